This design comes from an exercise in tuning for small area on the open sky130 flow, not from production work.
Where RTL was checked, it was by simulation tests only, not by an equivalence proof against the original.
Order is by start time. A run may have started before the one above it ended, and the first run may already hold edits.
Not every run is shown, and edits may drop behaviour that the tests do not exercise.
Only the layout flow was run in runs 3, 12 and 13; the RTL was not checked for function there.
Power figures rest on the tool's default switching activity, not on a simulated workload.

==> flow/design.v <==
module bdsp_analyser (
    input  wire        clk,
    input  wire        rst,
    input  wire        start,
    input  wire [11:0] blob_len,
    input  wire [7:0]  en0,
    input  wire [7:0]  en1,
    input  wire        in_valid,
    input  wire [7:0]  in_data,
    output wire        in_ready,
    output wire        done,
    output reg         malformed,
    output reg  [7:0]  on0,
    output reg  [7:0]  on1,
    output reg  [7:0]  off0,
    output reg  [7:0]  off1,
    output wire [7:0]  gs0,
    output reg  [7:0]  xt0,
    output reg  [7:0]  xt1,
    output reg  [7:0]  ctgt_ae0,
    output reg  [7:0]  ctgt_ae1,
    output reg  [7:0]  ctgt_gen,
    output reg  [7:0]  ctgt_base,
    output reg  [3:0]  ncoef,
    output wire [1:0]  mode,
    output reg  [1:0]  sinsel,
    output reg         genstop,
    output reg  [1:0]  mdir,
    output reg  [1:0]  bdir0,
    output reg  [1:0]  bdir1,
    output reg         reg_valid,
    output reg  [7:0]  reg_flags,
    output reg  [55:0] reg_val,
    output reg  [3:0]  int_app,
    output reg  [15:0] int_addr,
    output reg  [7:0]  int_nbytes
);
    localparam [31:0] TAG_FWCTRL_B = 32'h0000_0100;
    localparam [31:0] TAG_COEF     = 32'h0000_0200;
    localparam [31:0] TAG_REG      = 32'h0000_0300;
    localparam [31:0] N_APP        = 32'd15;
    localparam [7:0]  DIR_STOP     = 8'd0;
    localparam [7:0]  DIR_START    = 8'd1;
    localparam [7:0]  DIR_DC       = 8'd2;
    localparam [7:0]  MB_INT       = 8'd1;
    localparam [31:0] CAP_BYTES    = 32'd160;
    localparam [31:0] SC_ADDR      = 32'h0000_0010;
    localparam [1:0]  SC_BYTE      = 2'd3;
    localparam        SC_BIT       = 0;
    localparam        SC_PIN       = 1'b1;
    localparam        STOP_FLAG    = 7;
    localparam [3:0]  GEN          = 4'd0;
    localparam        ADDR_W       = 16;
    localparam [1:0] MODE_NONE = 2'd0, MODE_HOST = 2'd1, MODE_INT = 2'd2;
    localparam [1:0] SIN_NONE  = 2'd0, SIN_REG   = 2'd1, SIN_PIN  = 2'd2;
    localparam [2:0] K_SKIP = 3'd0, K_FW = 3'd1, K_COEF = 3'd2, K_REG = 3'd3;
    localparam [1:0] S_IDLE = 2'd0, S_HDR = 2'd1, S_BODY = 2'd2, S_DONE = 2'd3;
    reg  [1:0]  state;
    reg  [11:0] blob_rem;      
    reg  [7:0]  en0_q, en1_q;  
    reg  [2:0]  hdr_cnt;       
    reg  [63:0] hdr;           
    reg  [31:0] clen;          
    reg  [31:0] body_pos;      
    reg  [2:0]  kind;
    reg  [3:0]  app;
    reg  [31:0] c_addr;        
    reg  [7:0]  c_mb;
    reg  [31:0] c_n;
    reg         sin_pend;      
    reg  [31:0] sin_pos;       
    reg         seen_fw;
    reg  [14:0] seen_coef;
    reg         seen_reg;
    reg         force_host;
    function [3:0] slot_en;    
        input [3:0] s;
        reg   [3:0] s_m1, s_m8;
        begin
            s_m1 = s - 4'd1;
            s_m8 = s - 4'd8;
            if (s == 4'd0)      slot_en = {1'b0, 3'd7};
            else if (s <= 4'd7) slot_en = {1'b0, s_m1[2:0]};
            else                slot_en = {1'b1, s_m8[2:0]};
        end
    endfunction
    wire        take     = in_valid && in_ready;
    wire        at_chunk = (state == S_HDR) && (hdr_cnt == 3'd0);
    wire        blob_end = at_chunk && (blob_rem == 12'd0);
    wire        trunc    = at_chunk && (blob_rem != 12'd0) && (blob_rem < 12'd8);
    assign in_ready = (state == S_BODY) || ((state == S_HDR) && !blob_end && !trunc);
    assign done     = (state == S_DONE);
    assign gs0  = (genstop && en0_q[7] && !off0[7]) ? 8'h80 : 8'h00;
    assign mode = (ncoef == 4'd0) ? MODE_NONE : (force_host ? MODE_HOST : MODE_INT);
    wire [63:0] hdr_next  = {hdr[55:0], in_data};
    wire [31:0] tag_next  = hdr_next[63:32];
    wire [31:0] len_next  = hdr_next[31:0];
    wire [11:0] rem_next  = blob_rem - 12'd1;
    wire [31:0] n_next    = {c_n[23:0], in_data};
    wire [32:0] need      = 33'd9 + {1'b0, n_next};
    wire [31:0] sin_off   = (SC_ADDR - c_addr) * 4 + {30'd0, SC_BYTE};
    wire [31:0] coef_off  = tag_next - TAG_COEF;
    wire [31:0] reg_off   = tag_next - TAG_REG;
    wire [3:0]  coef_app  = coef_off[3:0];
    wire [3:0]  reg_app   = reg_off[3:0];
    wire [3:0]  app_m1    = app - 4'd1;
    wire [3:0]  app_m8    = app - 4'd8;
    wire [3:0]  slot      = body_pos[3:0];
    wire [3:0]  se        = slot_en(slot);
    integer i;
    always @(posedge clk) begin
        if (rst) begin
            state     <= S_IDLE;
            malformed <= 1'b0;
        end else begin
            case (state)
            S_IDLE: begin
                if (start) begin
                    state      <= S_HDR;
                    blob_rem   <= blob_len;
                    en0_q      <= en0;
                    en1_q      <= en1;
                    hdr_cnt    <= 3'd0;
                    malformed  <= 1'b0;
                    on0 <= 8'd0; on1 <= 8'd0; off0 <= 8'd0; off1 <= 8'd0;
                    xt0 <= 8'd0; xt1 <= 8'd0;
                    ctgt_ae0 <= 8'd0; ctgt_ae1 <= 8'd0;
                    ctgt_gen <= 8'd0; ctgt_base <= 8'd0;
                    ncoef      <= 4'd0;
                    force_host <= 1'b0;
                    sinsel     <= SIN_NONE;
                    genstop    <= 1'b0;
                    mdir  <= DIR_DC[1:0]; bdir0 <= DIR_DC[1:0]; bdir1 <= DIR_DC[1:0];
                    reg_valid  <= 1'b0;
                    seen_fw    <= 1'b0;
                    seen_coef  <= 15'd0;
                    seen_reg   <= 1'b0;
                end
            end
            S_HDR: begin
                if (blob_end) begin
                    state <= S_DONE;
                end else if (trunc) begin
                    malformed <= 1'b1;
                    state     <= S_DONE;
                end else if (take) begin
                    blob_rem <= rem_next;
                    hdr      <= hdr_next;
                    hdr_cnt  <= hdr_cnt + 3'd1;
                    if (hdr_cnt == 3'd7) begin
                        clen     <= len_next;
                        body_pos <= 32'd0;
                        sin_pend <= 1'b0;
                        if (tag_next == TAG_FWCTRL_B) begin
                            kind <= K_FW;
                            app  <= 4'd0;
                        end else if (tag_next >= TAG_COEF && tag_next < TAG_COEF + N_APP) begin
                            kind <= K_COEF;
                            app  <= coef_app;
                        end else if (tag_next >= TAG_REG && tag_next < TAG_REG + N_APP) begin
                            kind <= (reg_app == GEN) ? K_REG : K_SKIP;
                            app  <= reg_app;
                        end else begin
                            kind <= K_SKIP;
                            app  <= 4'd0;
                        end
                        if (len_next > {20'd0, rem_next}) begin
                            malformed <= 1'b1;
                            state     <= S_DONE;
                        end else if (tag_next == TAG_FWCTRL_B) begin
                            if (seen_fw || len_next < 32'd17) begin
                                malformed <= 1'b1;
                                state     <= S_DONE;
                            end else begin
                                seen_fw <= 1'b1;
                                state   <= S_BODY;
                            end
                        end else if (tag_next >= TAG_COEF && tag_next < TAG_COEF + N_APP) begin
                            if (seen_coef[coef_app] || len_next < 32'd9) begin
                                malformed <= 1'b1;
                                state     <= S_DONE;
                            end else begin
                                seen_coef[coef_app] <= 1'b1;
                                state <= S_BODY;
                            end
                        end else if (tag_next >= TAG_REG && tag_next < TAG_REG + N_APP) begin
                            if (len_next < 32'd8) begin
                                malformed <= 1'b1;
                                state     <= S_DONE;
                            end else if (reg_app == GEN) begin
                                if (seen_reg) begin
                                    malformed <= 1'b1;
                                    state     <= S_DONE;
                                end else begin
                                    seen_reg <= 1'b1;
                                    state    <= S_BODY;
                                end
                            end else begin
                                state <= S_BODY;
                            end
                        end else begin
                            state <= (len_next == 32'd0) ? S_HDR : S_BODY;
                        end
                    end
                end
            end
            S_BODY: begin
                if (take) begin
                    blob_rem <= rem_next;
                    body_pos <= body_pos + 32'd1;
                    if (body_pos == clen - 32'd1) begin
                        state   <= S_HDR;
                        hdr_cnt <= 3'd0;
                    end
                    case (kind)
                    K_FW: begin
                        if (body_pos < 32'd17) begin
                            if (in_data != DIR_STOP && in_data != DIR_START && in_data != DIR_DC) begin
                                malformed <= 1'b1;
                                state     <= S_DONE;
                            end else if (body_pos < 32'd14) begin
                                if (se[3] == 1'b0) begin
                                    if (in_data == DIR_START && !en0_q[se[2:0]]) on0[se[2:0]]  <= 1'b1;
                                    if (in_data == DIR_STOP  &&  en0_q[se[2:0]]) off0[se[2:0]] <= 1'b1;
                                end else begin
                                    if (in_data == DIR_START && !en1_q[se[2:0]]) on1[se[2:0]]  <= 1'b1;
                                    if (in_data == DIR_STOP  &&  en1_q[se[2:0]]) off1[se[2:0]] <= 1'b1;
                                end
                            end else if (body_pos == 32'd14) begin
                                mdir  <= in_data[1:0];
                            end else if (body_pos == 32'd15) begin
                                bdir0 <= in_data[1:0];
                            end else begin
                                bdir1 <= in_data[1:0];
                            end
                        end
                    end
                    K_COEF: begin
                        if (body_pos < 32'd4) begin
                            c_addr <= {c_addr[23:0], in_data};
                        end else if (body_pos == 32'd4) begin
                            c_mb <= in_data;
                        end else if (body_pos < 32'd8) begin
                            c_n <= n_next;
                        end else if (body_pos == 32'd8) begin
                            c_n <= n_next;
                            if (c_addr >= (32'd1 << ADDR_W) || n_next[31] ||
                                n_next[1:0] != 2'd0 || need > {1'b0, clen}) begin
                                malformed <= 1'b1;
                                state     <= S_DONE;
                            end else if (n_next != 32'd0) begin
                                ncoef <= ncoef + 4'd1;
                                if (ncoef != 4'd0 || n_next > CAP_BYTES || c_mb != MB_INT)
                                    force_host <= 1'b1;
                                if (app == GEN)
                                    ctgt_gen[0] <= 1'b1;
                                else if (app <= 4'd7)
                                    ctgt_ae0[app_m1[2:0]] <= 1'b1;
                                else if (app <= 4'd13)
                                    ctgt_ae1[app_m8[2:0]] <= 1'b1;
                                else
                                    ctgt_base[0] <= 1'b1;
                                if (app == GEN)
                                    xt0[7] <= 1'b1;
                                else if (app <= 4'd7)
                                    xt0[app_m1[2:0]] <= 1'b1;
                                else if (app <= 4'd13)
                                    xt1[app_m8[2:0]] <= 1'b1;
                                int_app    <= app;
                                int_addr   <= c_addr[15:0];
                                int_nbytes <= n_next[7:0];
                                if (app == GEN && c_addr <= SC_ADDR && sin_off < n_next) begin
                                    sin_pend <= 1'b1;
                                    sin_pos  <= 32'd9 + sin_off;
                                end
                            end
                        end else if (sin_pend && body_pos == sin_pos) begin
                            sin_pend <= 1'b0;
                            sinsel   <= (in_data[SC_BIT] == SC_PIN) ? SIN_PIN : SIN_REG;
                        end
                    end
                    K_REG: begin
                        if (body_pos == 32'd0) begin
                            reg_valid <= 1'b1;
                            reg_flags <= in_data;
                            if (in_data[STOP_FLAG]) genstop <= 1'b1;
                        end else if (body_pos < 32'd8) begin
                            for (i = 1; i < 8; i = i + 1)
                                if (body_pos == i) reg_val[(i-1)*8 +: 8] <= in_data;
                        end
                    end
                    default: ;
                    endcase
                end
            end
            S_DONE: begin
                state <= S_IDLE;
            end
            endcase
        end
    end
endmodule
==> flow/run.sh <==
#!/bin/bash
# synth_recipe.tcl (not shown) runs the flow's synth.tcl, then flattens the netlist and writes it again
# the make line also repeats each setting of config.mk as NAME=value (left out here)
make -C /OpenROAD-flow-scripts/flow DESIGN_CONFIG=/design/flow/config.mk WORK_HOME=/design/flow/orfs CLKGATE_MAP_FILE= SYNTH_SCRIPT=/design/flow/synth_recipe.tcl finish
==> flow/config.mk <==
export PLATFORM = sky130hd
export DESIGN_NAME = bdsp_analyser
export DESIGN_NICKNAME = bdsp_analyser
export VERILOG_FILES = /design/flow/design.v
export SDC_FILE = /design/flow/constraint.sdc
export NUM_CORES = 4
export LEC_CHECK = 0
export CAP_MARGIN = 20
export CORE_MARGIN = 2
export CORE_UTILIZATION = 40
export PLACE_DENSITY = 0.6
export SLEW_MARGIN = 20
==> flow/constraint.sdc <==
create_clock -name core_clock -period 6.0 [get_ports {clk}]
set_input_delay 1.2000 -clock core_clock [delete_from_list [all_inputs] [get_ports {clk}]]
set_output_delay 1.2000 -clock core_clock [all_outputs]
set_load 0.01 [all_outputs]
==> results.tsv, run 1 <==
metric	value	unit
crit_family	simple AND/OR/NAND/NOR gates	
cts_tree	done	
path_max_fanout	15	
finClkSkew	0.0461	ns
p_leak	9.80	nW
synth.largest_area_cell	edfxtp_1	
place_hpwl	48800	um
cp-start-kind	input port	
overflow	0	
vias	16400	
synth_cell_type_count	90	
yosysSeqAreaShare	0.571	
yosys_register_bits	445	
antenna_found_initial	0	
hp-class	register to register	
post-route-drc-count	0	
finalCriticalPeriod	5.72	ns
worstSetupPathType	input port to register	
core	0.0577	mm2
io_buffers	217	
start_util	0.405	
grt_usage	0.212	
regArea	0.0133	mm2
routabilityCongestion	0.879	
synthToLayoutAreaGrowth	20.5	%
ys_async_sr_fraction	0	
viasPerCell	5.49	
clk_latency	0.61	ns
clock.fmax	0.175	GHz
rsz0062_at_grt	no	
grt_pass1_vias	16200	
min_period_over_period	0.954	
htreeDepth	2	
synth-edff-count	442	
cts_sinks	445	
antennaDiodeCount	0	
maxCapViolations	0	
slew_viol_final	0	
layout_commonest_cell	edfxtp_1	
rows	88	
io_pins	239	
timing.slew.headroom	0.163	
wire_per_inst	21.8	um
crit_top_cell	buf_4	
cp-end-kind	register	
final_cell_mix	442 x edfxtp_1, 217 x clkdlybuf4s50_1, 147 x xnor2_1	
die_height	246	um
synthFlopType	edfxtp_1	
nFillCells	5165	
synth_area_leaders	edfxtp_1 57%, ha_1 5.9%, xnor2_1 5.5%, o21a_1 2.4%, nor2_1 2.0%	
ir_worst_vdd	0.000228	V
multi_input_area	0.00936	mm2
clockBufferDepth	3	
grt_start_max_net_pins	88	
avgSynthCellArea	12.1	um2
finalSetupViolations	0	
die_area	0.0604	mm2
yosys_warnings	1	
syn-cell-area	0.0234	mm2
run_status	no timing/DRC/antenna violations	
hold_violations	0	
synth_top_area_share	0.568	
tightest_slew	1.25	ns
pwr_density_cell	294	mW/mm2
dieWidth	246	um
cts_buffers	48	
fin_nets	2338	
critical-path-max-stage-delay	0.56	ns
worst-endpoint-required	6.30	ns
drt-pass1-iter-count	5	
postCtsSetupRepairBufs	0	
wl	65100	um
cp_slowest_cell	clkdlybuf4s50_1	
crit_chain	clkdlybuf4s50_1 -> ha_1 -> a21oi_1 -> nor4_2 -> buf_4 -> and3_1 -> and4_1 -> and4_1 -> buf_4 -> nand3_1 -> xnor2_1 -> ha_1 -> a21o_1 -> a2111oi_1 -> buf_4 -> o2111a_1 -> and2_4 -> o211ai_4 -> or4b_1 -> a21oi_2 -> buf_12	
drive_above_1_share	0.0788	
synthCells	1934	
utilization	0.488	
path_buf_inv	5	
drt-initial-drc-count	1208	
grt_pass1_wl	98000	um
cts.clk_slew.worst_paths	0.06	ns
ant_nets	0	
hold_ws	0.447	ns
crit_arrival	6.02	ns
clockRootBuffer	clkbuf_16	
-- metrics by stage --
stage	TNS (ns)	cell area [um2]	instances	worst slack, ns	power, mW
2_1_floorplan	-3.35	23500	1954	-0.0740	4.85
3_3_place_gp	-10.83	26700	2901	-0.415	5.46
3_5_place_dp	-14.49	26700	2902	-0.461	5.49
4_1_cts	0	28200	2987	0.175	8.32
5_1_grt	0	28200	2987	0.0140	8.61
6_report	0	28200	2987	0.279	8.27
-- repair_timing --
| action | 4_1_cts | 5_1_grt |
|---|---|---|
| hold buffers | 0 | 0 |
| setup endpoints to repair | 0 | 33 |
| resized for setup | 0 | 2 |
-- synth_stat cells, types with 7 or more instances --
cell type / instances
buf_2: 7
mux2i_1: 13
nor4_1: 52
a21boi_0: 10
xor2_1: 51
and3_1: 19
nor2_1: 122
a21oi_1: 70
a21o_1: 23
nor3_1: 51
nand3_1: 71
o211ai_1: 8
and4_1: 17
nand2b_1: 14
and2_1: 56
ha_1: 111
nor2b_1: 28
clkbuf_1: 55
nand2_1: 104
buf_1: 7
nand4_1: 39
xnor2_1: 147
a211oi_1: 17
edfxtp_1: 442
o21ai_0: 30
or4_1: 10
inv_1: 102
o21a_1: 74
o31ai_1: 9
or3_1: 18
buf_4: 23
a31oi_1: 14
-- worst paths after layout --
| path | to | cells past startpoint | slack [ns] | startpoint |
|---|---|---|---|---|
| setup / recovery | xt0[4] | 21 | 0.28 | in_data[0] |
| setup reg to reg | sin_pos[2] | 14 | 0.92 | c_addr[7] |
| hold / removal | clen[15] | 0 | 0.45 | hdr[7] |
| hold reg to reg | clen[15] | 0 | 0.45 | hdr[7] |
-- kinds of logic (layout without fill, tap and decap cells) --
logic type | count (synthesis) | in the layout | share of synthesized area
AO/OA/AOI/OAI | 310 | 310 | 0.0937
XOR/XNOR | 198 | 198 | 0.0742
flip-flops | 445 | 445 | 0.571
AND/OR/NAND/NOR | 655 | 655 | 0.156
buffers and inverters | 194 | 462 | 0.0352
adder cells (fa/ha/maj) | 111 | 111 | 0.0594
other | 1 | 21 | 0.000160
multiplexers | 20 | 20 | 0.0104
-- per-layer routing --
layer / wire (um) / track usage / vias up
li1: - / - / 7664
met1: 28100 / 0.284 / 8132
met2: 30600 / 0.341 / 495
met3: 4280 / 0.0434 / 111
met4: 2050 / 0.0745 / 0
met5: 0 / 0 / -
-- where the power goes --
group | leakage, nW | internal (mW) | switching [mW] | total (mW)
registers | 4.10 | 3.78 | 0.259 | 4.04
clock network | 0.725 | 1.61 | 1.22 | 2.82
logic | 4.98 | 0.591 | 0.812 | 1.40
-- worst reg2reg max path, stage by stage (launching register included) --
cell       delay [ns]
edfxtp_1         0.56
or4_1            0.75
or4_1            0.58
nor4_1           0.29
xnor2_1          0.30
ha_1             0.34
a21o_1           0.17
a21o_1           0.18
a21o_1           0.18
a211oi_1         0.20
o21ai_0          0.12
a2bb2oi_1        0.39
nand2_1          0.25
nor3_4           0.21
buf_12           0.22
-- layout make-up --
type / instances / share of cell area
Inverter: 102 / 0.0136
Timing Repair Buffer: 275 / 0.0939
Multi-Input combinational cell: 1315 / 0.332
Tap cell: 765 / 0.0340
Clock buffer: 61 / 0.0444
Sequential cell: 445 / 0.473
Clock inverter: 24 / 0.00822
==> inputs of run 2 (changes only) <==
==> flow/design.v (replaced) <==
module bdsp_analyser (
    input  wire        clk,
    input  wire        rst,
    input  wire        start,
    input  wire [11:0] blob_len,
    input  wire [7:0]  en0,
    input  wire [7:0]  en1,
    input  wire        in_valid,
    input  wire [7:0]  in_data,
    output wire        in_ready,
    output wire        done,
    output wire        malformed,
    output wire [7:0]  on0,
    output wire [7:0]  on1,
    output wire [7:0]  off0,
    output wire [7:0]  off1,
    output wire [7:0]  gs0,
    output wire [7:0]  xt0,
    output wire [7:0]  xt1,
    output wire [7:0]  ctgt_ae0,
    output wire [7:0]  ctgt_ae1,
    output wire [7:0]  ctgt_gen,
    output wire [7:0]  ctgt_base,
    output wire [3:0]  ncoef,
    output wire [1:0]  mode,
    output wire [1:0]  sinsel,
    output wire        genstop,
    output wire [1:0]  mdir,
    output wire [1:0]  bdir0,
    output wire [1:0]  bdir1,
    output wire        reg_valid,
    output wire [7:0]  reg_flags,
    output wire [55:0] reg_val,
    output wire [3:0]  int_app,
    output wire [15:0] int_addr,
    output wire [7:0]  int_nbytes
);
    localparam [2:0] S_IDLE = 3'b000, S_HDR = 3'b001, S_BODY = 3'b010,
                     S_DOK  = 3'b100, S_DMAL = 3'b101;
    localparam [1:0] K_SKIP = 2'd0, K_FW = 2'd1, K_COEF = 2'd2, K_REG = 2'd3;
    reg  [2:0]  st;
    reg  [11:0] rem;       
    reg  [11:0] crem;      
    reg  [6:0]  cnt;       
    reg  [1:0]  kind;
    reg  [3:0]  app;
    reg  [4:0]  sa;        
    reg         sa_ok;     
    reg  [3:0]  nhi;       
    reg  [13:0] q;         
    reg  [13:0] p;         
    reg  [14:0] seen;      
    reg  [14:0] ctgt;      
    reg         seen_fw;
    reg  [3:0]  ncnt;
    reg         fb;        
    reg  [1:0]  sins;
    reg  [1:0]  md, bd0, bd1;
    reg         rv;
    reg  [7:0]  rf;
    reg  [55:0] rvl;
    reg  [15:0] iaddr;
    reg  [7:0]  inb;
    wire in_hdr   = (st == S_HDR);
    wire in_body  = (st == S_BODY);
    wire at_chunk = in_hdr && (cnt[2:0] == 3'd0);
    wire rem_lt8  = (rem[11:3] == 9'd0);
    assign in_ready  = in_body || (in_hdr && !(at_chunk && rem_lt8));
    assign done      = st[2];
    assign malformed = st[0];
    assign on0  = {p[0] & ~q[0], p[7:1] & ~q[7:1]};
    assign off0 = {p[0] &  q[0], p[7:1] &  q[7:1]};
    assign on1  = {2'b00, p[13:8] & ~q[13:8]};
    assign off1 = {2'b00, p[13:8] &  q[13:8]};
    assign genstop = rv & rf[7];
    assign gs0  = {genstop & q[0] & ~p[0], 7'd0};
    assign xt0       = {ctgt[0], ctgt[7:1]};
    assign xt1       = {2'b00, ctgt[13:8]};
    assign ctgt_gen  = {7'd0, ctgt[0]};
    assign ctgt_ae0  = {1'b0, ctgt[7:1]};
    assign ctgt_ae1  = {2'b00, ctgt[13:8]};
    assign ctgt_base = {7'd0, ctgt[14]};
    assign ncoef  = ncnt;
    assign mode   = (ncnt == 4'd0) ? 2'd0 : ((ncnt[3:1] != 3'd0) || fb) ? 2'd1 : 2'd2;
    assign sinsel = sins;
    assign mdir   = md;
    assign bdir0  = bd0;
    assign bdir1  = bd1;
    assign reg_valid = rv;
    assign reg_flags = rf;
    assign reg_val   = rvl;
    assign int_app[0] = ctgt[1] | ctgt[3] | ctgt[5] | ctgt[7] | ctgt[9] | ctgt[11] | ctgt[13];
    assign int_app[1] = ctgt[2] | ctgt[3] | ctgt[6] | ctgt[7] | ctgt[10] | ctgt[11] | ctgt[14];
    assign int_app[2] = ctgt[4] | ctgt[5] | ctgt[6] | ctgt[7] | ctgt[12] | ctgt[13] | ctgt[14];
    assign int_app[3] = |ctgt[14:8];
    assign int_addr   = iaddr;
    assign int_nbytes = inb;
    wire        take   = in_valid && in_ready;
    wire        z      = (in_data == 8'd0);
    wire        dir_ok = (in_data[7:2] == 6'd0) && !(in_data[1] && in_data[0]);
    wire [11:0] len    = {crem[11:8], in_data};
    wire [11:0] n      = {nhi, in_data};
    wire [6:0]  cnt_inc = (cnt == 7'd127) ? cnt : cnt + 7'd1;
    wire [4:0]  sin_w  = 5'd17 - sa;            
    wire        is_fw   = (kind == K_FW);
    wire        is_coef = (kind == K_COEF);
    wire        is_greg = (kind == K_REG) && (app == 4'd0);
    always @(posedge clk) begin
        if (rst) begin
            st <= S_IDLE;
        end else begin
            case (st)
            S_IDLE: begin
                cnt     <= 7'd0;
                p       <= 14'd0;
                seen    <= 15'd0;
                ctgt    <= 15'd0;
                seen_fw <= 1'b0;
                ncnt    <= 4'd0;
                sins    <= 2'd0;
                md      <= 2'd2;
                bd0     <= 2'd2;
                bd1     <= 2'd2;
                rv      <= 1'b0;
                if (start) begin
                    st  <= S_HDR;
                    rem <= blob_len;
                    q   <= {en1[5:0], en0[6:0], en0[7]};
                end
            end
            S_HDR: begin
                if (at_chunk && rem_lt8) begin
                    st <= (rem[2:0] == 3'd0) ? S_DOK : S_DMAL;
                end else if (take) begin
                    rem <= rem - 12'd1;
                    cnt <= cnt + 7'd1;
                    case (cnt[2:0])
                    3'd0: kind <= z ? K_FW : K_SKIP;
                    3'd1: if (!z) kind <= K_SKIP;
                    3'd2: if (kind != K_SKIP)
                              kind <= (in_data[7:2] == 6'd0) ? in_data[1:0] : K_SKIP;
                    3'd3: begin
                        app <= in_data[3:0];
                        if (kind == K_FW) begin
                            if (!z) kind <= K_SKIP;
                        end else if (in_data[7:4] != 4'd0 || in_data[3:0] == 4'd15) begin
                            kind <= K_SKIP;
                        end
                    end
                    3'd4, 3'd5: if (!z) st <= S_DMAL;
                    3'd6: begin
                        crem[11:8] <= in_data[3:0];
                        if (in_data[7:4] != 4'd0) st <= S_DMAL;
                    end
                    3'd7: begin
                        crem <= len;
                        cnt  <= 7'd0;
                        if (len >= rem) begin
                            st <= S_DMAL;
                        end else begin
                            case (kind)
                            K_FW: begin
                                seen_fw <= 1'b1;
                                st <= (seen_fw || len < 12'd17) ? S_DMAL : S_BODY;
                            end
                            K_COEF: begin
                                seen[app] <= 1'b1;
                                st <= (seen[app] || len < 12'd9) ? S_DMAL : S_BODY;
                            end
                            K_REG: begin
                                if (app == 4'd0) rv <= 1'b1;
                                st <= (len < 12'd8 || (app == 4'd0 && rv)) ? S_DMAL : S_BODY;
                            end
                            default:
                                if (len != 12'd0) st <= S_BODY;
                            endcase
                        end
                    end
                    endcase
                end
            end
            S_BODY: begin
                if (take) begin
                    rem  <= rem - 12'd1;
                    crem <= crem - 12'd1;
                    cnt  <= cnt_inc;
                    if (is_fw && cnt < 7'd17) begin
                        if (!dir_ok) st <= S_DMAL;
                        case (cnt[4:0])
                        5'd14: md  <= in_data[1:0];
                        5'd15: bd0 <= in_data[1:0];
                        5'd16: bd1 <= in_data[1:0];
                        default:
                            if (q[cnt[3:0]] ? z : (in_data == 8'd1)) p[cnt[3:0]] <= 1'b1;
                        endcase
                    end
                    if (is_coef) begin
                        case (cnt)
                        7'd0, 7'd1, 7'd5, 7'd6: if (!z) st <= S_DMAL;
                        7'd2: begin
                            if (ncnt == 4'd0) iaddr[15:8] <= in_data;
                            sa_ok <= z;
                        end
                        7'd3: begin
                            if (ncnt == 4'd0) iaddr[7:0] <= in_data;
                            sa <= in_data[4:0];
                            if (in_data[7:5] != 3'd0 || in_data[4:0] > 5'd16) sa_ok <= 1'b0;
                        end
                        7'd4: if (ncnt == 4'd0) fb <= (in_data != 8'd1);
                        7'd7: begin
                            nhi <= in_data[3:0];
                            if (in_data[7:4] != 4'd0) st <= S_DMAL;
                        end
                        7'd8: begin
                            cnt <= 7'd127;
                            if (in_data[1:0] != 2'd0 || n >= crem) begin
                                st <= S_DMAL;
                            end else if (n != 12'd0) begin
                                ncnt <= ncnt + 4'd1;
                                ctgt[app] <= 1'b1;
                                if (ncnt == 4'd0) begin
                                    inb <= in_data;
                                    if (n > 12'd160) fb <= 1'b1;
                                end
                                if (app == 4'd0 && sa_ok && n[11:2] >= {5'd0, sin_w})
                                    cnt <= {sa + 5'd14, 2'b11};
                            end
                        end
                        7'd126: sins <= in_data[0] ? 2'd2 : 2'd1;
                        default: ;
                        endcase
                    end
                    if (is_greg) begin
                        if (cnt == 7'd0) rf <= in_data;
                        if (cnt[6:3] == 4'd0 && cnt[2:0] != 3'd0)
                            rvl[(cnt[2:0] - 3'd1) * 8 +: 8] <= in_data;
                    end
                    if (crem == 12'd1) begin
                        st  <= S_HDR;
                        cnt <= 7'd0;
                    end
                    if (is_fw && cnt < 7'd17 && !dir_ok) st <= S_DMAL;
                    if (is_coef && (cnt == 7'd0 || cnt == 7'd1 || cnt == 7'd5 || cnt == 7'd6) && !z)
                        st <= S_DMAL;
                    if (is_coef && cnt == 7'd7 && in_data[7:4] != 4'd0) st <= S_DMAL;
                    if (is_coef && cnt == 7'd8 && (in_data[1:0] != 2'd0 || n >= crem)) st <= S_DMAL;
                end
            end
            default: begin
                st <= S_IDLE;
            end
            endcase
        end
    end
endmodule
==> run 2 against run 1 <==
Compared with the run above: sequential cell count fell by 234; sequential share of layout area fell by 4.2 points; clock power decreased by 48%; largest cell class unchanged.
==> results.tsv, run 2 <==
metric	value	unit
run_status	no timing/DRC/antenna violations	
hp-class	register to register	
io_pins	239	
pwr_density_cell	258	mW/mm2
maxCapViolations	0	
drt-initial-drc-count	565	
power_frac_seq	0.465	
wire_per_inst	19.4	um
ys_async_sr_fraction	0	
worst-endpoint-required	4.80	ns
drive_above_1_share	0.104	
crit_arrival	3.53	ns
cts.clk_slew.worst_paths	0.06	ns
grt_pass1_vias	8435	
yosysSeqAreaShare	0.550	
cts_hold_buffers	0	
antennaDiodeCount	0	
p_sw_frac	0.255	
grt_start_max_net_pins	57	
grt_pass1_wl	48000	um
htreeDepth	1	
postCtsSetupRepairBufs	0	
post-route-drc-count	0	
synth_top_area_share	0.545	
io_buffers	206	
start_util	0.409	
rsz0062_at_grt	no	
place_inst	1561	
yosys_warnings	1	
clk_latency	0.52	ns
p_int	2.81	mW
viasPerCell	5.32	
min_period_over_period	0.789	
drt-pass1-iter-count	5	
clockBufferDepth	3	
clock.fmax	0.211	GHz
yosys_register_bits	211	
finClkSkew	0.0117	ns
cts_tree	done	
hold_violations	0	
synth.largest_area_cell	edfxtp_1	
p_sw	0.961	mW
avgSynthCellArea	11.4	um2
vias	8526	
synthTopCellsByCount	208 x edfxtp_1, 119 x nor2_1, 78 x a21oi_1	
cts_resized	0	
layout_commonest_cell	edfxtp_1	
core	0.0280	mm2
cp-start-kind	register	
synthFlopType	edfxtp_1	
power_frac_clock	0.394	
fin_cells	1604	
synth_cell_type_count	67	
cts_buffers	25	
rows	61	
ir_worst_vdd	0.000228	V
slew_viol_final	0	
r2r_setup_slack	1.45	ns
synth.most_common_cell	edfxtp_1	
synth_area_leaders	edfxtp_1 54%, ha_1 6.2%, mux2_2 4.6%, nor2_1 3.9%, a21oi_1 3.4%	
synthToLayoutAreaGrowth	27.4	%
comb_power_share	0.141	
worstSetupPathType	register to output pin	
die_area	0.0300	mm2
cts_sinks	211	
fin_nets	1307	
routabilityCongestion	0.916	
synthCells	1010	
cp-end-kind	output pin	
syn-cell-area	0.0115	mm2
place_hpwl	21700	um
p_leak	5.27	nW
clockRootBuffer	clkbuf_16	
timing.slew.headroom	0.383	
overflow	0	
finalCriticalPeriod	4.73	ns
dieWidth	173	um
tightest_slew	0.920	ns
finalSetupViolations	0	
largest_register_ffs	56	
path_max_fanout	12	
antenna_found_initial	1	
final_cell_mix	208 x edfxtp_1, 206 x clkdlybuf4s50_1, 118 x nor2_1	
synth-edff-count	208	
grt_usage	0.201	
setup_tns	0	ns
die_height	173	um
wl	31200	um
ant_nets	0	
==> run 2: changes by cell type in the layout (fill, tap and decap cells not counted), moves of 36 or more <==
cell      previous run  this run
and2_1              56        20
ha_1               110        57
o21a_1              74         5
nand2_1            104        53
xnor2_1            147        21
mux2_2               3        47
inv_1              102        51
xor2_1              51         6
edfxtp_1           442       208
nand3_1             71        25
==> run 2: worst paths after layout <==
path	start	cells past startpoint	endpoint
min reg2reg	rvl[16]	2	rvl[16]
max	cnt[1]	8	in_ready
max reg2reg	cnt[1]	11	rvl[39]
min	rvl[16]	2	rvl[16]
==> run 2: worst max-delay path, stage by stage (launching register included) <==
cell and delay [ns]:
edfxtp_1 0.61, inv_1 0.24, ha_1 0.44, ha_1 0.42, nor2b_1 0.26, nand3_1 0.17, nand2_1 0.22, nand2_1 0.13
clkdlybuf4s50_1 0.51
==> run 2: per-stage QoR <==
stage	util	hold WS, ns	setup WS [ns]	total power, mW	instance area [um2]
3_5_place_dp	0.493	0.551	1.45	2.31	13800
2_1_floorplan	-	0.529	0.747	2.10	11600
6_report	0.521	0.564	1.27	3.77	14600
3_3_place_gp	0.493	0.537	1.44	2.30	13800
4_1_cts	0.521	0.567	1.32	3.80	14600
5_1_grt	0.521	0.589	1.08	3.91	14600
==> run 2: power by group through the flow <==
| stage | registers, mW | clock network, mW | logic, mW |
|---|---|---|---|
| floorplan | 1.77 | 0 | 0.335 |
| global placement | 1.78 | 0 | 0.519 |
| detailed placement | 1.78 | 0 | 0.527 |
| CTS | 1.75 | 1.51 | 0.530 |
| global route | 1.76 | 1.56 | 0.581 |
| finish | 1.75 | 1.48 | 0.530 |
==> run 2: cell type report <==
| cell class | instances | area, um2 |
|---|---|---|
| clock inverter | 15 | 151 |
| timing repair buffer | 226 | 2210 |
| tap | 378 | 473 |
| inverter | 52 | 195 |
| clock buffer | 28 | 637 |
| multi-input combinational | 694 | 4630 |
| sequential | 211 | 6310 |
| fill | 2474 | 13400 |
==> run 2: logic make-up (layout without fill, tap and decap cells) <==
logic type / count (synthesis) / after routing / synth area share
mux: 60 / 60 / 0.0640
simple gates: 340 / 340 / 0.148
compound gates: 179 / 179 / 0.0948
xor+xnor: 27 / 27 / 0.0206
flops: 211 / 211 / 0.550
fa+ha+maj: 58 / 58 / 0.0631
buf+inv: 134 / 321 / 0.0592
other cells: 1 / 30 / 0.000327
==> run 2: metal layers <==
metal,GRT usage,share of wire,up-vias
met3,0.0691,0.094,60
met4,0.0576,0.028,2
li1,-,-,4029
met5,0,0.00042,-
met2,0.317,0.45,331
met1,0.262,0.43,4104
==> inputs of run 3 (changes only) <==
--- a/flow/design.v
+++ b/flow/design.v
@@ -106,4 +106,19 @@
     wire        is_coef = (kind == K_COEF);
     wire        is_greg = (kind == K_REG) && (app == 4'd0);
+    wire        idle    = (st == S_IDLE);
+    wire        hdr7    = in_hdr && take && (cnt[2:0] == 3'd7);
+    wire        btake   = in_body && take;
+    wire [15:0] app_dec = 16'd1 << app;
+    wire [15:0] slot_dec = 16'd1 << cnt[3:0];
+    wire        dir_hit = q[cnt[3:0]] ? z : (in_data == 8'd1);
+    wire        coef8_ne = btake && is_coef && (cnt == 7'd8) && (n != 12'd0);
+    always @(posedge clk) begin
+        p       <= {14{!idle}} & (p | ({14{btake && is_fw && cnt[6:4] == 3'd0 && dir_hit}} & slot_dec[13:0]));
+        seen    <= {15{!idle}} & (seen | ({15{hdr7 && kind == K_COEF}} & app_dec[14:0]));
+        ctgt    <= {15{!idle}} & (ctgt | ({15{coef8_ne}} & app_dec[14:0]));
+        seen_fw <= !idle & (seen_fw | (hdr7 && kind == K_FW));
+        rv      <= !idle & (rv | (hdr7 && kind == K_REG && app == 4'd0));
+    end
+    integer i;
     always @(posedge clk) begin
         if (rst) begin
@@ -113,8 +128,4 @@
             S_IDLE: begin
                 cnt     <= 7'd0;
-                p       <= 14'd0;
-                seen    <= 15'd0;
-                ctgt    <= 15'd0;
-                seen_fw <= 1'b0;
                 ncnt    <= 4'd0;
                 sins    <= 2'd0;
@@ -122,5 +133,4 @@
                 bd0     <= 2'd2;
                 bd1     <= 2'd2;
-                rv      <= 1'b0;
                 if (start) begin
                     st  <= S_HDR;
@@ -156,18 +166,13 @@
                         crem <= len;
                         cnt  <= 7'd0;
-                        if (len >= rem) begin
-                            st <= S_DMAL;
-                        end else begin
+                        begin
                             case (kind)
                             K_FW: begin
-                                seen_fw <= 1'b1;
                                 st <= (seen_fw || len < 12'd17) ? S_DMAL : S_BODY;
                             end
                             K_COEF: begin
-                                seen[app] <= 1'b1;
                                 st <= (seen[app] || len < 12'd9) ? S_DMAL : S_BODY;
                             end
                             K_REG: begin
-                                if (app == 4'd0) rv <= 1'b1;
                                 st <= (len < 12'd8 || (app == 4'd0 && rv)) ? S_DMAL : S_BODY;
                             end
@@ -181,4 +186,5 @@
             end
             S_BODY: begin
+                if (rem == 12'd0) st <= S_DMAL;
                 if (take) begin
                     rem  <= rem - 12'd1;
@@ -191,6 +197,5 @@
                         5'd15: bd0 <= in_data[1:0];
                         5'd16: bd1 <= in_data[1:0];
-                        default:
-                            if (q[cnt[3:0]] ? z : (in_data == 8'd1)) p[cnt[3:0]] <= 1'b1;
+                        default: ;
                         endcase
                     end
@@ -218,5 +223,4 @@
                             end else if (n != 12'd0) begin
                                 ncnt <= ncnt + 4'd1;
-                                ctgt[app] <= 1'b1;
                                 if (ncnt == 4'd0) begin
                                     inb <= in_data;
@@ -233,6 +237,6 @@
                     if (is_greg) begin
                         if (cnt == 7'd0) rf <= in_data;
-                        if (cnt[6:3] == 4'd0 && cnt[2:0] != 3'd0)
-                            rvl[(cnt[2:0] - 3'd1) * 8 +: 8] <= in_data;
+                        for (i = 1; i < 8; i = i + 1)
+                            if (cnt == i) rvl[(i-1)*8 +: 8] <= in_data;
                     end
                     if (crem == 12'd1) begin
--- a/flow/config.mk
+++ b/flow/config.mk
@@ -8,5 +8,6 @@
 export CAP_MARGIN = 20
 export CORE_MARGIN = 2
-export CORE_UTILIZATION = 40
-export PLACE_DENSITY = 0.6
+export CORE_UTILIZATION = 60
+export CTS_BUF_LIST = sky130_fd_sc_hd__clkbuf_2 sky130_fd_sc_hd__clkbuf_4
+export PLACE_DENSITY = 0.75
 export SLEW_MARGIN = 20
==> run 3 against run 2 <==
Compared with the run above: still clean on timing, DRC and antenna; global-route usage up 8.1 points; total power decreased by 1.2%; setup slack improved by 0.21 ns; synthesized cell count is 14% lower; via count shrank 9.9%; largest cell class unchanged; die area down 42%; critical path type unchanged.
==> results.tsv, run 3 <==
metric	value	unit
htreeDepth	2	
die_height	132	um
cts_sinks	211	
synthToLayoutAreaGrowth	28.0	%
power	3.72	mW
cp-end-kind	output pin	
fin_nets	1163	
drive_above_1_share	0.105	
preCtsSetupSlack	1.93	ns
reg2reg_to	crem[1]	
finalSetupViolations	0	
synthFlopType	edfxtp_1	
drt-initial-drc-count	777	
wl_met1	9870	um
antenna_found_initial	0	
nFillCells	1111	
core	0.0160	mm2
io_pins	239	
finalCriticalPeriod	4.52	ns
finClkSkew	0.0498	ns
synth_comb_area_leader	simple AND/OR/NAND/NOR gates	
routabilityCongestion	0.961	
syn-cell-area	0.00987	mm2
io_buffers	206	
synth.most_common_cell	edfxtp_1	
worst-endpoint-required	4.80	ns
synth_compound_area_frac	0.102	
met3_length	2050	um
grt_usage	0.281	
timing.slew.headroom	0.232	
setup_tns	0	ns
yosys_warnings	1	
pwr_density_cell	294	mW/mm2
min_period_over_period	0.753	
postCtsSetupRepairBufs	0	
synth_mux_area_frac	0.0166	
grt_start_max_net_pins	28	
synthXorXnorAreaFrac	0.0212	
yosysSeqAreaShare	0.592	
crit_end	in_ready	
avgSynthCellArea	11.4	um2
crit_chain	inv_1 -> ha_1 -> and2b_1 -> nand4_1 -> nand2_1 -> nand2_1 -> clkdlybuf4s50_1	
post-route-drc-count	0	
dieWidth	132	um
synth_fa_ha_area_frac	0.0393	
hp-class	register to register	
final_cell_mix	206 x clkdlybuf4s50_1, 162 x edfxtp_1, 80 x nor2_1	
synthCells	866	
r2r_cells	7	
ant_nets	0	
hold_violations	0	
antennaDiodeCount	0	
crit_arrival	3.32	ns
synth-simple-area-share	0.166	
synthTopCellsByCount	162 x edfxtp_1, 80 x nor2_1, 79 x nand2_1	
cts_buffers	51	
cp-start-kind	register	
grt_pass1_wl	38800	um
ir_worst_vdd	0.000223	V
synth_cell_type_count	70	
cts_hold_buffers	0	
clockRootBuffer	clkbuf_4	
place_hpwl	17500	um
wire_per_inst	18.5	um
maxUsedRoutingLayer	met4	
overflow	0	
die_area	0.0175	mm2
synth_area_leaders	edfxtp_1 49%, dfxtp_1 9.9%, ha_1 3.9%, buf_4 3.5%, nor2_1 3.0%	
min_from	seen[10]	
crit_top_cell	nand2_1	
p_leak	4.53	nW
slew_viol_final	0	
cts_resized	0	
run_status	no timing/DRC/antenna violations	
grt_pass1_vias	7257	
cts.clk_slew.worst_paths	0.07	ns
rsz0062_at_grt	no	
finalWorstSetupSlack	1.48	ns
clock.fmax	0.221	GHz
critPathLaunch	cnt[0]	
wl	24900	um
layout_commonest_cell	clkdlybuf4s50_1	
synth.largest_area_cell	edfxtp_1	
wl_met2	12100	um
maxCapViolations	0	
critical-path-max-stage-delay	0.61	ns
hold_depth	2	
drt-pass1-iter-count	6	
cp_slowest_cell	edfxtp_1	
r2r_setup_slack	2.80	ns
rows	46	
synth_top_area_share	0.493	
tightest_slew	1.14	ns
synth-edff-count	162	
start_util	0.617	
worstSetupPathType	register to output pin	
clk_latency	0.67	ns
yosys_register_bits	211	
vias	7679	
ys_async_sr_fraction	0	
path_max_fanout	10	
largest_register_ffs	56	
clockBufferDepth	3	
viasPerCell	5.71	
r2r_start	cnt[0]	
cts_tree	done	
==> run 3: cell count changes after synthesis, moves of 16 or more <==
cell,before,now
a21oi_1,78,32
dfxtp_1,3,49
edfxtp_1,208,162
mux2_2,47,1
nor2_1,119,80
ha_1,57,31
nand2_1,53,79
a31oi_1,8,30
inv_1,51,35
==> run 3: worst max-delay path: cells and delay by family (launching register included) <==
kind	cells	cell delay, ns
and+or+nand+nor	4	0.91
DFF	1	0.61
adders and majority gates	1	0.39
buffers and inverters	2	0.75
==> run 3: layer usage <==
metal  track usage  up-vias
li1              -     3584
met1         0.365     3580
met2         0.462      434
met3        0.0557       81
met4         0.126        0
met5             0        -
==> run 3: area by class of cell <==
type	count	area, um2	area share
flip-flops and latches	211	5850	0.462
inverters	35	131	0.0104
clock inverters	13	106	0.00841
multi-input cells	574	3550	0.281
well taps	216	270	0.0214
repair buffers	219	2160	0.171
clock buffers	77	578	0.0457
==> run 3: metrics by stage <==
step,cells,util,instance area [um2],hold slack [ns]
after floorplan,895,-,9980,0.420
after global placement,1255,0.747,12000,0.433
after detailed placement,1255,0.747,12000,0.446
after CTS,1345,0.790,12600,0.460
after global routing,1345,0.790,12600,0.482
final,1345,0.790,12600,0.456
==> run 3: worst min-delay path by stage <==
stage	slack, ns	to
2_1_floorplan	0.42	seen[9]
3_3_place_gp	0.43	seen[10]
3_5_place_dp	0.45	seen[6]
4_1_cts	0.46	seen[6]
5_1_grt	0.48	p[5]
6_report	0.46	seen[10]
==> run 3: power by group <==
group / switching, mW / leakage (nW) / internal (mW)
logic: 0.444 / 2.26 / 0.252
registers: 0.113 / 1.87 / 1.68
clock network: 0.559 / 0.401 / 0.669
==> run 3: cell families (layout without fill, tap and decap cells) <==
kind of cell / Yosys count / in the layout
fa+ha+maj: 31 / 31
simple gates: 317 / 317
flops: 211 / 211
buf+inv: 110 / 344
xor+xnor: 23 / 23
mux: 10 / 10
other cells: 1 / 30
compound gates: 163 / 163
==> inputs of run 4 (changes only) <==
==> flow/design.v (replaced) <==
module bdsp_analyser (
    input  wire        clk,
    input  wire        rst,
    input  wire        start,
    input  wire [11:0] blob_len,
    input  wire [7:0]  en0,
    input  wire [7:0]  en1,
    input  wire        in_valid,
    input  wire [7:0]  in_data,
    output wire        in_ready,
    output wire        done,
    output wire        malformed,
    output wire [7:0]  on0,
    output wire [7:0]  on1,
    output wire [7:0]  off0,
    output wire [7:0]  off1,
    output wire [7:0]  gs0,
    output wire [7:0]  xt0,
    output wire [7:0]  xt1,
    output wire [7:0]  ctgt_ae0,
    output wire [7:0]  ctgt_ae1,
    output wire [7:0]  ctgt_gen,
    output wire [7:0]  ctgt_base,
    output wire [3:0]  ncoef,
    output wire [1:0]  mode,
    output wire [1:0]  sinsel,
    output wire        genstop,
    output wire [1:0]  mdir,
    output wire [1:0]  bdir0,
    output wire [1:0]  bdir1,
    output wire        reg_valid,
    output wire [7:0]  reg_flags,
    output wire [55:0] reg_val,
    output wire [3:0]  int_app,
    output wire [15:0] int_addr,
    output wire [7:0]  int_nbytes
);
    localparam [2:0] S_IDLE = 3'b000, S_HDR = 3'b001, S_BODY = 3'b010,
                     S_DOK  = 3'b100, S_DMAL = 3'b101;
    localparam [1:0] K_SKIP = 2'd0, K_FW = 2'd1, K_COEF = 2'd2, K_REG = 2'd3;
    reg  [2:0]  st;
    reg  [11:0] rem;       
    reg  [11:0] crem;      
    reg  [6:0]  cnt;       
    reg  [1:0]  kind;
    reg  [3:0]  app;
    reg  [4:0]  sw;        
    reg  [3:0]  nhi;       
    reg  [13:0] q;         
    reg  [13:0] p;         
    reg  [14:0] seen;      
    reg  [14:0] ctgt;      
    reg  [3:0]  ncnt;
    reg         fb;        
    reg  [1:0]  sins;
    reg  [1:0]  md;        
    reg  [1:0]  bd0, bd1;
    reg         rv;
    reg  [7:0]  rf;
    reg  [55:0] rvl;
    reg  [15:0] iaddr;
    reg  [7:0]  inb;
    wire        idle     = (st == S_IDLE);
    wire        in_hdr   = (st == S_HDR);
    wire        in_body  = (st == S_BODY);
    wire        at_chunk = in_hdr && (cnt[2:0] == 3'd0);
    wire        rem_lt8  = (rem[11:3] == 9'd0);
    wire        take     = in_valid && in_ready;
    wire        ht       = in_hdr && take;
    wire        bt       = in_body && take;
    wire        z        = (in_data == 8'd0);
    wire        one      = (in_data == 8'd1);
    wire        dir_ok   = (in_data[7:2] == 6'd0) && !(in_data[1] && in_data[0]);
    wire [11:0] len      = {crem[11:8], in_data};
    wire [11:0] n        = {nhi, in_data};
    wire        fw_seen  = (md != 2'd3);
    wire        is_fw    = (kind == K_FW);
    wire        is_coef  = (kind == K_COEF);
    wire        is_greg  = (kind == K_REG) && (app == 4'd0);
    wire        h7       = ht && (cnt[2:0] == 3'd7);
    wire        c_fw     = bt && is_fw;
    wire        c_coef   = bt && is_coef;
    wire        c_int    = c_coef && (ncnt == 4'd0);
    wire        c8       = c_coef && (cnt == 7'd8);
    wire        c8_ne    = c8 && (n != 12'd0);
    wire        sin_hit  = (app == 4'd0) && (sw != 5'd0) && (n[11:2] >= {5'd0, sw});
    reg hmal;
    always @(*) begin
        case (cnt[2:0])
        3'd4, 3'd5: hmal = !z;
        3'd6:       hmal = (in_data[7:4] != 4'd0);
        3'd7: case (kind)
              K_FW:    hmal = fw_seen || (len < 12'd17);
              K_COEF:  hmal = seen[app] || (len < 12'd9);
              K_REG:   hmal = (len < 12'd8) || (app == 4'd0 && rv);
              default: hmal = 1'b0;
              endcase
        default:    hmal = 1'b0;
        endcase
    end
    reg bmal;
    always @(*) begin
        bmal = 1'b0;
        if (is_fw && cnt < 7'd17 && !dir_ok) bmal = 1'b1;
        if (is_coef) begin
            case (cnt)
            7'd0, 7'd1, 7'd5, 7'd6: bmal = !z;
            7'd7:    bmal = (in_data[7:4] != 4'd0);
            7'd8:    bmal = (in_data[1:0] != 2'd0) || (n >= crem);
            default: ;
            endcase
        end
    end
    assign in_ready  = in_body || (in_hdr && !(at_chunk && rem_lt8));
    assign done      = st[2];
    assign malformed = st[0];
    assign on0  = {p[0] & ~q[0], p[7:1] & ~q[7:1]};
    assign off0 = {p[0] &  q[0], p[7:1] &  q[7:1]};
    assign on1  = {2'b00, p[13:8] & ~q[13:8]};
    assign off1 = {2'b00, p[13:8] &  q[13:8]};
    assign genstop = rv & rf[7];
    assign gs0  = {genstop & q[0] & ~p[0], 7'd0};
    assign xt0       = {ctgt[0], ctgt[7:1]};
    assign xt1       = {2'b00, ctgt[13:8]};
    assign ctgt_gen  = {7'd0, ctgt[0]};
    assign ctgt_ae0  = {1'b0, ctgt[7:1]};
    assign ctgt_ae1  = {2'b00, ctgt[13:8]};
    assign ctgt_base = {7'd0, ctgt[14]};
    assign ncoef  = ncnt;
    assign mode   = (ncnt == 4'd0) ? 2'd0 : ((ncnt[3:1] != 3'd0) || fb) ? 2'd1 : 2'd2;
    assign sinsel = sins;
    assign mdir   = {md[1], md[0] & ~md[1]};
    assign bdir0  = bd0;
    assign bdir1  = bd1;
    assign reg_valid = rv;
    assign reg_flags = rf;
    assign reg_val   = rvl;
    assign int_app[0] = ctgt[1] | ctgt[3] | ctgt[5] | ctgt[7] | ctgt[9] | ctgt[11] | ctgt[13];
    assign int_app[1] = ctgt[2] | ctgt[3] | ctgt[6] | ctgt[7] | ctgt[10] | ctgt[11] | ctgt[14];
    assign int_app[2] = ctgt[4] | ctgt[5] | ctgt[6] | ctgt[7] | ctgt[12] | ctgt[13] | ctgt[14];
    assign int_app[3] = |ctgt[14:8];
    assign int_addr   = iaddr;
    assign int_nbytes = inb;
    always @(posedge clk) begin
        if (rst) begin
            st <= S_IDLE;
        end else begin
            case (st)
            S_IDLE:
                if (start) st <= S_HDR;
            S_HDR:
                if (at_chunk && rem_lt8)
                    st <= (rem[2:0] == 3'd0) ? S_DOK : S_DMAL;
                else if (ht) begin
                    if (hmal)
                        st <= S_DMAL;
                    else if (cnt[2:0] == 3'd7 && len != 12'd0)
                        st <= S_BODY;
                end
            S_BODY:
                if (rem == 12'd0)
                    st <= S_DMAL;
                else if (bt) begin
                    if (bmal)
                        st <= S_DMAL;
                    else if (crem == 12'd1)
                        st <= S_HDR;
                end
            default:
                st <= S_IDLE;
            endcase
        end
    end
    always @(posedge clk) begin
        if (idle && start) rem <= blob_len;
        else if (take)     rem <= rem - 12'd1;
    end
    always @(posedge clk) begin
        if (ht && cnt[2:0] == 3'd6) crem[11:8] <= in_data[3:0];
        if (h7)                     crem[7:0]  <= in_data;
        if (bt)                     crem       <= crem - 12'd1;
    end
    always @(posedge clk) begin
        if (idle)
            cnt <= 7'd0;
        else if (ht)
            cnt <= (cnt[2:0] == 3'd7) ? 7'd0 : cnt + 7'd1;
        else if (bt) begin
            if (crem == 12'd1)
                cnt <= 7'd0;
            else if (is_coef && cnt == 7'd8)
                cnt <= (c8_ne && sin_hit) ? {~sw, 2'b11} : 7'd127;
            else if (cnt != 7'd127)
                cnt <= cnt + 7'd1;
        end
    end
    always @(posedge clk) begin
        if (ht) begin
            case (cnt[2:0])
            3'd0: kind <= z ? K_FW : K_SKIP;
            3'd1: if (!z) kind <= K_SKIP;
            3'd2: if (kind != K_SKIP)
                      kind <= (in_data[7:2] == 6'd0) ? in_data[1:0] : K_SKIP;
            3'd3: begin
                app <= in_data[3:0];
                if (kind == K_FW) begin
                    if (!z) kind <= K_SKIP;
                end else if (in_data[7:4] != 4'd0 || in_data[3:0] == 4'd15) begin
                    kind <= K_SKIP;
                end
            end
            default: ;
            endcase
        end
    end
    wire [15:0] app_dec  = 16'd1 << app;
    wire [15:0] slot_dec = 16'd1 << cnt[3:0];
    wire        dir_hit  = c_fw && (cnt[6:4] == 3'd0) && (q[cnt[3:0]] ? z : one);
    always @(posedge clk) begin
        p    <= {14{!idle}} & (p    | ({14{dir_hit}} & slot_dec[13:0]));
        seen <= {15{!idle}} & (seen | ({15{h7 && kind == K_COEF}} & app_dec[14:0]));
        ctgt <= {15{!idle}} & (ctgt | ({15{c8_ne}} & app_dec[14:0]));
        rv   <= !idle & (rv | (h7 && kind == K_REG && app == 4'd0));
    end
    always @(posedge clk) begin
        if (idle && start) q <= {en1[5:0], en0[6:0], en0[7]};
    end
    always @(posedge clk) begin
        if (idle) begin
            md  <= 2'd3;
            bd0 <= 2'd2;
            bd1 <= 2'd2;
        end else if (c_fw) begin
            if (cnt == 7'd14) md  <= in_data[1:0];
            if (cnt == 7'd15) bd0 <= in_data[1:0];
            if (cnt == 7'd16) bd1 <= in_data[1:0];
        end
    end
    always @(posedge clk) begin
        if (c_coef && cnt == 7'd2) sw <= z ? 5'd1 : 5'd0;
        if (c_coef && cnt == 7'd3)
            sw <= (sw != 5'd0 && in_data[7:5] == 3'd0 && in_data[4:0] <= 5'd16) ?
                  5'd17 - in_data[4:0] : 5'd0;
        if (c_coef && cnt == 7'd7) nhi <= in_data[3:0];
        if (c_int && cnt == 7'd2) iaddr[15:8] <= in_data;
        if (c_int && cnt == 7'd3) iaddr[7:0]  <= in_data;
        if (c_int && cnt == 7'd8) inb <= in_data;
    end
    always @(posedge clk) begin
        if (c_int && cnt == 7'd4) fb <= !one;
        if (c_int && cnt == 7'd8 && n > 12'd160) fb <= 1'b1;
    end
    always @(posedge clk) begin
        if (idle)       ncnt <= 4'd0;
        else if (c8_ne) ncnt <= ncnt + 4'd1;
    end
    always @(posedge clk) begin
        if (idle)
            sins <= 2'd0;
        else if (c_coef && cnt == 7'd126)
            sins <= in_data[0] ? 2'd2 : 2'd1;
    end
    integer i;
    always @(posedge clk) begin
        if (bt && is_greg) begin
            if (cnt == 7'd0) rf <= in_data;
            for (i = 1; i < 8; i = i + 1)
                if (cnt == i) rvl[(i-1)*8 +: 8] <= in_data;
        end
    end
endmodule
==> run 4 against run 3 <==
Compared with the run above: cell count up 0.97%; die area down 2.8%; clock power about the same; via count down 1.8%; first-iteration DRC count down 3.5%; area after synthesis down 2.9%; design area down 2.5%; largest power group unchanged.
==> results.tsv, run 4 <==
metric	value	unit
run_status	no timing/DRC/antenna violations	
clockRootBuffer	clkbuf_4	
htreeDepth	2	
synth_fa_ha_area_frac	0.0392	
cp-end-kind	output pin	
rows	46	
drt-initial-drc-count	750	
grt_usage	0.274	
largest_register_ffs	56	
clk_latency	0.65	ns
place_hpwl	16700	um
cts_tree	done	
synth-simple-area-share	0.167	
wire_per_inst	17.6	um
final_cell_mix	206 x clkdlybuf4s50_1, 141 x edfxtp_1, 98 x nor2_1	
setup_tns	0	ns
cts_resized	0	
finalSetupViolations	0	
hold_ws	0.467	ns
path_max_fanout	12	
yosysSeqAreaShare	0.584	
postCtsSetupRepairBufs	0	
crit_chain	inv_1 -> ha_1 -> nor2b_1 -> nand4_1 -> nand2_1 -> nand2_1 -> clkdlybuf4s50_1	
synthFlopType	edfxtp_1	
yosys_register_bits	209	
clockBufferDepth	3	
maxCapViolations	0	
grt_start_max_net_pins	46	
fin_nets	1176	
overflow	0	
power	3.17	mW
start_util	0.608	
ant_nets	0	
crit_top_cell	nand2_1	
cp-start-kind	register	
grt_pass1_wl	35900	um
path_buf_inv	2	
finalWorstSetupSlack	1.75	ns
cp_slowest_cell	clkdlybuf4s50_1	
worstSetupPathType	register to output pin	
critical-path-max-stage-delay	0.47	ns
synth_top_area_share	0.442	
syn-cell-area	0.00959	mm2
hp-class	register to register	
layout_commonest_cell	clkdlybuf4s50_1	
synth_area_leaders	edfxtp_1 44%, dfxtp_1 14%, ha_1 3.9%, nor2_1 3.8%, buf_4 3.5%	
die_height	130	um
die_area	0.0170	mm2
synth.largest_area_cell	edfxtp_1	
grt_util_met2	0.446	
final_area	0.0123	mm2
io_buffers	206	
crit_arrival	3.05	ns
tightest_slew	1.07	ns
worst-endpoint-required	4.80	ns
ir_worst_vdd	0.000219	V
cts_hold_buffers	0	
post-route-drc-count	0	
p_leak	4.44	nW
avgSynthCellArea	10.9	um2
nFillCells	1112	
io_pins	239	
antenna_found_initial	2	
cts_sinks	209	
dieWidth	130	um
core	0.0158	mm2
synth_cell_type_count	68	
slew_viol_final	0	
routabilityCongestion	0.932	
pwr_density_cell	257	mW/mm2
vias	7541	
top_usage_layer	met2	
hold_violations	0	
drt-pass1-iter-count	5	
wl	23800	um
synth-edff-count	141	
viasPerCell	5.55	
yosys_warnings	1	
timing.slew.headroom	0.284	
finalCriticalPeriod	4.25	ns
cts_buffers	53	
synthCells	883	
dpl_cell_area	0.0116	mm2
finClkSkew	0.0245	ns
drive_above_1_share	0.0990	
grt_use_met1	0.362	
synthToLayoutAreaGrowth	28.6	%
synthXorXnorAreaFrac	0.0238	
synth.most_common_cell	edfxtp_1	
rsz0062_at_grt	no	
preCtsSetupSlack	1.81	ns
crit_family	simple AND/OR/NAND/NOR gates	
clock.fmax	0.235	GHz
grtUsageMet3	0.0660	
synth_comb_area_leader	simple AND/OR/NAND/NOR gates	
grt_pass1_vias	6819	
synthTopCellsByCount	141 x edfxtp_1, 98 x nor2_1, 84 x nand2_1	
cts.clk_slew.worst_paths	0.06	ns
synth_mux_area_frac	0.0224	
ys_async_sr_fraction	0	
synth_compound_area_frac	0.100	
min_period_over_period	0.709	
[run 4: layout make-up]
cell class | instances | area, um2 | share of cell area
tap | 216 | 270 | 0.0219
antenna | 1 | 2.50 | 0.000203
timing repair buffer | 218 | 2150 | 0.175
inverter | 35 | 131 | 0.0107
sequential | 209 | 5600 | 0.454
multi-input combinational | 589 | 3500 | 0.284
clock buffer | 82 | 616 | 0.0499
clock inverter | 8 | 60.1 | 0.00487
[run 4: cells by family after synthesis]
family,Yosys count
xor gates and xnor gates,26
and+or+nand+nor,330
adders and majority gates,30
buffers and inverters,114
muxes,14
other,1
AOI/OAI and AO/OA,159
DFF,209
[run 4: metrics by stage]
step           cells  utilization
4_1_cts         1357        0.781
6_report        1358        0.782
5_1_grt         1358        0.782
3_5_place_dp    1267        0.739
3_3_place_gp    1267        0.739
2_1_floorplan    912            -
[run 4: per-layer routing]
layer / up-vias / wire, um
met5: - / 8
met4: 2 / 702
met3: 63 / 2220
met2: 393 / 11300
met1: 3519 / 9560
li1: 3564 / -
[run 4: worst paths after layout]
path / start / endpoint / slack, ns / cells after the start
setup / recovery: cnt[1] / in_ready / 1.75 / 7
hold / removal: seen[11] / seen[11] / 0.47 / 2
setup reg to reg: cnt[1] / cnt[3] / 2.55 / 9
hold reg to reg: seen[11] / seen[11] / 0.47 / 2
[run 4: report_power, final]
part | leakage (nW) | internal [mW] | switching [mW]
combinational | 2.19 | 0.119 | 0.208
clock | 0.401 | 0.657 | 0.546
sequential | 1.84 | 1.60 | 0.0428
[run 4: worst reg2reg max path, cell delays in order, from the launching register on]
cell      delay (ns)
dfxtp_1         0.45
inv_1           0.25
ha_1            0.30
nor2b_1         0.39
nand4_1         0.57
a211oi_2        0.64
and3_1          0.35
a21oi_1         0.09
nor3_1          0.19
nor3_1          0.09
==> inputs of run 5 (changes only) <==
==> flow/flow/run.sh (new file) <==
#!/bin/bash
# The standard layout, with the smallest buffer on the ports instead of
# ORFS's default choice. Each tool's full output stays in the ORFS logs
# under orfs/logs; make's own output goes to standard.log.
set -euo pipefail
bash standard.sh BUFFER_PORTS_ARGS="-buffer_cell sky130_fd_sc_hd__buf_1" finish > standard.log 2>&1
==> flow/standard.sh (new file) <==
#!/bin/bash
# synth_recipe.tcl (not shown) runs the flow's synth.tcl, then flattens the netlist and writes it again
# the make line also repeats each setting of config.mk as NAME=value (left out here)
make -C /OpenROAD-flow-scripts/flow DESIGN_CONFIG=/design/flow/config.mk WORK_HOME=/design/flow/orfs CLKGATE_MAP_FILE= SYNTH_SCRIPT=/design/flow/synth_recipe.tcl "${@:-finish}"
--- a/flow/config.mk
+++ b/flow/config.mk
@@ -10,4 +10,5 @@
 export CORE_UTILIZATION = 60
 export CTS_BUF_LIST = sky130_fd_sc_hd__clkbuf_2 sky130_fd_sc_hd__clkbuf_4
+export CTS_CLUSTER_SIZE = 40
 export PLACE_DENSITY = 0.75
 export SLEW_MARGIN = 20
removed: flow/run.sh
==> run 5 against run 4 <==
Compared with the run above: non-clock buffer count is 1 higher; count of clock-buffer cells in the layout decreased by 17; largest cell class unchanged; combinational power fell by 6.7%; utilization fell by 8.4 points; area after synthesis stayed put.
==> results.tsv, run 5 <==
metric	value	unit
run_status	no timing/DRC/antenna violations	
synthTopCellsByCount	141 x edfxtp_1, 98 x nor2_1, 84 x nand2_1	
yosysSeqAreaShare	0.584	
die_area	0.0170	mm2
rows	46	
synth_top_area_share	0.442	
slew_viol_final	0	
dieWidth	130	um
setup_tns	0	ns
cts_sinks	209	
hp-class	register to register	
min_period_over_period	0.654	
path_max_fanout	12	
clockBufferDepth	3	
pwr_density_cell	279	mW/mm2
largest_register_ffs	56	
grt_start_max_net_pins	47	
finalSetupViolations	0	
cts_resized	0	
power_frac_clock	0.366	
p_sw_frac	0.254	
synth-edff-count	141	
fin_nets	1174	
overflow	0	
syn-cell-area	0.00959	mm2
dpl_cell_area	0.0104	mm2
yosys_register_bits	209	
ir_worst_vdd	0.000214	V
worst-endpoint-required	4.80	ns
power_frac_seq	0.534	
drt-pass1-iter-count	5	
clockRootBuffer	clkbuf_4	
worstSetupPathType	register to output pin	
synth_compound_area_frac	0.100	
clk_latency	0.66	ns
tightest_slew	0.744	ns
finClkSkew	0.0468	ns
p_sw	0.780	mW
final_area	0.0110	mm2
vias	7415	
critPathLaunch	cnt[1]	
synth_comb_area_leader	simple AND/OR/NAND/NOR gates	
r2r_start	cnt[1]	
io_buffers	206	
avgSynthCellArea	10.9	um2
clock.fmax	0.255	GHz
drive_above_1_share	0.0897	
comb_power_share	0.099	
synth-simple-area-share	0.167	
layout_commonest_cell	buf_1	
synthCells	883	
antenna_found_initial	1	
utilization	0.697	
synth.most_common_cell	edfxtp_1	
synth_mux_area_frac	0.0224	
crit_end	in_ready	
p_leak	3.88	nW
wl	22500	um
synth.largest_area_cell	edfxtp_1	
cp-end-kind	output pin	
final_cell_mix	206 x buf_1, 141 x edfxtp_1, 98 x nor2_1	
start_util	0.608	
die_height	130	um
timing.slew.headroom	0.500	
htreeDepth	2	
post-route-drc-count	0	
postCtsSetupRepairBufs	0	
cts_buffers	50	
synth_area_leaders	edfxtp_1 44%, dfxtp_1 14%, ha_1 3.9%, nor2_1 3.8%, buf_4 3.5%	
place_hpwl	15400	um
reg2reg_to	cnt[5]	
hold_violations	0	
routabilityCongestion	0.976	
maxCapViolations	0	
rsz0062_at_grt	no	
ys_async_sr_fraction	0	
yosys_warnings	1	
grt_pass1_vias	6526	
power	3.07	mW
grt_usage	0.259	
cts.clk_slew.worst_paths	0.07	ns
crit_arrival	2.72	ns
cts_tree	done	
wire_per_inst	16.7	um
cp-start-kind	register	
r2r_cells	9	
synthFlopType	edfxtp_1	
synth_fa_ha_area_frac	0.0392	
drt-initial-drc-count	534	
synthXorXnorAreaFrac	0.0238	
synth_cell_type_count	68	
finalCriticalPeriod	3.92	ns
synthToLayoutAreaGrowth	14.7	%
grt_pass1_wl	34200	um
ant_nets	0	
cts_hold_buffers	0	
r2r_setup_slack	2.47	ns
viasPerCell	5.48	
core	0.0158	mm2
io_pins	239	
p_int	2.29	mW
[run 5: cell counts after synthesis]
Identical to the previous run, type by type.
[run 5: metal layers]
| metal | part of all wire | global-route usage | wire (um) |
|---|---|---|---|
| met4 | 0.022 | 0.0945 | 498 |
| met1 | 0.43 | 0.354 | 9620 |
| met3 | 0.088 | 0.0513 | 1980 |
| met2 | 0.46 | 0.418 | 10400 |
| met5 | 0 | 0 | 0 |
[run 5: worst min-delay path by stage]
| stage | startpoint | endpoint | slack [ns] | cells past startpoint |
|---|---|---|---|---|
| 2_1_floorplan | seen[10] | seen[10] | 0.43 | 2 |
| 3_3_place_gp | seen[8] | seen[8] | 0.44 | 2 |
| 3_5_place_dp | seen[2] | seen[2] | 0.46 | 2 |
| 4_1_cts | seen[6] | seen[6] | 0.47 | 2 |
| 5_1_grt | seen[6] | seen[6] | 0.49 | 2 |
| 6_report | seen[6] | seen[6] | 0.46 | 2 |
[run 5: power groups by stage]
stage	Sequential [mW]	Clock [mW]	Combinational, mW
floorplan	1.66	0	0.232
global placement	1.67	0	0.298
detailed placement	1.67	0	0.301
CTS	1.64	1.14	0.304
global route	1.64	1.21	0.340
finish	1.64	1.12	0.305
[run 5: metrics by stage]
stage | setup WS (ns) | instances | hold slack [ns]
3_5_place_dp | 2.41 | 1268 | 0.456
2_1_floorplan | 3.13 | 912 | 0.431
6_report | 2.08 | 1354 | 0.464
4_1_cts | 2.09 | 1353 | 0.471
5_1_grt | 1.85 | 1354 | 0.487
3_3_place_gp | 2.40 | 1268 | 0.445
[run 5: cell type report]
cell class / count / area [um2]
flip-flops and latches: 209 / 5600
fillers: 1218 / 4770
multi-input cells: 589 / 3510
repair buffers: 219 / 871
clock buffers: 65 / 488
well taps: 216 / 270
clock inverters: 20 / 131
inverters: 35 / 131
diodes: 1 / 2.50
[run 5: worst max-delay path, stage by stage, from the launching register on]
cell	delay [ns]
dfxtp_1	0.45
inv_1	0.24
ha_1	0.33
nor2b_1	0.41
nand4_1	0.26
nand2_1	0.20
nand2_1	0.07
buf_1	0.12
[run 5: cells by family after synthesis]
group                      after synthesis
other                                    1
muxes                                   14
xor gates and xnor gates                26
buffers and inverters                  114
and+or+nand+nor                        330
AOI/OAI and AO/OA                      159
DFF                                    209
adders and majority gates               30
==> inputs of run 6 (changes only) <==
--- a/flow/design.v
+++ b/flow/design.v
@@ -243,6 +243,5 @@
                   5'd17 - in_data[4:0] : 5'd0;
         if (c_coef && cnt == 7'd7) nhi <= in_data[3:0];
-        if (c_int && cnt == 7'd2) iaddr[15:8] <= in_data;
-        if (c_int && cnt == 7'd3) iaddr[7:0]  <= in_data;
+        if (c_int && cnt[6:1] == 6'd1) iaddr <= {iaddr[7:0], in_data};
         if (c_int && cnt == 7'd8) inb <= in_data;
     end
@@ -261,11 +260,6 @@
             sins <= in_data[0] ? 2'd2 : 2'd1;
     end
-    integer i;
-    always @(posedge clk) begin
-        if (bt && is_greg) begin
-            if (cnt == 7'd0) rf <= in_data;
-            for (i = 1; i < 8; i = i + 1)
-                if (cnt == i) rvl[(i-1)*8 +: 8] <= in_data;
-        end
+    always @(posedge clk) begin
+        if (bt && is_greg && cnt[6:3] == 4'd0) {rvl, rf} <= {in_data, rvl, rf[7:0]} >> 8;
     end
 endmodule
==> flow/flow/run.sh (replaced) <==
#!/bin/bash
# The standard layout, with the smallest buffer on the ports and a clock
# tree with fewer, larger sink clusters. Each tool's full output stays in
# the ORFS logs under orfs/logs; make's own output goes to standard.log.
set -euo pipefail
bash standard.sh \
  BUFFER_PORTS_ARGS="-buffer_cell sky130_fd_sc_hd__buf_1" \
  CTS_ARGS="-sink_clustering_enable -repair_clock_nets -sink_clustering_size 20 -sink_clustering_max_diameter 100 -sink_clustering_buffer sky130_fd_sc_hd__clkbuf_8 -buf_list {sky130_fd_sc_hd__clkbuf_4 sky130_fd_sc_hd__clkbuf_8} -dont_use_dummy_load" \
  finish > standard.log 2>&1
--- a/flow/config.mk
+++ b/flow/config.mk
@@ -8,7 +8,5 @@
 export CAP_MARGIN = 20
 export CORE_MARGIN = 2
-export CORE_UTILIZATION = 60
-export CTS_BUF_LIST = sky130_fd_sc_hd__clkbuf_2 sky130_fd_sc_hd__clkbuf_4
-export CTS_CLUSTER_SIZE = 40
-export PLACE_DENSITY = 0.75
+export CORE_UTILIZATION = 50
+export PLACE_DENSITY = 0.7
 export SLEW_MARGIN = 20
==> run 6 against run 5 <==
Compared with the run above: fmax fell by 1.5%; count of clock-buffer cells in the layout fell by 51; cell count fell by 5.8%; die area rose by 19%; worst hold slack got worse by 0.013 ns; synthesized cell count fell by 2.8%; clock skew fell by 0.0021 ns; global-route usage fell by 4.9 points; design area fell by 3.9%; sequential share of layout area rose by 2.1 points.
==> results.tsv, run 6 <==
metric	value	unit
antennaDiodeCount	0	
finClkSkew	0.0447	ns
place_inst	1261	
synthTopCellsByCount	141 x edfxtp_1, 111 x nor2_1, 68 x dfxtp_1	
worst-endpoint-required	4.80	ns
ir_worst_vdd	0.000232	V
hold_violations	0	
hp-class	register to register	
cts_buffers	14	
crit_chain	inv_1 -> ha_1 -> nand2b_1 -> o41ai_4 -> nand2b_1 -> buf_1	
final_cell_mix	206 x buf_1, 141 x edfxtp_1, 111 x nor2_1	
cp-end-kind	output pin	
timing.slew.headroom	0.384	
run_status	no timing/DRC/antenna violations	
crit_arrival	2.78	ns
viasPerCell	5.56	
synth_area_leaders	edfxtp_1 44%, dfxtp_1 14%, nor2_1 4.4%, ha_1 3.9%, buf_4 3.6%	
cp-start-kind	register	
drt-initial-drc-count	591	
overflow	0	
pwr_density_cell	261	mW/mm2
grt_pass1_wl	33800	um
vias	7083	
dpl_cell_area	0.0104	mm2
synth_top_area_share	0.442	
p_leak	3.61	nW
start_util	0.510	
grt_usage	0.210	
synth-edff-count	141	
place_hpwl	15900	um
path_max_fanout	10	
die_area	0.0203	mm2
clock.fmax	0.251	GHz
synthFlopType	edfxtp_1	
critical-path-max-stage-delay	0.51	ns
synth_cell_type_count	63	
crit_top_cell	nand2b_1	
yosys_warnings	1	
rsz0062_at_grt	no	
yosysSeqAreaShare	0.585	
synth.most_common_cell	edfxtp_1	
synthCells	858	
drive_above_1_share	0.0490	
rows	50	
finalSetupViolations	0	
worstSetupPathType	register to output pin	
tightest_slew	0.923	ns
layout_commonest_cell	buf_1	
largest_register_ffs	56	
io_pins	239	
wire_per_inst	17.4	um
clockRootBuffer	clkbuf_8	
die_height	142	um
cts_tree	done	
syn-cell-area	0.00957	mm2
antenna_found_initial	0	
cts_sinks	209	
fin_nets	1113	
clk_latency	0.52	ns
finalCriticalPeriod	3.98	ns
postCtsSetupRepairBufs	0	
core	0.0188	mm2
post-route-drc-count	0	
synth.largest_area_cell	edfxtp_1	
slew_viol_final	0	
fin_cells	1275	
io_buffers	206	
cts_resized	0	
routabilityCongestion	0.910	
yosys_register_bits	209	
clockBufferDepth	3	
grt_pass1_vias	6275	
cts_hold_buffers	0	
ys_async_sr_fraction	0	
drt-pass1-iter-count	5	
dieWidth	142	um
grt_start_max_net_pins	59	
avgSynthCellArea	11.2	um2
htreeDepth	1	
cp_slowest_cell	o41ai_4	
cts.clk_slew.worst_paths	0.12	ns
min_period_over_period	0.664	
hold_ws	0.451	ns
setup_tns	0	ns
ant_nets	0	
final_area	0.0106	mm2
synthToLayoutAreaGrowth	10.4	%
maxCapViolations	0	
wl	22100	um
-- run 6: changes by cell type in the layout (fill, tap and decap cells not counted), sizes merged, moves of 7 or more --
cell / change
nor3: -7
clkbuf: -51
o21ai: -13
a31oi: +11
nor2: +13
clkinv: -18
nand2: -35
-- run 6: through the flow --
step	power, mW	setup WS, ns	utilization
final	2.76	2.02	0.563
after global routing	2.88	1.85	0.563
after CTS	2.77	2.01	0.563
after detailed placement	2.15	2.01	0.553
after floorplan	2.03	2.00	-
after global placement	2.14	2.05	0.553
-- run 6: final timing paths --
check	start	slack (ns)	depth (start not counted)	to
max	cnt[1]	2.02	6	in_ready
min	rvl[16]	0.45	0	rvl[8]
min reg2reg	rvl[16]	0.45	0	rvl[8]
max reg2reg	cnt[1]	2.46	9	cnt[6]
-- run 6: final cells by class --
cell class / count / area, um2
inverter: 33 / 124
tap: 234 / 293
timing repair buffer: 217 / 856
sequential: 209 / 5600
clock buffer: 14 / 193
fill: 1629 / 8200
multi-input combinational: 568 / 3510
-- run 6: report_power, final --
part           switching [mW]  internal, mW
clock network           0.420         0.213
registers              0.0666          1.61
logic                   0.298         0.143
total                   0.785          1.97
-- run 6: per-layer routing --
metal  wire, um  up-vias  GRT usage  part of all wire
met4        372        0     0.0479             0.017
met5          0        -          0                 0
met2      10300      278      0.337              0.47
li1           -     3394          -                 -
met1       9850     3382      0.298              0.45
met3       1570       29     0.0424             0.071
-- run 6: kinds of logic (layout without fill, tap and decap cells) --
family / count (synthesis) / in the layout / synth area share
XOR/XNOR: 27 / 27 / 0.0247
multiplexers: 16 / 16 / 0.0241
AND/OR/NAND/NOR: 306 / 306 / 0.159
adder cells (fa/ha/maj): 30 / 30 / 0.0392
AO/OA/AOI/OAI: 159 / 159 / 0.107
flip-flops: 209 / 209 / 0.585
buffers and inverters: 110 / 264 / 0.0614
other: 1 / 30 / 0.000392
-- run 6: worst max-delay path: cells and delay by family, from the launching register on --
kind / cells / cell delay (ns)
compound gates: 1 / 0.51
fa+ha+maj: 1 / 0.43
buf+inv: 2 / 0.42
flops: 1 / 0.47
simple gates: 2 / 0.45
==> inputs of run 7 (changes only) <==
==> flow/flow/run.sh (replaced) <==
#!/bin/bash
# The standard layout, with the smallest buffer on the ports and a clock
# tree of fewer, stronger sink buffers and no dummy loads. Each tool's full
# output stays in the ORFS logs under orfs/logs; make's own output goes to
# standard.log.
set -euo pipefail
bash standard.sh \
  BUFFER_PORTS_ARGS="-buffer_cell sky130_fd_sc_hd__buf_1" \
  CTS_ARGS="-sink_clustering_enable -repair_clock_nets -sink_clustering_size 14 -sink_clustering_max_diameter 60 -sink_clustering_buffer sky130_fd_sc_hd__clkbuf_8 -buf_list {sky130_fd_sc_hd__clkbuf_4 sky130_fd_sc_hd__clkbuf_8} -dont_use_dummy_load" \
  finish > standard.log 2>&1
==> run 7 against run 6 <==
Compared with the run above: worst hold slack worse by 0.0037 ns; utilization up 0.51 points; clock skew up 0.0024 ns; synthesized cell count unchanged; global-route usage about the same; setup slack better by 0.0082 ns; critical endpoint unchanged; fmax up 0.21%; routed wire length down 0.24%.
==> results.tsv, run 7 <==
metric	value	unit
run_status	no timing/DRC/antenna violations	
critPathLaunch	cnt[1]	
rsz0062_at_grt	no	
synthFlopType	edfxtp_1	
io_buffers	206	
start_util	0.510	
synth_comb_area_leader	simple AND/OR/NAND/NOR gates	
hold_ws	0.448	ns
drive_above_1_share	0.0553	
nFillCells	1603	
grt_pass1_wl	34000	um
comb_power_share	0.154	
synth_area_leaders	edfxtp_1 44%, dfxtp_1 14%, nor2_1 4.4%, ha_1 3.9%, buf_4 3.6%	
cts_buffers	21	
r2r_start	cnt[1]	
slew_viol_final	0	
power_frac_clock	0.261	
synth-simple-area-share	0.159	
cts_hold_buffers	0	
antenna_found_initial	0	
regArea	0.00560	mm2
hp-class	register to register	
synth_compound_area_frac	0.107	
overflow	0	
grt_pass1_vias	6360	
worst-endpoint-required	4.80	ns
htreeDepth	1	
pwr_density_cell	269	mW/mm2
r2r_cells	9	
antennaDiodeCount	0	
routabilityCongestion	0.910	
hold_end	rvl[8]	
drt-initial-drc-count	543	
grt_usage	0.211	
cp-end-kind	output pin	
power_frac_seq	0.585	
hold_violations	0	
p_int	2.07	mW
die_height	142	um
min_from	rvl[16]	
post-route-drc-count	0	
clockRootBuffer	clkbuf_8	
ys_async_sr_fraction	0	
p_sw	0.802	mW
path_max_fanout	10	
fin_nets	1120	
utilization	0.568	
p_sw_frac	0.279	
worstSetupPathType	register to output pin	
largest_register_ffs	56	
setup_tns	0	ns
io_pins	239	
drt-pass1-iter-count	5	
ant_nets	0	
clk_latency	0.53	ns
min_period_over_period	0.663	
syn-cell-area	0.00957	mm2
synthXorXnorAreaFrac	0.0247	
hold_depth	0	
r2r_setup_slack	2.50	ns
cts.clk_slew.worst_paths	0.09	ns
clockBufferDepth	3	
cts_resized	0	
finalSetupViolations	0	
synthCells	858	
synth_top_area_share	0.442	
yosys_register_bits	209	
vias	7128	
place_hpwl	15900	um
layout_commonest_cell	buf_1	
postCtsSetupRepairBufs	0	
yosys_warnings	1	
synth-edff-count	141	
avgSynthCellArea	11.2	um2
synth_mux_area_frac	0.0241	
wire_per_inst	17.2	um
die_area	0.0203	mm2
clock.fmax	0.252	GHz
finalCriticalPeriod	3.98	ns
reg2reg_to	cnt[6]	
finClkSkew	0.0470	ns
synthTopCellsByCount	141 x edfxtp_1, 111 x nor2_1, 68 x dfxtp_1	
synth_fa_ha_area_frac	0.0392	
synth.largest_area_cell	edfxtp_1	
synth.most_common_cell	edfxtp_1	
dieWidth	142	um
maxCapViolations	0	
cp-start-kind	register	
final_cell_mix	206 x buf_1, 141 x edfxtp_1, 111 x nor2_1	
timing.slew.headroom	0.384	
wl	22100	um
cts_tree	done	
core	0.0188	mm2
multi_input_area	0.00351	mm2
yosysSeqAreaShare	0.585	
synthToLayoutAreaGrowth	11.4	%
crit_arrival	2.78	ns
viasPerCell	5.56	
tightest_slew	0.923	ns
synth_cell_type_count	63	
grt_start_max_net_pins	59	
p_leak	3.66	nW
ir_worst_vdd	0.000253	V
cts_sinks	209	
rows	50	
run 7: cell counts after synthesis:
No cell type changed its count.
run 7: how the worst max path moves through the flow:
stage,endpoint,cells after the start
3_3_place_gp,rvl[5],6
5_1_grt,in_ready,6
4_1_cts,in_ready,6
6_report,in_ready,6
2_1_floorplan,iaddr[0],6
3_5_place_dp,rvl[5],6
run 7: cell families after synthesis:
| kind of cell | after synthesis |
|---|---|
| buffers and inverters | 110 |
| other | 1 |
| flip-flops | 209 |
| XOR/XNOR | 27 |
| AND/OR/NAND/NOR | 306 |
| AO/OA/AOI/OAI | 159 |
| multiplexers | 16 |
| adder cells (fa/ha/maj) | 30 |
run 7: worst max-delay path, cell delays in order (launching register included):
cell	delay (ns)
dfxtp_1	0.46
inv_1	0.23
ha_1	0.43
nand2b_1	0.18
o41ai_4	0.51
nand2b_1	0.26
buf_1	0.19
run 7: layout make-up:
class / count / area share
flip-flops and latches: 209 / 0.525
multi-input cells: 568 / 0.329
repair buffers: 217 / 0.0802
well taps: 234 / 0.0275
clock buffers: 21 / 0.0271
inverters: 33 / 0.0116
run 7: metal layers:
metal  part of all wire  global-route usage
met3              0.078              0.0427
met1               0.44               0.298
met4              0.017              0.0547
met5                  0                   0
met2               0.46               0.334
run 7: power groups by stage:
stage | Combinational, mW | Sequential, mW | Clock (mW)
final | 0.441 | 1.68 | 0.751
after global routing | 0.491 | 1.69 | 0.825
after CTS | 0.439 | 1.68 | 0.777
after detailed placement | 0.436 | 1.71 | 0
after global placement | 0.430 | 1.71 | 0
after floorplan | 0.344 | 1.69 | 0
run 7: per-stage QoR:
stage          setup slack [ns]  cell area, um2  instances  total power [mW]
2_1_floorplan              2.00            9680        887              2.03
3_5_place_dp               2.01           10400       1261              2.15
5_1_grt                    1.88           10700       1282              3.00
3_3_place_gp               2.05           10400       1261              2.14
4_1_cts                    2.02           10700       1282              2.89
6_report                   2.02           10700       1282              2.87
==> inputs of run 8 (changes only) <==
==> flow/flow/run.sh (replaced) <==
#!/bin/bash
# The standard layout, with three changes:
# - synthesis maps the logic with an area-oriented ABC script (flow/abc_area.script)
#   in a copy of the ORFS scripts; everything else in synthesis is unchanged;
# - the smallest buffer on the ports;
# - a clock tree of fewer, stronger sink buffers and no dummy loads.
# Each tool's full output stays in the ORFS logs under orfs/logs; make's own
# output goes to synth.log and standard.log.
set -euo pipefail
rm -rf scripts_area
cp -r "$FLOW_HOME/scripts" scripts_area
cp flow/abc_area.script scripts_area/abc_area.script
bash standard.sh SCRIPTS_DIR="$PWD/scripts_area" ABC_AREA=1 synth > synth.log 2>&1
bash standard.sh \
  BUFFER_PORTS_ARGS="-buffer_cell sky130_fd_sc_hd__buf_1" \
  CTS_ARGS="-sink_clustering_enable -repair_clock_nets -sink_clustering_size 14 -sink_clustering_max_diameter 60 -sink_clustering_buffer sky130_fd_sc_hd__clkbuf_8 -buf_list {sky130_fd_sc_hd__clkbuf_4 sky130_fd_sc_hd__clkbuf_8} -dont_use_dummy_load" \
  finish > standard.log 2>&1
==> flow/flow/abc_area.script (new file) <==
strash
&get -n
&fraig -x
&put
scorr
dc2
strash
&get -n
&synch2
&dch -f
&nf -R 1000
&put
==> run 8 against run 7 <==
Compared with the run above: combinational power grew 79%; total power grew 15%; still clean on timing, DRC and antenna; clock power shrank 4.5%; critical path depth grew 2; worst hold slack lost 0.026 ns; critical endpoint unchanged; first-iteration DRC count shrank 1.8%; routed wire length shrank 4.7%; design area shrank 2.9%.
==> results.tsv, run 8 <==
metric	value	unit
vias	6901	
clockBufferDepth	3	
grt_usage	0.210	
slew_viol_final	0	
cts_tree	done	
rows	49	
run_status	no timing/DRC/antenna violations	
layout_commonest_cell	buf_1	
crit_chain	clkinv_1 -> ha_1 -> nor2b_1 -> buf_4 -> and3_1 -> nand2b_1 -> nand2_1 -> buf_1	
clockRootBuffer	clkbuf_8	
utilization	0.577	
final_cell_mix	206 x buf_1, 141 x edfxtp_1, 106 x nor2_1	
fin_cells	1274	
crit_arrival	2.88	ns
place_hpwl	15300	um
post-route-drc-count	0	
ir_worst_vdd	0.000213	V
final_area	0.0104	mm2
cp-start-kind	register	
path_buf_inv	3	
hp-class	register to register	
synth.most_common_cell	edfxtp_1	
io_buffers	206	
cts_hold_buffers	0	
nFillCells	1553	
synth_top_area_share	0.462	
setup_tns	0	ns
synthFlopType	edfxtp_1	
grt_start_max_net_pins	54	
cts_sinks	209	
drt-initial-drc-count	533	
antenna_found_initial	0	
syn-cell-area	0.00916	mm2
synthTopCellsByCount	141 x edfxtp_1, 106 x nor2_1, 78 x a21oi_1	
place_inst	1255	
start_util	0.510	
worst-endpoint-required	4.80	ns
cts_buffers	19	
timing.slew.headroom	0.334	
clock.fmax	0.245	GHz
drt-pass1-iter-count	5	
core	0.0180	mm2
tightest_slew	0.990	ns
die_height	139	um
antennaDiodeCount	0	
cp-end-kind	output pin	
dpl_cell_area	0.0101	mm2
routabilityCongestion	0.870	
worstSetupPathType	register to output pin	
rsz0062_at_grt	no	
path_max_fanout	11	
finClkSkew	0.0551	ns
ant_nets	0	
p_leak	3.51	nW
die_area	0.0194	mm2
grt_pass1_vias	6379	
avgSynthCellArea	11.1	um2
synth_cell_type_count	49	
cts.clk_slew.worst_paths	0.10	ns
yosys_warnings	1	
postCtsSetupRepairBufs	0	
clk_latency	0.52	ns
wl	21100	um
hold_violations	0	
wire_per_inst	16.5	um
largest_register_ffs	56	
finalCriticalPeriod	4.08	ns
ys_async_sr_fraction	0	
synth.largest_area_cell	edfxtp_1	
yosysSeqAreaShare	0.611	
synth-edff-count	141	
cts_resized	0	
critical-path-max-stage-delay	0.65	ns
htreeDepth	1	
cp_slowest_cell	dfxtp_1	
synth_area_leaders	edfxtp_1 46%, dfxtp_1 15%, nor2_1 4.3%, a21oi_1 4.3%, ha_1 4.1%	
overflow	0	
maxCapViolations	0	
synthCells	824	
min_period_over_period	0.679	
pwr_density_cell	320	mW/mm2
fin_nets	1117	
yosys_register_bits	209	
grt_pass1_wl	33300	um
dieWidth	139	um
hold_ws	0.421	ns
drive_above_1_share	0.0354	
finalSetupViolations	0	
synthToLayoutAreaGrowth	13.1	%
crit_family	simple AND/OR/NAND/NOR gates	
io_pins	239	
viasPerCell	5.42	
## run 8: cell types whose count changed after synthesis, sizes merged, moves of 5 or more
| cell | previous run | this run |
|---|---|---|
| inv | 33 | 0 |
| xnor2 | 22 | 16 |
| clkinv | 0 | 37 |
| o21ai | 30 | 51 |
| nor2 | 111 | 106 |
| and3 | 4 | 9 |
| buf | 51 | 45 |
| a21oi | 64 | 78 |
| or4 | 7 | 2 |
| clkbuf | 26 | 0 |
| mux2 | 6 | 1 |
## run 8: layer usage
metal  global-route usage  wire (um)  up-vias
li1                     -          -     3357
met1                0.287       9160     3245
met2                0.349       9970      261
met3               0.0389       1470       38
met4               0.0526        456        0
met5                    0          0        -
## run 8: through the flow
step | setup slack [ns] | total power [mW]
2_1_floorplan | 1.15 | 2.35
3_3_place_gp | 1.82 | 2.60
3_5_place_dp | 1.74 | 2.62
4_1_cts | 1.89 | 3.33
6_report | 1.92 | 3.31
5_1_grt | 1.71 | 3.50
## run 8: area by class of cell
class	instances	area, um2	area share
clock buffer	19	262	0.0252
inverter	37	139	0.0134
multi-input combinational	562	3210	0.310
sequential	209	5600	0.540
tap	229	287	0.0277
timing repair buffer	218	863	0.0833
## run 8: where the power goes
part / leakage [nW] / internal, mW / switching, mW
clock network: 0.137 / 0.284 / 0.432
registers: 1.82 / 1.69 / 0.117
logic: 1.56 / 0.253 / 0.536
total: 3.51 / 2.22 / 1.09
## run 8: logic make-up (layout without fill, tap and decap cells)
group                      count (synthesis)  in the layout  synth area share
and+or+nand+nor                          298            298             0.157
DFF                                      209            209             0.611
AOI/OAI and AO/OA                        177            177             0.109
buffers and inverters                     82            274            0.0520
adders and majority gates                 30             30            0.0410
xor gates and xnor gates                  20             20            0.0191
muxes                                      7              7            0.0105
other                                      1             30          0.000409
## run 8: path summary, 6_finish.rpt
check / startpoint / to / slack, ns / cells after the start
worst max-delay path: cnt[0] / in_ready / 1.92 / 8
worst min-delay path: rvl[52] / rvl[44] / 0.42 / 0
worst max register to register: cnt[0] / cnt[6] / 2.38 / 11
worst min register to register: rvl[52] / rvl[44] / 0.42 / 0
==> inputs of run 9 (changes only) <==
==> flow/flow/run.sh (replaced) <==
#!/bin/bash
# The standard layout, with three changes:
# - synthesis maps the logic with an area-oriented ABC script (flow/abc_area.script)
#   in a copy of the ORFS scripts; everything else in synthesis is unchanged;
# - the smallest buffer on the ports and on outputs that repeat a net;
# - one tie cell for the constant outputs;
# - a clock tree of fewer, stronger sink buffers and no dummy loads.
# Each tool's full output stays in the ORFS logs under orfs/logs; make's own
# output goes to synth.log and standard.log.
set -euo pipefail
rm -rf scripts_area
cp -r "$FLOW_HOME/scripts" scripts_area
cp flow/abc_area.script scripts_area/abc_area.script
bash standard.sh SCRIPTS_DIR="$PWD/scripts_area" ABC_AREA=1 MIN_BUF_CELL_AND_PORTS="sky130_fd_sc_hd__buf_1 A X" synth > synth.log 2>&1
bash standard.sh \
  SKIP_REPAIR_TIE_FANOUT=1 \
  BUFFER_PORTS_ARGS="-buffer_cell sky130_fd_sc_hd__buf_1" \
  CTS_ARGS="-sink_clustering_enable -repair_clock_nets -sink_clustering_size 14 -sink_clustering_max_diameter 60 -sink_clustering_buffer sky130_fd_sc_hd__clkbuf_8 -buf_list {sky130_fd_sc_hd__clkbuf_4 sky130_fd_sc_hd__clkbuf_8} -dont_use_dummy_load" \
  finish > standard.log 2>&1
==> run 9 against run 8 <==
Compared with the run above: sequential power about the same; via count decreased by 1.8%; utilization decreased by 0.13 points; non-clock buffer count decreased by 2; clock power about the same; critical path type unchanged.
==> results.tsv, run 9 <==
metric	value	unit
run_status	no timing/DRC/antenna violations	
cp-end-kind	output pin	
power_frac_seq	0.548	
path_max_fanout	11	
overflow	0	
clock.fmax	0.245	GHz
finClkSkew	0.0358	ns
worstSetupPathType	register to output pin	
worst-endpoint-required	4.80	ns
vias	6776	
viasPerCell	5.45	
hold_depth	0	
path_buf_inv	2	
timing.slew.headroom	0.330	
cts_sinks	209	
synthToLayoutAreaGrowth	13.8	%
ant_nets	0	
io_pins	239	
yosys_warnings	1	
yosysSeqAreaShare	0.622	
grt_start_max_net_pins	53	
tightest_slew	0.996	ns
r2r_cells	11	
synth-edff-count	141	
hold_end	iaddr[12]	
comb_power_share	0.235	
cp_slowest_cell	dfxtp_1	
fin_nets	1086	
crit_arrival	2.89	ns
rows	49	
ys_async_sr_fraction	0	
ir_worst_vdd	0.000564	V
hold_violations	0	
r2r_setup_slack	1.99	ns
start_util	0.506	
top_usage_layer	met2	
finalSetupViolations	0	
core	0.0178	mm2
p_int	2.22	mW
cts.clk_slew.worst_paths	0.09	ns
grt_usage	0.215	
dieWidth	138	um
die_area	0.0191	mm2
wire_per_inst	17.1	um
final_cell_mix	206 x buf_1, 141 x edfxtp_1, 106 x nor2_1	
maxCapViolations	0	
power	3.29	mW
die_height	138	um
postCtsSetupRepairBufs	0	
post-route-drc-count	0	
clockRootBuffer	clkbuf_8	
routabilityCongestion	0.897	
grt_use_met1	0.291	
critical-path-max-stage-delay	0.68	ns
p_leak	3.41	nW
syn-cell-area	0.00899	mm2
clockBufferDepth	3	
clk_latency	0.52	ns
synth_cell_type_count	49	
grt_util_met2	0.364	
synth.most_common_cell	edfxtp_1	
io_buffers	206	
pwr_density_cell	321	mW/mm2
avgSynthCellArea	10.9	um2
synth_area_leaders	edfxtp_1 47%, dfxtp_1 15%, nor2_1 4.4%, a21oi_1 4.3%, ha_1 4.2%	
finalCriticalPeriod	4.09	ns
min_period_over_period	0.681	
synthTopCellsByCount	141 x edfxtp_1, 106 x nor2_1, 78 x a21oi_1	
setup_tns	0	ns
antennaDiodeCount	0	
synth.largest_area_cell	edfxtp_1	
largest_register_ffs	56	
drive_above_1_share	0.0335	
cts_buffers	19	
synthCells	824	
antenna_found_initial	0	
p_sw_frac	0.326	
slew_viol_final	0	
cts_tree	done	
grtUsageMet3	0.0350	
place_hpwl	15600	um
rsz0062_at_grt	no	
nFillCells	1592	
synthFlopType	edfxtp_1	
cts_resized	0	
hp-class	register to register	
power_frac_clock	0.217	
drt-initial-drc-count	363	
yosys_register_bits	209	
htreeDepth	1	
min_from	iaddr[4]	
grt_pass1_wl	33500	um
layout_commonest_cell	buf_1	
wl	21300	um
r2r_start	cnt[0]	
p_sw	1.07	mW
grt_pass1_vias	6293	
utilization	0.575	
drt-pass1-iter-count	4	
cp-start-kind	register	
cts_hold_buffers	0	
crit_chain	clkinv_1 -> ha_1 -> nor2b_1 -> and3_1 -> nand2b_1 -> nand2_1 -> buf_1	
crit_family	simple AND/OR/NAND/NOR gates	
reg2reg_to	cnt[6]	
synth_top_area_share	0.471	
[run 9: cell types whose count changed in the layout (fill, tap and decap cells not counted), sizes merged]
cell	previous run	this run
buf	218	216
conb	30	1
[run 9: layer usage]
| layer | routed length, um | share of wire | up-vias |
|---|---|---|---|
| li1 | - | - | 3317 |
| met1 | 9220 | 0.43 | 3177 |
| met2 | 10300 | 0.48 | 250 |
| met3 | 1390 | 0.065 | 32 |
| met4 | 393 | 0.018 | 0 |
| met5 | 0 | 0 | - |
[run 9: worst max path at each step]
| stage | start | to | slack, ns | cells past startpoint |
|---|---|---|---|---|
| floorplan | st[0] | rem[10] | 1.15 | 4 |
| global placement | in_data[0] | st[0] | 1.64 | 22 |
| detailed placement | in_data[0] | st[0] | 1.61 | 22 |
| CTS | cnt[0] | in_ready | 1.92 | 7 |
| global route | cnt[0] | cnt[6] | 1.61 | 11 |
| finish | cnt[0] | in_ready | 1.91 | 7 |
[run 9: per-stage QoR]
stage               hold WS, ns  std cells  setup slack [ns]  area [um2]
floorplan                 0.437        824              1.15        8990
global placement          0.428       1224              1.64        9970
detailed placement        0.431       1224              1.61        9970
CTS                       0.420       1243              1.92       10200
global route              0.427       1243              1.61       10200
finish                    0.421       1243              1.91       10200
[run 9: cells by family after synthesis]
group	after synthesis	synth area share
multiplexers	7	0.0107
AO/OA/AOI/OAI	177	0.111
other	1	0.000417
AND/OR/NAND/NOR	298	0.160
XOR/XNOR	20	0.0195
flip-flops	209	0.622
buffers and inverters	82	0.0342
adder cells (fa/ha/maj)	30	0.0418
[run 9: cell type report]
type / count / area, um2 / area share
Inverter: 37 / 139 / 0.0136
Sequential cell: 209 / 5600 / 0.547
Timing Repair Buffer: 216 / 848 / 0.0829
Tap cell: 229 / 287 / 0.0280
Clock buffer: 19 / 262 / 0.0256
Multi-Input combinational cell: 533 / 3100 / 0.303
[run 9: power by group through the flow]
stage          clock network (mW)  registers (mW)  logic [mW]
2_1_floorplan                   0            1.82       0.522
3_3_place_gp                    0            1.83       0.753
3_5_place_dp                    0            1.83       0.765
4_1_cts                     0.738            1.80       0.768
5_1_grt                     0.786            1.82       0.858
6_report                    0.714            1.80       0.773
==> inputs of run 10 (changes only) <==
--- a/flow/flow/run.sh
+++ b/flow/flow/run.sh
@@ -16,4 +16,4 @@
   SKIP_REPAIR_TIE_FANOUT=1 \
   BUFFER_PORTS_ARGS="-buffer_cell sky130_fd_sc_hd__buf_1" \
-  CTS_ARGS="-sink_clustering_enable -repair_clock_nets -sink_clustering_size 14 -sink_clustering_max_diameter 60 -sink_clustering_buffer sky130_fd_sc_hd__clkbuf_8 -buf_list {sky130_fd_sc_hd__clkbuf_4 sky130_fd_sc_hd__clkbuf_8} -dont_use_dummy_load" \
+  CTS_ARGS="-sink_clustering_enable -repair_clock_nets -sink_clustering_size 36 -sink_clustering_max_diameter 70 -sink_clustering_buffer sky130_fd_sc_hd__clkbuf_16 -buf_list {sky130_fd_sc_hd__clkbuf_8 sky130_fd_sc_hd__clkbuf_16} -dont_use_dummy_load" \
   finish > standard.log 2>&1
==> run 10 against run 9 <==
Compared with the run above: sequential share of layout area is 0.47 points lower; routed wire length rose by 0.93%; clock power increased by 21%; cell count decreased by 0.40%; largest power group unchanged.
==> results.tsv, run 10 <==
metric	value	unit
die_area	0.0191	mm2
cts_hold_buffers	0	
pwr_density_cell	333	mW/mm2
synthFlopType	edfxtp_1	
rows	49	
finClkSkew	0.0569	ns
synthToLayoutAreaGrowth	14.8	%
nFillCells	1581	
r2r_start	cnt[0]	
grt_pass1_vias	6304	
synthCells	824	
critical-path-max-stage-delay	0.71	ns
crit_arrival	4.38	ns
yosys_register_bits	209	
clockRootBuffer	clkbuf_16	
multi_input_area	0.00310	mm2
r2r_cells	11	
hold_violations	0	
path_depth	11	
maxCapViolations	0	
clock.fmax	0.244	GHz
hp-class	register to register	
critPathLaunch	cnt[0]	
die_height	138	um
hold_depth	0	
final_cell_mix	206 x buf_1, 141 x edfxtp_1, 106 x nor2_1	
vias	6808	
place_hpwl	15600	um
grt_usage	0.217	
cts_resized	0	
synthXorXnorAreaFrac	0.0195	
syn-cell-area	0.00899	mm2
run_status	no timing/DRC/antenna violations	
path_max_fanout	11	
min_from	rvl[52]	
cts_tree	done	
finalSetupViolations	0	
largest_register_ffs	56	
synth_compound_area_frac	0.111	
start_util	0.506	
synth-edff-count	141	
postCtsSetupRepairBufs	0	
clk_latency	0.49	ns
antenna_found_initial	0	
overflow	0	
synth-simple-area-share	0.160	
routabilityCongestion	0.897	
crit_chain	clkinv_1 -> ha_1 -> nor2b_1 -> nand4_1 -> a211oi_1 -> nand2_1 -> a31oi_1 -> and2_0 -> o32a_1 -> a21o_1 -> a21oi_1	
ys_async_sr_fraction	0	
cp-start-kind	register	
synth_area_leaders	edfxtp_1 47%, dfxtp_1 15%, nor2_1 4.4%, a21oi_1 4.3%, ha_1 4.2%	
dieWidth	138	um
path_buf_inv	1	
rsz0062_at_grt	no	
finalWorstSetupSlack	1.91	ns
synth_fa_ha_area_frac	0.0418	
ir_worst_vdd	0.000578	V
slew_viol_final	0	
drive_above_1_share	0.0287	
synth_top_area_share	0.471	
cts_buffers	14	
finalCriticalPeriod	4.09	ns
min_period_over_period	0.682	
grt_start_max_net_pins	53	
synthTopCellsByCount	141 x edfxtp_1, 106 x nor2_1, 78 x a21oi_1	
wl	21500	um
yosys_warnings	1	
hold_ws	0.393	ns
layout_commonest_cell	buf_1	
cts.clk_slew.worst_paths	0.11	ns
synth_comb_area_leader	simple AND/OR/NAND/NOR gates	
io_pins	239	
drt-pass1-iter-count	5	
preCtsSetupSlack	1.61	ns
utilization	0.580	
setup_tns	0	ns
timing.slew.headroom	0.291	
cts_sinks	209	
wire_per_inst	17.4	um
cp-end-kind	register	
power	3.44	mW
synth.largest_area_cell	edfxtp_1	
tightest_slew	1.05	ns
fin_nets	1081	
synth_cell_type_count	49	
core	0.0178	mm2
regArea	0.00560	mm2
crit_family	simple AND/OR/NAND/NOR gates	
ant_nets	0	
cp_slowest_cell	a211oi_1	
grt_pass1_wl	33800	um
antennaDiodeCount	0	
viasPerCell	5.50	
io_buffers	206	
avgSynthCellArea	10.9	um2
drt-initial-drc-count	401	
synth.most_common_cell	edfxtp_1	
worstSetupPathType	register to register	
worst-endpoint-required	6.29	ns
clockBufferDepth	3	
synth_mux_area_frac	0.0107	
p_leak	3.45	nW
post-route-drc-count	0	
yosysSeqAreaShare	0.622	
htreeDepth	1	
[run 10: cell counts after synthesis]
Identical to the previous run, type by type.
[run 10: per-stage QoR]
stage,area (um2),instances
3_5_place_dp,9970,1224
6_report,10300,1238
5_1_grt,10300,1238
3_3_place_gp,9970,1224
4_1_cts,10300,1238
2_1_floorplan,8990,824
[run 10: per-layer routing]
layer	part of all wire	vias up	wire [um]	track usage
met3	0.060	34	1300	0.0391
met5	0	-	0	0
li1	-	3314	-	-
met2	0.48	250	10400	0.365
met4	0.022	0	476	0.0569
met1	0.43	3210	9310	0.292
[run 10: cells by family after synthesis]
family	count (synthesis)
AO/OA/AOI/OAI	177
multiplexers	7
XOR/XNOR	20
buffers and inverters	82
AND/OR/NAND/NOR	298
flip-flops	209
adder cells (fa/ha/maj)	30
other	1
[run 10: path summary, 6_finish.rpt]
| path | to | slack (ns) |
|---|---|---|
| min reg2reg | rvl[44] | 0.39 |
| max | cnt[6] | 1.91 |
| min | rvl[44] | 0.39 |
| max reg2reg | cnt[6] | 1.91 |
[run 10: final cells by class]
cell class,instances,area share
Tap cell,229,0.0278
Sequential cell,209,0.542
Timing Repair Buffer,216,0.0822
Inverter,37,0.0135
Clock buffer,14,0.0340
Multi-Input combinational cell,533,0.300
[run 10: report_power, final]
| group | total [mW] | switching [mW] | internal (mW) |
|---|---|---|---|
| sequential | 1.80 | 0.113 | 1.69 |
| combinational | 0.773 | 0.529 | 0.244 |
| clock | 0.861 | 0.444 | 0.417 |
| total | 3.44 | 1.09 | 2.35 |
==> inputs of run 11 (changes only) <==
==> flow/flow/run.sh (replaced) <==
#!/bin/bash
# The standard layout, with three changes:
# - synthesis maps the logic with an area-oriented ABC script (flow/abc_area.script)
#   in a copy of the ORFS scripts; everything else in synthesis is unchanged;
# - the smallest buffer on the ports, and no extra buffer where outputs repeat a net;
# - one tie cell for the constant outputs;
# - a clock tree of fewer, stronger sink buffers and no dummy loads.
# Each tool's full output stays in the ORFS logs under orfs/logs; make's own
# output goes to synth.log and standard.log.
set -euo pipefail
rm -rf scripts_area
cp -r "$FLOW_HOME/scripts" scripts_area
cp flow/abc_area.script scripts_area/abc_area.script
bash standard.sh SCRIPTS_DIR="$PWD/scripts_area" ABC_AREA=1 SYNTH_INSBUF=0 synth > synth.log 2>&1
bash standard.sh \
  SKIP_REPAIR_TIE_FANOUT=1 \
  BUFFER_PORTS_ARGS="-buffer_cell sky130_fd_sc_hd__buf_1" \
  CTS_ARGS="-sink_clustering_enable -repair_clock_nets -sink_clustering_size 14 -sink_clustering_max_diameter 60 -sink_clustering_buffer sky130_fd_sc_hd__clkbuf_8 -buf_list {sky130_fd_sc_hd__clkbuf_4 sky130_fd_sc_hd__clkbuf_8} -dont_use_dummy_load" \
  finish > standard.log 2>&1
==> run 11 against run 10 <==
Compared with the run above: highest routed layer unchanged; still clean on timing, DRC and antenna; total power down 4.3%; routed wire length up 0.42%; via count down 0.90%; count of clock-buffer cells in the layout grew 5; worst hold slack improved by 0.045 ns; die area fell by 1.8%; cell count up 0.16%; sequential cell count stayed put; first-iteration DRC count grew 44%.
==> results.tsv, run 11 <==
metric	value	unit
cts_sinks	209	
synthCells	779	
wl	21600	um
yosys_warnings	1	
final_cell_mix	206 x buf_1, 141 x edfxtp_1, 106 x nor2_1	
cp-end-kind	register	
cts_buffers	19	
htreeDepth	1	
grt_usage	0.224	
largest_register_ffs	56	
p_leak	3.42	nW
io_pins	239	
ant_nets	0	
hold_end	rvl[45]	
pwr_density_cell	321	mW/mm2
core	0.0173	mm2
synth_cell_type_count	48	
min_from	rvl[53]	
syn-cell-area	0.00882	mm2
grt_pass1_vias	6274	
drt-initial-drc-count	579	
grt_pass1_wl	32800	um
run_status	no timing/DRC/antenna violations	
synth_top_area_share	0.480	
synthTopCellsByCount	141 x edfxtp_1, 106 x nor2_1, 78 x a21oi_1	
reg2reg_to	cnt[6]	
antennaDiodeCount	0	
place_hpwl	15700	um
cp-start-kind	register	
finClkSkew	0.0454	ns
wire_per_inst	17.4	um
synth.largest_area_cell	edfxtp_1	
cts_tree	done	
postCtsSetupRepairBufs	0	
cts_hold_buffers	0	
r2r_cells	11	
hold_violations	0	
power	3.29	mW
r2r_start	cnt[0]	
synthToLayoutAreaGrowth	16.1	%
synth.most_common_cell	edfxtp_1	
post-route-drc-count	0	
layout_commonest_cell	buf_1	
place_inst	1221	
rows	48	
yosysSeqAreaShare	0.634	
ir_worst_vdd	0.000327	V
io_buffers	206	
hp-class	register to register	
synth_area_leaders	edfxtp_1 48%, dfxtp_1 15%, nor2_1 4.5%, a21oi_1 4.4%, ha_1 4.3%	
dieWidth	137	um
clk_latency	0.50	ns
die_height	137	um
synth-edff-count	141	
ys_async_sr_fraction	0	
drt-pass1-iter-count	5	
worst-endpoint-required	6.36	ns
critPathLaunch	cnt[0]	
clock.fmax	0.245	GHz
min_period_over_period	0.679	
crit_arrival	4.43	ns
finalCriticalPeriod	4.07	ns
worstSetupPathType	register to register	
r2r_setup_slack	1.93	ns
setup_tns	0	ns
cts.clk_slew.worst_paths	0.09	ns
finalSetupViolations	0	
clockBufferDepth	3	
grt_start_max_net_pins	53	
cts_resized	0	
hold_depth	0	
start_util	0.510	
avgSynthCellArea	11.3	um2
path_max_fanout	11	
fin_nets	1087	
tightest_slew	0.833	ns
synthFlopType	edfxtp_1	
timing.slew.headroom	0.445	
vias	6747	
maxCapViolations	0	
drive_above_1_share	0.0355	
overflow	0	
rsz0062_at_grt	no	
fin_cells	1240	
yosys_register_bits	209	
slew_viol_final	0	
viasPerCell	5.44	
die_area	0.0187	mm2
clockRootBuffer	clkbuf_8	
antenna_found_initial	0	
routabilityCongestion	0.876	
==> run 11: changes by cell type in the layout (fill, tap and decap cells not counted) <==
cell,delta
nor4_1,-1
clkbuf_16,-14
clkbuf_8,+19
buf_4,+1
nor4_2,+1
==> run 11: worst max path at each step <==
stage          endpoint  slack [ns]  depth (start not counted)
2_1_floorplan   rem[10]        1.15                          4
3_3_place_gp     cnt[6]        1.76                         11
3_5_place_dp     cnt[6]        1.72                         10
4_1_cts        in_ready        1.99                          7
5_1_grt          cnt[6]        1.71                         11
6_report         cnt[6]        1.93                         11
==> run 11: final cells by class <==
| class | instances | area [um2] |
|---|---|---|
| clock buffer | 19 | 262 |
| sequential | 209 | 5600 |
| tap | 225 | 282 |
| multi-input combinational | 533 | 3110 |
| fill | 1506 | 7060 |
| inverter | 37 | 139 |
| timing repair buffer | 217 | 856 |
==> run 11: kinds of logic after synthesis <==
kind of cell | synth area share
adder cells (fa/ha/maj) | 0.0426
flip-flops | 0.634
AND/OR/NAND/NOR | 0.163
other | 0.000425
buffers and inverters | 0.0157
multiplexers | 0.0109
AO/OA/AOI/OAI | 0.113
XOR/XNOR | 0.0199
==> run 11: through the flow <==
stage / utilization / setup WS (ns) / hold slack, ns / cell area, um2
finish: 0.592 / 1.93 / 0.437 / 10200
global route: 0.592 / 1.71 / 0.457 / 10200
floorplan: - / 1.15 / 0.437 / 8820
CTS: 0.592 / 1.99 / 0.430 / 10200
global placement: 0.576 / 1.76 / 0.429 / 9970
detailed placement: 0.576 / 1.72 / 0.430 / 9970
==> run 11: critical path, stage by stage, from the launching register on <==
cell      delay, ns
dfxtp_1        0.48
clkinv_1       0.20
ha_1           0.33
nor2b_1        0.61
nand4_1        0.49
a211oi_1       0.76
nand2_1        0.15
a31oi_1        0.37
and2_0         0.23
o32a_1         0.17
a21o_1         0.08
a21oi_1        0.06
==> run 11: power breakdown <==
group / switching [mW] / leakage, nW / total, mW / internal (mW)
Sequential: 0.114 / 1.82 / 1.80 / 1.69
Combinational: 0.529 / 1.46 / 0.772 / 0.243
Clock: 0.428 / 0.137 / 0.713 / 0.284
Total: 1.07 / 3.42 / 3.29 / 2.21
==> run 11: routing by layer <==
layer  track usage  wire length, um  vias to the layer above
li1              -                -                     3323
met1         0.288             8990                     3146
met2         0.390            10700                      252
met3        0.0448             1540                       26
met4        0.0556              387                        0
met5             0                0                        -
==> inputs of run 12 (changes only) <==
--- a/flow/design.v
+++ b/flow/design.v
@@ -172,12 +172,23 @@
         end
     end
-    always @(posedge clk) begin
-        if (idle && start) rem <= blob_len;
-        else if (take)     rem <= rem - 12'd1;
-    end
-    always @(posedge clk) begin
-        if (ht && cnt[2:0] == 3'd6) crem[11:8] <= in_data[3:0];
-        if (h7)                     crem[7:0]  <= in_data;
-        if (bt)                     crem       <= crem - 12'd1;
+    function [11:0] dec12;
+        input [11:0] v;
+        input        b;
+        integer      k;
+        reg          br;
+        begin
+            br = b;
+            for (k = 0; k < 12; k = k + 1) begin
+                dec12[k] = v[k] ^ br;
+                br       = br & ~v[k];
+            end
+        end
+    endfunction
+    wire [11:0] rem_dec  = dec12(rem, take);
+    wire [11:0] crem_dec = dec12(crem, bt);
+    always @(posedge clk) begin
+        rem        <= idle ? blob_len : rem_dec;
+        crem[11:8] <= (ht && cnt[2:0] == 3'd6) ? in_data[3:0] : crem_dec[11:8];
+        crem[7:0]  <= h7 ? in_data : crem_dec[7:0];
     end
     always @(posedge clk) begin
@@ -251,6 +262,5 @@
     end
     always @(posedge clk) begin
-        if (idle)       ncnt <= 4'd0;
-        else if (c8_ne) ncnt <= ncnt + 4'd1;
+        ncnt <= idle ? 4'd0 : ncnt + {3'd0, c8_ne};
     end
     always @(posedge clk) begin
--- a/flow/flow/run.sh
+++ b/flow/flow/run.sh
@@ -3,5 +3,5 @@
 # - synthesis maps the logic with an area-oriented ABC script (flow/abc_area.script)
 #   in a copy of the ORFS scripts; everything else in synthesis is unchanged;
-# - the smallest buffer on the ports, and no extra buffer where outputs repeat a net;
+# - the smallest buffer on the ports and on outputs that repeat a net;
 # - one tie cell for the constant outputs;
 # - a clock tree of fewer, stronger sink buffers and no dummy loads.
@@ -12,5 +12,5 @@
 cp -r "$FLOW_HOME/scripts" scripts_area
 cp flow/abc_area.script scripts_area/abc_area.script
-bash standard.sh SCRIPTS_DIR="$PWD/scripts_area" ABC_AREA=1 SYNTH_INSBUF=0 synth > synth.log 2>&1
+bash standard.sh SCRIPTS_DIR="$PWD/scripts_area" ABC_AREA=1 MIN_BUF_CELL_AND_PORTS="sky130_fd_sc_hd__buf_1 A X" synth > synth.log 2>&1
 bash standard.sh \
   SKIP_REPAIR_TIE_FANOUT=1 \
==> run 12 against run 11 <==
Compared with the run above: fmax is 5.0% lower; sequential power decreased by 6%; combinational power is 21% lower; largest cell class unchanged; clock power hardly changed; setup slack lost 0.21 ns; non-clock buffer count shrank 3; die area down 0.38%; utilization shrank 1.1 points; clock skew shrank 0.014 ns; critical path depth is 7 higher; routed wire length decreased by 6.0%; synthesized cell count is 5.0% higher; critical endpoint is now rem[11].
==> results.tsv, run 12 <==
metric	value	unit
wl	20300	um
crit_chain	clkinv_1 -> nand2_1 -> o21ai_0 -> nand2_1 -> and2_0 -> ha_1 -> ha_1 -> ha_1 -> ha_1 -> ha_1 -> ha_1 -> ha_1 -> ha_1 -> ha_1 -> ha_1 -> ha_1 -> xnor2_1 -> o21ai_0	
synth_mux_area_frac	0.00869	
pwr_density_cell	302	mW/mm2
finalWorstSetupSlack	1.71	ns
finalCriticalPeriod	4.29	ns
synth-edff-count	117	
maxCapViolations	0	
synthCells	818	
rsz0062_at_grt	no	
tightest_slew	1.02	ns
synth_area_leaders	edfxtp_1 40%, dfxtp_1 21%, ha_1 6.8%, a21oi_1 4.6%, nor2_1 4.5%	
grt_usage	0.212	
synthTopCellsByCount	117 x edfxtp_1, 106 x nor2_1, 92 x dfxtp_1	
comb_power_share	0.202	
p_int	2.08	mW
die_height	137	um
drt-initial-drc-count	489	
finalSetupViolations	0	
power	3.03	mW
grt_pass1_vias	6094	
worstSetupPathType	register to register	
dpl_cell_area	0.00975	mm2
clock.fmax	0.233	GHz
cts_tree	done	
clockRootBuffer	clkbuf_8	
synth_comb_area_leader	simple AND/OR/NAND/NOR gates	
htreeDepth	1	
clockBufferDepth	3	
routabilityCongestion	0.949	
regArea	0.00536	mm2
p_sw_frac	0.311	
yosysSeqAreaShare	0.610	
reg2reg_to	rem[11]	
final_cell_mix	206 x buf_1, 117 x edfxtp_1, 106 x nor2_1	
io_buffers	206	
cts_sinks	209	
synth.largest_area_cell	edfxtp_1	
crit_end	rem[11]	
cts.clk_slew.worst_paths	0.09	ns
vias	6672	
setup_tns	0	ns
ys_async_sr_fraction	0	
layout_commonest_cell	buf_1	
finClkSkew	0.0316	ns
ir_worst_vdd	0.000541	V
antenna_found_initial	0	
nFillCells	1510	
drive_above_1_share	0.0308	
min_period_over_period	0.715	
timing.slew.headroom	0.316	
run_status	no timing/DRC/antenna violations	
start_util	0.510	
synth_cell_type_count	46	
cp-end-kind	register	
grt_start_max_net_pins	82	
place_inst	1212	
ant_nets	0	
synthFlopType	edfxtp_1	
clk_latency	0.51	ns
power_frac_clock	0.235	
multi_input_area	0.00312	mm2
place_hpwl	14800	um
path_max_fanout	22	
p_leak	3.52	nW
drt-pass1-iter-count	5	
avgSynthCellArea	10.7	um2
overflow	0	
synth.most_common_cell	edfxtp_1	
postCtsSetupRepairBufs	0	
cts_buffers	19	
cp-start-kind	register	
r2r_cells	18	
viasPerCell	5.42	
crit_arrival	4.63	ns
crit_top_cell	ha_1	
slew_viol_final	0	
yosys_warnings	1	
wire_per_inst	16.5	um
final_area	0.0100	mm2
largest_register_ffs	56	
preCtsSetupSlack	1.61	ns
critical-path-max-stage-delay	0.90	ns
yosys_register_bits	209	
r2r_setup_slack	1.71	ns
cts_hold_buffers	0	
grt_pass1_wl	31400	um
rows	48	
synth_fa_ha_area_frac	0.0684	
r2r_start	cnt[2]	
post-route-drc-count	0	
synth_compound_area_frac	0.104	
cts_resized	0	
hold_violations	0	
dieWidth	137	um
synthXorXnorAreaFrac	0.00897	
worst-endpoint-required	6.34	ns
fin_cells	1231	
p_sw	0.942	mW
power_frac_seq	0.563	
fin_nets	1096	
hp-class	register to register	
synthToLayoutAreaGrowth	13.9	%
synth-simple-area-share	0.163	
synth_top_area_share	0.400	
io_pins	239	
cp_slowest_cell	dfxtp_1	
syn-cell-area	0.00879	mm2
core	0.0172	mm2
critPathLaunch	cnt[2]	
die_area	0.0186	mm2
antennaDiodeCount	0	
-- run 12: how the worst min path moves through the flow --
| stage | startpoint | endpoint | slack, ns | cells past startpoint |
|---|---|---|---|---|
| after global routing | rvl[54] | rvl[46] | 0.43 | 0 |
| final | iaddr[5] | iaddr[13] | 0.42 | 0 |
| after global placement | bd1[0] | bd1[0] | 0.43 | 2 |
| after floorplan | seen[9] | seen[9] | 0.44 | 2 |
| after detailed placement | rvl[53] | rvl[45] | 0.43 | 0 |
| after CTS | iaddr[5] | iaddr[13] | 0.42 | 0 |
-- run 12: power groups by stage --
| stage | clock (mW) | sequential [mW] | combinational [mW] |
|---|---|---|---|
| finish | 0.710 | 1.70 | 0.611 |
| global route | 0.781 | 1.72 | 0.702 |
| CTS | 0.737 | 1.70 | 0.606 |
| detailed placement | 0 | 1.74 | 0.603 |
| global placement | 0 | 1.73 | 0.596 |
| floorplan | 0 | 1.71 | 0.441 |
-- run 12: final cells by class --
| type | count | share of cell area |
|---|---|---|
| Sequential cell | 209 | 0.535 |
| Clock buffer | 19 | 0.0261 |
| Tap cell | 225 | 0.0281 |
| Timing Repair Buffer | 214 | 0.0832 |
| Multi-Input combinational cell | 523 | 0.312 |
| Inverter | 41 | 0.0154 |
-- run 12: kinds of logic (layout without fill, tap and decap cells) --
| logic type | count (synthesis) | count (layout) |
|---|---|---|
| AO/OA/AOI/OAI | 162 | 162 |
| flip-flops | 209 | 209 |
| AND/OR/NAND/NOR | 298 | 298 |
| multiplexers | 5 | 5 |
| XOR/XNOR | 9 | 9 |
| buffers and inverters | 86 | 274 |
| adder cells (fa/ha/maj) | 48 | 48 |
| other | 1 | 1 |
-- run 12: per-stage QoR --
| stage | util | hold slack, ns |
|---|---|---|
| 2_1_floorplan | - | 0.436 |
| 3_3_place_gp | 0.566 | 0.427 |
| 3_5_place_dp | 0.566 | 0.430 |
| 4_1_cts | 0.581 | 0.416 |
| 5_1_grt | 0.581 | 0.435 |
| 6_report | 0.581 | 0.420 |
-- run 12: layer usage --
layer | track usage | vias to the layer above | part of all wire
met5 | 0 | - | 0
met4 | 0.0579 | 0 | 0.021
met3 | 0.0381 | 39 | 0.069
met2 | 0.348 | 272 | 0.48
met1 | 0.291 | 3090 | 0.43
li1 | - | 3271 | -
-- run 12: critical path: cells and delay by family, from the launching register on --
family	cells	cell delay, ns
AO/OA/AOI/OAI	2	0.21
XOR/XNOR	1	0.12
adder cells (fa/ha/maj)	11	1.69
buffers and inverters	1	0.53
flip-flops	1	0.90
AND/OR/NAND/NOR	3	0.65
==> inputs of run 13 (changes only) <==
--- a/flow/flow/run.sh
+++ b/flow/flow/run.sh
@@ -16,4 +16,4 @@
   SKIP_REPAIR_TIE_FANOUT=1 \
   BUFFER_PORTS_ARGS="-buffer_cell sky130_fd_sc_hd__buf_1" \
-  CTS_ARGS="-sink_clustering_enable -repair_clock_nets -sink_clustering_size 14 -sink_clustering_max_diameter 60 -sink_clustering_buffer sky130_fd_sc_hd__clkbuf_8 -buf_list {sky130_fd_sc_hd__clkbuf_4 sky130_fd_sc_hd__clkbuf_8} -dont_use_dummy_load" \
+  CTS_ARGS="-sink_clustering_enable -repair_clock_nets -sink_clustering_size 18 -sink_clustering_max_diameter 50 -sink_clustering_buffer sky130_fd_sc_hd__clkbuf_8 -buf_list {sky130_fd_sc_hd__clkbuf_4 sky130_fd_sc_hd__clkbuf_8} -dont_use_dummy_load" \
   finish > standard.log 2>&1
==> run 13 against run 12 <==
Compared with the run above: total power up 1.8%; sequential share of layout area is 0.22 points lower; combinational power hardly changed; critical path type unchanged; critical endpoint unchanged; largest cell class unchanged; highest routed layer unchanged.
==> results.tsv, run 13 <==
metric	value	unit
synth.most_common_cell	edfxtp_1	
cts_tree	done	
crit_arrival	4.59	ns
finalCriticalPeriod	4.19	ns
cts_resized	0	
cts_hold_buffers	0	
path_buf_inv	1	
synth_cell_type_count	46	
min_period_over_period	0.699	
cts.clk_slew.worst_paths	0.08	ns
cts_buffers	22	
die_area	0.0186	mm2
synth_area_leaders	edfxtp_1 40%, dfxtp_1 21%, ha_1 6.8%, a21oi_1 4.6%, nor2_1 4.5%	
ys_async_sr_fraction	0	
grt_usage	0.213	
critical-path-max-stage-delay	0.88	ns
setup_tns	0	ns
synth-edff-count	117	
vias	6675	
viasPerCell	5.41	
finalSetupViolations	0	
hp-class	register to register	
final_cell_mix	206 x buf_1, 117 x edfxtp_1, 106 x nor2_1	
cts_sinks	209	
hold_violations	0	
yosys_warnings	1	
place_inst	1212	
post-route-drc-count	0	
drt-pass1-iter-count	5	
fin_cells	1234	
start_util	0.510	
die_height	137	um
drt-initial-drc-count	503	
p_leak	3.55	nW
worst-endpoint-required	6.39	ns
io_pins	239	
drive_above_1_share	0.0337	
syn-cell-area	0.00879	mm2
overflow	0	
crit_top_cell	ha_1	
final_area	0.0101	mm2
crit_chain	clkinv_1 -> nand2_1 -> o21ai_0 -> nand2_1 -> and2_0 -> ha_1 -> ha_1 -> ha_1 -> ha_1 -> ha_1 -> ha_1 -> ha_1 -> ha_1 -> ha_1 -> ha_1 -> ha_1 -> xnor2_1 -> o21ai_0	
crit_family	adder cells	
timing.slew.headroom	0.330	
clock.fmax	0.238	GHz
wire_per_inst	16.4	um
ir_worst_vdd	0.000542	V
fin_nets	1099	
grt_pass1_vias	6088	
path_max_fanout	22	
r2r_start	cnt[2]	
synth_top_area_share	0.400	
rows	48	
io_buffers	206	
antennaDiodeCount	0	
synthCells	818	
clk_latency	0.54	ns
cp-end-kind	register	
yosys_register_bits	209	
critPathLaunch	cnt[2]	
dieWidth	137	um
run_status	no timing/DRC/antenna violations	
dpl_cell_area	0.00975	mm2
ant_nets	0	
maxCapViolations	0	
routabilityCongestion	0.949	
postCtsSetupRepairBufs	0	
slew_viol_final	0	
synthToLayoutAreaGrowth	14.4	%
antenna_found_initial	0	
pwr_density_cell	306	mW/mm2
min_from	iaddr[5]	
synthFlopType	edfxtp_1	
grt_pass1_wl	31400	um
layout_commonest_cell	buf_1	
cp_slowest_cell	dfxtp_1	
tightest_slew	0.997	ns
rsz0062_at_grt	no	
utilization	0.583	
wl	20300	um
finClkSkew	0.0422	ns
yosysSeqAreaShare	0.610	
worstSetupPathType	register to register	
grt_start_max_net_pins	82	
core	0.0172	mm2
synth.largest_area_cell	edfxtp_1	
clockBufferDepth	3	
cp-start-kind	register	
place_hpwl	14800	um
synthTopCellsByCount	117 x edfxtp_1, 106 x nor2_1, 92 x dfxtp_1	
avgSynthCellArea	10.7	um2
largest_register_ffs	56	
clockRootBuffer	clkbuf_8	
htreeDepth	1	
==> run 13: cell counts after synthesis <==
No cell type changed its count.
==> run 13: per-layer routing <==
| layer | track usage | part of all wire | wire (um) |
|---|---|---|---|
| met1 | 0.292 | 0.43 | 8810 |
| met2 | 0.347 | 0.48 | 9640 |
| met3 | 0.0378 | 0.074 | 1500 |
| met4 | 0.0613 | 0.016 | 322 |
| met5 | 0 | 0 | 0 |
==> run 13: through the flow <==
step / worst slack, ns / total power, mW / hold WS, ns
6_report: 1.81 / 3.08 / 0.421
5_1_grt: 1.40 / 3.26 / 0.436
4_1_cts: 1.86 / 3.10 / 0.421
3_5_place_dp: 1.61 / 2.34 / 0.430
3_3_place_gp: 1.65 / 2.33 / 0.427
2_1_floorplan: 0.528 / 2.15 / 0.436
==> run 13: cell families (layout without fill, tap and decap cells) <==
kind of cell	count (synthesis)	count (layout)	synth area share
muxes	5	5	0.00869
xor gates and xnor gates	9	9	0.00897
AOI/OAI and AO/OA	162	162	0.104
other	1	1	0.000427
DFF	209	209	0.610
adders and majority gates	48	48	0.0684
and+or+nand+nor	298	298	0.163
buffers and inverters	86	277	0.0367
==> run 13: worst reg2reg max path, stage by stage (launching register included) <==
cell and delay [ns]:
dfxtp_1 0.88, clkinv_1 0.52, nand2_1 0.21, o21ai_0 0.13, nand2_1 0.16, and2_0 0.29, ha_1 0.21, ha_1 0.15
ha_1 0.15, ha_1 0.15, ha_1 0.15, ha_1 0.15, ha_1 0.14, ha_1 0.14, ha_1 0.15, ha_1 0.15
ha_1 0.15, xnor2_1 0.12, o21ai_0 0.08
==> run 13: area by class of cell <==
| cell class | count | area [um2] |
|---|---|---|
| clock buffers | 22 | 303 |
| fillers | 1503 | 7190 |
| inverters | 41 | 154 |
| multi-input cells | 523 | 3120 |
| flip-flops and latches | 209 | 5360 |
| well taps | 225 | 282 |
| repair buffers | 214 | 833 |
==> run 13: power by group <==
| group | internal, mW | total (mW) | switching [mW] | leakage (nW) |
|---|---|---|---|---|
| clock | 0.326 | 0.762 | 0.436 | 0.158 |
| combinational | 0.189 | 0.611 | 0.421 | 1.57 |
| sequential | 1.61 | 1.70 | 0.0941 | 1.82 |
==> run 13: final timing paths <==
path / end / slack (ns) / depth (start not counted)
setup / recovery: rem[11] / 1.81 / 18
hold / removal: iaddr[13] / 0.42 / 0
setup reg to reg: rem[11] / 1.81 / 18
hold reg to reg: iaddr[13] / 0.42 / 0
==> inputs of run 14 (changes only) <==
--- a/flow/design.v
+++ b/flow/design.v
@@ -48,5 +48,5 @@
     reg  [3:0]  nhi;       
     reg  [13:0] q;         
-    reg  [13:0] p;         
+    reg  [13:0] pn;        
     reg  [14:0] seen;      
     reg  [14:0] ctgt;      
@@ -115,10 +115,10 @@
     assign done      = st[2];
     assign malformed = st[0];
-    assign on0  = {p[0] & ~q[0], p[7:1] & ~q[7:1]};
-    assign off0 = {p[0] &  q[0], p[7:1] &  q[7:1]};
-    assign on1  = {2'b00, p[13:8] & ~q[13:8]};
-    assign off1 = {2'b00, p[13:8] &  q[13:8]};
+    assign on0  = {~(pn[0] | q[0]), ~(pn[7:1] | q[7:1])};
+    assign off0 = {~pn[0] &  q[0], ~pn[7:1] &  q[7:1]};
+    assign on1  = {2'b00, ~(pn[13:8] | q[13:8])};
+    assign off1 = {2'b00, ~pn[13:8] &  q[13:8]};
     assign genstop = rv & rf[7];
-    assign gs0  = {genstop & q[0] & ~p[0], 7'd0};
+    assign gs0  = {genstop & q[0] & pn[0], 7'd0};
     assign xt0       = {ctgt[0], ctgt[7:1]};
     assign xt1       = {2'b00, ctgt[13:8]};
@@ -192,17 +192,23 @@
         crem[7:0]  <= h7 ? in_data : crem_dec[7:0];
     end
-    always @(posedge clk) begin
-        if (idle)
+    wire        cnt_inc = take && (cnt != 7'd127);
+    wire        cnt_clr = idle || (ht && cnt[2:0] == 3'd7) || (bt && crem == 12'd1);
+    reg  [6:0]  cnt_up;
+    integer     j;
+    reg         cy;
+    always @(*) begin
+        cy = cnt_inc;
+        for (j = 0; j < 7; j = j + 1) begin
+            cnt_up[j] = cnt[j] ^ cy;
+            cy        = cy & cnt[j];
+        end
+    end
+    always @(posedge clk) begin
+        if (cnt_clr)
             cnt <= 7'd0;
-        else if (ht)
-            cnt <= (cnt[2:0] == 3'd7) ? 7'd0 : cnt + 7'd1;
-        else if (bt) begin
-            if (crem == 12'd1)
-                cnt <= 7'd0;
-            else if (is_coef && cnt == 7'd8)
-                cnt <= (c8_ne && sin_hit) ? {~sw, 2'b11} : 7'd127;
-            else if (cnt != 7'd127)
-                cnt <= cnt + 7'd1;
-        end
+        else if (c8)
+            cnt <= (c8_ne && sin_hit) ? {~sw, 2'b11} : 7'd127;
+        else
+            cnt <= cnt_up;
     end
     always @(posedge clk) begin
@@ -229,5 +235,5 @@
     wire        dir_hit  = c_fw && (cnt[6:4] == 3'd0) && (q[cnt[3:0]] ? z : one);
     always @(posedge clk) begin
-        p    <= {14{!idle}} & (p    | ({14{dir_hit}} & slot_dec[13:0]));
+        pn   <= {14{idle}} | (pn & ~({14{dir_hit}} & slot_dec[13:0]));
         seen <= {15{!idle}} & (seen | ({15{h7 && kind == K_COEF}} & app_dec[14:0]));
         ctgt <= {15{!idle}} & (ctgt | ({15{c8_ne}} & app_dec[14:0]));
--- a/flow/flow/run.sh
+++ b/flow/flow/run.sh
@@ -16,4 +16,4 @@
   SKIP_REPAIR_TIE_FANOUT=1 \
   BUFFER_PORTS_ARGS="-buffer_cell sky130_fd_sc_hd__buf_1" \
-  CTS_ARGS="-sink_clustering_enable -repair_clock_nets -sink_clustering_size 18 -sink_clustering_max_diameter 50 -sink_clustering_buffer sky130_fd_sc_hd__clkbuf_8 -buf_list {sky130_fd_sc_hd__clkbuf_4 sky130_fd_sc_hd__clkbuf_8} -dont_use_dummy_load" \
+  CTS_ARGS="-sink_clustering_enable -repair_clock_nets -sink_clustering_size 14 -sink_clustering_max_diameter 60 -sink_clustering_buffer sky130_fd_sc_hd__clkbuf_8 -buf_list {sky130_fd_sc_hd__clkbuf_4 sky130_fd_sc_hd__clkbuf_8} -dont_use_dummy_load" \
   finish > standard.log 2>&1
==> run 14 against run 13 <==
Compared with the run above: largest cell class unchanged; cell count decreased by 4.3%; setup slack worse by 0.067 ns; clock power shrank 7.1%; routed wire length fell by 3.5%; still clean on timing, DRC and antenna; clock skew up 0.014 ns; largest power group unchanged.
==> results.tsv, run 14 <==
metric	value	unit
cp-end-kind	register	
synth_area_leaders	edfxtp_1 41%, dfxtp_1 22%, ha_1 7.0%, nor2_1 4.4%, a21oi_1 3.2%	
nFillCells	1433	
syn-cell-area	0.00853	mm2
synthCells	773	
grt_use_met1	0.285	
synth-edff-count	117	
cts_tree	done	
avgSynthCellArea	11.0	um2
grt_pass1_vias	5917	
ys_async_sr_fraction	0	
yosys_warnings	1	
cts_resized	0	
synthXorXnorAreaFrac	0.00616	
finClkSkew	0.0558	ns
min_period_over_period	0.710	
clk_latency	0.52	ns
cts_hold_buffers	0	
drive_above_1_share	0.0343	
multi_input_area	0.00289	mm2
synthFlopType	edfxtp_1	
dieWidth	135	um
synth.largest_area_cell	edfxtp_1	
vias	6344	
crit_arrival	4.67	ns
synth_mux_area_frac	0.0101	
crit_chain	buf_1 -> nor4_1 -> nand2_1 -> o21ai_0 -> nor3_1 -> nand2_1 -> a21oi_1 -> a211oi_1	
htreeDepth	1	
clock.fmax	0.235	GHz
cp-start-kind	input port	
min_from	rvl[52]	
synth_fa_ha_area_frac	0.0704	
ir_worst_vdd	0.000194	V
synth_cell_type_count	44	
worst-endpoint-required	6.41	ns
antenna_found_initial	0	
io_buffers	206	
slew_viol_final	0	
yosys_register_bits	209	
place_hpwl	14200	um
die_area	0.0181	mm2
drt-pass1-iter-count	4	
ant_nets	0	
drt-initial-drc-count	402	
grtUsageMet3	0.0308	
synth_comb_area_leader	simple AND/OR/NAND/NOR gates	
setup_tns	0	ns
pwr_density_cell	270	mW/mm2
fin_nets	1051	
critical-path-max-stage-delay	1.04	ns
dpl_cell_area	0.00949	mm2
synth-simple-area-share	0.154	
postCtsSetupRepairBufs	0	
clockRootBuffer	clkbuf_8	
antennaDiodeCount	0	
synth.most_common_cell	edfxtp_1	
yosysSeqAreaShare	0.628	
grt_start_max_net_pins	61	
cts_sinks	209	
layout_commonest_cell	buf_1	
timing.slew.headroom	0.218	
synthTopCellsByCount	117 x edfxtp_1, 100 x nor2_1, 92 x dfxtp_1	
rsz0062_at_grt	no	
finalCriticalPeriod	4.26	ns
regArea	0.00536	mm2
worstSetupPathType	input port to register	
cts_buffers	19	
final_area	0.00976	mm2
crit_top_cell	nand2_1	
run_status	no timing/DRC/antenna violations	
finalSetupViolations	0	
hold_violations	0	
r2r_start	cnt[1]	
io_pins	239	
wire_per_inst	16.6	um
maxCapViolations	0	
tightest_slew	1.16	ns
post-route-drc-count	0	
core	0.0166	mm2
grt_usage	0.213	
start_util	0.513	
final_cell_mix	206 x buf_1, 117 x edfxtp_1, 100 x nor2_1	
synthToLayoutAreaGrowth	14.4	%
clockBufferDepth	3	
routabilityCongestion	0.874	
critPathLaunch	in_data[0]	
die_height	135	um
cts.clk_slew.worst_paths	0.09	ns
rows	47	
synth_top_area_share	0.412	
hp-class	register to register	
wl	19600	um
synth_compound_area_frac	0.0948	
top_usage_layer	met2	
viasPerCell	5.37	
largest_register_ffs	56	
p_leak	3.47	nW
path_max_fanout	10	
overflow	0	
cp_slowest_cell	nor4_1	
grt_util_met2	0.356	
grt_pass1_wl	30600	um
run 14: logic make-up after synthesis:
family                     count (synthesis)
DFF                                      209
xor gates and xnor gates                   6
and+or+nand+nor                          279
muxes                                      6
buffers and inverters                     83
AOI/OAI and AO/OA                        141
other                                      1
adders and majority gates                 48
run 14: layout make-up:
| type | count | share of cell area |
|---|---|---|
| flip-flops and latches | 209 | 0.549 |
| well taps | 220 | 0.0282 |
| clock buffers | 19 | 0.0268 |
| repair buffers | 214 | 0.0854 |
| inverters | 38 | 0.0146 |
| multi-input cells | 481 | 0.296 |
run 14: critical path, delay by kind of cell:
| kind | cells | cell delay [ns] |
|---|---|---|
| AOI/OAI and AO/OA | 3 | 1.23 |
| and+or+nand+nor | 4 | 2.01 |
| buffers and inverters | 1 | 0.24 |
run 14: worst paths after layout:
kind | endpoint | cells past startpoint | slack, ns
worst max-delay path | cnt[2] | 8 | 1.74
worst min-delay path | rvl[44] | 0 | 0.45
worst max register to register | cnt[2] | 9 | 1.80
worst min register to register | rvl[44] | 0 | 0.45
run 14: power by group:
group,internal (mW),switching [mW],total (mW)
Combinational,0.103,0.206,0.309
Clock,0.284,0.424,0.708
Sequential,1.57,0.0480,1.62
Total,1.96,0.679,2.64
run 14: routing by layer:
| layer | vias up | wire length, um | part of all wire |
|---|---|---|---|
| met2 | 225 | 9400 | 0.48 |
| met4 | 0 | 491 | 0.025 |
| met1 | 2978 | 8540 | 0.44 |
| met3 | 37 | 1140 | 0.058 |
| met5 | - | 0 | 0 |
| li1 | 3104 | - | - |
run 14: stage by stage:
step | hold slack, ns | cells | util | setup WS (ns) | power [mW]
final | 0.445 | 1181 | 0.586 | 1.74 | 2.64
after floorplan | 0.431 | 773 | - | 1.61 | 1.86
after global placement | 0.426 | 1162 | 0.570 | 1.39 | 1.95
after detailed placement | 0.432 | 1162 | 0.570 | 1.41 | 1.96
after CTS | 0.452 | 1181 | 0.586 | 1.90 | 2.66
after global routing | 0.463 | 1181 | 0.586 | 1.38 | 2.77
==> inputs of run 15 (changes only) <==
--- a/flow/flow/run.sh
+++ b/flow/flow/run.sh
@@ -16,4 +16,4 @@
   SKIP_REPAIR_TIE_FANOUT=1 \
   BUFFER_PORTS_ARGS="-buffer_cell sky130_fd_sc_hd__buf_1" \
-  CTS_ARGS="-sink_clustering_enable -repair_clock_nets -sink_clustering_size 14 -sink_clustering_max_diameter 60 -sink_clustering_buffer sky130_fd_sc_hd__clkbuf_8 -buf_list {sky130_fd_sc_hd__clkbuf_4 sky130_fd_sc_hd__clkbuf_8} -dont_use_dummy_load" \
+  CTS_ARGS="-sink_clustering_enable -repair_clock_nets -sink_clustering_size 10 -sink_clustering_max_diameter 40 -sink_clustering_buffer sky130_fd_sc_hd__clkbuf_4 -buf_list {sky130_fd_sc_hd__clkbuf_4 sky130_fd_sc_hd__clkbuf_8} -dont_use_dummy_load" \
   finish > standard.log 2>&1
==> run 15 against run 14 <==
Compared with the run above: global-route usage rose by 0.35 points; sequential cell count did not move; design area rose by 0.26%; setup slack got worse by 0.033 ns; clock skew increased by 0.011 ns; via count increased by 0.95%; cell count up 1.3%; routed wire length up 0.74%; fmax down 0.77%.
==> results.tsv, run 15 <==
metric	value	unit
fin_nets	1066	
synth.largest_area_cell	edfxtp_1	
clock.fmax	0.233	GHz
cp-start-kind	input port	
grt_usage	0.216	
largest_register_ffs	56	
p_leak	3.51	nW
utilization	0.588	
p_int	1.97	mW
routabilityCongestion	0.874	
yosys_register_bits	209	
comb_power_share	0.115	
wl	19700	um
htreeDepth	2	
avgSynthCellArea	11.0	um2
vias	6404	
rows	47	
drt-pass1-iter-count	5	
core	0.0166	mm2
slew_viol_final	0	
cts_buffers	34	
io_pins	239	
min_period_over_period	0.716	
cts_sinks	209	
cts.clk_slew.worst_paths	0.10	ns
grt_pass1_vias	6061	
rsz0062_at_grt	no	
synth.most_common_cell	edfxtp_1	
timing.slew.headroom	0.223	
synthFlopType	edfxtp_1	
nFillCells	1440	
maxCapViolations	0	
ant_nets	0	
dpl_cell_area	0.00949	mm2
hp-class	register to register	
tightest_slew	1.16	ns
synthTopCellsByCount	117 x edfxtp_1, 100 x nor2_1, 92 x dfxtp_1	
critical-path-max-stage-delay	1.03	ns
p_sw_frac	0.264	
io_buffers	206	
clockRootBuffer	clkbuf_8	
place_hpwl	14200	um
finClkSkew	0.0668	ns
fin_cells	1196	
drt-initial-drc-count	430	
wire_per_inst	16.5	um
crit_top_cell	nand2_1	
synth_cell_type_count	44	
run_status	no timing/DRC/antenna violations	
clockBufferDepth	3	
antennaDiodeCount	0	
cts_resized	0	
final_cell_mix	206 x buf_1, 117 x edfxtp_1, 100 x nor2_1	
ir_worst_vdd	0.000148	V
setup_tns	0	ns
drive_above_1_share	0.0492	
synth_top_area_share	0.412	
synth-edff-count	117	
grt_start_max_net_pins	61	
place_inst	1162	
synth_area_leaders	edfxtp_1 41%, dfxtp_1 22%, ha_1 7.0%, nor2_1 4.4%, a21oi_1 3.2%	
hold_violations	0	
finalSetupViolations	0	
die_area	0.0181	mm2
worst-endpoint-required	6.37	ns
layout_commonest_cell	buf_1	
crit_arrival	4.67	ns
viasPerCell	5.35	
syn-cell-area	0.00853	mm2
antenna_found_initial	0	
postCtsSetupRepairBufs	0	
synthToLayoutAreaGrowth	14.7	%
grt_pass1_wl	30800	um
start_util	0.513	
crit_chain	buf_1 -> nor4_1 -> nand2_1 -> o21ai_0 -> nor3_1 -> nand2_1 -> a21oi_1 -> a211oi_1	
power_frac_seq	0.604	
ys_async_sr_fraction	0	
power_frac_clock	0.281	
overflow	0	
cts_hold_buffers	0	
cp-end-kind	register	
path_max_fanout	10	
finalCriticalPeriod	4.29	ns
clk_latency	0.51	ns
cts_tree	done	
worstSetupPathType	input port to register	
cp_slowest_cell	nor4_1	
yosys_warnings	1	
yosysSeqAreaShare	0.628	
synthCells	773	
die_height	135	um
p_sw	0.709	mW
final_area	0.00978	mm2
pwr_density_cell	274	mW/mm2
dieWidth	135	um
post-route-drc-count	0	
## run 15: cell type report
cell class	instances	area, um2	area share
Tap cell	220	275	0.0281
Inverter	38	143	0.0146
Clock buffer	34	287	0.0293
Sequential cell	209	5360	0.547
Multi-Input combinational cell	481	2890	0.295
Timing Repair Buffer	214	833	0.0852
## run 15: logic make-up (layout without fill, tap and decap cells)
| kind of cell | after synthesis | count (layout) | share of synthesized area |
|---|---|---|---|
| AND/OR/NAND/NOR | 279 | 279 | 0.154 |
| flip-flops | 209 | 209 | 0.628 |
| AO/OA/AOI/OAI | 141 | 141 | 0.0948 |
| buffers and inverters | 83 | 286 | 0.0365 |
| adder cells (fa/ha/maj) | 48 | 48 | 0.0704 |
| XOR/XNOR | 6 | 6 | 0.00616 |
| multiplexers | 6 | 6 | 0.0101 |
| other | 1 | 1 | 0.000440 |
## run 15: critical path, delay by kind of cell
kind                   cells  cell delay, ns
and+or+nand+nor            4            1.98
AOI/OAI and AO/OA          3            1.25
buffers and inverters      1            0.24
## run 15: final timing paths
check / startpoint / cells past startpoint / end / slack [ns]
min: rvl[52] / 0 / rvl[44] / 0.44
max: in_data[0] / 8 / cnt[5] / 1.71
max reg2reg: cnt[2] / 9 / cnt[5] / 1.82
min reg2reg: rvl[52] / 0 / rvl[44] / 0.44
## run 15: layer usage
| metal | global-route usage | wire length [um] |
|---|---|---|
| met1 | 0.285 | 8440 |
| met2 | 0.352 | 9450 |
| met3 | 0.0402 | 1300 |
| met4 | 0.0947 | 519 |
| met5 | 0 | 0 |
## run 15: stage by stage
stage                     worst slack, ns  hold slack (ns)  power, mW
after CTS                            1.87            0.428       2.71
final                                1.71            0.439       2.68
after global placement               1.39            0.426       1.95
after floorplan                      1.61            0.431       1.86
after detailed placement             1.41            0.432       1.96
after global routing                 1.34            0.452       2.82
## run 15: power groups by stage
| stage | Sequential (mW) | Combinational, mW | Clock, mW |
|---|---|---|---|
| 2_1_floorplan | 1.64 | 0.223 | 0 |
| 6_report | 1.62 | 0.309 | 0.754 |
| 3_5_place_dp | 1.65 | 0.309 | 0 |
| 4_1_cts | 1.62 | 0.310 | 0.778 |
| 5_1_grt | 1.63 | 0.364 | 0.829 |
| 3_3_place_gp | 1.65 | 0.304 | 0 |
==> inputs of run 16 (changes only) <==
--- a/flow/flow/run.sh
+++ b/flow/flow/run.sh
@@ -16,4 +16,4 @@
   SKIP_REPAIR_TIE_FANOUT=1 \
   BUFFER_PORTS_ARGS="-buffer_cell sky130_fd_sc_hd__buf_1" \
-  CTS_ARGS="-sink_clustering_enable -repair_clock_nets -sink_clustering_size 10 -sink_clustering_max_diameter 40 -sink_clustering_buffer sky130_fd_sc_hd__clkbuf_4 -buf_list {sky130_fd_sc_hd__clkbuf_4 sky130_fd_sc_hd__clkbuf_8} -dont_use_dummy_load" \
+  CTS_ARGS="-sink_clustering_enable -repair_clock_nets -sink_clustering_size 14 -sink_clustering_max_diameter 60 -sink_clustering_buffer sky130_fd_sc_hd__clkbuf_8 -buf_list {sky130_fd_sc_hd__clkbuf_4 sky130_fd_sc_hd__clkbuf_8} -dont_use_dummy_load" \
   finish > standard.log 2>&1
--- a/flow/config.mk
+++ b/flow/config.mk
@@ -6,7 +6,7 @@
 export NUM_CORES = 4
 export LEC_CHECK = 0
-export CAP_MARGIN = 20
+export CAP_MARGIN = 0
 export CORE_MARGIN = 2
 export CORE_UTILIZATION = 50
 export PLACE_DENSITY = 0.7
-export SLEW_MARGIN = 20
+export SLEW_MARGIN = 0
==> run 16 against run 15 <==
Compared with the run above: largest power group unchanged; area after synthesis did not move; global-route usage down 0.35 points; critical path type unchanged; synthesized cell count unchanged; via count decreased by 1.1%; die area stayed put; routed wire length down 0.69%; largest cell class unchanged; register-to-register slack improved by 0.03 ns; sequential share of layout area up 0.19 points; setup slack gained 0.078 ns; sequential cell count did not move.
==> results.tsv, run 16 <==
metric	value	unit
run_status	no timing/DRC/antenna violations	
r2r_setup_slack	1.85	ns
setup_tns	0	ns
clockBufferDepth	3	
core	0.0166	mm2
antennaDiodeCount	0	
synth_top_area_share	0.412	
yosysSeqAreaShare	0.628	
largest_register_ffs	56	
nFillCells	1432	
ir_worst_vdd	0.000194	V
dieWidth	135	um
final_area	0.00975	mm2
clk_latency	0.51	ns
synth.most_common_cell	edfxtp_1	
clock.fmax	0.237	GHz
postCtsSetupRepairBufs	0	
drive_above_1_share	0.0343	
synthXorXnorAreaFrac	0.00616	
cts_hold_buffers	0	
reg2reg_to	cnt[2]	
vias	6336	
cp-start-kind	input port	
cts_tree	done	
finClkSkew	0.0560	ns
finalCriticalPeriod	4.22	ns
routabilityCongestion	0.874	
synthFlopType	edfxtp_1	
antenna_found_initial	0	
clockRootBuffer	clkbuf_8	
viasPerCell	5.36	
htreeDepth	1	
final_cell_mix	206 x buf_1, 117 x edfxtp_1, 100 x nor2_1	
critical-path-max-stage-delay	1.05	ns
crit_chain	buf_1 -> nor4_1 -> nand2_1 -> o21ai_0 -> nor3_1 -> nand2_1 -> a21oi_1 -> a211oi_1	
critPathLaunch	in_data[0]	
place_inst	1162	
layout_commonest_cell	buf_1	
ant_nets	0	
synthToLayoutAreaGrowth	14.3	%
wire_per_inst	16.6	um
start_util	0.513	
overflow	0	
grt_usage	0.213	
finalWorstSetupSlack	1.78	ns
cp-end-kind	register	
dpl_cell_area	0.00949	mm2
synth_comb_area_leader	simple AND/OR/NAND/NOR gates	
grt_pass1_wl	30600	um
avgSynthCellArea	11.0	um2
timing.slew.headroom	0.207	
hold_ws	0.447	ns
rsz0062_at_grt	no	
path_buf_inv	1	
synth_fa_ha_area_frac	0.0704	
cts_resized	0	
ys_async_sr_fraction	0	
syn-cell-area	0.00853	mm2
yosys_register_bits	209	
die_area	0.0181	mm2
worstSetupPathType	input port to register	
maxCapViolations	0	
synth.largest_area_cell	edfxtp_1	
drt-pass1-iter-count	5	
fin_nets	1051	
worst-endpoint-required	6.40	ns
synth-simple-area-share	0.154	
finalSetupViolations	0	
wl	19600	um
cts_buffers	19	
io_buffers	206	
hp-class	register to register	
place_hpwl	14200	um
min_from	rvl[52]	
die_height	135	um
slew_viol_final	0	
synth_area_leaders	edfxtp_1 41%, dfxtp_1 22%, ha_1 7.0%, nor2_1 4.4%, a21oi_1 3.2%	
rows	47	
drt-initial-drc-count	395	
cp_slowest_cell	nor4_1	
min_period_over_period	0.703	
synth_compound_area_frac	0.0948	
crit_top_cell	nand2_1	
synth_cell_type_count	44	
r2r_start	cnt[1]	
cts.clk_slew.worst_paths	0.09	ns
pwr_density_cell	270	mW/mm2
hold_violations	0	
fin_cells	1181	
grt_pass1_vias	5917	
synthTopCellsByCount	117 x edfxtp_1, 100 x nor2_1, 92 x dfxtp_1	
io_pins	239	
hold_depth	0	
grt_start_max_net_pins	61	
yosys_warnings	1	
synthCells	773	
preCtsSetupSlack	1.41	ns
tightest_slew	1.18	ns
crit_arrival	4.62	ns
synth_mux_area_frac	0.0101	
path_max_fanout	10	
r2r_cells	9	
synth-edff-count	117	
crit_family	simple AND/OR/NAND/NOR gates	
post-route-drc-count	0	
hold_end	rvl[44]	
cts_sinks	209	
p_leak	3.47	nW
run 16: worst register-to-register path, cell delays in order (launching register included):
cell	delay (ns)
dfxtp_1	0.44
nor3_1	0.51
nand2_1	0.17
or4_1	0.49
nor2_1	0.44
o21ai_0	0.48
nor3_1	0.70
nand2_1	0.21
a21oi_1	0.41
a211oi_1	0.14
run 16: cell families after synthesis:
kind of cell,after synthesis
flops,209
simple gates,279
fa+ha+maj,48
other cells,1
xor+xnor,6
mux,6
compound gates,141
buf+inv,83
run 16: power breakdown:
part | switching [mW] | internal [mW] | leakage (nW)
registers | 0.0479 | 1.57 | 1.82
clock network | 0.424 | 0.284 | 0.137
logic | 0.206 | 0.103 | 1.52
total | 0.678 | 1.96 | 3.47
run 16: worst max path at each step:
stage	to	slack (ns)	cells after the start
CTS	cnt[2]	1.90	9
detailed placement	cnt[5]	1.41	8
floorplan	q[0]	1.61	2
global placement	cnt[2]	1.39	8
global route	cnt[2]	1.42	9
finish	cnt[2]	1.78	8
run 16: cell type report:
class,instances,area (um2),share of cell area
clock buffers,19,262,0.0268
multi-input cells,481,2880,0.296
inverters,38,143,0.0146
repair buffers,214,833,0.0855
well taps,220,275,0.0282
flip-flops and latches,209,5360,0.549
run 16: routing by layer:
metal / global-route usage / vias to the layer above / wire length (um)
met4: 0.0749 / 0 / 537
met1: 0.285 / 2973 / 8420
met3: 0.0308 / 39 / 1190
li1: - / 3101 / -
met2: 0.356 / 223 / 9430
met5: 0 / - / 0
run 16: metrics by stage:
step / power [mW] / util
floorplan: 1.86 / -
global placement: 1.95 / 0.570
detailed placement: 1.96 / 0.570
CTS: 2.66 / 0.586
global route: 2.77 / 0.586
finish: 2.64 / 0.586
==> inputs of run 17 (changes only) <==
--- a/flow/design.v
+++ b/flow/design.v
@@ -46,5 +46,5 @@
     reg  [3:0]  app;
     reg  [4:0]  sw;        
-    reg  [3:0]  nhi;       
+    reg         nhi_nz;    
     reg  [13:0] q;         
     reg  [13:0] pn;        
@@ -73,5 +73,5 @@
     wire        dir_ok   = (in_data[7:2] == 6'd0) && !(in_data[1] && in_data[0]);
     wire [11:0] len      = {crem[11:8], in_data};
-    wire [11:0] n        = {nhi, in_data};
+    wire [11:0] n        = {inb[3:0] & {4{nhi_nz}}, in_data};
     wire        fw_seen  = (md != 2'd3);
     wire        is_fw    = (kind == K_FW);
@@ -259,5 +259,7 @@
             sw <= (sw != 5'd0 && in_data[7:5] == 3'd0 && in_data[4:0] <= 5'd16) ?
                   5'd17 - in_data[4:0] : 5'd0;
-        if (c_coef && cnt == 7'd7) nhi <= in_data[3:0];
+        if (c_coef && cnt == 7'd7) nhi_nz <= (in_data[3:0] != 4'd0);
+        if (c_coef && cnt == 7'd7 && (ncnt == 4'd0 || in_data[3:0] != 4'd0))
+            inb[3:0] <= in_data[3:0];
         if (c_int && cnt[6:1] == 6'd1) iaddr <= {iaddr[7:0], in_data};
         if (c_int && cnt == 7'd8) inb <= in_data;
--- a/flow/config.mk
+++ b/flow/config.mk
@@ -6,7 +6,7 @@
 export NUM_CORES = 4
 export LEC_CHECK = 0
-export CAP_MARGIN = 0
+export CAP_MARGIN = 20
 export CORE_MARGIN = 2
 export CORE_UTILIZATION = 50
 export PLACE_DENSITY = 0.7
-export SLEW_MARGIN = 0
+export SLEW_MARGIN = 20
==> run 17 against run 16 <==
Compared with the run above: sequential power barely moved; largest power group unchanged; critical path type is now register to register; clock skew fell by 0.011 ns; die area fell by 0.36%; setup slack improved by 0.060 ns; still clean; first-iteration DRC count rose by 5.1%; total power rose by 0.58%; largest cell class unchanged; via count rose by 0.77%; worst hold slack got worse by 0.0044 ns.
==> results.tsv, run 17 <==
metric	value	unit
synthTopCellsByCount	114 x edfxtp_1, 101 x nor2_1, 92 x dfxtp_1	
cts_resized	0	
clockRootBuffer	clkbuf_8	
dieWidth	134	um
grt_pass1_vias	5717	
drt-pass1-iter-count	5	
p_leak	3.47	nW
cp-start-kind	register	
vias	6385	
cts_buffers	19	
overflow	0	
yosysSeqAreaShare	0.620	
run_status	no timing/DRC/antenna violations	
io_buffers	206	
rows	47	
wl	19100	um
grt_pass1_wl	29300	um
maxCapViolations	0	
synth-edff-count	114	
postCtsSetupRepairBufs	0	
clock.fmax	0.241	GHz
post-route-drc-count	0	
routabilityCongestion	0.890	
worstSetupPathType	register to register	
avgSynthCellArea	11.0	um2
setup_tns	0	ns
antennaDiodeCount	0	
hold_violations	0	
min_period_over_period	0.693	
clockBufferDepth	3	
finalSetupViolations	0	
start_util	0.512	
cts_hold_buffers	0	
synthCells	776	
fin_nets	1057	
hp-class	register to register	
die_height	134	um
synth.largest_area_cell	edfxtp_1	
viasPerCell	5.38	
nFillCells	1450	
ant_nets	0	
synth_cell_type_count	46	
finClkSkew	0.0445	ns
cts_tree	done	
ys_async_sr_fraction	0	
timing.slew.headroom	0.309	
cp-end-kind	register	
htreeDepth	1	
grt_usage	0.202	
drt-initial-drc-count	415	
crit_arrival	4.48	ns
synthToLayoutAreaGrowth	14.5	%
yosys_register_bits	206	
yosys_warnings	1	
final_area	0.00973	mm2
die_area	0.0181	mm2
power	2.65	mW
fin_cells	1187	
tightest_slew	1.03	ns
cts_sinks	206	
syn-cell-area	0.00850	mm2
worst-endpoint-required	6.32	ns
finalCriticalPeriod	4.16	ns
final_cell_mix	206 x buf_1, 114 x edfxtp_1, 101 x nor2_1	
slew_viol_final	0	
synth.most_common_cell	edfxtp_1	
core	0.0166	mm2
clk_latency	0.50	ns
layout_commonest_cell	buf_1	
largest_register_ffs	56	
finalWorstSetupSlack	1.84	ns
wire_per_inst	16.1	um
ir_worst_vdd	0.000294	V
synth_top_area_share	0.403	
antenna_found_initial	0	
dpl_cell_area	0.00947	mm2
synth_area_leaders	edfxtp_1 40%, dfxtp_1 22%, ha_1 7.1%, nor2_1 4.5%, nand2_1 3.0%	
place_inst	1168	
path_max_fanout	14	
rsz0062_at_grt	no	
drive_above_1_share	0.0372	
pwr_density_cell	272	mW/mm2
preCtsSetupSlack	1.71	ns
synthFlopType	edfxtp_1	
grt_start_max_net_pins	62	
cts.clk_slew.worst_paths	0.09	ns
place_hpwl	14000	um
io_pins	239	
[run 17: changes by cell type after synthesis, sizes merged, moves of 3 or more]
cell	change
a21oi	-7
nor2b	+5
a21o	-4
and2	+3
nand3	+4
nand2	+4
edfxtp	-3
or4	-3
[run 17: final timing paths]
check        startpoint  endpoint  slack [ns]  cells past startpoint
max reg2reg      cnt[1]   rem[11]        1.84                     18
max              cnt[1]   rem[11]        1.84                     18
min             rvl[54]   rvl[46]        0.44                      0
min reg2reg     rvl[54]   rvl[46]        0.44                      0
[run 17: layer usage]
layer / wire length, um / global-route usage
met1: 8320 / 0.279
met2: 8930 / 0.333
met3: 1430 / 0.0378
met4: 416 / 0.0491
met5: 0 / 0
[run 17: power by group]
| group | internal, mW | switching, mW |
|---|---|---|
| Sequential | 1.55 | 0.0455 |
| Combinational | 0.119 | 0.230 |
| Clock | 0.284 | 0.419 |
| Total | 1.96 | 0.694 |
[run 17: critical path, stage by stage, from the launching register on]
cell     delay [ns]
dfxtp_1        0.51
nor3_1         0.53
nand4_1        0.24
nand2_1        0.15
nand2_1        0.08
and2_0         0.22
ha_1           0.21
ha_1           0.18
ha_1           0.18
ha_1           0.18
ha_1           0.18
ha_1           0.18
ha_1           0.18
ha_1           0.18
ha_1           0.18
ha_1           0.19
ha_1           0.20
xnor2_1        0.14
o21ai_0        0.08
[run 17: kinds of logic after synthesis]
logic type | Yosys count | synth area share
AOI/OAI and AO/OA | 136 | 0.0932
xor gates and xnor gates | 7 | 0.00721
adders and majority gates | 48 | 0.0707
buffers and inverters | 81 | 0.0358
DFF | 206 | 0.620
muxes | 9 | 0.0155
other | 1 | 0.000441
and+or+nand+nor | 288 | 0.158
[run 17: area by class of cell]
| type | count | area [um2] | area share |
|---|---|---|---|
| Clock buffer | 19 | 262 | 0.0269 |
| Inverter | 36 | 135 | 0.0139 |
| Multi-Input combinational cell | 489 | 2940 | 0.302 |
| Sequential cell | 206 | 5270 | 0.541 |
| Tap cell | 220 | 275 | 0.0283 |
| Timing Repair Buffer | 217 | 856 | 0.0879 |
[run 17: per-stage QoR]
step / hold WS, ns / utilization
3_3_place_gp: 0.428 / 0.571
2_1_floorplan: 0.437 / -
6_report: 0.442 / 0.587
4_1_cts: 0.432 / 0.587
3_5_place_dp: 0.432 / 0.571
5_1_grt: 0.443 / 0.587
==> inputs of run 18 (changes only) <==
--- a/flow/flow/run.sh
+++ b/flow/flow/run.sh
@@ -16,4 +16,4 @@
   SKIP_REPAIR_TIE_FANOUT=1 \
   BUFFER_PORTS_ARGS="-buffer_cell sky130_fd_sc_hd__buf_1" \
-  CTS_ARGS="-sink_clustering_enable -repair_clock_nets -sink_clustering_size 14 -sink_clustering_max_diameter 60 -sink_clustering_buffer sky130_fd_sc_hd__clkbuf_8 -buf_list {sky130_fd_sc_hd__clkbuf_4 sky130_fd_sc_hd__clkbuf_8} -dont_use_dummy_load" \
+  CTS_ARGS="-sink_clustering_enable -repair_clock_nets -sink_clustering_size 16 -sink_clustering_max_diameter 55 -sink_clustering_buffer sky130_fd_sc_hd__clkbuf_8 -buf_list {sky130_fd_sc_hd__clkbuf_4 sky130_fd_sc_hd__clkbuf_8} -dont_use_dummy_load" \
   finish > standard.log 2>&1
--- a/flow/config.mk
+++ b/flow/config.mk
@@ -6,7 +6,7 @@
 export NUM_CORES = 4
 export LEC_CHECK = 0
-export CAP_MARGIN = 20
+export CAP_MARGIN = 0
 export CORE_MARGIN = 2
 export CORE_UTILIZATION = 50
 export PLACE_DENSITY = 0.7
-export SLEW_MARGIN = 20
+export SLEW_MARGIN = 0
==> run 18 against run 17 <==
Compared with the run above: still clean on timing, DRC and antenna; setup slack improved by 0.074 ns; global-route usage about the same; worst hold slack lost 0.023 ns; total power barely moved; sequential cell count did not move; design area is the same; critical path depth unchanged; via count is 0.53% lower; sequential power barely moved; clock power hardly changed; critical endpoint unchanged.
==> results.tsv, run 18 <==
metric	value	unit
timing.slew.headroom	0.304	
r2r_setup_slack	1.92	ns
final_cell_mix	206 x buf_1, 114 x edfxtp_1, 101 x nor2_1	
setup_tns	0	ns
cts_resized	0	
overflow	0	
postCtsSetupRepairBufs	0	
clockRootBuffer	clkbuf_8	
synth_fa_ha_area_frac	0.0707	
htreeDepth	1	
hold_violations	0	
synthFlopType	edfxtp_1	
vias	6351	
synth_mux_area_frac	0.0155	
syn-cell-area	0.00850	mm2
tightest_slew	1.03	ns
worst-endpoint-required	6.38	ns
path_buf_inv	0	
crit_top_cell	ha_1	
fin_nets	1057	
slew_viol_final	0	
run_status	no timing/DRC/antenna violations	
drive_above_1_share	0.0372	
largest_register_ffs	56	
grt_usage	0.202	
cp_slowest_cell	nor3_1	
maxCapViolations	0	
grt_start_max_net_pins	62	
synth-simple-area-share	0.158	
die_height	134	um
critical-path-max-stage-delay	0.53	ns
crit_chain	nor3_1 -> nand4_1 -> nand2_1 -> nand2_1 -> and2_0 -> ha_1 -> ha_1 -> ha_1 -> ha_1 -> ha_1 -> ha_1 -> ha_1 -> ha_1 -> ha_1 -> ha_1 -> ha_1 -> xnor2_1 -> o21ai_0	
dieWidth	134	um
finalWorstSetupSlack	1.92	ns
min_from	iaddr[6]	
post-route-drc-count	0	
yosys_warnings	1	
top_usage_layer	met2	
finalCriticalPeriod	4.08	ns
synth_top_area_share	0.403	
crit_arrival	4.46	ns
finClkSkew	0.0396	ns
hold_end	iaddr[14]	
avgSynthCellArea	11.0	um2
synthXorXnorAreaFrac	0.00721	
rsz0062_at_grt	no	
drt-pass1-iter-count	5	
cts_sinks	206	
synth_cell_type_count	46	
drt-initial-drc-count	487	
wl	19100	um
cts_hold_buffers	0	
reg2reg_to	rem[11]	
antenna_found_initial	0	
crit_family	adder cells	
rows	47	
cts_buffers	19	
synth.most_common_cell	edfxtp_1	
core	0.0166	mm2
synthTopCellsByCount	114 x edfxtp_1, 101 x nor2_1, 92 x dfxtp_1	
min_period_over_period	0.680	
place_inst	1168	
hp-class	register to register	
synth_area_leaders	edfxtp_1 40%, dfxtp_1 22%, ha_1 7.1%, nor2_1 4.5%, nand2_1 3.0%	
fin_cells	1187	
ys_async_sr_fraction	0	
r2r_cells	18	
antennaDiodeCount	0	
cp-end-kind	register	
path_depth	18	
io_pins	239	
clock.fmax	0.245	GHz
grt_pass1_wl	29200	um
yosysSeqAreaShare	0.620	
path_max_fanout	14	
routabilityCongestion	0.890	
die_area	0.0181	mm2
ant_nets	0	
wire_per_inst	16.1	um
grtUsageMet3	0.0389	
clockBufferDepth	3	
preCtsSetupSlack	1.71	ns
nFillCells	1462	
hold_depth	0	
place_hpwl	14000	um
synth-edff-count	114	
cp-start-kind	register	
pwr_density_cell	272	mW/mm2
grt_use_met1	0.277	
io_buffers	206	
finalSetupViolations	0	
synth.largest_area_cell	edfxtp_1	
synth_compound_area_frac	0.0932	
p_leak	3.47	nW
start_util	0.512	
cts.clk_slew.worst_paths	0.09	ns
synthToLayoutAreaGrowth	14.5	%
grt_util_met2	0.333	
cts_tree	done	
synth_comb_area_leader	simple AND/OR/NAND/NOR gates	
yosys_register_bits	206	
worstSetupPathType	register to register	
power	2.65	mW
clk_latency	0.50	ns
ir_worst_vdd	0.000297	V
synthCells	776	
r2r_start	cnt[1]	
viasPerCell	5.35	
layout_commonest_cell	buf_1	
grt_pass1_vias	5691	
run 18: area by class of cell:
type	count	area, um2	area share
multi-input combinational	489	2940	0.302
sequential	206	5270	0.541
inverter	36	135	0.0139
timing repair buffer	217	856	0.0879
tap	220	275	0.0283
clock buffer	19	262	0.0269
run 18: how the worst max path moves through the flow:
stage	startpoint	to	slack, ns
floorplan	st[0]	q[0]	1.56
global placement	in_data[2]	st[2]	1.73
detailed placement	in_data[2]	st[2]	1.71
CTS	cnt[1]	rem[11]	1.91
global route	cnt[1]	rem[11]	1.66
finish	cnt[1]	rem[11]	1.92
run 18: cell families (layout without fill, tap and decap cells):
family                   count (synthesis)  in the layout
other                                    1              1
AO/OA/AOI/OAI                          136            136
XOR/XNOR                                 7              7
buffers and inverters                   81            272
multiplexers                             9              9
flip-flops                             206            206
adder cells (fa/ha/maj)                 48             48
AND/OR/NAND/NOR                        288            288
run 18: power by group:
group	internal [mW]	switching (mW)	total [mW]	leakage [nW]
Combinational	0.119	0.230	0.349	1.54
Clock	0.284	0.417	0.701	0.137
Sequential	1.56	0.0456	1.60	1.79
Total	1.96	0.692	2.65	3.47
run 18: stage by stage:
stage | utilization | hold WS [ns] | area [um2]
6_report | 0.587 | 0.419 | 9730
5_1_grt | 0.587 | 0.441 | 9730
4_1_cts | 0.587 | 0.421 | 9730
3_3_place_gp | 0.571 | 0.428 | 9470
3_5_place_dp | 0.571 | 0.432 | 9470
2_1_floorplan | - | 0.437 | 8500
run 18: layer usage:
layer / share of wire / vias up
met4: 0.021 / 0
met3: 0.070 / 29
met1: 0.44 / 2997
met2: 0.47 / 221
met5: 0 / -
li1: - / 3104
==> inputs of run 19 (changes only) <==
--- a/flow/flow/run.sh
+++ b/flow/flow/run.sh
@@ -16,4 +16,4 @@
   SKIP_REPAIR_TIE_FANOUT=1 \
   BUFFER_PORTS_ARGS="-buffer_cell sky130_fd_sc_hd__buf_1" \
-  CTS_ARGS="-sink_clustering_enable -repair_clock_nets -sink_clustering_size 16 -sink_clustering_max_diameter 55 -sink_clustering_buffer sky130_fd_sc_hd__clkbuf_8 -buf_list {sky130_fd_sc_hd__clkbuf_4 sky130_fd_sc_hd__clkbuf_8} -dont_use_dummy_load" \
+  CTS_ARGS="-sink_clustering_enable -repair_clock_nets -sink_clustering_size 14 -sink_clustering_max_diameter 60 -sink_clustering_buffer sky130_fd_sc_hd__clkbuf_8 -buf_list {sky130_fd_sc_hd__clkbuf_4 sky130_fd_sc_hd__clkbuf_8} -dont_use_dummy_load" \
   finish > standard.log 2>&1
--- a/flow/config.mk
+++ b/flow/config.mk
@@ -6,7 +6,7 @@
 export NUM_CORES = 4
 export LEC_CHECK = 0
-export CAP_MARGIN = 0
+export CAP_MARGIN = 20
 export CORE_MARGIN = 2
-export CORE_UTILIZATION = 50
-export PLACE_DENSITY = 0.7
-export SLEW_MARGIN = 0
+export CORE_UTILIZATION = 65
+export PLACE_DENSITY = 0.75
+export SLEW_MARGIN = 20
==> run 19 against run 18 <==
Compared with the run above: sequential cell count unchanged; critical endpoint unchanged; first-iteration DRC count increased by 37%; largest power group unchanged; sequential power about the same; area after synthesis is the same; critical path depth is the same.
==> results.tsv, run 19 <==
metric	value	unit
run_status	no timing/DRC/antenna violations	
antennaDiodeCount	0	
grt_pass1_wl	32300	um
drt-initial-drc-count	667	
rows	41	
maxCapViolations	0	
tightest_slew	1.01	ns
grt_usage	0.288	
yosysSeqAreaShare	0.620	
largest_register_ffs	56	
place_hpwl	14800	um
cts_hold_buffers	0	
critical-path-max-stage-delay	0.59	ns
io_pins	239	
htreeDepth	1	
antenna_found_initial	0	
finalSetupViolations	0	
grt_start_max_net_pins	65	
layout_commonest_cell	buf_1	
start_util	0.671	
synthCells	776	
hp-class	register to register	
timing.slew.headroom	0.320	
vias	6730	
cp-end-kind	register	
wl	20500	um
p_leak	3.45	nW
dieWidth	118	um
slew_viol_final	0	
synth_cell_type_count	46	
worstSetupPathType	register to register	
yosys_register_bits	206	
rsz0062_at_grt	no	
path_max_fanout	18	
finalCriticalPeriod	4.25	ns
synthToLayoutAreaGrowth	13.5	%
ant_nets	0	
die_area	0.0140	mm2
synth-edff-count	114	
final_cell_mix	206 x buf_1, 114 x edfxtp_1, 101 x nor2_1	
preCtsSetupSlack	1.63	ns
postCtsSetupRepairBufs	0	
finalWorstSetupSlack	1.75	ns
die_height	118	um
hold_violations	0	
synth_area_leaders	edfxtp_1 40%, dfxtp_1 22%, ha_1 7.1%, nor2_1 4.5%, nand2_1 3.0%	
post-route-drc-count	0	
worst-endpoint-required	6.36	ns
synthFlopType	edfxtp_1	
grt_pass1_vias	6281	
cts_sinks	206	
overflow	0	
cts_resized	0	
finClkSkew	0.0283	ns
cts.clk_slew.worst_paths	0.09	ns
syn-cell-area	0.00850	mm2
crit_chain	nor3_1 -> nand4_1 -> nand2_1 -> nand2_1 -> and2_0 -> ha_1 -> ha_1 -> ha_1 -> ha_1 -> ha_1 -> ha_1 -> ha_1 -> ha_1 -> ha_1 -> ha_1 -> ha_1 -> xnor2_1 -> o21ai_0	
cts_buffers	18	
wire_per_inst	18.0	um
routabilityCongestion	0.918	
viasPerCell	5.92	
drive_above_1_share	0.0342	
drt-pass1-iter-count	7	
ys_async_sr_fraction	0	
io_buffers	206	
yosys_warnings	1	
clk_latency	0.50	ns
setup_tns	0	ns
clock.fmax	0.235	GHz
nFillCells	891	
core	0.0127	mm2
min_period_over_period	0.709	
fin_nets	1054	
pwr_density_cell	273	mW/mm2
cp_slowest_cell	nor3_1	
clockRootBuffer	clkbuf_8	
ir_worst_vdd	0.000236	V
clockBufferDepth	3	
crit_top_cell	ha_1	
cp-start-kind	register	
crit_arrival	4.61	ns
synth_top_area_share	0.403	
synth.most_common_cell	edfxtp_1	
cts_tree	done	
avgSynthCellArea	11.0	um2
synth.largest_area_cell	edfxtp_1	
synthTopCellsByCount	114 x edfxtp_1, 101 x nor2_1, 92 x dfxtp_1	
-- run 19: worst max-delay path, delay by kind of cell, from the launching register on --
kind	cells	cell delay [ns]
AO/OA/AOI/OAI	1	0.08
AND/OR/NAND/NOR	5	1.35
adder cells (fa/ha/maj)	11	2.01
XOR/XNOR	1	0.12
flip-flops	1	0.57
-- run 19: kinds of logic (layout without fill, tap and decap cells) --
logic type               count (synthesis)  count (layout)  synth area share
AO/OA/AOI/OAI                          136             136            0.0932
XOR/XNOR                                 7               7           0.00721
adder cells (fa/ha/maj)                 48              48            0.0707
buffers and inverters                   81             269            0.0358
flip-flops                             206             206             0.620
multiplexers                             9               9            0.0155
other                                    1               1          0.000441
AND/OR/NAND/NOR                        288             288             0.158
-- run 19: area by class of cell --
type | instances | area [um2] | area share
clock buffer | 18 | 248 | 0.0257
inverter | 36 | 135 | 0.0140
multi-input combinational | 489 | 2940 | 0.305
sequential | 206 | 5270 | 0.546
tap | 172 | 215 | 0.0223
timing repair buffer | 215 | 841 | 0.0872
-- run 19: worst paths after layout --
path | startpoint | to | slack [ns] | cells after the start
max reg2reg | cnt[0] | rem[11] | 1.75 | 18
min reg2reg | rvl[53] | rvl[45] | 0.45 | 0
max | cnt[0] | rem[11] | 1.75 | 18
min | rvl[53] | rvl[45] | 0.45 | 0
-- run 19: layer usage --
metal / global-route usage / share of wire / up-vias
met5: 0 / 0 / -
met2: 0.507 / 0.50 / 337
met1: 0.369 / 0.40 / 3223
met4: 0.0956 / 0.031 / 0
met3: 0.0386 / 0.065 / 63
li1: - / - / 3107
-- run 19: through the flow --
stage	instance area, um2	utilization	instances	total power [mW]	hold slack (ns)
6_report	9650	0.761	1136	2.64	0.453
3_5_place_dp	9400	0.742	1118	1.98	0.434
4_1_cts	9650	0.761	1136	2.65	0.453
5_1_grt	9650	0.761	1136	2.77	0.452
2_1_floorplan	8500	-	776	1.87	0.437
3_3_place_gp	9400	0.742	1118	1.95	0.428
-- run 19: report_power, final --
part | internal [mW] | total, mW | switching (mW)
Clock | 0.270 | 0.686 | 0.416
Sequential | 1.55 | 1.62 | 0.0626
Combinational | 0.116 | 0.333 | 0.217
==> inputs of run 20 (changes only) <==
--- a/flow/config.mk
+++ b/flow/config.mk
@@ -8,5 +8,5 @@
 export CAP_MARGIN = 20
 export CORE_MARGIN = 2
-export CORE_UTILIZATION = 65
-export PLACE_DENSITY = 0.75
+export CORE_UTILIZATION = 72
+export PLACE_DENSITY = 0.8
 export SLEW_MARGIN = 20
==> run 20 against run 19 <==
Compared with the run above: still clean; setup slack worse by 0.14 ns; global-route usage up 2.9 points; register-to-register slack worse by 0.14 ns.
==> results.tsv, run 20 <==
metric	value	unit
cp-start-kind	register	
clockBufferDepth	3	
antennaDiodeCount	0	
min_from	rvl[41]	
drt-pass1-iter-count	6	
routabilityCongestion	0.967	
crit_arrival	4.74	ns
cts_buffers	18	
die_height	113	um
drive_above_1_share	0.0332	
synth_cell_type_count	46	
grt_usage	0.317	
hold_violations	0	
worst-endpoint-required	6.35	ns
dpl_cell_area	0.00935	mm2
hp-class	register to register	
layout_commonest_cell	buf_1	
dieWidth	113	um
die_area	0.0127	mm2
slew_viol_final	0	
synthCells	776	
run_status	no timing/DRC/antenna violations	
finalCriticalPeriod	4.39	ns
rsz0062_at_grt	no	
finClkSkew	0.0433	ns
p_sw	0.703	mW
path_max_fanout	18	
critPathLaunch	cnt[0]	
htreeDepth	1	
critical-path-max-stage-delay	0.64	ns
p_leak	3.44	nW
final_area	0.00960	mm2
synth_top_area_share	0.403	
syn-cell-area	0.00850	mm2
postCtsSetupRepairBufs	0	
cts_tree	done	
comb_power_share	0.131	
wire_per_inst	18.5	um
p_int	1.94	mW
fin_nets	1053	
cts_hold_buffers	0	
clockRootBuffer	clkbuf_8	
maxCapViolations	0	
ys_async_sr_fraction	0	
ir_worst_vdd	0.000316	V
tightest_slew	1.02	ns
power_frac_clock	0.258	
antenna_found_initial	0	
largest_register_ffs	56	
crit_chain	nor3_1 -> nand4_1 -> nand2_1 -> nand2_1 -> and2_0 -> ha_1 -> ha_1 -> ha_1 -> ha_1 -> ha_1 -> ha_1 -> ha_1 -> ha_1 -> ha_1 -> ha_1 -> ha_1 -> xnor2_1 -> o21ai_0	
synth.most_common_cell	edfxtp_1	
drt-initial-drc-count	764	
io_buffers	206	
path_buf_inv	0	
core	0.0115	mm2
rows	39	
vias	6670	
grt_pass1_wl	32400	um
start_util	0.741	
worstSetupPathType	register to register	
pwr_density_cell	276	mW/mm2
yosys_register_bits	206	
cp-end-kind	register	
synth_area_leaders	edfxtp_1 40%, dfxtp_1 22%, ha_1 7.1%, nor2_1 4.5%, nand2_1 3.0%	
viasPerCell	6.03	
min_period_over_period	0.732	
cts_resized	0	
setup_tns	0	ns
finalSetupViolations	0	
avgSynthCellArea	11.0	um2
io_pins	239	
overflow	0	
crit_top_cell	ha_1	
crit_family	adder cells	
cp_slowest_cell	nor3_1	
grt_pass1_vias	6580	
final_cell_mix	206 x buf_1, 114 x edfxtp_1, 101 x nor2_1	
timing.slew.headroom	0.314	
cts.clk_slew.worst_paths	0.09	ns
synth.largest_area_cell	edfxtp_1	
r2r_start	cnt[0]	
synthTopCellsByCount	114 x edfxtp_1, 101 x nor2_1, 92 x dfxtp_1	
cts_sinks	206	
place_hpwl	15000	um
synthFlopType	edfxtp_1	
post-route-drc-count	0	
yosys_warnings	1	
synthToLayoutAreaGrowth	13.0	%
yosysSeqAreaShare	0.620	
p_sw_frac	0.266	
wl	20500	um
clk_latency	0.50	ns
grt_start_max_net_pins	65	
ant_nets	0	
synth-edff-count	114	
power_frac_seq	0.611	
clock.fmax	0.228	GHz
run 20: metal layers:
layer | wire length [um] | GRT usage
met5 | 0 | 0
met4 | 537 | 0.104
met3 | 1520 | 0.0518
met2 | 10700 | 0.569
met1 | 7770 | 0.393
run 20: layout make-up:
cell class / count / area (um2)
Inverter: 36 / 135
Fill cell: 685 / 1870
Multi-Input combinational cell: 489 / 2940
Clock buffer: 18 / 248
Tap cell: 143 / 179
Sequential cell: 206 / 5270
Timing Repair Buffer: 214 / 833
run 20: through the flow:
step                      total power, mW  utilization  cells  setup WS [ns]  hold WS, ns
after floorplan                      1.87            -    776           1.56        0.437
after global placement               1.95        0.816   1088           1.80        0.427
after detailed placement             1.98        0.816   1088           1.71        0.432
after CTS                            2.65        0.837   1106           1.69        0.427
after global routing                 2.75        0.837   1106           1.38        0.446
final                                2.65        0.837   1106           1.61        0.434
run 20: power groups by stage:
stage | clock network, mW | logic (mW) | registers, mW
CTS | 0.688 | 0.346 | 1.62
floorplan | 0 | 0.241 | 1.63
global route | 0.729 | 0.398 | 1.63
global placement | 0 | 0.313 | 1.64
detailed placement | 0 | 0.337 | 1.65
finish | 0.683 | 0.347 | 1.62
run 20: final timing paths:
kind / cells past startpoint / end / slack, ns
worst max register to register: 18 / rem[11] / 1.61
worst min register to register: 0 / rvl[33] / 0.43
worst min-delay path: 0 / rvl[33] / 0.43
worst max-delay path: 18 / rem[11] / 1.61
run 20: kinds of logic (layout without fill, tap and decap cells):
group | count (synthesis) | after routing | share of synthesized area
AND/OR/NAND/NOR | 288 | 288 | 0.158
flip-flops | 206 | 206 | 0.620
AO/OA/AOI/OAI | 136 | 136 | 0.0932
buffers and inverters | 81 | 268 | 0.0358
adder cells (fa/ha/maj) | 48 | 48 | 0.0707
multiplexers | 9 | 9 | 0.0155
XOR/XNOR | 7 | 7 | 0.00721
other | 1 | 1 | 0.000441
==> inputs of run 21 (changes only) <==
--- a/flow/flow/run.sh
+++ b/flow/flow/run.sh
@@ -16,4 +16,4 @@
   SKIP_REPAIR_TIE_FANOUT=1 \
   BUFFER_PORTS_ARGS="-buffer_cell sky130_fd_sc_hd__buf_1" \
-  CTS_ARGS="-sink_clustering_enable -repair_clock_nets -sink_clustering_size 14 -sink_clustering_max_diameter 60 -sink_clustering_buffer sky130_fd_sc_hd__clkbuf_8 -buf_list {sky130_fd_sc_hd__clkbuf_4 sky130_fd_sc_hd__clkbuf_8} -dont_use_dummy_load" \
+  CTS_ARGS="-sink_clustering_enable -repair_clock_nets -sink_clustering_size 14 -sink_clustering_max_diameter 60 -sink_clustering_buffer sky130_fd_sc_hd__clkbuf_8 -root_buf sky130_fd_sc_hd__clkbuf_4 -tree_buf sky130_fd_sc_hd__clkbuf_4 -buf_list {sky130_fd_sc_hd__clkbuf_4 sky130_fd_sc_hd__clkbuf_8} -dont_use_dummy_load" \
   finish > standard.log 2>&1
--- a/flow/config.mk
+++ b/flow/config.mk
@@ -8,5 +8,5 @@
 export CAP_MARGIN = 20
 export CORE_MARGIN = 2
-export CORE_UTILIZATION = 72
-export PLACE_DENSITY = 0.8
+export CORE_UTILIZATION = 65
+export PLACE_DENSITY = 0.75
 export SLEW_MARGIN = 20
==> run 21 against run 20 <==
Compared with the run above: first-iteration DRC count down 16%; design area up 0.26%; clock skew down 0.015 ns; total power down 1.4%; sequential share of layout area down 0.14 points; utilization down 7.8 points; still clean; count of clock-buffer cells in the layout unchanged; routed wire length down 0.23%.
==> results.tsv, run 21 <==
metric	value	unit
run_status	no timing/DRC/antenna violations	
wl_met1	8040	um
grt_pass1_wl	32300	um
cts_hold_buffers	0	
cts_sinks	206	
timing.slew.headroom	0.319	
cp-start-kind	register	
rsz0062_at_grt	no	
cts_tree	done	
cp_slowest_cell	nor3_1	
drive_above_1_share	0.0342	
post-route-drc-count	0	
clockBufferDepth	3	
ir_worst_vdd	0.000236	V
ant_nets	0	
drt-pass1-iter-count	5	
antenna_found_initial	0	
cts.clk_slew.worst_paths	0.09	ns
r2r_setup_slack	1.74	ns
nFillCells	893	
crit_chain	nor3_1 -> nand4_1 -> nand2_1 -> nand2_1 -> and2_0 -> ha_1 -> ha_1 -> ha_1 -> ha_1 -> ha_1 -> ha_1 -> ha_1 -> ha_1 -> ha_1 -> ha_1 -> ha_1 -> xnor2_1 -> o21ai_0	
synthCells	776	
synthTopCellsByCount	114 x edfxtp_1, 101 x nor2_1, 92 x dfxtp_1	
synthToLayoutAreaGrowth	13.3	%
avgSynthCellArea	11.0	um2
p_leak	3.44	nW
overflow	0	
setup_tns	0	ns
synth_cell_type_count	46	
wl_met2	10400	um
synth_top_area_share	0.403	
synthFlopType	edfxtp_1	
synth-edff-count	114	
grt_pass1_vias	6279	
cts_buffers	18	
hold_violations	0	
maxCapViolations	0	
hold_depth	0	
power	2.61	mW
finClkSkew	0.0286	ns
r2r_cells	18	
synth.largest_area_cell	edfxtp_1	
synth_area_leaders	edfxtp_1 40%, dfxtp_1 22%, ha_1 7.1%, nor2_1 4.5%, nand2_1 3.0%	
path_buf_inv	0	
yosys_register_bits	206	
min_period_over_period	0.710	
tightest_slew	1.01	ns
wire_per_inst	18.0	um
final_cell_mix	206 x buf_1, 114 x edfxtp_1, 101 x nor2_1	
postCtsSetupRepairBufs	0	
yosys_warnings	1	
fin_nets	1054	
core	0.0127	mm2
finalCriticalPeriod	4.26	ns
yosysSeqAreaShare	0.620	
layout_commonest_cell	buf_1	
rows	41	
slew_viol_final	0	
die_height	118	um
viasPerCell	5.93	
largest_register_ffs	56	
met3_length	1450	um
crit_arrival	4.72	ns
start_util	0.671	
vias	6735	
routabilityCongestion	0.918	
wl	20400	um
grt_usage	0.288	
synth.most_common_cell	edfxtp_1	
crit_top_cell	ha_1	
htreeDepth	1	
clockRootBuffer	clkbuf_4	
cp-end-kind	register	
cts_resized	0	
io_buffers	206	
io_pins	239	
hp-class	register to register	
die_area	0.0140	mm2
place_hpwl	14800	um
dieWidth	118	um
ys_async_sr_fraction	0	
grt_start_max_net_pins	65	
clk_latency	0.60	ns
antennaDiodeCount	0	
pwr_density_cell	271	mW/mm2
maxUsedRoutingLayer	met4	
drt-initial-drc-count	644	
finalSetupViolations	0	
utilization	0.760	
path_depth	18	
worst-endpoint-required	6.46	ns
syn-cell-area	0.00850	mm2
clock.fmax	0.235	GHz
crit_family	adder cells	
critical-path-max-stage-delay	0.60	ns
worstSetupPathType	register to register	
path_max_fanout	18	
[run 21: final timing paths]
| path | start | endpoint |
|---|---|---|
| worst max-delay path | cnt[0] | rem[11] |
| worst min-delay path | rvl[53] | rvl[45] |
| worst max register to register | cnt[0] | rem[11] |
| worst min register to register | rvl[53] | rvl[45] |
[run 21: cell type report]
cell class,count,area (um2),share of cell area
Inverter,36,135,0.0140
Tap cell,172,215,0.0224
Multi-Input combinational cell,489,2940,0.306
Clock buffer,18,229,0.0238
Timing Repair Buffer,215,841,0.0873
Sequential cell,206,5270,0.547
[run 21: layer usage]
layer / vias up / track usage
met1: 3213 / 0.370
met3: 53 / 0.0386
met4: 0 / 0.0956
li1: 3102 / -
met5: - / 0
met2: 367 / 0.506
[run 21: worst reg2reg max path, delay by kind of cell (launching register included)]
kind	cells	cell delay, ns
XOR/XNOR	1	0.12
adder cells (fa/ha/maj)	11	2.01
AND/OR/NAND/NOR	5	1.37
flip-flops	1	0.58
AO/OA/AOI/OAI	1	0.08
[run 21: cell families after synthesis]
logic type,count (synthesis),share of synthesized area
DFF,206,0.620
other,1,0.000441
muxes,9,0.0155
and+or+nand+nor,288,0.158
adders and majority gates,48,0.0707
AOI/OAI and AO/OA,136,0.0932
xor gates and xnor gates,7,0.00721
buffers and inverters,81,0.0358
[run 21: power by group]
part / internal (mW) / switching (mW) / total (mW)
Sequential: 1.55 / 0.0628 / 1.62
Combinational: 0.116 / 0.216 / 0.332
Clock: 0.245 / 0.414 / 0.659
[run 21: stage by stage]
step | cells | instance area [um2] | hold slack [ns] | setup slack (ns)
finish | 1136 | 9630 | 0.449 | 1.74
global route | 1136 | 9630 | 0.453 | 1.45
CTS | 1136 | 9630 | 0.452 | 1.74
detailed placement | 1118 | 9400 | 0.434 | 1.63
global placement | 1118 | 9400 | 0.428 | 1.70
floorplan | 776 | 8500 | 0.437 | 1.56

[port drivers added, routing unchanged]
In the flow no input, the clock included, has a driving cell. The finished layouts below were timed again as built, in two steps. Step 1 (the two cells are an assumption about what drives the block):
set clk [get_ports {clk}]
set_driving_cell -lib_cell sky130_fd_sc_hd__clkbuf_16 $clk
set_driving_cell -lib_cell sky130_fd_sc_hd__buf_2 [delete_from_list [all_inputs] $clk]
Step 2, shift: input delay + t, output delay - t, t = (earliest + latest rising clock arrival at the registers) / 2. This alone moves slack from input paths to output paths. a / b / c = ideal ports / drivers / drivers and shift; a / b = the first two.
| run | t (ns) | setup WS [ns] | worst setup path after step 2 | worst register clock-pin slew, ns | worst slew at a driven data input, ns |
|---|---|---|---|---|---|
| run 1 | 0.639 | 0.279 / 0.307 / -0.332 | input to register | 0.06 / 0.06 | 0.06 |
| run 2 | 0.565 | 1.269 / 1.221 / 1.431 | input to register | 0.06 / 0.06 | 0.07 |
| run 3 | 0.686 | 1.479 / 1.441 / 1.784 | input to register | 0.08 / 0.08 | 0.05 |
| run 4 | 0.678 | 1.747 / 1.709 / 1.754 | input to register | 0.08 / 0.08 | 0.05 |
| run 5 | 0.676 | 2.075 / 2.033 / 2.301 | input to register | 0.07 / 0.07 | 0.04 |
| run 6 | 0.532 | 2.016 / 1.976 / 1.975 | input to register | 0.12 / 0.12 | 0.04 |
| run 7 | 0.544 | 2.024 / 1.983 / 1.954 | input to register | 0.10 / 0.10 | 0.04 |
| run 8 | 0.532 | 1.923 / 1.882 / 1.661 | input to register | 0.10 / 0.10 | 0.04 |
| run 9 | 0.540 | 1.911 / 1.870 / 1.581 | input to register | 0.09 / 0.09 | 0.04 |
| run 10 | 0.510 | 1.908 / 1.908 / 1.572 | input to register | 0.11 / 0.11 | 0.04 |
| run 11 | 0.525 | 1.926 / 1.915 / 1.730 | input to register | 0.09 / 0.09 | 0.03 |
| run 12 | 0.538 | 1.711 / 1.711 / 1.500 | input to register | 0.09 / 0.09 | 0.03 |
| run 13 | 0.555 | 1.805 / 1.805 / 1.492 | input to register | 0.10 / 0.10 | 0.03 |
| run 14 | 0.530 | 1.739 / 1.760 / 1.230 | input to register | 0.10 / 0.10 | 0.03 |
| run 15 | 0.521 | 1.706 / 1.726 / 1.205 | input to register | 0.10 / 0.10 | 0.03 |
| run 16 | 0.529 | 1.784 / 1.806 / 1.277 | input to register | 0.10 / 0.10 | 0.03 |
| run 17 | 0.520 | 1.844 / 1.844 / 1.564 | input to register | 0.09 / 0.09 | 0.04 |
| run 18 | 0.529 | 1.918 / 1.918 / 1.556 | input to register | 0.10 / 0.10 | 0.04 |
| run 19 | 0.523 | 1.747 / 1.747 / 1.611 | input to register | 0.09 / 0.09 | 0.03 |
| run 20 | 0.518 | 1.605 / 1.605 / 1.585 | input to register | 0.10 / 0.10 | 0.04 |
| run 21 | 0.622 | 1.739 / 1.739 / 1.621 | input to register | 0.10 / 0.10 | 0.03 |
Met with ideal ports but missed after step 2: setup timing in run 1. The setup slack of run 1, which loses most, moves by +0.028 ns with the drivers and by -0.611 ns with both steps.
